What follows belongs to an exercise in optimizing a design on an open flow for small area, a short achievable clock period and few clock cycles per item; a production flow would make more cautious choices.
Function was checked by simulation only, so behaviour that the tests miss may differ from the original.
The runs stand in the order in which they began. Some may have run side by side, so a run need not build on the results above it, and the first need not be the original design.
The series may have gaps, and a smaller design here may also do less where the tests do not look.

<file path="flow/run.sh">
#!/bin/bash
# synth_recipe.tcl (not shown) runs the flow's synth.tcl, then flattens the netlist and writes it again
# the make line also repeats each setting of config.mk as NAME=value (left out here)
make -C /OpenROAD-flow-scripts/flow DESIGN_CONFIG=/design/flow/config.mk WORK_HOME=/design/flow/orfs CLKGATE_MAP_FILE= SYNTH_SCRIPT=/design/flow/synth_recipe.tcl finish
</file>
<file path="flow/constraint.sdc">
create_clock -name core_clock -period 14.0 [get_ports {clk}]
set_input_delay 2.8000 -clock core_clock [delete_from_list [all_inputs] [get_ports {clk}]]
set_output_delay 2.8000 -clock core_clock [all_outputs]
set_load 0.01 [all_outputs]
</file>
<file path="flow/design.v">
module range_normalizer (
    input  wire [15:0]        y,
    input  wire [15:0]        cb,
    input  wire [15:0]        cr,
    input  wire               full_range,
    input  wire [4:0]         din,         
    output reg  signed [17:0] ny,
    output reg         [16:0] dy,
    output reg  signed [17:0] ncb,
    output reg  signed [17:0] ncr,
    output reg         [16:0] dc
);
    wire [4:0]  sh  = din - 5'd8;
    wire [16:0] s   = 17'd1 << sh;
    wire [16:0] m   = (17'd1 << din) - 17'd1;
    wire [16:0] mid = 17'd1 << (din - 5'd1);
    always @(*) begin
        if (!full_range) begin
            ny  = $signed({2'b00, y})  - $signed({1'b0, 17'd16  * s});
            dy  = 17'd219 * s;
            ncb = $signed({2'b00, cb}) - $signed({1'b0, 17'd128 * s});
            ncr = $signed({2'b00, cr}) - $signed({1'b0, 17'd128 * s});
            dc  = 17'd224 * s;
        end else begin
            ny  = $signed({2'b00, y});
            dy  = m;
            ncb = $signed({2'b00, cb}) - $signed({1'b0, mid});
            ncr = $signed({2'b00, cr}) - $signed({1'b0, mid});
            dc  = m;
        end
    end
endmodule
module colorspace_matrix_engine (
    input  wire [2:0]         space,
    input  wire [1:0]         ch,       
    output reg  signed [27:0] ky,
    output reg  signed [28:0] kcr,
    output reg  signed [28:0] kcb
);
    localparam integer K601 = 1000,  A601 = 299,  B601 = 114;    
    localparam integer K709 = 10000, A709 = 2126, B709 = 722;    
    localparam integer KFCC = 100,   AFCC = 30,   BFCC = 11;     
    localparam integer K240 = 1000,  A240 = 212,  B240 = 87;     
    always @(*) begin
        ky  = 28'sd1;
        kcr = 29'sd0;
        kcb = 29'sd0;
        case ({space, ch})
            {3'd0, 2'd0}, {3'd3, 2'd0}: begin ky = K601; kcr = 2 * (K601 - A601); end
            {3'd0, 2'd1}, {3'd3, 2'd1}: begin
                ky  = K601 * (K601 - A601 - B601);
                kcr = -2 * A601 * (K601 - A601);
                kcb = -2 * B601 * (K601 - B601);
            end
            {3'd0, 2'd2}, {3'd3, 2'd2}: begin ky = K601; kcb = 2 * (K601 - B601); end
            {3'd1, 2'd0}: begin ky = K709; kcr = 2 * (K709 - A709); end
            {3'd1, 2'd1}: begin
                ky  = K709 * (K709 - A709 - B709);
                kcr = -2 * A709 * (K709 - A709);
                kcb = -2 * B709 * (K709 - B709);
            end
            {3'd1, 2'd2}: begin ky = K709; kcb = 2 * (K709 - B709); end
            {3'd2, 2'd0}: begin ky = KFCC; kcr = 2 * (KFCC - AFCC); end
            {3'd2, 2'd1}: begin
                ky  = KFCC * (KFCC - AFCC - BFCC);
                kcr = -2 * AFCC * (KFCC - AFCC);
                kcb = -2 * BFCC * (KFCC - BFCC);
            end
            {3'd2, 2'd2}: begin ky = KFCC; kcb = 2 * (KFCC - BFCC); end
            {3'd4, 2'd0}: begin ky = K240; kcr = 2 * (K240 - A240); end
            {3'd4, 2'd1}: begin
                ky  = K240 * (K240 - A240 - B240);
                kcr = -2 * A240 * (K240 - A240);
                kcb = -2 * B240 * (K240 - B240);
            end
            {3'd4, 2'd2}: begin ky = K240; kcb = 2 * (K240 - B240); end
            {3'd5, 2'd0}: begin kcr =  29'sd1; kcb = -29'sd1; end
            {3'd5, 2'd1}: begin kcb =  29'sd1; end
            {3'd5, 2'd2}: begin kcr = -29'sd1; kcb = -29'sd1; end
            default: ;    
        endcase
    end
endmodule
module bitdepth_scaler (
    input  wire               clk,
    input  wire               rst,
    input  wire               start,
    input  wire signed [60:0] n,
    input  wire        [58:0] d,
    input  wire [4:0]         dout,      
    output reg                done,
    output reg  [15:0]        q
);
    localparam QBITS = 18;
    reg               busy;
    reg               prep;
    reg signed [60:0] n_r;
    reg        [58:0] d_r;
    reg        [16:0] mout;
    reg               neg;
    reg        [77:0] rem;
    reg        [77:0] dsh;
    reg        [QBITS-1:0] quo;
    reg        [4:0]  step;
    wire [16:0] mout_w = (17'd1 << dout) - 17'd1;
    wire signed [79:0] num = 80'sd2 * n_r * $signed({1'b0, mout}) + $signed({21'd0, d_r});
    wire        [77:0] den = {18'd0, d_r, 1'b0};
    wire [78:0] diff = {1'b0, rem} - {1'b0, dsh};
    always @(posedge clk) begin
        if (rst) begin
            busy <= 1'b0;
            prep <= 1'b0;
            done <= 1'b0;
        end else begin
            done <= 1'b0;
            if (start) begin
                n_r  <= n;
                d_r  <= d;
                mout <= mout_w;
                prep <= 1'b1;
                busy <= 1'b0;
            end else if (prep) begin
                prep <= 1'b0;
                busy <= 1'b1;
                neg  <= num < 0;
                rem  <= num[77:0];
                dsh  <= den << (QBITS - 1);
                quo  <= {QBITS{1'b0}};
                step <= 5'd0;
            end else if (busy) begin
                if (!diff[78]) begin
                    rem <= diff[77:0];
                    quo <= {quo[QBITS-2:0], 1'b1};
                end else begin
                    quo <= {quo[QBITS-2:0], 1'b0};
                end
                dsh  <= dsh >> 1;
                step <= step + 5'd1;
                if (step == QBITS - 1) begin
                    busy <= 1'b0;
                    done <= 1'b1;
                end
            end
        end
    end
    always @(*) begin
        if (neg)
            q = 16'd0;
        else if ({1'b0, quo} > {2'b00, mout})
            q = mout[15:0];
        else
            q = quo[15:0];
    end
endmodule
module yuv_to_rgb_converter (
    input  wire        clk,
    input  wire        rst,
    input  wire        cmd_valid,
    output wire        cmd_ready,
    input  wire [63:0] cmd_data,
    output reg         rsp_valid,
    input  wire        rsp_ready,
    output reg  [63:0] rsp_data
);
    localparam [3:0] ST_OK       = 4'd0,
                     ST_BITDEPTH = 4'd1,
                     ST_LENGTH   = 4'd2,
                     ST_RANGE    = 4'd3,
                     ST_SPACE    = 4'd4,
                     ST_ILLEGAL  = 4'd5,
                     ST_SEQUENCE = 4'd6;
    localparam [2:0] S_IDLE = 3'd0,
                     S_MUL1 = 3'd1,
                     S_MUL2 = 3'd2,
                     S_DIV  = 3'd3,
                     S_WAIT = 3'd4,
                     S_RESP = 3'd5;
    reg [2:0] state;
    reg        batch;
    reg [13:0] p_par;
    reg [15:0] rem;
    reg        berr;
    wire [1:0]  c_op    = cmd_data[63:62];
    wire [15:0] c_a     = cmd_data[61:46];
    wire [15:0] c_b     = cmd_data[45:30];
    wire [15:0] c_c     = cmd_data[29:14];
    wire [13:0] c_par   = cmd_data[13:0];
    wire [2:0]  c_space = cmd_data[13:11];
    wire [4:0]  c_din   = cmd_data[9:5];
    wire [4:0]  c_dout  = cmd_data[4:0];
    function legal_depth(input [4:0] dep);
        legal_depth = (dep == 5'd8) || (dep == 5'd10) || (dep == 5'd12) || (dep == 5'd16);
    endfunction
    function out_of_range(input [15:0] a, input [15:0] b, input [15:0] c, input [4:0] dep);
        reg [16:0] lim;
        begin
            lim = (17'd1 << dep) - 17'd1;
            out_of_range = ({1'b0, a} > lim) || ({1'b0, b} > lim) || ({1'b0, c} > lim);
        end
    endfunction
    wire [4:0] p_din     = p_par[9:5];
    assign cmd_ready = (state == S_IDLE);
    wire   accept    = cmd_valid && cmd_ready;
    reg [15:0] x_y, x_cb, x_cr;
    reg [2:0]  x_space;
    reg        x_full;
    reg [4:0]  x_din, x_dout;
    reg [1:0]  ch;
    reg [15:0] res_r, res_g, res_b;
    reg [3:0]  r_status;
    reg [1:0]  r_op;
    reg        r_last, r_berr;
    wire signed [17:0] ny, ncb, ncr;
    wire        [16:0] dy, dc;
    range_normalizer u_norm (
        .y(x_y), .cb(x_cb), .cr(x_cr), .full_range(x_full), .din(x_din),
        .ny(ny), .dy(dy), .ncb(ncb), .ncr(ncr), .dc(dc)
    );
    wire signed [27:0] ky;
    wire signed [28:0] kcr, kcb;
    colorspace_matrix_engine u_mat (
        .space(x_space), .ch(ch), .ky(ky), .kcr(kcr), .kcb(kcb)
    );
    reg signed [45:0] p_yk;      
    reg signed [47:0] p_ck;      
    reg        [33:0] p_dyc;     
    reg signed [60:0] m_n;
    reg        [58:0] m_d;
    wire signed [63:0] n_y = p_yk * $signed({1'b0, dc});
    wire signed [65:0] n_c = p_ck * $signed({1'b0, dy});
    wire signed [66:0] n_full = n_y + n_c;
    wire        [61:0] d_full = ky[27:0] * p_dyc;
    wire [15:0] id_v = (ch == 2'd0) ? x_cr : (ch == 2'd1) ? x_y : x_cb;
    wire [16:0] id_m = (17'd1 << x_din) - 17'd1;
    reg         sc_start;
    wire        sc_done;
    wire [15:0] sc_q;
    bitdepth_scaler u_scale (
        .clk(clk), .rst(rst), .start(sc_start), .n(m_n), .d(m_d), .dout(x_dout),
        .done(sc_done), .q(sc_q)
    );
    always @(posedge clk) begin
        if (rst) begin
            state     <= S_IDLE;
            batch     <= 1'b0;
            p_par     <= 14'd0;
            rem       <= 16'd0;
            berr      <= 1'b0;
            rsp_valid <= 1'b0;
            rsp_data  <= 64'd0;
            sc_start  <= 1'b0;
        end else begin
            sc_start <= 1'b0;
            case (state)
            S_IDLE: if (accept) begin
                r_op   <= c_op;
                r_last <= 1'b0;
                r_berr <= 1'b0;
                res_r  <= 16'd0;
                res_g  <= 16'd0;
                res_b  <= 16'd0;
                ch     <= 2'd0;
                x_y    <= c_a;
                x_cb   <= c_b;
                x_cr   <= c_c;
                state  <= S_RESP;
                if (batch) begin
                    if (c_op != 2'b11) begin
                        r_status <= ST_SEQUENCE;
                        r_last   <= 1'b1;
                        r_berr   <= 1'b1;
                        batch    <= 1'b0;
                        rem      <= 16'd0;
                        berr     <= 1'b0;
                    end else begin
                        x_space <= p_par[13:11];
                        x_full  <= p_par[10];
                        x_din   <= p_par[9:5];
                        x_dout  <= p_par[4:0];
                        rem     <= rem - 16'd1;
                        if (rem == 16'd1) begin
                            r_last <= 1'b1;
                            batch  <= 1'b0;
                            berr   <= 1'b0;
                        end
                        if (c_par != 14'd0) begin
                            r_status <= ST_ILLEGAL;
                            if (rem == 16'd1) r_berr <= 1'b1;
                            else              berr   <= 1'b1;
                        end else if (out_of_range(c_a, c_b, c_c, p_din)) begin
                            r_status <= ST_RANGE;
                            if (rem == 16'd1) r_berr <= 1'b1;
                            else              berr   <= 1'b1;
                        end else begin
                            r_status <= ST_OK;
                            if (rem == 16'd1) r_berr <= berr;
                            state <= S_MUL1;
                        end
                    end
                end else begin
                    x_space <= c_space;
                    x_full  <= cmd_data[10];
                    x_din   <= c_din;
                    x_dout  <= c_dout;
                    if (c_op == 2'b00)
                        r_status <= ST_ILLEGAL;
                    else if (c_op == 2'b11)
                        r_status <= ST_SEQUENCE;
                    else if (!legal_depth(c_din) || !legal_depth(c_dout))
                        r_status <= ST_BITDEPTH;
                    else if (c_space == 3'd7)
                        r_status <= ST_SPACE;
                    else if (c_op == 2'b01) begin
                        if (out_of_range(c_a, c_b, c_c, c_din))
                            r_status <= ST_RANGE;
                        else begin
                            r_status <= ST_OK;
                            state    <= S_MUL1;
                        end
                    end else begin
                        if (c_a != c_b || c_a != c_c)
                            r_status <= ST_LENGTH;
                        else begin
                            r_status <= ST_OK;
                            if (c_a == 16'd0)
                                r_last <= 1'b1;       
                            else begin
                                batch <= 1'b1;
                                p_par <= c_par;
                                rem   <= c_a;
                                berr  <= 1'b0;
                            end
                        end
                    end
                end
            end
            S_MUL1: begin
                p_yk  <= ny * ky;
                p_ck  <= kcr * ncr + kcb * ncb;
                p_dyc <= dy * dc;
                state <= S_MUL2;
            end
            S_MUL2: begin
                if (x_space == 3'd6) begin
                    m_n <= $signed({45'd0, id_v});
                    m_d <= {42'd0, id_m};
                end else begin
                    m_n <= n_full[60:0];
                    m_d <= d_full[58:0];
                end
                sc_start <= 1'b1;
                state    <= S_DIV;
            end
            S_DIV: if (sc_done) begin
                case (ch)
                    2'd0:    res_r <= sc_q;
                    2'd1:    res_g <= sc_q;
                    default: res_b <= sc_q;
                endcase
                if (ch == 2'd2)
                    state <= S_RESP;
                else begin
                    ch    <= ch + 2'd1;
                    state <= S_MUL1;
                end
            end
            S_RESP: begin
                rsp_valid <= 1'b1;
                rsp_data  <= {r_status, r_op, r_last, r_berr, 8'd0, res_r, res_g, res_b};
                state     <= S_WAIT;
            end
            S_WAIT: if (rsp_ready) begin
                rsp_valid <= 1'b0;
                state     <= S_IDLE;
            end
            default: state <= S_IDLE;
            endcase
        end
    end
endmodule
</file>
<file path="flow/config.mk">
export PLATFORM = sky130hd
export DESIGN_NAME = yuv_to_rgb_converter
export DESIGN_NICKNAME = yuv_to_rgb_converter
export VERILOG_FILES = /design/flow/design.v
export SDC_FILE = /design/flow/constraint.sdc
export NUM_CORES = 4
export LEC_CHECK = 0
export CAP_MARGIN = 20
export CORE_MARGIN = 2
export CORE_UTILIZATION = 30
export PLACE_DENSITY = 0.5
export SLEW_MARGIN = 20
</file>
==> results of run 1 <==
-- cells in the final DEF (no fill, tap or decap), types with 68 or more instances in the layout --
master	count
and2_1	1052
nand2b_1	144
nor3_1	133
xnor2_1	337
o21bai_1	71
inv_1	5264
a21oi_1	619
a21o_1	301
clkbuf_16	109
a31oi_1	68
nand4_1	96
mux2i_1	73
nand3_1	143
dfxtp_1	94
edfxtp_1	683
o21a_1	115
fa_1	4604
nor2_1	853
xor2_1	185
and3_1	128
nand2_1	3438
nor2b_1	231
ha_1	1548
buf_4	374
o21ai_0	458
clkdlybuf4s50_1	123
-- registers in the layout (all words and copies together), names as in the netlist, 17 cells and up --
signal	flops
u_scale.mout	17
m_n	61
p_dyc	34
u_scale.n_r	61
p_yk	46
u_scale.quo	18
m_d	59
p_ck	48
u_scale.dsh	77
rsp_data	55
u_scale.rem	78
u_scale.d_r	59
-- cell type report --
| type | count | area [µm²] | share of cell area |
|---|---|---|---|
| clock inverters | 64 | 815 | 0.00367 |
| diodes | 12 | 30.0 | 0.000135 |
| flip-flops and latches | 778 | 22400 | 0.101 |
| well taps | 9027 | 11300 | 0.0508 |
| inverters | 5265 | 19800 | 0.0889 |
| multi-input cells | 15300 | 161000 | 0.723 |
| repair buffers | 516 | 4410 | 0.0198 |
| clock buffers | 125 | 2830 | 0.0127 |
-- cell families after synthesis --
family,after synthesis
AND/OR/NAND/NOR,6405
buffers and inverters,6256
adder cells (fa/ha/maj),6154
AO/OA/AOI/OAI,2139
flip-flops,778
XOR/XNOR,525
multiplexers,112
other,1
-- repair_timing --
item,CTS,global route
gates resized for setup,0,5
endpoints found under the setup margin,0,10
setup buffers,0,0
-- metal layers --
layer  up-vias  track usage  share of wire
met5         -            0        0.00028
met1     79100        0.274           0.44
met3       848       0.0390          0.071
li1      66500            -              -
met4        30       0.0530          0.031
met2      4428        0.328           0.46
-- per-stage QoR --
| step | hold slack, ps | cells | setup WS (ps) | util | cell area (µm²) |
|---|---|---|---|---|---|
| after floorplan | 400 | 22400 | 1550 | - | 206000 |
| after global placement | 402 | 30900 | 376 | 0.319 | 218000 |
| after detailed placement | 405 | 30900 | 288 | 0.319 | 218000 |
| after CTS | 362 | 31100 | 242 | 0.324 | 222000 |
| after global routing | 358 | 31100 | 9.86 | 0.325 | 222000 |
| final | 369 | 31100 | 796 | 0.325 | 222000 |
-- final timing paths --
check	cells after the start	end	slack [ps]	from
max	42	p_ck[47]$_DFFE_PP_	800	x_din[2]$_DFFE_PP_
min	0	u_scale.d_r[40]$_DFFE_PP_	370	m_d[40]$_SDFFCE_PP0P_
max reg2reg	42	p_ck[47]$_DFFE_PP_	800	x_din[2]$_DFFE_PP_
min reg2reg	0	u_scale.d_r[40]$_DFFE_PP_	370	m_d[40]$_SDFFCE_PP0P_
-- synthesized netlist by cell type, types with 45 or more instances --
| cell type | instances |
|---|---|
| a21o_1 | 303 |
| a21oi_1 | 634 |
| or3_1 | 45 |
| nand2_1 | 3440 |
| mux2i_1 | 80 |
| inv_1 | 5264 |
| and3_1 | 130 |
| nand2b_1 | 144 |
| o21bai_1 | 71 |
| edfxtp_1 | 683 |
| a31oi_1 | 68 |
| nand3_1 | 144 |
| nand4_1 | 96 |
| o21a_1 | 122 |
| nor2b_1 | 234 |
| xnor2_1 | 339 |
| a211oi_1 | 66 |
| dfxtp_1 | 95 |
| xor2_1 | 185 |
| nor3_1 | 134 |
| o21ai_0 | 465 |
| clkbuf_1 | 907 |
| fa_1 | 4604 |
| ha_1 | 1550 |
| buf_1 | 68 |
| and2_1 | 1054 |
| nor2_1 | 860 |
==> qor.csv, run 1 <==
metric,value,unit
status,timing/DRC/antenna clean,
rsz0062_at_grt,no,
start_util,0.301,
slew_viol_final,0,
cts_buffer_depth,4,
synth_seq_area_share,0.109,
post-route-min-period,13200,ps
tightest_slew,1230,ps
synth_top_area_frac,0.448,
postCtsHoldBufs,0,
drc,0,
cpLargestDelayFamily,adder cells,
ys_ff_latch,778,
cpPeakStageDelay,740,ps
gp_congestion,0.960,
synthAdderAreaFrac,0.542,
drive_gt1_frac,0.0340,
port_buffers,124,
pin_count,134,
coreArea,685000,µm²
muxShareOfSynthArea,0.00564,
grt_max_degree,101,
start_kind,flip-flop,
fp.dieH,832,µm
insertion_delay,910,ps
cts_tree,built,
fin_tns_setup,0,ps
routed_wl,695000,µm
min_path_type,reg2reg,
cp_num_buf_inv,6,
crit_arrival,13820,ps
crit_path_frequent_cell,fa_1,
grt_usage,0.201,
die_x,832,µm
grt_pass1_vias,162000,
async_flop_share,0,
post-route-period-util,0.943,
avgRoutedWirePerCell,22.3,µm
drt_iter0_drc,10700,
worstPathMaxFanout,15,
finalSetupViolations,0,
synth_simple_gate_area_share,0.141,
synthDistinctLibCells,92,
cts.clk_slew.worst_paths,80,ps
synth_flop_cell,edfxtp_1,
synth_comb_area_leader,adder cells,
cp_slowest_cell,xnor2_2,
synth_top_area_cell,fa_1,
hold_viol,0,
cts_buffers,104,
crit_type,reg2reg,
yosys-top-cells-area,"fa_1 (45%), edfxtp_1 (10%), inv_1 (9.6%)",
root_buffer,clkbuf_16,
ctsHtreeMaxLevel,3,
cts_sinks,778,
fillers,71500,
synth_warnings,4,
synthCells,22400,
drtAntennaViolNets,0,
grt_antenna_before_repair,61,
syn_area,206000,µm²
nets,28200,
slew_headroom,0.180,
synth_compound_area_frac,0.0658,
dieArea,693000,µm²
endpoint_kind,flip-flop,
skew,93.2,ps
via_per_inst,4.85,
fmax,75.7,MHz
grt_first_pass_wirelength,1050000,µm
dp_hpwl,581000,µm
area_growth,7.91,%
cap_violations,0,
avgSynthCellArea,9.21,µm²
synth_edf_count,683,
grt.overflow.total,0,
fp-row-count,304,
firstDrtPassIters,6,
synth_xor_area_frac,0.0224,
via_count,151000,
required,14620,ps
Testbench counts, summed over its fixed seeds: cycles 160,311, items 2,400.
Power of run 1 is not shown: default switching activity piles up to over one toggle a cycle in this logic, so the estimate is an artifact.
==> run 2: changes to the inputs <==
==> flow/design.v (replaced) <==
module range_normalizer (
    input  wire [15:0]        y,
    input  wire [15:0]        cb,
    input  wire [15:0]        cr,
    input  wire               fulln,     
    input  wire               idn,       
    input  wire [1:0]         dc,        
    output wire signed [16:0] vy,
    output wire signed [16:0] vcr,
    output wire signed [16:0] vcb
);
    function [15:0] align(input [15:0] v, input [1:0] code);
        case (code)
            2'd0:    align = {v[7:0], 8'd0};
            2'd1:    align = {v[9:0], 6'd0};
            2'd2:    align = {v[11:0], 4'd0};
            default: align = v;
        endcase
    endfunction
    wire [15:0] y16  = align(y, dc);
    wire [15:0] cb16 = align(cb, dc);
    wire [15:0] cr16 = align(cr, dc);
    assign vy  = fulln ? $signed({1'b0, y16}) : $signed({1'b0, y16}) - 17'sd4096;
    assign vcr = idn ? $signed({1'b0, cr16}) : $signed({{2{~cr16[15]}}, cr16[14:0]});
    assign vcb = idn ? $signed({1'b0, cb16}) : $signed({{2{~cb16[15]}}, cb16[14:0]});
endmodule
module luma_u (
    input  wire signed [16:0] vy,
    output wire signed [27:0] u
);
    wire signed [27:0] v = {{11{vy[16]}}, vy};
    assign u = (v <<< 10) + (v <<< 7) + (v <<< 5) + (v <<< 3) + (v <<< 2) + v;
endmodule
module luma_term (
    input  wire signed [27:0] u,
    input  wire signed [16:0] vy,        
    input  wire               fulln,
    input  wire [1:0]         dc,
    output wire signed [40:0] yt
);
    wire signed [64:0] ux = {{37{u[27]}}, u};
    wire signed [64:0] su = (ux <<< 36) + (ux <<< 18) + ux;
    reg [37:0] yf;
    always @(*) begin
        case (dc)
            2'd0:    yf = {vy[15:8], vy[15:8], vy[15:8], vy[15:8], vy[15:10]};
            2'd1:    yf = {vy[15:6], vy[15:6], vy[15:6], vy[15:8]};
            2'd2:    yf = {vy[15:4], vy[15:4], vy[15:4], vy[15:14]};
            default: yf = {vy[15:0], vy[15:0], vy[15:10]};
        endcase
    end
    assign yt = fulln ? $signed({3'b000, yf}) : su[64:24];
endmodule
module coef_table (
    input  wire [5:0] spo,     
    input  wire [4:0] nio,     
    output wire signed [39:0] a_r,
    output wire signed [38:0] a_gr,
    output wire signed [39:0] a_gb,
    output wire signed [40:0] a_b
);
    assign a_r = ({40{spo[0] & nio[0]}} & 40'h668bd9616d)
        | ({40{spo[0] & nio[1]}} & 40'h5a1472a7e7)
        | ({40{spo[0] & nio[2]}} & 40'h59d0d269da)
        | ({40{spo[0] & nio[3]}} & 40'h59bffa34e3)
        | ({40{spo[0] & nio[4]}} & 40'h59bab7eff7)
        | ({40{spo[1] & nio[0]}} & 40'h732f74807f)
        | ({40{spo[1] & nio[1]}} & 40'h652eb4a514)
        | ({40{spo[1] & nio[2]}} & 40'h64e2bea017)
        | ({40{spo[1] & nio[3]}} & 40'h64cfd2ed9e)
        | ({40{spo[1] & nio[4]}} & 40'h64c9eaba5a)
        | ({40{spo[2] & nio[0]}} & 40'h6666666666)
        | ({40{spo[2] & nio[1]}} & 40'h59f38d26c0)
        | ({40{spo[2] & nio[2]}} & 40'h59b0059b00)
        | ({40{spo[2] & nio[3]}} & 40'h599f338cd2)
        | ({40{spo[2] & nio[4]}} & 40'h5999f3338d)
        | ({40{spo[3] & nio[0]}} & 40'h7345ecb0b7)
        | ({40{spo[3] & nio[1]}} & 40'h6542718c2c)
        | ({40{spo[3] & nio[2]}} & 40'h64f66cb5cd)
        | ({40{spo[3] & nio[3]}} & 40'h64e37d5275)
        | ({40{spo[3] & nio[4]}} & 40'h64dd93f834)
        | ({40{spo[4] & nio[0]}} & 40'h4924924925)
        | ({40{spo[4] & nio[1]}} & 40'h4040404040)
        | ({40{spo[4] & nio[2]}} & 40'h4010040100)
        | ({40{spo[4] & nio[3]}} & 40'h4004004004)
        | ({40{spo[4] & nio[4]}} & 40'h4000400040)
        | ({40{spo[5] & nio[1]}} & 40'h4040404040)
        | ({40{spo[5] & nio[2]}} & 40'h4010040100)
        | ({40{spo[5] & nio[3]}} & 40'h4004004004)
        | ({40{spo[5] & nio[4]}} & 40'h4000400040);
    assign a_gr = ({39{spo[0] & nio[0]}} & 39'h4bc41aa640)
        | ({39{spo[0] & nio[1]}} & 39'h521db5067f)
        | ({39{spo[0] & nio[2]}} & 39'h5240275b4f)
        | ({39{spo[0] & nio[3]}} & 39'h5248bbdd36)
        | ({39{spo[0] & nio[4]}} & 39'h524b699ce2)
        | ({39{spo[1] & nio[0]}} & 39'h5dc292d85f)
        | ({39{spo[1] & nio[1]}} & 39'h61ec2ca9fd)
        | ({39{spo[1] & nio[2]}} & 39'h6202c12d9f)
        | ({39{spo[1] & nio[3]}} & 39'h6208610363)
        | ({39{spo[1] & nio[4]}} & 39'h620a228776)
        | ({39{spo[2] & nio[0]}} & 39'h4beea4e1a1)
        | ({39{spo[2] & nio[1]}} & 39'h52431358c5)
        | ({39{spo[2] & nio[2]}} & 39'h5265699fd4)
        | ({39{spo[2] & nio[3]}} & 39'h526df724df)
        | ({39{spo[2] & nio[4]}} & 39'h5270a2b60f)
        | ({39{spo[3] & nio[0]}} & 39'h5d23753936)
        | ({39{spo[3] & nio[1]}} & 39'h616066f908)
        | ({39{spo[3] & nio[2]}} & 39'h6177646b2a)
        | ({39{spo[3] & nio[3]}} & 39'h617d1e63f5)
        | ({39{spo[3] & nio[4]}} & 39'h617ee810f7);
    assign a_gb = ({40{spo[0] & nio[0]}} & 40'he6d4320e1d)
        | ({40{spo[0] & nio[1]}} & 40'he9e38f5bb5)
        | ({40{spo[0] & nio[2]}} & 40'he9f428d68f)
        | ({40{spo[0] & nio[3]}} & 40'he9f84b510f)
        | ({40{spo[0] & nio[4]}} & 40'he9f995c5ef)
        | ({40{spo[1] & nio[0]}} & 40'hf24c6eeadd)
        | ({40{spo[1] & nio[1]}} & 40'hf3f6d7e566)
        | ({40{spo[1] & nio[2]}} & 40'hf3ffe105c2)
        | ({40{spo[1] & nio[3]}} & 40'hf402212f94)
        | ({40{spo[1] & nio[4]}} & 40'hf402d51056)
        | ({40{spo[2] & nio[0]}} & 40'he7b9fb309f)
        | ({40{spo[2] & nio[1]}} & 40'heaad6933bf)
        | ({40{spo[2] & nio[2]}} & 40'heabd6b2555)
        | ({40{spo[2] & nio[3]}} & 40'heac167e109)
        | ({40{spo[2] & nio[4]}} & 40'heac2a68d32)
        | ({40{spo[3] & nio[0]}} & 40'hef6c99cb7f)
        | ({40{spo[3] & nio[1]}} & 40'hf170770918)
        | ({40{spo[3] & nio[2]}} & 40'hf17b656b6a)
        | ({40{spo[3] & nio[3]}} & 40'hf17e1e73f6)
        | ({40{spo[3] & nio[4]}} & 40'hf17ef81107)
        | ({40{spo[4] & nio[0]}} & 40'h4924924925)
        | ({40{spo[4] & nio[1]}} & 40'h4040404040)
        | ({40{spo[4] & nio[2]}} & 40'h4010040100)
        | ({40{spo[4] & nio[3]}} & 40'h4004004004)
        | ({40{spo[4] & nio[4]}} & 40'h4000400040);
    assign a_b = ({41{spo[0] & nio[0]}} & 41'h819bf0c94a)
        | ({41{spo[0] & nio[1]}} & 41'h71da4cfd1e)
        | ({41{spo[0] & nio[2]}} & 41'h7184d3e51a)
        | ({41{spo[0] & nio[3]}} & 41'h716f89a8bb)
        | ({41{spo[0] & nio[4]}} & 41'h7168e41905)
        | ({41{spo[1] & nio[0]}} & 41'h87b95092fd)
        | ({41{spo[1] & nio[1]}} & 41'h77395fe07e)
        | ({41{spo[1] & nio[2]}} & 41'h76dfde783b)
        | ({41{spo[1] & nio[3]}} & 41'h76c99319cf)
        | ({41{spo[1] & nio[4]}} & 41'h76c29d433b)
        | ({41{spo[2] & nio[0]}} & 41'h8231bcb565)
        | ({41{spo[2] & nio[1]}} & 41'h725de301ba)
        | ({41{spo[2] & nio[2]}} & 41'h7208072080)
        | ({41{spo[2] & nio[3]}} & 41'h71f2a448fd)
        | ({41{spo[2] & nio[4]}} & 41'h71ebf70aaf)
        | ({41{spo[3] & nio[0]}} & 41'h858f114300)
        | ({41{spo[3] & nio[1]}} & 41'h7552819c3c)
        | ({41{spo[3] & nio[2]}} & 41'h74fa6db60d)
        | ({41{spo[3] & nio[3]}} & 41'h74e47d6276)
        | ({41{spo[3] & nio[4]}} & 41'h74dda3f844)
        | ({41{spo[4] & nio[0]}} & 41'h4924924925)
        | ({41{spo[4] & nio[1]}} & 41'h4040404040)
        | ({41{spo[4] & nio[2]}} & 41'h4010040100)
        | ({41{spo[4] & nio[3]}} & 41'h4004004004)
        | ({41{spo[4] & nio[4]}} & 41'h4000400040)
        | ({41{spo[5] & nio[1]}} & 41'h4040404040)
        | ({41{spo[5] & nio[2]}} & 41'h4010040100)
        | ({41{spo[5] & nio[3]}} & 41'h4004004004)
        | ({41{spo[5] & nio[4]}} & 41'h4000400040);
endmodule
module trust_table (
    input  wire [2:0] sp,
    input  wire       rg,
    input  wire [1:0] dc,
    input  wire [1:0] ec,
    output reg  [2:0] tr       
);
    always @(*) begin
        case ({sp, rg, dc, ec})
        {3'd0, 1'b0, 2'd0, 2'd2}: tr = 3'b101;
        {3'd0, 1'b0, 2'd1, 2'd2}: tr = 3'b100;
        {3'd0, 1'b1, 2'd0, 2'd0}: tr = 3'b111;
        {3'd0, 1'b1, 2'd0, 2'd1}: tr = 3'b101;
        {3'd0, 1'b1, 2'd0, 2'd2}: tr = 3'b101;
        {3'd0, 1'b1, 2'd0, 2'd3}: tr = 3'b111;
        {3'd0, 1'b1, 2'd1, 2'd0}: tr = 3'b101;
        {3'd0, 1'b1, 2'd1, 2'd1}: tr = 3'b111;
        {3'd0, 1'b1, 2'd1, 2'd2}: tr = 3'b101;
        {3'd0, 1'b1, 2'd1, 2'd3}: tr = 3'b101;
        {3'd0, 1'b1, 2'd2, 2'd0}: tr = 3'b101;
        {3'd0, 1'b1, 2'd2, 2'd1}: tr = 3'b100;
        {3'd0, 1'b1, 2'd2, 2'd2}: tr = 3'b111;
        {3'd0, 1'b1, 2'd2, 2'd3}: tr = 3'b101;
        {3'd0, 1'b1, 2'd3, 2'd0}: tr = 3'b101;
        {3'd0, 1'b1, 2'd3, 2'd3}: tr = 3'b111;
        {3'd1, 1'b1, 2'd0, 2'd0}: tr = 3'b101;
        {3'd1, 1'b1, 2'd0, 2'd1}: tr = 3'b101;
        {3'd1, 1'b1, 2'd0, 2'd2}: tr = 3'b101;
        {3'd1, 1'b1, 2'd0, 2'd3}: tr = 3'b101;
        {3'd1, 1'b1, 2'd1, 2'd0}: tr = 3'b101;
        {3'd1, 1'b1, 2'd1, 2'd1}: tr = 3'b101;
        {3'd1, 1'b1, 2'd1, 2'd2}: tr = 3'b101;
        {3'd1, 1'b1, 2'd1, 2'd3}: tr = 3'b101;
        {3'd1, 1'b1, 2'd2, 2'd2}: tr = 3'b101;
        {3'd1, 1'b1, 2'd3, 2'd3}: tr = 3'b101;
        {3'd2, 1'b0, 2'd0, 2'd0}: tr = 3'b101;
        {3'd2, 1'b0, 2'd0, 2'd1}: tr = 3'b001;
        {3'd2, 1'b0, 2'd0, 2'd2}: tr = 3'b101;
        {3'd2, 1'b0, 2'd0, 2'd3}: tr = 3'b101;
        {3'd2, 1'b0, 2'd1, 2'd0}: tr = 3'b001;
        {3'd2, 1'b0, 2'd1, 2'd1}: tr = 3'b001;
        {3'd2, 1'b0, 2'd1, 2'd2}: tr = 3'b101;
        {3'd2, 1'b0, 2'd1, 2'd3}: tr = 3'b001;
        {3'd2, 1'b0, 2'd2, 2'd0}: tr = 3'b001;
        {3'd2, 1'b0, 2'd2, 2'd1}: tr = 3'b001;
        {3'd2, 1'b0, 2'd2, 2'd2}: tr = 3'b101;
        {3'd2, 1'b0, 2'd2, 2'd3}: tr = 3'b001;
        {3'd2, 1'b1, 2'd0, 2'd0}: tr = 3'b111;
        {3'd2, 1'b1, 2'd0, 2'd1}: tr = 3'b111;
        {3'd2, 1'b1, 2'd0, 2'd2}: tr = 3'b111;
        {3'd2, 1'b1, 2'd0, 2'd3}: tr = 3'b111;
        {3'd2, 1'b1, 2'd1, 2'd0}: tr = 3'b111;
        {3'd2, 1'b1, 2'd1, 2'd1}: tr = 3'b111;
        {3'd2, 1'b1, 2'd1, 2'd2}: tr = 3'b111;
        {3'd2, 1'b1, 2'd1, 2'd3}: tr = 3'b111;
        {3'd2, 1'b1, 2'd2, 2'd0}: tr = 3'b101;
        {3'd2, 1'b1, 2'd2, 2'd1}: tr = 3'b101;
        {3'd2, 1'b1, 2'd2, 2'd2}: tr = 3'b111;
        {3'd2, 1'b1, 2'd2, 2'd3}: tr = 3'b101;
        {3'd2, 1'b1, 2'd3, 2'd0}: tr = 3'b101;
        {3'd2, 1'b1, 2'd3, 2'd1}: tr = 3'b001;
        {3'd2, 1'b1, 2'd3, 2'd2}: tr = 3'b101;
        {3'd2, 1'b1, 2'd3, 2'd3}: tr = 3'b111;
        {3'd3, 1'b0, 2'd0, 2'd2}: tr = 3'b101;
        {3'd3, 1'b0, 2'd1, 2'd2}: tr = 3'b100;
        {3'd3, 1'b1, 2'd0, 2'd0}: tr = 3'b111;
        {3'd3, 1'b1, 2'd0, 2'd1}: tr = 3'b101;
        {3'd3, 1'b1, 2'd0, 2'd2}: tr = 3'b101;
        {3'd3, 1'b1, 2'd0, 2'd3}: tr = 3'b111;
        {3'd3, 1'b1, 2'd1, 2'd0}: tr = 3'b101;
        {3'd3, 1'b1, 2'd1, 2'd1}: tr = 3'b111;
        {3'd3, 1'b1, 2'd1, 2'd2}: tr = 3'b101;
        {3'd3, 1'b1, 2'd1, 2'd3}: tr = 3'b101;
        {3'd3, 1'b1, 2'd2, 2'd0}: tr = 3'b101;
        {3'd3, 1'b1, 2'd2, 2'd1}: tr = 3'b100;
        {3'd3, 1'b1, 2'd2, 2'd2}: tr = 3'b111;
        {3'd3, 1'b1, 2'd2, 2'd3}: tr = 3'b101;
        {3'd3, 1'b1, 2'd3, 2'd0}: tr = 3'b101;
        {3'd3, 1'b1, 2'd3, 2'd3}: tr = 3'b111;
        {3'd4, 1'b0, 2'd0, 2'd0}: tr = 3'b001;
        {3'd4, 1'b0, 2'd0, 2'd2}: tr = 3'b101;
        {3'd4, 1'b0, 2'd0, 2'd3}: tr = 3'b001;
        {3'd4, 1'b0, 2'd1, 2'd2}: tr = 3'b001;
        {3'd4, 1'b1, 2'd0, 2'd0}: tr = 3'b111;
        {3'd4, 1'b1, 2'd0, 2'd1}: tr = 3'b101;
        {3'd4, 1'b1, 2'd0, 2'd2}: tr = 3'b101;
        {3'd4, 1'b1, 2'd0, 2'd3}: tr = 3'b111;
        {3'd4, 1'b1, 2'd1, 2'd0}: tr = 3'b101;
        {3'd4, 1'b1, 2'd1, 2'd1}: tr = 3'b111;
        {3'd4, 1'b1, 2'd1, 2'd2}: tr = 3'b101;
        {3'd4, 1'b1, 2'd1, 2'd3}: tr = 3'b101;
        {3'd4, 1'b1, 2'd2, 2'd0}: tr = 3'b101;
        {3'd4, 1'b1, 2'd2, 2'd1}: tr = 3'b001;
        {3'd4, 1'b1, 2'd2, 2'd2}: tr = 3'b111;
        {3'd4, 1'b1, 2'd2, 2'd3}: tr = 3'b101;
        {3'd4, 1'b1, 2'd3, 2'd0}: tr = 3'b101;
        {3'd4, 1'b1, 2'd3, 2'd3}: tr = 3'b111;
        {3'd5, 1'b0, 2'd0, 2'd0}: tr = 3'b111;
        {3'd5, 1'b0, 2'd0, 2'd1}: tr = 3'b111;
        {3'd5, 1'b0, 2'd0, 2'd2}: tr = 3'b111;
        {3'd5, 1'b0, 2'd0, 2'd3}: tr = 3'b111;
        {3'd5, 1'b0, 2'd1, 2'd0}: tr = 3'b111;
        {3'd5, 1'b0, 2'd1, 2'd1}: tr = 3'b111;
        {3'd5, 1'b0, 2'd1, 2'd2}: tr = 3'b111;
        {3'd5, 1'b0, 2'd1, 2'd3}: tr = 3'b111;
        {3'd5, 1'b0, 2'd2, 2'd0}: tr = 3'b111;
        {3'd5, 1'b0, 2'd2, 2'd1}: tr = 3'b111;
        {3'd5, 1'b0, 2'd2, 2'd2}: tr = 3'b111;
        {3'd5, 1'b0, 2'd2, 2'd3}: tr = 3'b111;
        {3'd5, 1'b1, 2'd0, 2'd0}: tr = 3'b111;
        {3'd5, 1'b1, 2'd0, 2'd1}: tr = 3'b111;
        {3'd5, 1'b1, 2'd0, 2'd2}: tr = 3'b111;
        {3'd5, 1'b1, 2'd0, 2'd3}: tr = 3'b111;
        {3'd5, 1'b1, 2'd1, 2'd0}: tr = 3'b111;
        {3'd5, 1'b1, 2'd1, 2'd1}: tr = 3'b111;
        {3'd5, 1'b1, 2'd1, 2'd2}: tr = 3'b111;
        {3'd5, 1'b1, 2'd1, 2'd3}: tr = 3'b111;
        {3'd5, 1'b1, 2'd2, 2'd0}: tr = 3'b111;
        {3'd5, 1'b1, 2'd2, 2'd1}: tr = 3'b111;
        {3'd5, 1'b1, 2'd2, 2'd2}: tr = 3'b111;
        {3'd5, 1'b1, 2'd2, 2'd3}: tr = 3'b111;
        {3'd5, 1'b1, 2'd3, 2'd0}: tr = 3'b111;
        {3'd5, 1'b1, 2'd3, 2'd1}: tr = 3'b111;
        {3'd5, 1'b1, 2'd3, 2'd2}: tr = 3'b111;
        {3'd5, 1'b1, 2'd3, 2'd3}: tr = 3'b111;
        {3'd6, 1'b0, 2'd0, 2'd0}: tr = 3'b111;
        {3'd6, 1'b0, 2'd0, 2'd1}: tr = 3'b111;
        {3'd6, 1'b0, 2'd0, 2'd2}: tr = 3'b111;
        {3'd6, 1'b0, 2'd0, 2'd3}: tr = 3'b111;
        {3'd6, 1'b0, 2'd1, 2'd0}: tr = 3'b111;
        {3'd6, 1'b0, 2'd1, 2'd1}: tr = 3'b111;
        {3'd6, 1'b0, 2'd1, 2'd2}: tr = 3'b111;
        {3'd6, 1'b0, 2'd1, 2'd3}: tr = 3'b111;
        {3'd6, 1'b0, 2'd2, 2'd0}: tr = 3'b111;
        {3'd6, 1'b0, 2'd2, 2'd1}: tr = 3'b111;
        {3'd6, 1'b0, 2'd2, 2'd2}: tr = 3'b111;
        {3'd6, 1'b0, 2'd2, 2'd3}: tr = 3'b111;
        {3'd6, 1'b0, 2'd3, 2'd0}: tr = 3'b111;
        {3'd6, 1'b0, 2'd3, 2'd1}: tr = 3'b111;
        {3'd6, 1'b0, 2'd3, 2'd2}: tr = 3'b111;
        {3'd6, 1'b0, 2'd3, 2'd3}: tr = 3'b111;
        {3'd6, 1'b1, 2'd0, 2'd0}: tr = 3'b111;
        {3'd6, 1'b1, 2'd0, 2'd1}: tr = 3'b111;
        {3'd6, 1'b1, 2'd0, 2'd2}: tr = 3'b111;
        {3'd6, 1'b1, 2'd0, 2'd3}: tr = 3'b111;
        {3'd6, 1'b1, 2'd1, 2'd0}: tr = 3'b111;
        {3'd6, 1'b1, 2'd1, 2'd1}: tr = 3'b111;
        {3'd6, 1'b1, 2'd1, 2'd2}: tr = 3'b111;
        {3'd6, 1'b1, 2'd1, 2'd3}: tr = 3'b111;
        {3'd6, 1'b1, 2'd2, 2'd0}: tr = 3'b111;
        {3'd6, 1'b1, 2'd2, 2'd1}: tr = 3'b111;
        {3'd6, 1'b1, 2'd2, 2'd2}: tr = 3'b111;
        {3'd6, 1'b1, 2'd2, 2'd3}: tr = 3'b111;
        {3'd6, 1'b1, 2'd3, 2'd0}: tr = 3'b111;
        {3'd6, 1'b1, 2'd3, 2'd1}: tr = 3'b111;
        {3'd6, 1'b1, 2'd3, 2'd2}: tr = 3'b111;
        {3'd6, 1'b1, 2'd3, 2'd3}: tr = 3'b111;
        default: tr = 3'b000;
        endcase
    end
endmodule
module k_table (
    input  wire [2:0] sp,
    input  wire [1:0] ch,
    input  wire [1:0] kidx,
    output reg  signed [27:0] k
);
    always @(*) begin
        case ({sp, ch, kidx})
        {3'd0, 2'd0, 2'd0}: k = 28'sd1000;
        {3'd0, 2'd0, 2'd1}: k = 28'sd1402;
        {3'd0, 2'd0, 2'd3}: k = 28'sd1000;
        {3'd0, 2'd1, 2'd0}: k = 28'sd587000;
        {3'd0, 2'd1, 2'd1}: k = -28'sd419198;
        {3'd0, 2'd1, 2'd2}: k = -28'sd202008;
        {3'd0, 2'd1, 2'd3}: k = 28'sd587000;
        {3'd0, 2'd2, 2'd0}: k = 28'sd1000;
        {3'd0, 2'd2, 2'd2}: k = 28'sd1772;
        {3'd0, 2'd2, 2'd3}: k = 28'sd1000;
        {3'd1, 2'd0, 2'd0}: k = 28'sd10000;
        {3'd1, 2'd0, 2'd1}: k = 28'sd15748;
        {3'd1, 2'd0, 2'd3}: k = 28'sd10000;
        {3'd1, 2'd1, 2'd0}: k = 28'sd71520000;
        {3'd1, 2'd1, 2'd1}: k = -28'sd33480248;
        {3'd1, 2'd1, 2'd2}: k = -28'sd13397432;
        {3'd1, 2'd1, 2'd3}: k = 28'sd71520000;
        {3'd1, 2'd2, 2'd0}: k = 28'sd10000;
        {3'd1, 2'd2, 2'd2}: k = 28'sd18556;
        {3'd1, 2'd2, 2'd3}: k = 28'sd10000;
        {3'd2, 2'd0, 2'd0}: k = 28'sd100;
        {3'd2, 2'd0, 2'd1}: k = 28'sd140;
        {3'd2, 2'd0, 2'd3}: k = 28'sd100;
        {3'd2, 2'd1, 2'd0}: k = 28'sd5900;
        {3'd2, 2'd1, 2'd1}: k = -28'sd4200;
        {3'd2, 2'd1, 2'd2}: k = -28'sd1958;
        {3'd2, 2'd1, 2'd3}: k = 28'sd5900;
        {3'd2, 2'd2, 2'd0}: k = 28'sd100;
        {3'd2, 2'd2, 2'd2}: k = 28'sd178;
        {3'd2, 2'd2, 2'd3}: k = 28'sd100;
        {3'd3, 2'd0, 2'd0}: k = 28'sd1000;
        {3'd3, 2'd0, 2'd1}: k = 28'sd1402;
        {3'd3, 2'd0, 2'd3}: k = 28'sd1000;
        {3'd3, 2'd1, 2'd0}: k = 28'sd587000;
        {3'd3, 2'd1, 2'd1}: k = -28'sd419198;
        {3'd3, 2'd1, 2'd2}: k = -28'sd202008;
        {3'd3, 2'd1, 2'd3}: k = 28'sd587000;
        {3'd3, 2'd2, 2'd0}: k = 28'sd1000;
        {3'd3, 2'd2, 2'd2}: k = 28'sd1772;
        {3'd3, 2'd2, 2'd3}: k = 28'sd1000;
        {3'd4, 2'd0, 2'd0}: k = 28'sd1000;
        {3'd4, 2'd0, 2'd1}: k = 28'sd1576;
        {3'd4, 2'd0, 2'd3}: k = 28'sd1000;
        {3'd4, 2'd1, 2'd0}: k = 28'sd701000;
        {3'd4, 2'd1, 2'd1}: k = -28'sd334112;
        {3'd4, 2'd1, 2'd2}: k = -28'sd158862;
        {3'd4, 2'd1, 2'd3}: k = 28'sd701000;
        {3'd4, 2'd2, 2'd0}: k = 28'sd1000;
        {3'd4, 2'd2, 2'd2}: k = 28'sd1826;
        {3'd4, 2'd2, 2'd3}: k = 28'sd1000;
        {3'd5, 2'd0, 2'd0}: k = 28'sd1;
        {3'd5, 2'd0, 2'd1}: k = 28'sd1;
        {3'd5, 2'd0, 2'd2}: k = -28'sd1;
        {3'd5, 2'd0, 2'd3}: k = 28'sd1;
        {3'd5, 2'd1, 2'd0}: k = 28'sd1;
        {3'd5, 2'd1, 2'd2}: k = 28'sd1;
        {3'd5, 2'd1, 2'd3}: k = 28'sd1;
        {3'd5, 2'd2, 2'd0}: k = 28'sd1;
        {3'd5, 2'd2, 2'd1}: k = -28'sd1;
        {3'd5, 2'd2, 2'd2}: k = -28'sd1;
        {3'd5, 2'd2, 2'd3}: k = 28'sd1;
        {3'd6, 2'd0, 2'd1}: k = 28'sd1;
        {3'd6, 2'd0, 2'd3}: k = 28'sd1;
        {3'd6, 2'd1, 2'd0}: k = 28'sd1;
        {3'd6, 2'd1, 2'd3}: k = 28'sd1;
        {3'd6, 2'd2, 2'd2}: k = 28'sd1;
        {3'd6, 2'd2, 2'd3}: k = 28'sd1;
        default: k = 28'sd0;
        endcase
    end
endmodule
module bdot #(
    parameter XW1 = 18, parameter AW1 = 41,
    parameter XW2 = 17, parameter AW2 = 40,
    parameter TWO = 1,                       
    parameter OW  = 59
) (
    input  wire signed [XW1-1:0] x1,
    input  wire signed [AW1-1:0] a1,
    input  wire signed [XW2-1:0] x2,
    input  wire signed [AW2-1:0] a2,
    input  wire        [OW-1:0]  c,
    output wire        [OW-1:0]  s
);
    localparam ND1 = (XW1 + 1) / 2;
    localparam ND2 = (XW2 + 1) / 2;
    wire [2*ND1:0] xe1 = {{(2*ND1-XW1){x1[XW1-1]}}, x1, 1'b0};
    wire [2*ND2:0] xe2 = {{(2*ND2-XW2){x2[XW2-1]}}, x2, 1'b0};
    wire [AW1:0]   as1 = {a1[AW1-1], a1};
    wire [AW2:0]   as2 = {a2[AW2-1], a2};
    reg [OW-1:0] rows1 [0:ND1-1];
    reg [OW-1:0] rows2 [0:ND2-1];
    reg [OW-1:0] fix;
    reg [AW1:0]  r1;
    reg [AW2:0]  r2;
    reg one, two, neg;
    integer i, j;
    always @(*) begin
        fix = c;
        for (i = 0; i < ND1; i = i + 1) begin
            one = xe1[2*i] ^ xe1[2*i+1];
            two = (xe1[2*i+2] & ~xe1[2*i+1] & ~xe1[2*i]) | (~xe1[2*i+2] & xe1[2*i+1] & xe1[2*i]);
            neg = xe1[2*i+2] & ~(xe1[2*i+1] & xe1[2*i]);
            for (j = 0; j <= AW1; j = j + 1)
                r1[j] = ((one & as1[j]) | (two & (j == 0 ? 1'b0 : as1[j-1]))) ^ neg;
            rows1[i] = {{(OW-AW1-1){1'b0}}, ~r1[AW1], r1[AW1-1:0]} << (2*i);
            fix = fix + ({{(OW-1){1'b0}}, neg} << (2*i)) - ({{(OW-1){1'b0}}, 1'b1} << (AW1 + 2*i));
        end
        for (i = 0; i < ND2; i = i + 1) begin
            one = xe2[2*i] ^ xe2[2*i+1];
            two = (xe2[2*i+2] & ~xe2[2*i+1] & ~xe2[2*i]) | (~xe2[2*i+2] & xe2[2*i+1] & xe2[2*i]);
            neg = xe2[2*i+2] & ~(xe2[2*i+1] & xe2[2*i]);
            for (j = 0; j <= AW2; j = j + 1)
                r2[j] = ((one & as2[j]) | (two & (j == 0 ? 1'b0 : as2[j-1]))) ^ neg;
            rows2[i] = TWO ? ({{(OW-AW2-1){1'b0}}, ~r2[AW2], r2[AW2-1:0]} << (2*i)) : {OW{1'b0}};
            if (TWO)
                fix = fix + ({{(OW-1){1'b0}}, neg} << (2*i)) - ({{(OW-1){1'b0}}, 1'b1} << (AW2 + 2*i));
        end
    end
    reg [OW-1:0] sum;
    integer k;
    always @(*) begin
        sum = fix;
        for (k = 0; k < ND1; k = k + 1) sum = sum + rows1[k];
        if (TWO)
            for (k = 0; k < ND2; k = k + 1) sum = sum + rows2[k];
    end
    assign s = sum;
endmodule
module exact_check (
    input  wire               clk,
    input  wire               rst,
    input  wire               start,
    input  wire [2:0]         sp,
    input  wire [1:0]         ch,
    input  wire               studio,
    input  wire [1:0]         dc,        
    input  wire [1:0]         ec,        
    input  wire signed [16:0] vy,
    input  wire signed [16:0] vcr,
    input  wire signed [16:0] vcb,
    input  wire [15:0]        c,
    output reg                busy,
    output reg                done,
    output reg                ge         
);
    localparam NCOL = 45;
    reg [5:0]         col;
    reg [4:0]         t;
    reg signed [35:0] acc;
    wire [4:0] e  = (ec == 2'd0) ? 5'd8 : (ec == 2'd1) ? 5'd10 : (ec == 2'd2) ? 5'd12 : 5'd16;
    wire [4:0] d  = (dc == 2'd0) ? 5'd8 : (dc == 2'd1) ? 5'd10 : (dc == 2'd2) ? 5'd12 : 5'd16;
    reg [1:0] tv;       
    reg       tneg;
    reg [5:0] tsh;
    reg [4:0] tlast;
    reg [5:0] mo_sh;    
    reg       mo_neg;
    always @(*) begin
        tv = 2'd0; tneg = 1'b0; tsh = 6'd0; mo_sh = 6'd0; mo_neg = 1'b0;
        if (studio) begin
            tlast = 5'd23;
            if (t < 5'd20) begin
                mo_neg = (t >= 5'd10);
                mo_sh  = mo_neg ? 6'd1 : {1'b0, e} + 6'd1;
                case (mo_neg ? t - 5'd10 : t)
                    5'd0: begin tv = 2'd0; tsh = mo_sh + 6'd8; tneg = mo_neg;  end
                    5'd1: begin tv = 2'd0; tsh = mo_sh + 6'd5; tneg = !mo_neg; end
                    5'd2: begin tv = 2'd1; tsh = mo_sh + 6'd8; tneg = mo_neg;  end
                    5'd3: begin tv = 2'd1; tsh = mo_sh + 6'd5; tneg = !mo_neg; end
                    5'd4: begin tv = 2'd1; tsh = mo_sh + 6'd2; tneg = !mo_neg; end
                    5'd5: begin tv = 2'd1; tsh = mo_sh;        tneg = !mo_neg; end
                    5'd6: begin tv = 2'd2; tsh = mo_sh + 6'd8; tneg = mo_neg;  end
                    5'd7: begin tv = 2'd2; tsh = mo_sh + 6'd5; tneg = !mo_neg; end
                    5'd8: begin tv = 2'd2; tsh = mo_sh + 6'd2; tneg = !mo_neg; end
                    default: begin tv = 2'd2; tsh = mo_sh;     tneg = !mo_neg; end
                endcase
            end else begin
                tv = 2'd3;
                case (t)
                    5'd20:   begin tsh = 6'd24; tneg = 1'b1; end
                    5'd21:   begin tsh = 6'd22; tneg = 1'b0; end
                    5'd22:   begin tsh = 6'd15; tneg = 1'b0; end
                    default: begin tsh = 6'd13; tneg = 1'b1; end
                endcase
            end
        end else begin
            tlast = 5'd7;
            case (t)
                5'd0: begin tv = 2'd0; tsh = {1'b0, e} + 6'd1; tneg = 1'b0; end
                5'd1: begin tv = 2'd1; tsh = {1'b0, e} + 6'd1; tneg = 1'b0; end
                5'd2: begin tv = 2'd2; tsh = {1'b0, e} + 6'd1; tneg = 1'b0; end
                5'd3: begin tv = 2'd0; tsh = 6'd1;             tneg = 1'b1; end
                5'd4: begin tv = 2'd1; tsh = 6'd1;             tneg = 1'b1; end
                5'd5: begin tv = 2'd2; tsh = 6'd1;             tneg = 1'b1; end
                5'd6: begin tv = 2'd3; tsh = 6'd16;            tneg = 1'b1; end
                default: begin tv = 2'd3; tsh = 6'd16 - {1'b0, d}; tneg = 1'b0; end
            endcase
        end
    end
    wire signed [27:0] k;
    k_table u_k (.sp(sp), .ch(ch), .kidx(tv), .k(k));
    wire [18:0] w  = {2'b00, c, 1'b0} - 19'd1;
    wire [18:0] vv = (tv == 2'd0) ? {{2{vy[16]}}, vy} :
                     (tv == 2'd1) ? {{2{vcr[16]}}, vcr} :
                     (tv == 2'd2) ? {{2{vcb[16]}}, vcb} : w;
    wire [6:0]  idx  = {1'b0, col} - {1'b0, tsh};
    wire        inr  = !idx[6] && (idx[5:0] <= 6'd18);
    wire        b    = inr && vv[idx[4:0]];
    wire        nn   = tneg ^ (idx[5:0] == 6'd18);    
    wire signed [35:0] kx = {{8{k[27]}}, k};
    wire signed [35:0] sum = b ? (nn ? acc - kx : acc + kx) : acc;
    always @(posedge clk) begin
        if (rst) begin
            busy <= 1'b0;
            done <= 1'b0;
            ge   <= 1'b0;
        end else begin
            done <= 1'b0;
            if (start && !busy) begin
                busy <= 1'b1;
                col  <= 6'd0;
                t    <= 5'd0;
                acc  <= 36'sd0;
            end else if (busy) begin
                if (t == tlast) begin
                    t   <= 5'd0;
                    acc <= sum >>> 1;
                    col <= col + 6'd1;
                    if (col == NCOL - 1) begin
                        busy <= 1'b0;
                        done <= 1'b1;
                        ge   <= !sum[35];
                    end
                end else begin
                    t   <= t + 5'd1;
                    acc <= sum;
                end
            end
        end
    end
endmodule
module yuv_to_rgb_converter (
    input  wire        clk,
    input  wire        rst,
    input  wire        cmd_valid,
    output wire        cmd_ready,
    input  wire [63:0] cmd_data,
    output wire        rsp_valid,
    input  wire        rsp_ready,
    output wire [63:0] rsp_data
);
    localparam [3:0] ST_OK       = 4'd0,
                     ST_BITDEPTH = 4'd1,
                     ST_LENGTH   = 4'd2,
                     ST_RANGE    = 4'd3,
                     ST_SPACE    = 4'd4,
                     ST_ILLEGAL  = 4'd5,
                     ST_SEQUENCE = 4'd6;
    reg        batch;
    reg [13:0] p_par;
    reg [15:0] rem;
    reg        berr;
    reg        v1, v2, v3;
    reg        cv1, cv2, cv3;           
    reg [7:0]  h1, h2, h3;              
    reg [2:0]  sp1, sp2, sp3;
    reg        rg1, rg2, rg3;
    reg [1:0]  dc1, dc2, dc3;
    reg [1:0]  ec1, ec2, ec3;
    reg signed [16:0] vy1, vcr1, vcb1;
    reg signed [17:0] xr1, xb1;
    reg signed [27:0] u1;
    reg [5:0]  spo1;
    reg [4:0]  nio1;
    reg signed [16:0] vy2, vcr2, vcb2, vy3, vcr3, vcb3;
    reg signed [41:0] vr2, vg2, vb2;
    reg [15:0] q3 [0:2];
    reg [2:0]  amb3;
    reg        hv, sv;
    reg [55:0] hd, sd;
    wire adv = !v3 || (amb3 == 3'b000 && !(hv && sv));
    assign cmd_ready = adv;
    wire accept = cmd_valid && adv;
    assign rsp_valid = hv;
    assign rsp_data  = {hd[55:48], 8'd0, hd[47:0]};
    wire [1:0]  c_op    = cmd_data[63:62];
    wire [15:0] c_a     = cmd_data[61:46];
    wire [15:0] c_b     = cmd_data[45:30];
    wire [15:0] c_c     = cmd_data[29:14];
    wire [13:0] c_par   = cmd_data[13:0];
    wire [2:0]  c_space = cmd_data[13:11];
    wire [4:0]  c_din   = cmd_data[9:5];
    wire [4:0]  c_dout  = cmd_data[4:0];
    function legal_depth(input [4:0] dep);
        legal_depth = (dep == 5'd8) || (dep == 5'd10) || (dep == 5'd12) || (dep == 5'd16);
    endfunction
    function [1:0] dcode(input [4:0] dep);
        dcode = (dep == 5'd8) ? 2'd0 : (dep == 5'd10) ? 2'd1 : (dep == 5'd12) ? 2'd2 : 2'd3;
    endfunction
    function out_of_range(input [15:0] a, input [15:0] b, input [15:0] c, input [1:0] code);
        reg [15:0] m;
        begin
            m = a | b | c;
            case (code)
                2'd0:    out_of_range = |m[15:8];
                2'd1:    out_of_range = |m[15:10];
                2'd2:    out_of_range = |m[15:12];
                default: out_of_range = 1'b0;
            endcase
        end
    endfunction
    wire [1:0] p_dc = dcode(p_par[9:5]);    
    wire [1:0] c_dc = dcode(c_din);
    reg [3:0] n_st;
    reg       n_last, n_berr, n_cv;
    reg [2:0] n_sp;
    reg       n_rg;
    reg [1:0] n_dc, n_ec;
    always @(*) begin
        n_last = 1'b0;
        n_berr = 1'b0;
        n_cv   = 1'b0;
        n_sp   = c_space;
        n_rg   = cmd_data[10];
        n_dc   = c_dc;
        n_ec   = dcode(c_dout);
        n_st   = ST_OK;
        if (batch) begin
            n_sp = p_par[13:11];
            n_rg = p_par[10];
            n_dc = p_dc;
            n_ec = dcode(p_par[4:0]);
            if (c_op != 2'b11) begin
                n_st   = ST_SEQUENCE;
                n_last = 1'b1;
                n_berr = 1'b1;
            end else begin
                if (c_par != 14'd0)
                    n_st = ST_ILLEGAL;
                else if (out_of_range(c_a, c_b, c_c, p_dc))
                    n_st = ST_RANGE;
                else
                    n_cv = 1'b1;
                if (rem == 16'd1) begin
                    n_last = 1'b1;
                    n_berr = berr || (n_st != ST_OK);
                end
            end
        end else begin
            if (c_op == 2'b00)
                n_st = ST_ILLEGAL;
            else if (c_op == 2'b11)
                n_st = ST_SEQUENCE;
            else if (!legal_depth(c_din) || !legal_depth(c_dout))
                n_st = ST_BITDEPTH;
            else if (c_space == 3'd7)
                n_st = ST_SPACE;
            else if (c_op == 2'b01) begin
                if (out_of_range(c_a, c_b, c_c, c_dc))
                    n_st = ST_RANGE;
                else
                    n_cv = 1'b1;
            end else begin
                if (c_a != c_b || c_a != c_c)
                    n_st = ST_LENGTH;
                else if (c_a == 16'd0)
                    n_last = 1'b1;
            end
        end
    end
    always @(posedge clk) begin
        if (rst) begin
            batch <= 1'b0;
            p_par <= 14'd0;
            rem   <= 16'd0;
            berr  <= 1'b0;
        end else if (accept) begin
            if (batch) begin
                if (c_op != 2'b11) begin
                    batch <= 1'b0;
                    rem   <= 16'd0;
                    berr  <= 1'b0;
                end else begin
                    rem <= rem - 16'd1;
                    if (rem == 16'd1) begin
                        batch <= 1'b0;
                        berr  <= 1'b0;
                    end else if (n_st != ST_OK)
                        berr <= 1'b1;
                end
            end else if (c_op == 2'b10 && legal_depth(c_din) && legal_depth(c_dout) &&
                         c_space != 3'd7 && c_a == c_b && c_a == c_c && c_a != 16'd0) begin
                batch <= 1'b1;
                p_par <= c_par;
                rem   <= c_a;
                berr  <= 1'b0;
            end
        end
    end
    wire n_idn   = (n_sp == 3'd6);
    wire n_fulln = n_rg || n_idn;
    wire n_yc    = (n_sp == 3'd5);
    wire signed [16:0] vy, vcr, vcb;
    range_normalizer u_norm (
        .y(c_a), .cb(c_b), .cr(c_c), .fulln(n_fulln), .idn(n_idn), .dc(n_dc),
        .vy(vy), .vcr(vcr), .vcb(vcb)
    );
    wire signed [27:0] u;
    luma_u u_lu (.vy(vy), .u(u));
    wire [5:0] n_spo = {n_sp == 3'd6, n_sp == 3'd5, n_sp == 3'd4, n_sp == 3'd2, n_sp == 3'd1,
                        n_sp == 3'd0 || n_sp == 3'd3};
    wire [4:0] n_nio = {n_fulln && n_dc == 2'd3, n_fulln && n_dc == 2'd2, n_fulln && n_dc == 2'd1,
                        n_fulln && n_dc == 2'd0, !n_fulln};
    wire signed [17:0] xr = n_yc ? {vcr[16], vcr} - {vcb[16], vcb} : {vcr[16], vcr};
    wire signed [17:0] xb = n_yc ? -({vcb[16], vcb} + {vcr[16], vcr}) : {vcb[16], vcb};
    wire idn1   = (sp1 == 3'd6);
    wire fulln1 = rg1 || idn1;
    wire signed [40:0] yt1;
    luma_term u_luma (.u(u1), .vy(vy1), .fulln(fulln1), .dc(dc1), .yt(yt1));
    wire signed [39:0] a_r;
    wire signed [38:0] a_gr;
    wire signed [39:0] a_gb;
    wire signed [40:0] a_b;
    coef_table u_coef (
        .spo(spo1), .nio(nio1),
        .a_r(a_r), .a_gr(a_gr), .a_gb(a_gb), .a_b(a_b)
    );
    localparam [58:0] BIAS = 59'd5 << 16;
    wire [58:0] ytw  = {{2{yt1[40]}}, yt1, 16'd0} + BIAS;
    wire [58:0] ytrb = idn1 ? BIAS : ytw;
    wire [58:0] s_r, s_g, s_b;
    bdot #(.XW1(18), .AW1(40), .XW2(17), .AW2(40), .TWO(0), .OW(59)) u_dr (
        .x1(xr1), .a1(a_r), .x2(17'sd0), .a2(40'sd0), .c(ytrb), .s(s_r));
    bdot #(.XW1(17), .AW1(39), .XW2(17), .AW2(40), .TWO(1), .OW(59)) u_dg (
        .x1(vcr1), .a1(a_gr), .x2(vcb1), .a2(a_gb), .c(ytw), .s(s_g));
    bdot #(.XW1(18), .AW1(41), .XW2(17), .AW2(40), .TWO(0), .OW(59)) u_db (
        .x1(xb1), .a1(a_b), .x2(17'sd0), .a2(40'sd0), .c(ytrb), .s(s_b));
    wire [2:0] trust;
    trust_table u_trust (.sp(sp2), .rg(rg2), .dc(dc2), .ec(ec2), .tr(trust));
    function [58:0] mo_times(input [41:0] v, input [1:0] code);
        reg [58:0] vx, vs;
        begin
            vx = {{17{v[41]}}, v};
            case (code)
                2'd0:    vs = vx << 8;
                2'd1:    vs = vx << 10;
                2'd2:    vs = vx << 12;
                default: vs = vx << 16;
            endcase
            mo_times = vs - vx + (59'd1 << 37);
        end
    endfunction
    wire [15:0] mo2 = (ec2 == 2'd0) ? 16'h00ff : (ec2 == 2'd1) ? 16'h03ff :
                      (ec2 == 2'd2) ? 16'h0fff : 16'hffff;
    reg [15:0] nq [0:2];
    reg [2:0]  namb;
    reg [58:0] tt;
    reg [20:0] cc;
    integer ch;
    always @(*) begin
        for (ch = 0; ch < 3; ch = ch + 1) begin
            tt = mo_times(ch == 0 ? vr2 : ch == 1 ? vg2 : vb2, ec2);
            cc = tt[58:38];
            if (cc[20])
                nq[ch] = 16'd0;
            else if (cc[19:16] != 4'd0 || cc[15:0] > mo2)
                nq[ch] = mo2;
            else
                nq[ch] = cc[15:0];
            namb[ch] = cv2 && !trust[ch] && (tt[37:20] == 18'd0) && !cc[20] &&
                       (cc != 21'd0) && (cc[19:16] == 4'd0) && (cc[15:0] <= mo2);
        end
    end
    wire       xc_busy, xc_done, xc_ge;
    wire [1:0] xc_ch = amb3[0] ? 2'd0 : amb3[1] ? 2'd1 : 2'd2;
    exact_check u_xc (
        .clk(clk), .rst(rst), .start(v3 && amb3 != 3'b000 && !xc_busy && !xc_done),
        .sp(sp3), .ch(xc_ch), .studio(!(rg3 || sp3 == 3'd6)), .dc(dc3), .ec(ec3),
        .vy(vy3), .vcr(vcr3), .vcb(vcb3), .c(q3[xc_ch]),
        .busy(xc_busy), .done(xc_done), .ge(xc_ge)
    );
    wire [55:0] w3 = {h3, cv3 ? {q3[0], q3[1], q3[2]} : 48'd0};
    wire push = adv && v3;
    wire pop  = hv && rsp_ready;
    always @(posedge clk) begin
        if (rst) begin
            v1 <= 1'b0; v2 <= 1'b0; v3 <= 1'b0;
            amb3 <= 3'b000;
            hv <= 1'b0; sv <= 1'b0;
        end else begin
            if (adv) begin
                v1 <= accept;
                v2 <= v1;
                v3 <= v2;
                amb3 <= namb;
            end else if (xc_done) begin
                amb3[xc_ch] <= 1'b0;
            end
            if (pop) begin
                if (sv) begin
                    sv <= push;
                end else begin
                    hv <= push;
                end
            end else if (push) begin
                if (hv) sv <= 1'b1;
                else    hv <= 1'b1;
            end
        end
    end
    always @(posedge clk) begin
        if (adv) begin
            cv1 <= n_cv;  h1 <= {n_st, c_op, n_last, n_berr};
            sp1 <= n_sp;  rg1 <= n_rg;  dc1 <= n_dc;  ec1 <= n_ec;
            vy1 <= vy;    vcr1 <= vcr;  vcb1 <= vcb;
            xr1 <= xr;    xb1 <= xb;    u1 <= u;
            spo1 <= n_spo; nio1 <= n_nio;
            cv2 <= cv1;   h2 <= h1;
            sp2 <= sp1;   rg2 <= rg1;   dc2 <= dc1;   ec2 <= ec1;
            vy2 <= vy1;   vcr2 <= vcr1; vcb2 <= vcb1;
            vr2 <= s_r[57:16];
            vg2 <= s_g[57:16];
            vb2 <= s_b[57:16];
            cv3 <= cv2;   h3 <= h2;
            sp3 <= sp2;   rg3 <= rg2;   dc3 <= dc2;   ec3 <= ec2;
            vy3 <= vy2;   vcr3 <= vcr2; vcb3 <= vcb2;
            q3[0] <= nq[0]; q3[1] <= nq[1]; q3[2] <= nq[2];
        end else if (xc_done && !xc_ge) begin
            q3[xc_ch] <= q3[xc_ch] - 16'd1;
        end
        if (pop) begin
            hd <= sv ? sd : w3;
            if (sv) sd <= w3;
        end else if (push) begin
            if (hv) sd <= w3;
            else    hd <= w3;
        end
    end
endmodule
--- a/flow/config.mk
+++ b/flow/config.mk
@@ -10,3 +10,4 @@
 export CORE_UTILIZATION = 30
 export PLACE_DENSITY = 0.5
 export SLEW_MARGIN = 20
+export SYNTH_MEMORY_MAX_BITS = 65536
==> run 2 against run 1 <==
Wire length shrank 27%; core utilization grew 0.40 points; critical endpoint is now vg2[41]$_DFFE_PP_; first-iteration DRC count grew 5.0%; hold slack gained 23 ps; still clean; global-route usage grew 4.0 points; critical path depth shrank 12.
==> qor.csv, run 2 <==
metric,value,unit
cp_slowest_cell,o31ai_1,
avgRoutedWirePerCell,27.4,µm
synth_flop_cell,edfxtp_1,
crit_arrival,12180,ps
post-route-period-util,0.832,
cts_resized,0,
grt_usage,0.241,
start_util,0.301,
finalSetupViolations,0,
synth_warnings,17,
die_x,641,µm
pin_count,134,
async_flop_share,0,
nets,15400,
fin_tns_setup,0,ps
synth_commonest_cells,"inv_1 (1627), fa_1 (1342), a22oi_1 (1139), ha_1 (1055), xor2_1 (906)",
min-delay-start,vcr2[1]$_DFFE_PP_,
fin_util,0.329,
drt_iter0_drc,11200,
avgSynthCellArea,9.27,µm²
slew_viol_final,0,
min_path_type,reg2reg,
drtAntennaViolNets,0,
fillers,42200,
cpPeakStageDelay,950,ps
synth_edf_count,605,
grt_first_pass_wirelength,730000,µm
via_per_inst,5.51,
yosys-top-cells-area,"fa_1 (22%), edfxtp_1 (15%), ha_1 (11%)",
cts.clk_slew.worst_paths,60,ps
finalInstanceArea,133000,µm²
start_kind,flip-flop,
ys_ff_latch,651,
ctsHtreeMaxLevel,3,
postCtsHoldBufs,0,
insertion_delay,850,ps
syn_area,122000,µm²
cts_sinks,651,
port_buffers,124,
routed_wl,504000,µm
gp_congestion,1.08,
drc,0,
coreArea,405000,µm²
critPathLaunch,nio1[0]$_DFFE_PP_,
skew,66.0,ps
synthDistinctLibCells,108,
grt_antenna_before_repair,49,
grt.overflow.total,0,
dp_hpwl,390000,µm
cts_buffers,86,
fmax,85.9,MHz
synth_seq_area_share,0.157,
firstDrtPassIters,8,
post-route-min-period,11650,ps
cap_violations,0,
synth_top_area_cell,fa_1,
synth_top_area_frac,0.220,
hold_viol,0,
drive_gt1_frac,0.0737,
status,timing/DRC/antenna clean,
yosysMostFrequentCell,inv_1,
slew_headroom,0.0527,
fp.dieH,641,µm
multiInputGateArea,93600,µm²
dieArea,411000,µm²
r2r_start,nio1[0]$_DFFE_PP_,
rsz0062_at_grt,no,
mostFrequentLayoutCells,"inv_1 (1625), fa_1 (1342), a22oi_1 (1139)",
postPlaceCellArea,130000,µm²
required,14530,ps
crit_path_frequent_cell,fa_1,
via_count,101000,
top_regs,"hd x55, sd x55, q3 x48",
cts_tree,built,
endpoint_kind,flip-flop,
grt_max_degree,137,
root_buffer,clkbuf_16,
layout_commonest_cell,inv_1,
fp-row-count,234,
area_growth,9.25,%
grt_pass1_vias,100000,
cts_buffer_depth,4,
ff_latch_area,19100,µm²
post_cts_buffers,0,
worstPathMaxFanout,19,
crit_type,reg2reg,
tightest_slew,1420,ps
synthCells,13100,
-- run 2: cell types whose count changed in the layout (fill, tap and decap cells not counted), moves of 120 or more --
cell | previous run | this run
nor2_1 | 853 | 583
nand2_1 | 3438 | 621
xnor2_1 | 337 | 773
nor2b_1 | 231 | 111
ha_1 | 1548 | 1046
and2_1 | 1052 | 116
inv_1 | 5264 | 1625
xor2_1 | 185 | 904
fa_1 | 4604 | 1342
mux2i_1 | 73 | 258
a22oi_1 | 14 | 1139
-- run 2: cells by family after synthesis --
kind of cell	after synthesis	share of synthesized area
fa+ha+maj	2397	0.329
xor+xnor	1690	0.121
other cells	1	0.0000308
flops	651	0.157
mux	451	0.0495
buf+inv	2565	0.0796
compound gates	3048	0.170
simple gates	2344	0.0938
-- run 2: final timing paths --
| path | endpoint | depth (start not counted) | slack [ps] |
|---|---|---|---|
| setup / recovery | vg2[41]$_DFFE_PP_ | 30 | 2350 |
| hold / removal | vcr3[1]$_DFFE_PP_ | 0 | 390 |
| setup reg to reg | vg2[41]$_DFFE_PP_ | 30 | 2350 |
| hold reg to reg | vcr3[1]$_DFFE_PP_ | 0 | 390 |
-- run 2: routing by layer --
metal	vias to the layer above	global-route usage	routed length, µm
li1	45000	-	-
met1	50600	0.326	215000
met2	4893	0.359	214000
met3	891	0.0579	47200
met4	32	0.114	27600
met5	-	0	210
-- run 2: final cells by class --
cell class / instances / area share
clock inverter: 44 / 0.00307
multi-input combinational: 9939 / 0.703
clock buffer: 109 / 0.0173
tap: 5428 / 0.0510
sequential: 651 / 0.143
timing repair buffer: 565 / 0.0347
antenna: 33 / 0.000620
inverter: 1646 / 0.0465
-- run 2: metrics by stage --
| step | hold WS (ps) | std cells | worst slack (ps) |
|---|---|---|---|
| after global routing | 394 | 18400 | 1710 |
| after global placement | 401 | 18200 | 2140 |
| final | 391 | 18400 | 2350 |
| after detailed placement | 405 | 18200 | 2250 |
| after floorplan | 400 | 13200 | 586 |
| after CTS | 380 | 18400 | 2220 |
-- run 2: worst max-delay path: cells and delay by family (launching register included) --
family,cells,cell delay (ps)
buf+inv,4,620
xor+xnor,2,300
fa+ha+maj,8,3720
simple gates,6,2550
compound gates,10,3430
flops,1,680
Testbench counts for the RTL of run 2, summed over its fixed seeds: cycles 2,416, items 2,400.
Power of run 2 is left out for the same reason.
--- run 3: outline of the changes from run 2 ---
flow/design.v: 874 -> 3686 lines; modules unchanged: 4
  luma_rows: new, 22 lines
  k_table: edited, 79 -> 147 lines
  csmul_r: new, 694 lines, not shown
  csmul_gr: new, 678 lines, not shown
  csmul_gb: new, 694 lines, not shown
  csmul_b: new, 710 lines, shown in part
  exact_check: edited, 113 -> 109 lines
  yuv_to_rgb_converter: edited, 298 -> 326 lines
  removed: luma_term, bdot
==> module luma_rows as of run 3 <==
module luma_rows (
    input  wire signed [27:0] u,
    input  wire signed [16:0] vy,        
    input  wire               fulln,
    input  wire [1:0]         dc,
    output wire [42:0]        r0,
    output wire [42:0]        r1,
    output wire [42:0]        r2
);
    reg [37:0] yf;
    always @(*) begin
        case (dc)
            2'd0:    yf = {vy[15:8], vy[15:8], vy[15:8], vy[15:8], vy[15:10]};
            2'd1:    yf = {vy[15:6], vy[15:6], vy[15:6], vy[15:8]};
            2'd2:    yf = {vy[15:4], vy[15:4], vy[15:4], vy[15:14]};
            default: yf = {vy[15:0], vy[15:0], vy[15:10]};
        endcase
    end
    assign r0 = fulln ? {5'd0, yf} : {{3{u[27]}}, u, 12'd0};
    assign r1 = fulln ? 43'd0 : {{21{u[27]}}, u[27:6]};
    assign r2 = fulln ? 43'd0 : {{39{u[27]}}, u[27:24]};
endmodule
==> module k_table as of run 3 <==
module k_table (
    input  wire [2:0] sp,
    input  wire [1:0] ch,
    input  wire [1:0] kidx,
    input  wire       studio,    
    output reg  signed [34:0] k
);
    always @(*) begin
        case ({studio, sp, ch, kidx})
        {1'b0, 3'd0, 2'd0, 2'd0}: k = 35'sd1000;
        {1'b0, 3'd0, 2'd0, 2'd1}: k = 35'sd1402;
        {1'b0, 3'd0, 2'd0, 2'd3}: k = 35'sd1000;
        {1'b0, 3'd0, 2'd1, 2'd0}: k = 35'sd587000;
        {1'b0, 3'd0, 2'd1, 2'd1}: k = -35'sd419198;
        {1'b0, 3'd0, 2'd1, 2'd2}: k = -35'sd202008;
        {1'b0, 3'd0, 2'd1, 2'd3}: k = 35'sd587000;
        {1'b0, 3'd0, 2'd2, 2'd0}: k = 35'sd1000;
        {1'b0, 3'd0, 2'd2, 2'd2}: k = 35'sd1772;
        {1'b0, 3'd0, 2'd2, 2'd3}: k = 35'sd1000;
        {1'b0, 3'd1, 2'd0, 2'd0}: k = 35'sd10000;
        {1'b0, 3'd1, 2'd0, 2'd1}: k = 35'sd15748;
        {1'b0, 3'd1, 2'd0, 2'd3}: k = 35'sd10000;
        {1'b0, 3'd1, 2'd1, 2'd0}: k = 35'sd71520000;
        {1'b0, 3'd1, 2'd1, 2'd1}: k = -35'sd33480248;
        {1'b0, 3'd1, 2'd1, 2'd2}: k = -35'sd13397432;
        {1'b0, 3'd1, 2'd1, 2'd3}: k = 35'sd71520000;
        {1'b0, 3'd1, 2'd2, 2'd0}: k = 35'sd10000;
        {1'b0, 3'd1, 2'd2, 2'd2}: k = 35'sd18556;
        {1'b0, 3'd1, 2'd2, 2'd3}: k = 35'sd10000;
        {1'b0, 3'd2, 2'd0, 2'd0}: k = 35'sd100;
        {1'b0, 3'd2, 2'd0, 2'd1}: k = 35'sd140;
        {1'b0, 3'd2, 2'd0, 2'd3}: k = 35'sd100;
        {1'b0, 3'd2, 2'd1, 2'd0}: k = 35'sd5900;
        {1'b0, 3'd2, 2'd1, 2'd1}: k = -35'sd4200;
        {1'b0, 3'd2, 2'd1, 2'd2}: k = -35'sd1958;
        {1'b0, 3'd2, 2'd1, 2'd3}: k = 35'sd5900;
        {1'b0, 3'd2, 2'd2, 2'd0}: k = 35'sd100;
        {1'b0, 3'd2, 2'd2, 2'd2}: k = 35'sd178;
        {1'b0, 3'd2, 2'd2, 2'd3}: k = 35'sd100;
        {1'b0, 3'd3, 2'd0, 2'd0}: k = 35'sd1000;
        {1'b0, 3'd3, 2'd0, 2'd1}: k = 35'sd1402;
        {1'b0, 3'd3, 2'd0, 2'd3}: k = 35'sd1000;
        {1'b0, 3'd3, 2'd1, 2'd0}: k = 35'sd587000;
        {1'b0, 3'd3, 2'd1, 2'd1}: k = -35'sd419198;
        {1'b0, 3'd3, 2'd1, 2'd2}: k = -35'sd202008;
        {1'b0, 3'd3, 2'd1, 2'd3}: k = 35'sd587000;
        {1'b0, 3'd3, 2'd2, 2'd0}: k = 35'sd1000;
        {1'b0, 3'd3, 2'd2, 2'd2}: k = 35'sd1772;
        {1'b0, 3'd3, 2'd2, 2'd3}: k = 35'sd1000;
        {1'b0, 3'd4, 2'd0, 2'd0}: k = 35'sd1000;
        {1'b0, 3'd4, 2'd0, 2'd1}: k = 35'sd1576;
        {1'b0, 3'd4, 2'd0, 2'd3}: k = 35'sd1000;
        {1'b0, 3'd4, 2'd1, 2'd0}: k = 35'sd701000;
        {1'b0, 3'd4, 2'd1, 2'd1}: k = -35'sd334112;
        {1'b0, 3'd4, 2'd1, 2'd2}: k = -35'sd158862;
        {1'b0, 3'd4, 2'd1, 2'd3}: k = 35'sd701000;
        {1'b0, 3'd4, 2'd2, 2'd0}: k = 35'sd1000;
        {1'b0, 3'd4, 2'd2, 2'd2}: k = 35'sd1826;
        {1'b0, 3'd4, 2'd2, 2'd3}: k = 35'sd1000;
        {1'b0, 3'd5, 2'd0, 2'd0}: k = 35'sd1;
        {1'b0, 3'd5, 2'd0, 2'd1}: k = 35'sd1;
        {1'b0, 3'd5, 2'd0, 2'd2}: k = -35'sd1;
        {1'b0, 3'd5, 2'd0, 2'd3}: k = 35'sd1;
        {1'b0, 3'd5, 2'd1, 2'd0}: k = 35'sd1;
        {1'b0, 3'd5, 2'd1, 2'd2}: k = 35'sd1;
        {1'b0, 3'd5, 2'd1, 2'd3}: k = 35'sd1;
        {1'b0, 3'd5, 2'd2, 2'd0}: k = 35'sd1;
        {1'b0, 3'd5, 2'd2, 2'd1}: k = -35'sd1;
        {1'b0, 3'd5, 2'd2, 2'd2}: k = -35'sd1;
        {1'b0, 3'd5, 2'd2, 2'd3}: k = 35'sd1;
        {1'b0, 3'd6, 2'd0, 2'd1}: k = 35'sd1;
        {1'b0, 3'd6, 2'd0, 2'd3}: k = 35'sd1;
        {1'b0, 3'd6, 2'd1, 2'd0}: k = 35'sd1;
        {1'b0, 3'd6, 2'd1, 2'd3}: k = 35'sd1;
        {1'b0, 3'd6, 2'd2, 2'd2}: k = 35'sd1;
        {1'b0, 3'd6, 2'd2, 2'd3}: k = 35'sd1;
        {1'b1, 3'd0, 2'd0, 2'd0}: k = 35'sd224000;
        {1'b1, 3'd0, 2'd0, 2'd1}: k = 35'sd307038;
        {1'b1, 3'd0, 2'd0, 2'd3}: k = 35'sd1000;
        {1'b1, 3'd0, 2'd1, 2'd0}: k = 35'sd131488000;
        {1'b1, 3'd0, 2'd1, 2'd1}: k = -35'sd91804362;
        {1'b1, 3'd0, 2'd1, 2'd2}: k = -35'sd44239752;
        {1'b1, 3'd0, 2'd1, 2'd3}: k = 35'sd587000;
        {1'b1, 3'd0, 2'd2, 2'd0}: k = 35'sd224000;
        {1'b1, 3'd0, 2'd2, 2'd2}: k = 35'sd388068;
        {1'b1, 3'd0, 2'd2, 2'd3}: k = 35'sd1000;
        {1'b1, 3'd1, 2'd0, 2'd0}: k = 35'sd2240000;
        {1'b1, 3'd1, 2'd0, 2'd1}: k = 35'sd3448812;
        {1'b1, 3'd1, 2'd0, 2'd3}: k = 35'sd10000;
        {1'b1, 3'd1, 2'd1, 2'd0}: k = 35'sd16020480000;
        {1'b1, 3'd1, 2'd1, 2'd1}: k = -35'sd7332174312;
        {1'b1, 3'd1, 2'd1, 2'd2}: k = -35'sd2934037608;
        {1'b1, 3'd1, 2'd1, 2'd3}: k = 35'sd71520000;
        {1'b1, 3'd1, 2'd2, 2'd0}: k = 35'sd2240000;
        {1'b1, 3'd1, 2'd2, 2'd2}: k = 35'sd4063764;
        {1'b1, 3'd1, 2'd2, 2'd3}: k = 35'sd10000;
        {1'b1, 3'd2, 2'd0, 2'd0}: k = 35'sd22400;
        {1'b1, 3'd2, 2'd0, 2'd1}: k = 35'sd30660;
        {1'b1, 3'd2, 2'd0, 2'd3}: k = 35'sd100;
        {1'b1, 3'd2, 2'd1, 2'd0}: k = 35'sd1321600;
        {1'b1, 3'd2, 2'd1, 2'd1}: k = -35'sd919800;
        {1'b1, 3'd2, 2'd1, 2'd2}: k = -35'sd428802;
        {1'b1, 3'd2, 2'd1, 2'd3}: k = 35'sd5900;
        {1'b1, 3'd2, 2'd2, 2'd0}: k = 35'sd22400;
        {1'b1, 3'd2, 2'd2, 2'd2}: k = 35'sd38982;
        {1'b1, 3'd2, 2'd2, 2'd3}: k = 35'sd100;
        {1'b1, 3'd3, 2'd0, 2'd0}: k = 35'sd224000;
        {1'b1, 3'd3, 2'd0, 2'd1}: k = 35'sd307038;
        {1'b1, 3'd3, 2'd0, 2'd3}: k = 35'sd1000;
        {1'b1, 3'd3, 2'd1, 2'd0}: k = 35'sd131488000;
        {1'b1, 3'd3, 2'd1, 2'd1}: k = -35'sd91804362;
        {1'b1, 3'd3, 2'd1, 2'd2}: k = -35'sd44239752;
        {1'b1, 3'd3, 2'd1, 2'd3}: k = 35'sd587000;
        {1'b1, 3'd3, 2'd2, 2'd0}: k = 35'sd224000;
        {1'b1, 3'd3, 2'd2, 2'd2}: k = 35'sd388068;
        {1'b1, 3'd3, 2'd2, 2'd3}: k = 35'sd1000;
        {1'b1, 3'd4, 2'd0, 2'd0}: k = 35'sd224000;
        {1'b1, 3'd4, 2'd0, 2'd1}: k = 35'sd345144;
        {1'b1, 3'd4, 2'd0, 2'd3}: k = 35'sd1000;
        {1'b1, 3'd4, 2'd1, 2'd0}: k = 35'sd157024000;
        {1'b1, 3'd4, 2'd1, 2'd1}: k = -35'sd73170528;
        {1'b1, 3'd4, 2'd1, 2'd2}: k = -35'sd34790778;
        {1'b1, 3'd4, 2'd1, 2'd3}: k = 35'sd701000;
        {1'b1, 3'd4, 2'd2, 2'd0}: k = 35'sd224000;
        {1'b1, 3'd4, 2'd2, 2'd2}: k = 35'sd399894;
        {1'b1, 3'd4, 2'd2, 2'd3}: k = 35'sd1000;
        {1'b1, 3'd5, 2'd0, 2'd0}: k = 35'sd224;
        {1'b1, 3'd5, 2'd0, 2'd1}: k = 35'sd219;
        {1'b1, 3'd5, 2'd0, 2'd2}: k = -35'sd219;
        {1'b1, 3'd5, 2'd0, 2'd3}: k = 35'sd1;
        {1'b1, 3'd5, 2'd1, 2'd0}: k = 35'sd224;
        {1'b1, 3'd5, 2'd1, 2'd2}: k = 35'sd219;
        {1'b1, 3'd5, 2'd1, 2'd3}: k = 35'sd1;
        {1'b1, 3'd5, 2'd2, 2'd0}: k = 35'sd224;
        {1'b1, 3'd5, 2'd2, 2'd1}: k = -35'sd219;
        {1'b1, 3'd5, 2'd2, 2'd2}: k = -35'sd219;
        {1'b1, 3'd5, 2'd2, 2'd3}: k = 35'sd1;
        {1'b1, 3'd6, 2'd0, 2'd1}: k = 35'sd219;
        {1'b1, 3'd6, 2'd0, 2'd3}: k = 35'sd1;
        {1'b1, 3'd6, 2'd1, 2'd0}: k = 35'sd224;
        {1'b1, 3'd6, 2'd1, 2'd3}: k = 35'sd1;
        {1'b1, 3'd6, 2'd2, 2'd2}: k = 35'sd219;
        {1'b1, 3'd6, 2'd2, 2'd3}: k = 35'sd1;
        default: k = 35'sd0;
        endcase
    end
endmodule
==> module csmul_b as of run 3, first 41 of 710 lines <==
module csmul_b (
    input  wire signed [17:0] x,
    input  wire signed [40:0] a,
    output wire [42:0] s_hi,
    output wire [42:0] c_hi,
    output wire        c16
);
    wire [18:0] xe = {x, 1'b0};
    wire [41:0] as = {a[40], a};
    wire one0 = xe[0] ^ xe[1];
    wire two0 = (xe[2] & ~xe[1] & ~xe[0]) | (~xe[2] & xe[1] & xe[0]);
    wire neg0 = xe[2] & ~(xe[1] & xe[0]);
    wire [41:0] r0;
    assign r0[0] = (one0 & as[0]) ^ neg0;
    assign r0[41:1] = ({41{one0}} & as[41:1] | {41{two0}} & as[40:0]) ^ {41{neg0}};
    wire one1 = xe[2] ^ xe[3];
    wire two1 = (xe[4] & ~xe[3] & ~xe[2]) | (~xe[4] & xe[3] & xe[2]);
    wire neg1 = xe[4] & ~(xe[3] & xe[2]);
    wire [41:0] r1;
    assign r1[0] = (one1 & as[0]) ^ neg1;
    assign r1[41:1] = ({41{one1}} & as[41:1] | {41{two1}} & as[40:0]) ^ {41{neg1}};
    wire one2 = xe[4] ^ xe[5];
    wire two2 = (xe[6] & ~xe[5] & ~xe[4]) | (~xe[6] & xe[5] & xe[4]);
    wire neg2 = xe[6] & ~(xe[5] & xe[4]);
    wire [41:0] r2;
    assign r2[0] = (one2 & as[0]) ^ neg2;
    assign r2[41:1] = ({41{one2}} & as[41:1] | {41{two2}} & as[40:0]) ^ {41{neg2}};
    wire one3 = xe[6] ^ xe[7];
    wire two3 = (xe[8] & ~xe[7] & ~xe[6]) | (~xe[8] & xe[7] & xe[6]);
    wire neg3 = xe[8] & ~(xe[7] & xe[6]);
    wire [41:0] r3;
    assign r3[0] = (one3 & as[0]) ^ neg3;
    assign r3[41:1] = ({41{one3}} & as[41:1] | {41{two3}} & as[40:0]) ^ {41{neg3}};
    wire one4 = xe[8] ^ xe[9];
    wire two4 = (xe[10] & ~xe[9] & ~xe[8]) | (~xe[10] & xe[9] & xe[8]);
    wire neg4 = xe[10] & ~(xe[9] & xe[8]);
    wire [41:0] r4;
    assign r4[0] = (one4 & as[0]) ^ neg4;
    assign r4[41:1] = ({41{one4}} & as[41:1] | {41{two4}} & as[40:0]) ^ {41{neg4}};
    wire one5 = xe[10] ^ xe[11];
    wire two5 = (xe[12] & ~xe[11] & ~xe[10]) | (~xe[12] & xe[11] & xe[10]);
==> module exact_check as of run 3 <==
module exact_check (
    input  wire               clk,
    input  wire               rst,
    input  wire               start,
    input  wire [2:0]         sp,
    input  wire [1:0]         ch,
    input  wire               studio,
    input  wire [1:0]         dc,        
    input  wire [1:0]         ec,        
    input  wire signed [16:0] vy,
    input  wire signed [16:0] vcr,
    input  wire signed [16:0] vcb,
    input  wire [15:0]        c,
    output reg                busy,
    output reg                done,
    output reg                ge         
);
    localparam NCOL = 45;
    reg [5:0]         col;
    reg [3:0]         t;
    reg signed [39:0] acc;
    wire [4:0] e  = (ec == 2'd0) ? 5'd8 : (ec == 2'd1) ? 5'd10 : (ec == 2'd2) ? 5'd12 : 5'd16;
    wire [4:0] d  = (dc == 2'd0) ? 5'd8 : (dc == 2'd1) ? 5'd10 : (dc == 2'd2) ? 5'd12 : 5'd16;
    reg [1:0] tv;       
    reg       tneg;
    reg [5:0] tsh;
    wire [3:0] tlast = studio ? 4'd9 : 4'd7;
    always @(*) begin
        tv = 2'd0; tneg = 1'b0; tsh = 6'd0;
        case (t)
            4'd0: begin tv = 2'd0; tsh = {1'b0, e} + 6'd1; end
            4'd1: begin tv = 2'd1; tsh = {1'b0, e} + 6'd1; end
            4'd2: begin tv = 2'd2; tsh = {1'b0, e} + 6'd1; end
            4'd3: begin tv = 2'd0; tsh = 6'd1; tneg = 1'b1; end
            4'd4: begin tv = 2'd1; tsh = 6'd1; tneg = 1'b1; end
            4'd5: begin tv = 2'd2; tsh = 6'd1; tneg = 1'b1; end
            default: begin
                tv = 2'd3;
                if (studio) begin
                    case (t)
                        4'd6:    begin tsh = 6'd24; tneg = 1'b1; end
                        4'd7:    begin tsh = 6'd22; tneg = 1'b0; end
                        4'd8:    begin tsh = 6'd15; tneg = 1'b0; end
                        default: begin tsh = 6'd13; tneg = 1'b1; end
                    endcase
                end else begin
                    if (t == 4'd6) begin tsh = 6'd16; tneg = 1'b1; end
                    else           begin tsh = 6'd16 - {1'b0, d}; tneg = 1'b0; end
                end
            end
        endcase
    end
    wire signed [34:0] k;
    k_table u_k (.sp(sp), .ch(ch), .kidx(tv), .studio(studio), .k(k));
    wire [18:0] w  = {2'b00, c, 1'b0} - 19'd1;
    wire [18:0] vv = (tv == 2'd0) ? {{2{vy[16]}}, vy} :
                     (tv == 2'd1) ? {{2{vcr[16]}}, vcr} :
                     (tv == 2'd2) ? {{2{vcb[16]}}, vcb} : w;
    wire [6:0]  idx  = {1'b0, col} - {1'b0, tsh};
    wire        inr  = !idx[6] && (idx[5:0] <= 6'd18);
    wire        b    = inr && vv[idx[4:0]];
    wire        nn   = tneg ^ (idx[5:0] == 6'd18);    
    wire signed [39:0] kx = {{5{k[34]}}, k};
    reg               run;             
    reg               pv, plast, pfin, pneg;
    reg signed [39:0] pk;
    wire signed [39:0] sum = acc + (pk ^ {40{pneg}}) + {39'd0, pneg};
    always @(posedge clk) begin
        if (rst) begin
            busy <= 1'b0;
            done <= 1'b0;
            ge   <= 1'b0;
            run  <= 1'b0;
            pv   <= 1'b0;
        end else begin
            done <= 1'b0;
            if (start && !busy) begin
                busy <= 1'b1;
                run  <= 1'b1;
                pv   <= 1'b0;
                col  <= 6'd0;
                t    <= 4'd0;
                acc  <= 40'sd0;
            end else if (busy) begin
                pv <= run;
                if (run) begin
                    pk    <= b ? kx : 40'sd0;
                    pneg  <= b && nn;
                    plast <= (t == tlast);
                    pfin  <= (t == tlast) && (col == NCOL - 1);
                    if (t == tlast) begin
                        t   <= 4'd0;
                        col <= col + 6'd1;
                        if (col == NCOL - 1) run <= 1'b0;
                    end else
                        t <= t + 4'd1;
                end
                if (pv) begin
                    acc <= plast ? (sum >>> 1) : sum;
                    if (pfin) begin
                        busy <= 1'b0;
                        done <= 1'b1;
                        ge   <= !sum[39];
                    end
                end
            end
        end
    end
endmodule
==> module yuv_to_rgb_converter as of run 3 <==
module yuv_to_rgb_converter (
    input  wire        clk,
    input  wire        rst,
    input  wire        cmd_valid,
    output wire        cmd_ready,
    input  wire [63:0] cmd_data,
    output wire        rsp_valid,
    input  wire        rsp_ready,
    output wire [63:0] rsp_data
);
    localparam [3:0] ST_OK       = 4'd0,
                     ST_BITDEPTH = 4'd1,
                     ST_LENGTH   = 4'd2,
                     ST_RANGE    = 4'd3,
                     ST_SPACE    = 4'd4,
                     ST_ILLEGAL  = 4'd5,
                     ST_SEQUENCE = 4'd6;
    reg        batch;
    reg [13:0] p_par;
    reg [15:0] rem;
    reg        berr;
    reg        v0, v1, v2, v3, v4;
    reg [63:0] d0;                      
    reg        cv1, cv2, cv3, cv4;      
    reg [7:0]  h1, h2, h3, h4;          
    reg [2:0]  sp1, sp2, sp3, sp4;
    reg        rg1, rg2, rg3, rg4;
    reg [1:0]  dc1, dc2, dc3, dc4;
    reg [1:0]  ec1, ec2, ec3, ec4;
    reg signed [16:0] vy1, vcr1, vcb1;
    reg signed [17:0] xr1, xb1;
    reg [5:0]  spo1;
    reg [4:0]  nio1;
    reg signed [16:0] vy2, vcr2, vcb2, vy3, vcr3, vcb3, vy4, vcr4, vcb4;
    reg [42:0] sr2, cr2, sgr2, cgr2, sgb2, cgb2, sb2, cb2;
    reg [3:0]  k2;                      
    reg [42:0] yt2;
    reg signed [27:0] u1;
    reg signed [42:0] vr3, vg3, vb3;
    reg [15:0] q4 [0:2];
    reg [2:0]  amb4;
    reg        hv, sv;
    reg [55:0] hd, sd;
    wire adv = !v4 || (amb4 == 3'b000 && !(hv && sv));
    assign cmd_ready = adv;
    wire accept = cmd_valid && adv;
    assign rsp_valid = hv;
    assign rsp_data  = {hd[55:48], 8'd0, hd[47:0]};
    wire [1:0]  c_op    = d0[63:62];
    wire [15:0] c_a     = d0[61:46];
    wire [15:0] c_b     = d0[45:30];
    wire [15:0] c_c     = d0[29:14];
    wire [13:0] c_par   = d0[13:0];
    wire [2:0]  c_space = d0[13:11];
    wire [4:0]  c_din   = d0[9:5];
    wire [4:0]  c_dout  = d0[4:0];
    function legal_depth(input [4:0] dep);
        legal_depth = (dep == 5'd8) || (dep == 5'd10) || (dep == 5'd12) || (dep == 5'd16);
    endfunction
    function [1:0] dcode(input [4:0] dep);
        dcode = (dep == 5'd8) ? 2'd0 : (dep == 5'd10) ? 2'd1 : (dep == 5'd12) ? 2'd2 : 2'd3;
    endfunction
    function out_of_range(input [15:0] a, input [15:0] b, input [15:0] c, input [1:0] code);
        reg [15:0] m;
        begin
            m = a | b | c;
            case (code)
                2'd0:    out_of_range = |m[15:8];
                2'd1:    out_of_range = |m[15:10];
                2'd2:    out_of_range = |m[15:12];
                default: out_of_range = 1'b0;
            endcase
        end
    endfunction
    wire [1:0] p_dc = dcode(p_par[9:5]);    
    wire [1:0] c_dc = dcode(c_din);
    reg [3:0] n_st;
    reg       n_last, n_berr, n_cv;
    reg [2:0] n_sp;
    reg       n_rg;
    reg [1:0] n_dc, n_ec;
    always @(*) begin
        n_last = 1'b0;
        n_berr = 1'b0;
        n_cv   = 1'b0;
        n_sp   = c_space;
        n_rg   = d0[10];
        n_dc   = c_dc;
        n_ec   = dcode(c_dout);
        n_st   = ST_OK;
        if (batch) begin
            n_sp = p_par[13:11];
            n_rg = p_par[10];
            n_dc = p_dc;
            n_ec = dcode(p_par[4:0]);
            if (c_op != 2'b11) begin
                n_st   = ST_SEQUENCE;
                n_last = 1'b1;
                n_berr = 1'b1;
            end else begin
                if (c_par != 14'd0)
                    n_st = ST_ILLEGAL;
                else if (out_of_range(c_a, c_b, c_c, p_dc))
                    n_st = ST_RANGE;
                else
                    n_cv = 1'b1;
                if (rem == 16'd1) begin
                    n_last = 1'b1;
                    n_berr = berr || (n_st != ST_OK);
                end
            end
        end else begin
            if (c_op == 2'b00)
                n_st = ST_ILLEGAL;
            else if (c_op == 2'b11)
                n_st = ST_SEQUENCE;
            else if (!legal_depth(c_din) || !legal_depth(c_dout))
                n_st = ST_BITDEPTH;
            else if (c_space == 3'd7)
                n_st = ST_SPACE;
            else if (c_op == 2'b01) begin
                if (out_of_range(c_a, c_b, c_c, c_dc))
                    n_st = ST_RANGE;
                else
                    n_cv = 1'b1;
            end else begin
                if (c_a != c_b || c_a != c_c)
                    n_st = ST_LENGTH;
                else if (c_a == 16'd0)
                    n_last = 1'b1;
            end
        end
    end
    always @(posedge clk) begin
        if (rst) begin
            batch <= 1'b0;
            p_par <= 14'd0;
            rem   <= 16'd0;
            berr  <= 1'b0;
        end else if (adv && v0) begin
            if (batch) begin
                if (c_op != 2'b11) begin
                    batch <= 1'b0;
                    rem   <= 16'd0;
                    berr  <= 1'b0;
                end else begin
                    rem <= rem - 16'd1;
                    if (rem == 16'd1) begin
                        batch <= 1'b0;
                        berr  <= 1'b0;
                    end else if (n_st != ST_OK)
                        berr <= 1'b1;
                end
            end else if (c_op == 2'b10 && legal_depth(c_din) && legal_depth(c_dout) &&
                         c_space != 3'd7 && c_a == c_b && c_a == c_c && c_a != 16'd0) begin
                batch <= 1'b1;
                p_par <= c_par;
                rem   <= c_a;
                berr  <= 1'b0;
            end
        end
    end
    wire n_idn   = (n_sp == 3'd6);
    wire n_fulln = n_rg || n_idn;
    wire n_yc    = (n_sp == 3'd5);
    wire signed [16:0] vy, vcr, vcb;
    range_normalizer u_norm (
        .y(c_a), .cb(c_b), .cr(c_c), .fulln(n_fulln), .idn(n_idn), .dc(n_dc),
        .vy(vy), .vcr(vcr), .vcb(vcb)
    );
    wire [5:0] n_spo = {n_sp == 3'd6, n_sp == 3'd5, n_sp == 3'd4, n_sp == 3'd2, n_sp == 3'd1,
                        n_sp == 3'd0 || n_sp == 3'd3};
    wire [4:0] n_nio = {n_fulln && n_dc == 2'd3, n_fulln && n_dc == 2'd2, n_fulln && n_dc == 2'd1,
                        n_fulln && n_dc == 2'd0, !n_fulln};
    wire [26:0] uraw = c_a * 11'd1197;
    reg  [27:0] ush;
    always @(*) begin
        case (n_dc)
            2'd0:    ush = {uraw[19:0], 8'd0};
            2'd1:    ush = {uraw[21:0], 6'd0};
            2'd2:    ush = {uraw[23:0], 4'd0};
            default: ush = {1'b0, uraw};
        endcase
    end
    wire signed [27:0] u = ush - 28'd4902912;
    wire signed [17:0] xr = n_yc ? {vcr[16], vcr} - {vcb[16], vcb} : {vcr[16], vcr};
    wire signed [17:0] xb = n_yc ? -({vcb[16], vcb} + {vcr[16], vcr}) : {vcb[16], vcb};
    wire idn1   = (sp1 == 3'd6);
    wire fulln1 = rg1 || idn1;
    wire [42:0] yr0, yr1, yr2;
    luma_rows u_ly (.u(u1), .vy(vy1), .fulln(fulln1), .dc(dc1), .r0(yr0), .r1(yr1), .r2(yr2));
    wire [42:0] yt = yr0 + yr1 + yr2;
    wire signed [39:0] a_r;
    wire signed [38:0] a_gr;
    wire signed [39:0] a_gb;
    wire signed [40:0] a_b;
    coef_table u_coef (
        .spo(spo1), .nio(nio1),
        .a_r(a_r), .a_gr(a_gr), .a_gb(a_gb), .a_b(a_b)
    );
    wire [42:0] ps_r, pc_r, ps_gr, pc_gr, ps_gb, pc_gb, ps_b, pc_b;
    wire [3:0]  pk;
    csmul_r  u_mr  (.x(xr1),  .a(a_r),  .s_hi(ps_r),  .c_hi(pc_r),  .c16(pk[0]));
    csmul_gr u_mgr (.x(vcr1), .a(a_gr), .s_hi(ps_gr), .c_hi(pc_gr), .c16(pk[1]));
    csmul_gb u_mgb (.x(vcb1), .a(a_gb), .s_hi(ps_gb), .c_hi(pc_gb), .c16(pk[2]));
    csmul_b  u_mb  (.x(xb1),  .a(a_b),  .s_hi(ps_b),  .c_hi(pc_b),  .c16(pk[3]));
    localparam [42:0] KK_R  = 43'h6aaab000000;    
    localparam [42:0] KK_GR = 43'h75555800000;
    localparam [42:0] KK_GB = 43'h6aaab000000;
    localparam [42:0] KK_B  = 43'h55556000000;
    localparam [42:0] BIAS  = 43'd6;
    wire idn2   = (sp2 == 3'd6);
    wire [42:0] ytz = idn2 ? 43'd0 : yt2;
    wire [42:0] nvr = sr2 + cr2 + {42'd0, k2[0]} + ytz + (KK_R + BIAS);
    wire [42:0] nvg = sgr2 + cgr2 + sgb2 + cgb2 + {42'd0, k2[1]} + {42'd0, k2[2]}
                    + yt2 + (KK_GR + KK_GB + BIAS);
    wire [42:0] nvb = sb2 + cb2 + {42'd0, k2[3]} + ytz + (KK_B + BIAS);
    wire [2:0] trust;
    trust_table u_trust (.sp(sp3), .rg(rg3), .dc(dc3), .ec(ec3), .tr(trust));
    function [58:0] mo_times(input [42:0] v, input [1:0] code);
        reg [58:0] vx, vs;
        begin
            vx = {{16{v[42]}}, v};
            case (code)
                2'd0:    vs = vx << 8;
                2'd1:    vs = vx << 10;
                2'd2:    vs = vx << 12;
                default: vs = vx << 16;
            endcase
            mo_times = vs - vx + (59'd1 << 37);
        end
    endfunction
    wire [15:0] mo3 = (ec3 == 2'd0) ? 16'h00ff : (ec3 == 2'd1) ? 16'h03ff :
                      (ec3 == 2'd2) ? 16'h0fff : 16'hffff;
    reg [15:0] nq [0:2];
    reg [2:0]  namb;
    reg [58:0] tt;
    reg [20:0] cc;
    integer ch;
    always @(*) begin
        for (ch = 0; ch < 3; ch = ch + 1) begin
            tt = mo_times(ch == 0 ? vr3 : ch == 1 ? vg3 : vb3, ec3);
            cc = tt[58:38];
            if (cc[20])
                nq[ch] = 16'd0;
            else if (cc[19:16] != 4'd0 || (cc[15:0] & ~mo3) != 16'd0)
                nq[ch] = mo3;
            else
                nq[ch] = cc[15:0];
            namb[ch] = cv3 && !trust[ch] && (tt[37:20] == 18'd0) && !cc[20] &&
                       (cc != 21'd0) && (cc[19:16] == 4'd0) && (cc[15:0] <= mo3);
        end
    end
    wire       xc_busy, xc_done, xc_ge;
    wire [1:0] xc_ch = amb4[0] ? 2'd0 : amb4[1] ? 2'd1 : 2'd2;
    exact_check u_xc (
        .clk(clk), .rst(rst), .start(v4 && amb4 != 3'b000 && !xc_busy && !xc_done),
        .sp(sp4), .ch(xc_ch), .studio(!(rg4 || sp4 == 3'd6)), .dc(dc4), .ec(ec4),
        .vy(vy4), .vcr(vcr4), .vcb(vcb4), .c(q4[xc_ch]),
        .busy(xc_busy), .done(xc_done), .ge(xc_ge)
    );
    wire [55:0] w4 = {h4, cv4 ? {q4[0], q4[1], q4[2]} : 48'd0};
    wire push = adv && v4;
    wire pop  = hv && rsp_ready;
    always @(posedge clk) begin
        if (rst) begin
            v0 <= 1'b0; v1 <= 1'b0; v2 <= 1'b0; v3 <= 1'b0; v4 <= 1'b0;
            amb4 <= 3'b000;
            hv <= 1'b0; sv <= 1'b0;
        end else begin
            if (adv) begin
                v0 <= accept;
                v1 <= v0;
                v2 <= v1;
                v3 <= v2;
                v4 <= v3;
                amb4 <= namb;
            end else if (xc_done) begin
                amb4[xc_ch] <= 1'b0;
            end
            if (pop) begin
                if (sv) begin
                    sv <= push;
                end else begin
                    hv <= push;
                end
            end else if (push) begin
                if (hv) sv <= 1'b1;
                else    hv <= 1'b1;
            end
        end
    end
    always @(posedge clk) begin
        if (adv) begin
            d0  <= cmd_data;
            cv1 <= n_cv;  h1 <= {n_st, c_op, n_last, n_berr};
            sp1 <= n_sp;  rg1 <= n_rg;  dc1 <= n_dc;  ec1 <= n_ec;
            vy1 <= vy;    vcr1 <= vcr;  vcb1 <= vcb;
            xr1 <= xr;    xb1 <= xb;    u1 <= u;
            spo1 <= n_spo; nio1 <= n_nio;
            cv2 <= cv1;   h2 <= h1;
            sp2 <= sp1;   rg2 <= rg1;   dc2 <= dc1;   ec2 <= ec1;
            vy2 <= vy1;   vcr2 <= vcr1; vcb2 <= vcb1;
            sr2 <= ps_r;  cr2 <= pc_r;  sgr2 <= ps_gr; cgr2 <= pc_gr;
            sgb2 <= ps_gb; cgb2 <= pc_gb; sb2 <= ps_b; cb2 <= pc_b;
            k2 <= pk;     yt2 <= yt;
            cv3 <= cv2;   h3 <= h2;
            sp3 <= sp2;   rg3 <= rg2;   dc3 <= dc2;   ec3 <= ec2;
            vy3 <= vy2;   vcr3 <= vcr2; vcb3 <= vcb2;
            vr3 <= nvr;   vg3 <= nvg;   vb3 <= nvb;
            cv4 <= cv3;   h4 <= h3;
            sp4 <= sp3;   rg4 <= rg3;   dc4 <= dc3;   ec4 <= ec3;
            vy4 <= vy3;   vcr4 <= vcr3; vcb4 <= vcb3;
            q4[0] <= nq[0]; q4[1] <= nq[1]; q4[2] <= nq[2];
        end else if (xc_done && !xc_ge) begin
            q4[xc_ch] <= q4[xc_ch] - 16'd1;
        end
        if (pop) begin
            hd <= sv ? sd : w4;
            if (sv) sd <= w4;
        end else if (push) begin
            if (hv) sd <= w4;
            else    hd <= w4;
        end
    end
endmodule
==> run 3 against run 2 <==
Still clean on timing, DRC and antenna; core utilization increased by 0.19 points; die area grew 17%; non-clock buffer count is 65 lower; wire length increased by 3.6%; register-to-register slack better by 4300 ps; count of clock-buffer cells in the layout increased by 79; critical path type unchanged; critical endpoint is now q4[2][12]$_DFFE_PP_; largest cell class unchanged.
==> qor.csv, run 3 <==
metric,value,unit
holdPathStages,0,
slew_headroom,0.165,
postCtsHoldBufs,0,
reg2regPathDepth,19,
yosysMostFrequentCell,inv_1,
rsz0062_at_grt,no,
fp.dieH,694,µm
status,timing/DRC/antenna clean,
cts.clk_slew.worst_paths,60,ps
synth_seq_area_share,0.248,
gp_congestion,0.938,
cpPeakStageDelay,690,ps
ys_ff_latch,1197,
synthCells,14600,
drtAntennaViolNets,0,
slew_viol_final,0,
finalInstanceArea,157000,µm²
r2r_start,ec3[1]$_DFFE_PN_,
skew,104,ps
ctsHtreeMaxLevel,4,
grt_pass1_vias,110000,
layout_commonest_cell,inv_1,
cts_tree,built,
fp-row-count,253,
cts_resized,0,
grt_max_degree,164,
synth_flop_cell,edfxtp_1,
die_x,694,µm
postPlaceCellArea,152000,µm²
via_count,111000,
start_kind,flip-flop,
grt_usage,0.212,
firstDrtPassIters,7,
crit_type,reg2reg,
cap_violations,0,
largest_reg_flops,64,
insertion_delay,910,ps
required,14530,ps
min_to,vcr3[9]$_DFFE_PN_,
drc,0,
drt_iter0_drc,11500,
cp_slowest_cell,buf_4,
fmax,137,MHz
async_flop_share,0,
synth_edf_count,1147,
synth_top_area_frac,0.241,
mostFrequentLayoutCells,"inv_1 (2014), fa_1 (1316), xnor2_1 (1168)",
pin_count,134,
dp_hpwl,386000,µm
synthDistinctLibCells,102,
min_path_type,reg2reg,
post-route-min-period,7300,ps
post-route-period-util,0.522,
worstPathMaxFanout,92,
coreArea,475000,µm²
via_per_inst,5.35,
crit_path_cell_trace,buf_12 > buf_4 > mux4_2 > ha_1 > ha_1 > a21o_1 > a221o_1 > a21oi_1 > o211ai_1 > a21oi_1 > a211oi_1 > or3_1 > and2_1 > ha_1 > nor4_1 > nand2_1 > nor2_2 > mux2i_1 > o21ai_0,
fin_util,0.330,
syn_area,143000,µm²
routed_wl,522000,µm
synth_top_area_cell,edfxtp_1,
cts_buffers,156,
avgRoutedWirePerCell,25.2,µm
min-delay-start,vcr2[9]$_DFFE_PN_,
critPathLaunch,ec3[1]$_DFFE_PN_,
port_buffers,124,
synth_warnings,8,
largest_register,d0,
r2r_slack,6700,ps
synth_commonest_cells,"inv_1 (2016), fa_1 (1316), xnor2_1 (1171), edfxtp_1 (1147), ha_1 (1135)",
avgSynthCellArea,9.77,µm²
root_buffer,clkbuf_16,
nets,16900,
worstReg2RegEnd,q4[2][12]$_DFFE_PP_,
tightest_slew,1250,ps
crit_path_frequent_cell,ha_1,
endpoint_kind,flip-flop,
grt_antenna_before_repair,33,
fin_tns_setup,0,ps
place_inst,20400,
grt_first_pass_wirelength,768000,µm
hold_viol,0,
finalSetupViolations,0,
dieArea,482000,µm²
fin_cells,20700,
top_regs,"d0 x64, hd x55, sd x55",
grt.overflow.total,0,
post_cts_buffers,0,
crit_arrival,7830,ps
cts_buffer_depth,4,
area_growth,9.81,%
yosys-top-cells-area,"edfxtp_1 (24%), fa_1 (18%), ha_1 (9.9%)",
cts_sinks,1197,
drive_gt1_frac,0.0675,
start_util,0.301,
[run 3: layout make-up]
| class | count | area (µm²) |
|---|---|---|
| clock inverter | 85 | 985 |
| clock buffer | 188 | 4110 |
| multi-input combinational | 10400 | 96700 |
| sequential | 1197 | 35400 |
| timing repair buffer | 500 | 4100 |
| tap | 6247 | 7820 |
| inverter | 2041 | 7680 |
| antenna | 11 | 27.5 |
| fill | 48600 | 318000 |
[run 3: metrics by stage]
stage	worst slack [ps]	hold slack (ps)
6_report	6700	398
5_1_grt	6190	396
4_1_cts	6420	390
3_5_place_dp	6500	405
3_3_place_gp	6400	400
2_1_floorplan	862	400
[run 3: logic make-up (layout without fill, tap and decap cells)]
kind of cell	Yosys count	count (layout)	synth area share
simple gates	2547	2547	0.0869
buf+inv	2982	2814	0.0788
mux	400	400	0.0410
xor+xnor	1769	1769	0.108
fa+ha+maj	2451	2451	0.284
compound gates	3264	3264	0.153
other cells	1	20	0.0000263
flops	1197	1197	0.248
[run 3: how the worst max path moves through the flow]
stage / cells after the start / to / slack (ps)
floorplan: 11 / p_par[4]$_SDFFE_PP0P_ / 860
global placement: 20 / q4[2][13]$_DFFE_PP_ / 6400
detailed placement: 19 / q4[2][12]$_DFFE_PP_ / 6500
CTS: 19 / q4[2][12]$_DFFE_PP_ / 6420
global route: 19 / q4[2][12]$_DFFE_PP_ / 6190
finish: 19 / q4[2][12]$_DFFE_PP_ / 6700
[run 3: per-layer routing]
layer / GRT usage / wire [µm] / vias up
li1: - / - / 49800
met1: 0.302 / 234000 / 55500
met2: 0.315 / 222000 / 4598
met3: 0.0392 / 42500 / 847
met4: 0.0835 / 23300 / 10
met5: 0 / 61 / -
[run 3: critical path, delay by kind of cell, from the launching register on]
kind	cells	cell delay [ps]
adders and majority gates	3	830
muxes	2	860
DFF	1	370
and+or+nand+nor	5	1520
AOI/OAI and AO/OA	7	2130
buffers and inverters	2	1030
Testbench counts for the RTL of run 3, summed over its fixed seeds: cycles 2,424, items 2,400.
Power of run 3 is left out for the same reason.
==> run 4: changes to the inputs <==
--- a/flow/design.v
+++ b/flow/design.v
@@ -32,14 +32,17 @@
     assign u = (v <<< 10) + (v <<< 7) + (v <<< 5) + (v <<< 3) + (v <<< 2) + v;
 endmodule
 module luma_rows (
-    input  wire signed [27:0] u,
+    input  wire [27:0]        us,
     input  wire signed [16:0] vy,        
     input  wire               fulln,
     input  wire [1:0]         dc,
     output wire [42:0]        r0,
     output wire [42:0]        r1,
-    output wire [42:0]        r2
+    output wire [42:0]        r2,
+    output wire [42:0]        r3,
+    output wire [42:0]        r4
 );
+    localparam [42:0] C = 43'd4902912;
     reg [37:0] yf;
     always @(*) begin
         case (dc)
@@ -49,9 +52,12 @@
             default: yf = {vy[15:0], vy[15:0], vy[15:10]};
         endcase
     end
-    assign r0 = fulln ? {5'd0, yf} : {{3{u[27]}}, u, 12'd0};
-    assign r1 = fulln ? 43'd0 : {{21{u[27]}}, u[27:6]};
-    assign r2 = fulln ? 43'd0 : {{39{u[27]}}, u[27:24]};
+    wire lt = us[23:0] < C[23:0];
+    assign r0 = fulln ? {5'd0, yf} : {3'd0, us, 12'd0};
+    assign r1 = fulln ? 43'd0 : {21'd0, us[27:6]};
+    assign r2 = fulln ? 43'd0 : {39'd0, us[27:24]};
+    assign r4 = {43{!fulln && lt}};              
+    assign r3 = fulln ? 43'd0 : -((C << 12) + (C >> 6));
 endmodule
 module coef_table (
     input  wire [5:0] spo,     
@@ -3395,8 +3401,9 @@
     reg [42:0] sr2, cr2, sgr2, cgr2, sgb2, cgb2, sb2, cb2;
     reg [3:0]  k2;                      
     reg [42:0] yt2;
-    reg signed [27:0] u1;
+    reg [27:0] u1;
     reg signed [42:0] vr3, vg3, vb3;
+    reg [3:0]  eo3;                     
     reg [15:0] q4 [0:2];
     reg [2:0]  amb4;
     reg        hv, sv;
@@ -3542,14 +3549,14 @@
             default: ush = {1'b0, uraw};
         endcase
     end
-    wire signed [27:0] u = ush - 28'd4902912;
     wire signed [17:0] xr = n_yc ? {vcr[16], vcr} - {vcb[16], vcb} : {vcr[16], vcr};
     wire signed [17:0] xb = n_yc ? -({vcb[16], vcb} + {vcr[16], vcr}) : {vcb[16], vcb};
     wire idn1   = (sp1 == 3'd6);
     wire fulln1 = rg1 || idn1;
-    wire [42:0] yr0, yr1, yr2;
-    luma_rows u_ly (.u(u1), .vy(vy1), .fulln(fulln1), .dc(dc1), .r0(yr0), .r1(yr1), .r2(yr2));
-    wire [42:0] yt = yr0 + yr1 + yr2;
+    wire [42:0] yr0, yr1, yr2, yr3, yr4;
+    luma_rows u_ly (.us(u1), .vy(vy1), .fulln(fulln1), .dc(dc1),
+                    .r0(yr0), .r1(yr1), .r2(yr2), .r3(yr3), .r4(yr4));
+    wire [42:0] yt = yr0 + yr1 + yr2 + yr3 + yr4;
     wire signed [39:0] a_r;
     wire signed [38:0] a_gr;
     wire signed [39:0] a_gb;
@@ -3577,21 +3584,16 @@
     wire [42:0] nvb = sb2 + cb2 + {42'd0, k2[3]} + ytz + (KK_B + BIAS);
     wire [2:0] trust;
     trust_table u_trust (.sp(sp3), .rg(rg3), .dc(dc3), .ec(ec3), .tr(trust));
-    function [58:0] mo_times(input [42:0] v, input [1:0] code);
+    function [58:0] mo_times(input [42:0] v, input [3:0] eo);
         reg [58:0] vx, vs;
         begin
             vx = {{16{v[42]}}, v};
-            case (code)
-                2'd0:    vs = vx << 8;
-                2'd1:    vs = vx << 10;
-                2'd2:    vs = vx << 12;
-                default: vs = vx << 16;
-            endcase
+            vs = ({59{eo[0]}} & (vx << 8)) | ({59{eo[1]}} & (vx << 10)) |
+                 ({59{eo[2]}} & (vx << 12)) | ({59{eo[3]}} & (vx << 16));
             mo_times = vs - vx + (59'd1 << 37);
         end
     endfunction
-    wire [15:0] mo3 = (ec3 == 2'd0) ? 16'h00ff : (ec3 == 2'd1) ? 16'h03ff :
-                      (ec3 == 2'd2) ? 16'h0fff : 16'hffff;
+    wire [15:0] mo3 = {{4{eo3[3]}}, {2{eo3[3] | eo3[2]}}, {2{eo3[3] | eo3[2] | eo3[1]}}, 8'hff};
     reg [15:0] nq [0:2];
     reg [2:0]  namb;
     reg [58:0] tt;
@@ -3599,7 +3601,7 @@
     integer ch;
     always @(*) begin
         for (ch = 0; ch < 3; ch = ch + 1) begin
-            tt = mo_times(ch == 0 ? vr3 : ch == 1 ? vg3 : vb3, ec3);
+            tt = mo_times(ch == 0 ? vr3 : ch == 1 ? vg3 : vb3, eo3);
             cc = tt[58:38];
             if (cc[20])
                 nq[ch] = 16'd0;
@@ -3656,7 +3658,7 @@
             cv1 <= n_cv;  h1 <= {n_st, c_op, n_last, n_berr};
             sp1 <= n_sp;  rg1 <= n_rg;  dc1 <= n_dc;  ec1 <= n_ec;
             vy1 <= vy;    vcr1 <= vcr;  vcb1 <= vcb;
-            xr1 <= xr;    xb1 <= xb;    u1 <= u;
+            xr1 <= xr;    xb1 <= xb;    u1 <= ush;
             spo1 <= n_spo; nio1 <= n_nio;
             cv2 <= cv1;   h2 <= h1;
             sp2 <= sp1;   rg2 <= rg1;   dc2 <= dc1;   ec2 <= ec1;
@@ -3668,6 +3670,7 @@
             sp3 <= sp2;   rg3 <= rg2;   dc3 <= dc2;   ec3 <= ec2;
             vy3 <= vy2;   vcr3 <= vcr2; vcb3 <= vcb2;
             vr3 <= nvr;   vg3 <= nvg;   vb3 <= nvb;
+            eo3 <= {ec2 == 2'd3, ec2 == 2'd2, ec2 == 2'd1, ec2 == 2'd0};
             cv4 <= cv3;   h4 <= h3;
             sp4 <= sp3;   rg4 <= rg3;   dc4 <= dc3;   ec4 <= ec3;
             vy4 <= vy3;   vcr4 <= vcr3; vcb4 <= vcb3;
==> run 4 against run 3 <==
Die area shrank 0.51%; count of clock-buffer cells in the layout shrank 8; wire length grew 1.5%; final cell count grew 0.27%; sequential cell count grew 5; non-clock buffer count shrank 1; via count shrank 0.16%; core utilization grew 0.065 points.
==> qor.csv, run 4 <==
metric,value,unit
status,timing/DRC/antenna clean,
dp_hpwl,396000,µm
slew_headroom,0.198,
start_util,0.301,
top_regs,"d0 x64, hd x55, sd x55",
grt_antenna_before_repair,37,
worstPathMaxFanout,19,
drive_gt1_frac,0.0608,
fin_tns_setup,0,ps
slew_viol_final,0,
cts_buffer_depth,4,
cp_slowest_cell,edfxtp_1,
dieArea,479000,µm²
layout_commonest_cell,inv_1,
ff_latch_area,35600,µm²
syn_area,142000,µm²
required,14570,ps
largest_register,d0,
skew,107,ps
grt.overflow.total,0,
via_per_inst,5.33,
synth_comb_area_leader,adder cells,
mostFrequentLayoutCells,"inv_1 (2006), a22oi_1 (1340), fa_1 (1332)",
gp_congestion,0.932,
cts_tree,built,
coreArea,471000,µm²
drt_iter0_drc,11100,
synthDistinctLibCells,94,
cts_resized,0,
fp-row-count,252,
cts_buffers,158,
synth_flop_cell,edfxtp_1,
fp.dieH,692,µm
crit_type,reg2reg,
die_x,692,µm
grt_pass1_vias,110000,
fmax,136,MHz
cts_sinks,1202,
synth_xor_area_frac,0.105,
synth_commonest_cells,"inv_1 (2009), a22oi_1 (1340), fa_1 (1332), ha_1 (1179), edfxtp_1 (1152)",
grt_first_pass_wirelength,777000,µm
async_flop_share,0,
setup_slack,6660,ps
fillers,48400,
post-route-min-period,7340,ps
routed_wl,530000,µm
synth_compound_area_frac,0.162,
port_buffers,124,
pre_cts_slack,6820,ps
postCtsHoldBufs,0,
post_cts_buffers,0,
synthCells,14700,
crit_arrival,7910,ps
yosys-top-cells-area,"edfxtp_1 (24%), fa_1 (19%), ha_1 (10%)",
largest_reg_flops,64,
area_growth,9.86,%
synth_top_area_cell,edfxtp_1,
synth_warnings,8,
firstDrtPassIters,9,
cts.clk_slew.worst_paths,60,ps
crit_path_frequent_cell,fa_1,
avgSynthCellArea,9.67,µm²
pin_count,134,
root_buffer,clkbuf_16,
via_count,111000,
cap_violations,0,
finalSetupViolations,0,
grt_usage,0.216,
post-route-period-util,0.525,
drc,0,
synth_top_area_frac,0.243,
multiInputGateArea,95800,µm²
grt_max_degree,155,
drtAntennaViolNets,0,
tightest_slew,1200,ps
cp_num_buf_inv,3,
synth_seq_area_share,0.251,
min_path_type,reg2reg,
cpPeakStageDelay,710,ps
start_kind,flip-flop,
synth_simple_gate_area_share,0.0872,
cpLargestDelayFamily,simple AND/OR/NAND/NOR gates,
synth_edf_count,1152,
crit_path_cell_trace,or2_2 > nand2_1 > and3_1 > nand2_1 > nor3_1 > and3_1 > and2_1 > buf_4 > nand2_1 > a22oi_1 > xnor2_1 > ha_1 > fa_1 > inv_1 > fa_1 > fa_1 > inv_1 > fa_1,
endpoint_kind,flip-flop,
hold_viol,0,
ctsHtreeMaxLevel,4,
muxShareOfSynthArea,0.0245,
synthAdderAreaFrac,0.292,
yosysMostFrequentCell,inv_1,
avgRoutedWirePerCell,25.5,µm
insertion_delay,930,ps
nets,17000,
ys_ff_latch,1202,
rsz0062_at_grt,no,
-- run 4: changes by cell type in the layout (fill, tap and decap cells not counted), moves of 45 or more --
cell and change:
a22oi_1 +207, mux4_2 -135, o21ai_0 -82, a22o_1 +68, a21o_1 -52, nor2_1 +52, mux2i_1 +51, nand3_1 -48
ha_1 +45
-- run 4: final cells by class --
type,count,area share
Tap cell,6223,0.0499
Sequential cell,1202,0.228
Antenna cell,7,0.000112
Clock buffer,180,0.0263
Timing Repair Buffer,499,0.0264
Multi-Input combinational cell,10500,0.614
Inverter,2032,0.0489
Clock inverter,104,0.00645
-- run 4: worst reg2reg max path, stage by stage, from the launching register on --
cell,delay (ps)
edfxtp_1,710
or2_2,550
nand2_1,330
and3_1,460
nand2_1,210
nor3_1,450
and3_1,610
and2_1,220
buf_4,240
nand2_1,520
a22oi_1,370
xnor2_1,100
ha_1,340
fa_1,510
inv_1,50
fa_1,380
fa_1,510
inv_1,50
fa_1,430
-- run 4: stage by stage --
| step | hold WS (ps) | area [µm²] | utilization | instances |
|---|---|---|---|---|
| 6_report | 417 | 156000 | 0.331 | 20800 |
| 3_3_place_gp | 401 | 151000 | 0.320 | 20500 |
| 4_1_cts | 410 | 156000 | 0.331 | 20800 |
| 5_1_grt | 421 | 156000 | 0.331 | 20800 |
| 2_1_floorplan | 400 | 142000 | - | 14700 |
| 3_5_place_dp | 405 | 151000 | 0.320 | 20500 |
-- run 4: metal layers --
metal / vias to the layer above / GRT usage / wire length [µm]
met5: - / 0 / 64
met1: 55200 / 0.299 / 232000
li1: 50100 / - / -
met3: 870 / 0.0326 / 38100
met2: 4466 / 0.333 / 232000
met4: 10 / 0.0966 / 27700
-- run 4: cells by family after synthesis --
kind of cell,after synthesis
AO/OA/AOI/OAI,3386
XOR/XNOR,1700
adder cells (fa/ha/maj),2511
buffers and inverters,2977
flip-flops,1202
multiplexers,329
other,1
AND/OR/NAND/NOR,2582
-- run 4: path summary, 6_finish.rpt --
| check | depth (start not counted) | slack (ps) | end | start |
|---|---|---|---|---|
| worst max-delay path | 18 | 6660 | cr2[25]$_DFFE_PP_ | nio1[1]$_DFFE_PP_ |
| worst min-delay path | 0 | 420 | vcr3[7]$_DFFE_PP_ | vcr2[7]$_DFFE_PP_ |
| worst max register to register | 18 | 6660 | cr2[25]$_DFFE_PP_ | nio1[1]$_DFFE_PP_ |
| worst min register to register | 0 | 420 | vcr3[7]$_DFFE_PP_ | vcr2[7]$_DFFE_PP_ |
Testbench counts for the RTL of run 4, summed over its fixed seeds: cycles 2,424, items 2,400.
Power of run 4 is left out for the same reason.
## Run 5: large edit since run 4, in outline
flow/design.v: 3689 -> 3305 lines; modules unchanged: 5
  luma_rows: edited, 28 -> 25 lines
  trust_table: edited, 161 -> 154 lines
  csmul_r: edited, 694 -> 601 lines, not shown
  csmul_gr: edited, 678 -> 585 lines, not shown
  csmul_gb: edited, 694 -> 601 lines, not shown
  csmul_b: edited, 710 -> 617 lines, shown in part
  yuv_to_rgb_converter: edited, 323 -> 321 lines
==> module luma_rows as of run 5 <==
module luma_rows (
    input  wire [27:0]        us,
    input  wire signed [16:0] vy,        
    input  wire               fulln,
    input  wire [1:0]         dc,
    output wire [42:0]        r0,
    output wire [42:0]        r1,
    output wire [42:0]        r2,
    output wire [42:0]        r3
);
    localparam [42:0] C = 43'd4902912;
    reg [37:0] yf;
    always @(*) begin
        case (dc)
            2'd0:    yf = {vy[15:8], vy[15:8], vy[15:8], vy[15:8], vy[15:10]};
            2'd1:    yf = {vy[15:6], vy[15:6], vy[15:6], vy[15:8]};
            2'd2:    yf = {vy[15:4], vy[15:4], vy[15:4], vy[15:14]};
            default: yf = {vy[15:0], vy[15:0], vy[15:10]};
        endcase
    end
    assign r0 = fulln ? {5'd0, yf} : {3'd0, us, 12'd0};
    assign r1 = fulln ? 43'd0 : {21'd0, us[27:6]};
    assign r2 = fulln ? 43'd0 : {39'd0, us[27:24]};
    assign r3 = fulln ? 43'd0 : -((C << 12) + (C >> 6) + 43'd1);
endmodule
==> module trust_table, changes in run 5 <==
@@ -8,21 +8,19 @@
     always @(*) begin
         case ({sp, rg, dc, ec})
         {3'd0, 1'b0, 2'd0, 2'd2}: tr = 3'b101;
-        {3'd0, 1'b0, 2'd1, 2'd2}: tr = 3'b100;
-        {3'd0, 1'b1, 2'd0, 2'd0}: tr = 3'b111;
+        {3'd0, 1'b1, 2'd0, 2'd0}: tr = 3'b101;
         {3'd0, 1'b1, 2'd0, 2'd1}: tr = 3'b101;
         {3'd0, 1'b1, 2'd0, 2'd2}: tr = 3'b101;
-        {3'd0, 1'b1, 2'd0, 2'd3}: tr = 3'b111;
+        {3'd0, 1'b1, 2'd0, 2'd3}: tr = 3'b101;
         {3'd0, 1'b1, 2'd1, 2'd0}: tr = 3'b101;
-        {3'd0, 1'b1, 2'd1, 2'd1}: tr = 3'b111;
+        {3'd0, 1'b1, 2'd1, 2'd1}: tr = 3'b101;
         {3'd0, 1'b1, 2'd1, 2'd2}: tr = 3'b101;
         {3'd0, 1'b1, 2'd1, 2'd3}: tr = 3'b101;
         {3'd0, 1'b1, 2'd2, 2'd0}: tr = 3'b101;
-        {3'd0, 1'b1, 2'd2, 2'd1}: tr = 3'b100;
-        {3'd0, 1'b1, 2'd2, 2'd2}: tr = 3'b111;
+        {3'd0, 1'b1, 2'd2, 2'd2}: tr = 3'b101;
         {3'd0, 1'b1, 2'd2, 2'd3}: tr = 3'b101;
         {3'd0, 1'b1, 2'd3, 2'd0}: tr = 3'b101;
-        {3'd0, 1'b1, 2'd3, 2'd3}: tr = 3'b111;
+        {3'd0, 1'b1, 2'd3, 2'd3}: tr = 3'b101;
         {3'd1, 1'b1, 2'd0, 2'd0}: tr = 3'b101;
         {3'd1, 1'b1, 2'd0, 2'd1}: tr = 3'b101;
         {3'd1, 1'b1, 2'd0, 2'd2}: tr = 3'b101;
@@ -43,7 +41,7 @@
         {3'd2, 1'b0, 2'd1, 2'd3}: tr = 3'b001;
         {3'd2, 1'b0, 2'd2, 2'd0}: tr = 3'b001;
         {3'd2, 1'b0, 2'd2, 2'd1}: tr = 3'b001;
-        {3'd2, 1'b0, 2'd2, 2'd2}: tr = 3'b101;
+        {3'd2, 1'b0, 2'd2, 2'd2}: tr = 3'b001;
         {3'd2, 1'b0, 2'd2, 2'd3}: tr = 3'b001;
         {3'd2, 1'b1, 2'd0, 2'd0}: tr = 3'b111;
         {3'd2, 1'b1, 2'd0, 2'd1}: tr = 3'b111;
@@ -62,39 +60,34 @@
         {3'd2, 1'b1, 2'd3, 2'd2}: tr = 3'b101;
         {3'd2, 1'b1, 2'd3, 2'd3}: tr = 3'b111;
         {3'd3, 1'b0, 2'd0, 2'd2}: tr = 3'b101;
-        {3'd3, 1'b0, 2'd1, 2'd2}: tr = 3'b100;
-        {3'd3, 1'b1, 2'd0, 2'd0}: tr = 3'b111;
+        {3'd3, 1'b1, 2'd0, 2'd0}: tr = 3'b101;
         {3'd3, 1'b1, 2'd0, 2'd1}: tr = 3'b101;
         {3'd3, 1'b1, 2'd0, 2'd2}: tr = 3'b101;
-        {3'd3, 1'b1, 2'd0, 2'd3}: tr = 3'b111;
+        {3'd3, 1'b1, 2'd0, 2'd3}: tr = 3'b101;
         {3'd3, 1'b1, 2'd1, 2'd0}: tr = 3'b101;
-        {3'd3, 1'b1, 2'd1, 2'd1}: tr = 3'b111;
+        {3'd3, 1'b1, 2'd1, 2'd1}: tr = 3'b101;
         {3'd3, 1'b1, 2'd1, 2'd2}: tr = 3'b101;
         {3'd3, 1'b1, 2'd1, 2'd3}: tr = 3'b101;
         {3'd3, 1'b1, 2'd2, 2'd0}: tr = 3'b101;
-        {3'd3, 1'b1, 2'd2, 2'd1}: tr = 3'b100;
-        {3'd3, 1'b1, 2'd2, 2'd2}: tr = 3'b111;
+        {3'd3, 1'b1, 2'd2, 2'd2}: tr = 3'b101;
         {3'd3, 1'b1, 2'd2, 2'd3}: tr = 3'b101;
         {3'd3, 1'b1, 2'd3, 2'd0}: tr = 3'b101;
-        {3'd3, 1'b1, 2'd3, 2'd3}: tr = 3'b111;
-        {3'd4, 1'b0, 2'd0, 2'd0}: tr = 3'b001;
+        {3'd3, 1'b1, 2'd3, 2'd3}: tr = 3'b101;
         {3'd4, 1'b0, 2'd0, 2'd2}: tr = 3'b101;
-        {3'd4, 1'b0, 2'd0, 2'd3}: tr = 3'b001;
         {3'd4, 1'b0, 2'd1, 2'd2}: tr = 3'b001;
-        {3'd4, 1'b1, 2'd0, 2'd0}: tr = 3'b111;
+        {3'd4, 1'b1, 2'd0, 2'd0}: tr = 3'b101;
         {3'd4, 1'b1, 2'd0, 2'd1}: tr = 3'b101;
         {3'd4, 1'b1, 2'd0, 2'd2}: tr = 3'b101;
-        {3'd4, 1'b1, 2'd0, 2'd3}: tr = 3'b111;
+        {3'd4, 1'b1, 2'd0, 2'd3}: tr = 3'b101;
         {3'd4, 1'b1, 2'd1, 2'd0}: tr = 3'b101;
-        {3'd4, 1'b1, 2'd1, 2'd1}: tr = 3'b111;
+        {3'd4, 1'b1, 2'd1, 2'd1}: tr = 3'b101;
         {3'd4, 1'b1, 2'd1, 2'd2}: tr = 3'b101;
         {3'd4, 1'b1, 2'd1, 2'd3}: tr = 3'b101;
         {3'd4, 1'b1, 2'd2, 2'd0}: tr = 3'b101;
-        {3'd4, 1'b1, 2'd2, 2'd1}: tr = 3'b001;
-        {3'd4, 1'b1, 2'd2, 2'd2}: tr = 3'b111;
+        {3'd4, 1'b1, 2'd2, 2'd2}: tr = 3'b101;
         {3'd4, 1'b1, 2'd2, 2'd3}: tr = 3'b101;
         {3'd4, 1'b1, 2'd3, 2'd0}: tr = 3'b101;
-        {3'd4, 1'b1, 2'd3, 2'd3}: tr = 3'b111;
+        {3'd4, 1'b1, 2'd3, 2'd3}: tr = 3'b101;
         {3'd5, 1'b0, 2'd0, 2'd0}: tr = 3'b111;
         {3'd5, 1'b0, 2'd0, 2'd1}: tr = 3'b111;
         {3'd5, 1'b0, 2'd0, 2'd2}: tr = 3'b111;
==> module csmul_b as of run 5, first 40 of 617 lines <==
module csmul_b (
    input  wire signed [17:0] x,
    input  wire signed [40:0] a,
    output wire [42:0] s_hi,
    output wire [42:0] c_hi
);
    wire [18:0] xe = {x, 1'b0};
    wire [41:0] as = {a[40], a};
    wire one0 = xe[0] ^ xe[1];
    wire two0 = (xe[2] & ~xe[1] & ~xe[0]) | (~xe[2] & xe[1] & xe[0]);
    wire neg0 = xe[2] & ~(xe[1] & xe[0]);
    wire [41:0] r0;
    assign r0[0] = (one0 & as[0]) ^ neg0;
    assign r0[41:1] = ({41{one0}} & as[41:1] | {41{two0}} & as[40:0]) ^ {41{neg0}};
    wire one1 = xe[2] ^ xe[3];
    wire two1 = (xe[4] & ~xe[3] & ~xe[2]) | (~xe[4] & xe[3] & xe[2]);
    wire neg1 = xe[4] & ~(xe[3] & xe[2]);
    wire [41:0] r1;
    assign r1[0] = (one1 & as[0]) ^ neg1;
    assign r1[41:1] = ({41{one1}} & as[41:1] | {41{two1}} & as[40:0]) ^ {41{neg1}};
    wire one2 = xe[4] ^ xe[5];
    wire two2 = (xe[6] & ~xe[5] & ~xe[4]) | (~xe[6] & xe[5] & xe[4]);
    wire neg2 = xe[6] & ~(xe[5] & xe[4]);
    wire [41:0] r2;
    assign r2[0] = (one2 & as[0]) ^ neg2;
    assign r2[41:1] = ({41{one2}} & as[41:1] | {41{two2}} & as[40:0]) ^ {41{neg2}};
    wire one3 = xe[6] ^ xe[7];
    wire two3 = (xe[8] & ~xe[7] & ~xe[6]) | (~xe[8] & xe[7] & xe[6]);
    wire neg3 = xe[8] & ~(xe[7] & xe[6]);
    wire [41:0] r3;
    assign r3[0] = (one3 & as[0]) ^ neg3;
    assign r3[41:1] = ({41{one3}} & as[41:1] | {41{two3}} & as[40:0]) ^ {41{neg3}};
    wire one4 = xe[8] ^ xe[9];
    wire two4 = (xe[10] & ~xe[9] & ~xe[8]) | (~xe[10] & xe[9] & xe[8]);
    wire neg4 = xe[10] & ~(xe[9] & xe[8]);
    wire [41:0] r4;
    assign r4[0] = (one4 & as[0]) ^ neg4;
    assign r4[41:1] = ({41{one4}} & as[41:1] | {41{two4}} & as[40:0]) ^ {41{neg4}};
    wire one5 = xe[10] ^ xe[11];
    wire two5 = (xe[12] & ~xe[11] & ~xe[10]) | (~xe[12] & xe[11] & xe[10]);
==> module yuv_to_rgb_converter, changes in run 5 <==
@@ -33,7 +33,6 @@
     reg [4:0]  nio1;
     reg signed [16:0] vy2, vcr2, vcb2, vy3, vcr3, vcb3, vy4, vcr4, vcb4;
     reg [42:0] sr2, cr2, sgr2, cgr2, sgb2, cgb2, sb2, cb2;
-    reg [3:0]  k2;                      
     reg [42:0] yt2;
     reg [27:0] u1;
     reg signed [42:0] vr3, vg3, vb3;
@@ -187,10 +186,10 @@
     wire signed [17:0] xb = n_yc ? -({vcb[16], vcb} + {vcr[16], vcr}) : {vcb[16], vcb};
     wire idn1   = (sp1 == 3'd6);
     wire fulln1 = rg1 || idn1;
-    wire [42:0] yr0, yr1, yr2, yr3, yr4;
+    wire [42:0] yr0, yr1, yr2, yr3;
     luma_rows u_ly (.us(u1), .vy(vy1), .fulln(fulln1), .dc(dc1),
-                    .r0(yr0), .r1(yr1), .r2(yr2), .r3(yr3), .r4(yr4));
-    wire [42:0] yt = yr0 + yr1 + yr2 + yr3 + yr4;
+                    .r0(yr0), .r1(yr1), .r2(yr2), .r3(yr3));
+    wire [42:0] yt = yr0 + yr1 + yr2 + yr3;
     wire signed [39:0] a_r;
     wire signed [38:0] a_gr;
     wire signed [39:0] a_gb;
@@ -200,22 +199,21 @@
         .a_r(a_r), .a_gr(a_gr), .a_gb(a_gb), .a_b(a_b)
     );
     wire [42:0] ps_r, pc_r, ps_gr, pc_gr, ps_gb, pc_gb, ps_b, pc_b;
-    wire [3:0]  pk;
-    csmul_r  u_mr  (.x(xr1),  .a(a_r),  .s_hi(ps_r),  .c_hi(pc_r),  .c16(pk[0]));
-    csmul_gr u_mgr (.x(vcr1), .a(a_gr), .s_hi(ps_gr), .c_hi(pc_gr), .c16(pk[1]));
-    csmul_gb u_mgb (.x(vcb1), .a(a_gb), .s_hi(ps_gb), .c_hi(pc_gb), .c16(pk[2]));
-    csmul_b  u_mb  (.x(xb1),  .a(a_b),  .s_hi(ps_b),  .c_hi(pc_b),  .c16(pk[3]));
+    csmul_r  u_mr  (.x(xr1),  .a(a_r),  .s_hi(ps_r),  .c_hi(pc_r));
+    csmul_gr u_mgr (.x(vcr1), .a(a_gr), .s_hi(ps_gr), .c_hi(pc_gr));
+    csmul_gb u_mgb (.x(vcb1), .a(a_gb), .s_hi(ps_gb), .c_hi(pc_gb));
+    csmul_b  u_mb  (.x(xb1),  .a(a_b),  .s_hi(ps_b),  .c_hi(pc_b));
     localparam [42:0] KK_R  = 43'h6aaab000000;    
     localparam [42:0] KK_GR = 43'h75555800000;
     localparam [42:0] KK_GB = 43'h6aaab000000;
     localparam [42:0] KK_B  = 43'h55556000000;
-    localparam [42:0] BIAS  = 43'd6;
+    localparam [42:0] BIAS  = 43'd12;
     wire idn2   = (sp2 == 3'd6);
     wire [42:0] ytz = idn2 ? 43'd0 : yt2;
-    wire [42:0] nvr = sr2 + cr2 + {42'd0, k2[0]} + ytz + (KK_R + BIAS);
-    wire [42:0] nvg = sgr2 + cgr2 + sgb2 + cgb2 + {42'd0, k2[1]} + {42'd0, k2[2]}
+    wire [42:0] nvr = sr2 + cr2 + ytz + (KK_R + BIAS);
+    wire [42:0] nvg = sgr2 + cgr2 + sgb2 + cgb2 + 
                     + yt2 + (KK_GR + KK_GB + BIAS);
-    wire [42:0] nvb = sb2 + cb2 + {42'd0, k2[3]} + ytz + (KK_B + BIAS);
+    wire [42:0] nvb = sb2 + cb2 + ytz + (KK_B + BIAS);
     wire [2:0] trust;
     trust_table u_trust (.sp(sp3), .rg(rg3), .dc(dc3), .ec(ec3), .tr(trust));
     function [58:0] mo_times(input [42:0] v, input [3:0] eo);
@@ -299,7 +297,7 @@
             vy2 <= vy1;   vcr2 <= vcr1; vcb2 <= vcb1;
             sr2 <= ps_r;  cr2 <= pc_r;  sgr2 <= ps_gr; cgr2 <= pc_gr;
             sgb2 <= ps_gb; cgb2 <= pc_gb; sb2 <= ps_b; cb2 <= pc_b;
-            k2 <= pk;     yt2 <= yt;
+            yt2 <= yt;
             cv3 <= cv2;   h3 <= h2;
             sp3 <= sp2;   rg3 <= rg2;   dc3 <= dc2;   ec3 <= ec2;
             vy3 <= vy2;   vcr3 <= vcr2; vcb3 <= vcb2;
==> run 5 against run 4 <==
Wire length fell by 7.6%; synthesized cell count shrank 8.4%; via count shrank 7.3%; non-clock buffer count fell by 73; global-route usage fell by 0.11 points; sequential share of layout area grew 1.6 points; first-iteration DRC count is 7.9% lower; register-to-register slack got worse by 650 ps; critical path depth increased by 4; core utilization hardly changed; clock skew is 35 ps higher.
==> qor.csv, run 5 <==
metric,value,unit
status,timing/DRC/antenna clean,
root_buffer,clkbuf_16,
cts_resized,0,
cts_buffer_depth,4,
mostFrequentLayoutCells,"inv_1 (1765), a22oi_1 (1190), fa_1 (1182)",
via_per_inst,5.37,
fp.dieH,667,µm
dp_hpwl,368000,µm
skew,142,ps
min_path_type,reg2reg,
grt_first_pass_wirelength,715000,µm
synth_top_area_cell,edfxtp_1,
start_util,0.301,
async_flop_share,0,
finalSetupViolations,0,
port_buffers,124,
cts_tree,built,
routed_wl,490000,µm
synth_top_area_frac,0.262,
crit_type,reg2reg,
ff_latch_area,35500,µm²
ys_ff_latch,1198,
cts_buffers,162,
required,14650,ps
grt.overflow.total,0,
synthDistinctLibCells,97,
largest_reg_flops,64,
tightest_slew,1220,ps
synth_warnings,8,
gp_congestion,0.941,
postCtsHoldBufs,0,
rsz0062_at_grt,no,
coreArea,438000,µm²
cts.clk_slew.worst_paths,60,ps
start_kind,flip-flop,
worstPathMaxFanout,57,
largest_register,d0,
nets,15500,
yosysMostFrequentCell,inv_1,
hold_viol,0,
fin_tns_setup,0,ps
pin_count,134,
drtAntennaViolNets,0,
worstReg2RegEnd,q4[0][13]$_DFFE_PP_,
synth_edf_count,1148,
reg2regPathDepth,22,
syn_area,132000,µm²
ctsHtreeMaxLevel,4,
multiInputGateArea,86800,µm²
min-delay-start,vcb3[3]$_DFFE_PP_,
grt_pass1_vias,102000,
r2r_slack,6000,ps
top_regs,"d0 x64, hd x55, sd x55",
cts_sinks,1198,
slew_viol_final,0,
post-route-min-period,8000,ps
area_growth,10.2,%
grt_usage,0.215,
fp-row-count,243,
synth_flop_cell,edfxtp_1,
drt_iter0_drc,10200,
post-route-period-util,0.571,
avgRoutedWirePerCell,25.6,µm
endpoint_kind,flip-flop,
holdPathStages,0,
grt_max_degree,146,
crit_arrival,8650,ps
min_to,vcb4[3]$_DFFE_PP_,
drc,0,
cap_violations,0,
synth_commonest_cells,"inv_1 (1766), a22oi_1 (1190), fa_1 (1182), edfxtp_1 (1148), ha_1 (1063)",
synth_seq_area_share,0.269,
fillers,45000,
slew_headroom,0.183,
yosys-top-cells-area,"edfxtp_1 (26%), fa_1 (18%), ha_1 (10%)",
fmax,125,MHz
synthCells,13500,
dieArea,445000,µm²
insertion_delay,900,ps
drive_gt1_frac,0.0592,
r2r_start,eo3[1]$_DFFE_PP_,
grt_antenna_before_repair,29,
die_x,667,µm
post_cts_buffers,0,
via_count,103000,
firstDrtPassIters,9,
avgSynthCellArea,9.79,µm²
layout_commonest_cell,inv_1,
-- run 5: cell types whose count changed in the layout (fill, tap and decap cells not counted), sizes merged, moves of 100 or more --
cell   change
xnor2    -263
ha       -116
inv      -249
a22oi    -150
xor2     +100
fa       -150
-- run 5: logic make-up after synthesis --
| family | share of synthesized area |
|---|---|
| adder cells (fa/ha/maj) | 0.281 |
| flip-flops | 0.269 |
| AND/OR/NAND/NOR | 0.0895 |
| AO/OA/AOI/OAI | 0.160 |
| buffers and inverters | 0.0754 |
| other | 0.0000285 |
| multiplexers | 0.0227 |
| XOR/XNOR | 0.102 |
-- run 5: worst max path at each step --
stage	cells after the start	start	endpoint
final	22	eo3[1]$_DFFE_PP_	q4[0][13]$_DFFE_PP_
after global placement	22	eo3[1]$_DFFE_PP_	q4[0][12]$_DFFE_PP_
after CTS	22	eo3[1]$_DFFE_PP_	q4[0][13]$_DFFE_PP_
after detailed placement	22	eo3[1]$_DFFE_PP_	q4[0][12]$_DFFE_PP_
after floorplan	8	amb4[0]$_SDFFE_PP0P_	cmd_ready
after global routing	21	eo3[1]$_DFFE_PP_	q4[0][13]$_DFFE_PP_
-- run 5: metrics by stage --
step / worst slack, ps / std cells / util / hold WS [ps] / cell area [µm²]
final: 6000 / 19100 / 0.332 / 407 / 145000
after global routing: 5380 / 19100 / 0.331 / 414 / 145000
after CTS: 6070 / 19100 / 0.331 / 410 / 145000
after detailed placement: 6120 / 18800 / 0.319 / 405 / 140000
after global placement: 6250 / 18800 / 0.319 / 401 / 140000
after floorplan: 3370 / 13500 / - / 400 / 132000
-- run 5: cell type report --
cell class                 instances  share of cell area
sequential                      1198               0.244
timing repair buffer             426              0.0245
multi-input combinational       9640               0.598
inverter                        1783              0.0462
clock buffer                     195              0.0297
clock inverter                    94             0.00722
tap                             5757              0.0496
antenna                            7            0.000121
-- run 5: metal layers --
layer  vias to the layer above  global-route usage  part of all wire
met3                       811              0.0402             0.079
met5                         -                   0          0.000047
met2                      4150               0.329              0.44
met4                         4              0.0831             0.042
met1                     51400               0.298              0.44
li1                      46200                   -                 -
-- run 5: worst max-delay path, cell delays in order, from the launching register on --
cell,delay (ps)
edfxtp_1,1010
buf_4,570
buf_4,630
a22oi_1,140
nand2_1,100
ha_1,230
ha_1,330
a21o_1,200
a21o_1,180
a21oi_1,260
o22ai_1,160
a21o_1,210
a211oi_2,420
a211oi_1,260
nor3_1,540
o31ai_1,160
xor2_1,200
ha_1,230
nor4_1,300
and3_1,220
nand3_1,520
and3_1,480
nor4_1,340
Testbench counts for the RTL of run 5, summed over its fixed seeds: cycles 2,424, items 2,400.
Power of run 5 is left out for the same reason.
==> run 6: changes to the inputs <==
--- a/flow/design.v
+++ b/flow/design.v
@@ -3003,30 +3003,34 @@
     reg [13:0] p_par;
     reg [15:0] rem;
     reg        berr;
-    reg        v0, v1, v2, v3, v4;
+    reg        v0, v1, v2, v3, v4, v5;
     reg [63:0] d0;                      
-    reg        cv1, cv2, cv3, cv4;      
-    reg [7:0]  h1, h2, h3, h4;          
-    reg [2:0]  sp1, sp2, sp3, sp4;
-    reg        rg1, rg2, rg3, rg4;
-    reg [1:0]  dc1, dc2, dc3, dc4;
-    reg [1:0]  ec1, ec2, ec3, ec4;
+    reg        cv1, cv2, cv3, cv4, cv5;  
+    reg [7:0]  h1, h2, h3, h4, h5;      
+    reg [2:0]  sp1, sp2, sp3, sp4, sp5;
+    reg        rg1, rg2, rg3, rg4, rg5;
+    reg [1:0]  dc1, dc2, dc3, dc4, dc5;
+    reg [1:0]  ec1, ec2, ec3, ec4, ec5;
     reg signed [16:0] vy1, vcr1, vcb1;
     reg signed [17:0] xr1, xb1;
     reg [5:0]  spo1;
     reg [4:0]  nio1;
-    reg signed [16:0] vy2, vcr2, vcb2, vy3, vcr3, vcb3, vy4, vcr4, vcb4;
+    reg signed [16:0] vy2, vcr2, vcb2, vy3, vcr3, vcb3, vy4, vcr4, vcb4, vy5, vcr5, vcb5;
     reg [42:0] sr2, cr2, sgr2, cgr2, sgb2, cgb2, sb2, cb2;
     reg [42:0] yt2;
     reg [27:0] u1;
     reg signed [42:0] vr3, vg3, vb3;
     reg [3:0]  eo3;                     
-    reg [15:0] q4 [0:2];
-    reg [2:0]  amb4;
+    reg [38:0] t4 [0:2];                
+    reg [2:0]  tr4;
+    reg [3:0]  eo4;
+    reg [15:0] q5 [0:2];
+    reg [2:0]  amb5;
     reg        hv, sv;
     reg [55:0] hd, sd;
-    wire adv = !v4 || (amb4 == 3'b000 && !(hv && sv));
-    assign cmd_ready = adv;
+    wire adv = !v5 || (amb5 == 3'b000 && !(hv && sv));
+    reg  ready_r;
+    assign cmd_ready = ready_r;
     wire accept = cmd_valid && adv;
     assign rsp_valid = hv;
     assign rsp_data  = {hd[55:48], 8'd0, hd[47:0]};
@@ -3209,52 +3213,75 @@
             mo_times = vs - vx + (59'd1 << 37);
         end
     endfunction
-    wire [15:0] mo3 = {{4{eo3[3]}}, {2{eo3[3] | eo3[2]}}, {2{eo3[3] | eo3[2] | eo3[1]}}, 8'hff};
+    wire [58:0] tt_r = mo_times(vr3, eo3);
+    wire [58:0] tt_g = mo_times(vg3, eo3);
+    wire [58:0] tt_b = mo_times(vb3, eo3);
+    wire [15:0] mo4 = {{4{eo4[3]}}, {2{eo4[3] | eo4[2]}}, {2{eo4[3] | eo4[2] | eo4[1]}}, 8'hff};
     reg [15:0] nq [0:2];
     reg [2:0]  namb;
-    reg [58:0] tt;
     reg [20:0] cc;
     integer ch;
     always @(*) begin
         for (ch = 0; ch < 3; ch = ch + 1) begin
-            tt = mo_times(ch == 0 ? vr3 : ch == 1 ? vg3 : vb3, eo3);
-            cc = tt[58:38];
+            cc = t4[ch][38:18];
             if (cc[20])
                 nq[ch] = 16'd0;
-            else if (cc[19:16] != 4'd0 || (cc[15:0] & ~mo3) != 16'd0)
-                nq[ch] = mo3;
+            else if (cc[19:16] != 4'd0 || (cc[15:0] & ~mo4) != 16'd0)
+                nq[ch] = mo4;
             else
                 nq[ch] = cc[15:0];
-            namb[ch] = cv3 && !trust[ch] && (tt[37:20] == 18'd0) && !cc[20] &&
-                       (cc != 21'd0) && (cc[19:16] == 4'd0) && (cc[15:0] <= mo3);
+            namb[ch] = cv4 && !tr4[ch] && (t4[ch][17:0] == 18'd0) && !cc[20] &&
+                       (cc != 21'd0) && (cc[19:16] == 4'd0) && ((cc[15:0] & ~mo4) == 16'd0);
         end
     end
     wire       xc_busy, xc_done, xc_ge;
-    wire [1:0] xc_ch = amb4[0] ? 2'd0 : amb4[1] ? 2'd1 : 2'd2;
+    wire [1:0] xc_ch = amb5[0] ? 2'd0 : amb5[1] ? 2'd1 : 2'd2;
     exact_check u_xc (
-        .clk(clk), .rst(rst), .start(v4 && amb4 != 3'b000 && !xc_busy && !xc_done),
-        .sp(sp4), .ch(xc_ch), .studio(!(rg4 || sp4 == 3'd6)), .dc(dc4), .ec(ec4),
-        .vy(vy4), .vcr(vcr4), .vcb(vcb4), .c(q4[xc_ch]),
+        .clk(clk), .rst(rst), .start(v5 && amb5 != 3'b000 && !xc_busy && !xc_done),
+        .sp(sp5), .ch(xc_ch), .studio(!(rg5 || sp5 == 3'd6)), .dc(dc5), .ec(ec5),
+        .vy(vy5), .vcr(vcr5), .vcb(vcb5), .c(q5[xc_ch]),
         .busy(xc_busy), .done(xc_done), .ge(xc_ge)
     );
-    wire [55:0] w4 = {h4, cv4 ? {q4[0], q4[1], q4[2]} : 48'd0};
-    wire push = adv && v4;
+    wire [55:0] w5 = {h5, cv5 ? {q5[0], q5[1], q5[2]} : 48'd0};
+    wire push = adv && v5;
     wire pop  = hv && rsp_ready;
+    reg       v5_n, hv_n, sv_n;
+    reg [2:0] amb5_n;
+    always @(*) begin
+        v5_n   = adv ? v4 : v5;
+        amb5_n = amb5;
+        if (adv)
+            amb5_n = namb;
+        else if (xc_done)
+            amb5_n[xc_ch] = 1'b0;
+        hv_n = hv;
+        sv_n = sv;
+        if (pop) begin
+            if (sv) sv_n = push;
+            else    hv_n = push;
+        end else if (push) begin
+            if (hv) sv_n = 1'b1;
+            else    hv_n = 1'b1;
+        end
+    end
     always @(posedge clk) begin
         if (rst) begin
-            v0 <= 1'b0; v1 <= 1'b0; v2 <= 1'b0; v3 <= 1'b0; v4 <= 1'b0;
-            amb4 <= 3'b000;
+            v0 <= 1'b0; v1 <= 1'b0; v2 <= 1'b0; v3 <= 1'b0; v4 <= 1'b0; v5 <= 1'b0;
+            amb5 <= 3'b000;
             hv <= 1'b0; sv <= 1'b0;
+            ready_r <= 1'b1;
         end else begin
+            ready_r <= !v5_n || (amb5_n == 3'b000 && !(hv_n && sv_n));
             if (adv) begin
                 v0 <= accept;
                 v1 <= v0;
                 v2 <= v1;
                 v3 <= v2;
                 v4 <= v3;
-                amb4 <= namb;
+                v5 <= v4;
+                amb5 <= namb;
             end else if (xc_done) begin
-                amb4[xc_ch] <= 1'b0;
+                amb5[xc_ch] <= 1'b0;
             end
             if (pop) begin
                 if (sv) begin
@@ -3290,16 +3317,21 @@
             cv4 <= cv3;   h4 <= h3;
             sp4 <= sp3;   rg4 <= rg3;   dc4 <= dc3;   ec4 <= ec3;
             vy4 <= vy3;   vcr4 <= vcr3; vcb4 <= vcb3;
-            q4[0] <= nq[0]; q4[1] <= nq[1]; q4[2] <= nq[2];
+            t4[0] <= tt_r[58:20]; t4[1] <= tt_g[58:20]; t4[2] <= tt_b[58:20];
+            tr4 <= trust; eo4 <= eo3;
+            cv5 <= cv4;   h5 <= h4;
+            sp5 <= sp4;   rg5 <= rg4;   dc5 <= dc4;   ec5 <= ec4;
+            vy5 <= vy4;   vcr5 <= vcr4; vcb5 <= vcb4;
+            q5[0] <= nq[0]; q5[1] <= nq[1]; q5[2] <= nq[2];
         end else if (xc_done && !xc_ge) begin
-            q4[xc_ch] <= q4[xc_ch] - 16'd1;
+            q5[xc_ch] <= q5[xc_ch] - 16'd1;
         end
         if (pop) begin
-            hd <= sv ? sd : w4;
-            if (sv) sd <= w4;
+            hd <= sv ? sd : w5;
+            if (sv) sd <= w5;
         end else if (push) begin
-            if (hv) sd <= w4;
-            else    hd <= w4;
+            if (hv) sd <= w5;
+            else    hd <= w5;
         end
     end
 endmodule
==> run 6 against run 5 <==
Clock skew down 9.3 ps; synthesized area is 4.2% higher; synthesized cell count grew 2.1%; worst setup slack improved by 1000 ps; critical path depth is 7 lower; register-to-register slack gained 1000 ps; sequential cell count increased by 189; first-iteration DRC count is 5.1% higher.
==> qor.csv, run 6 <==
metric,value,unit
cts_buffer_depth,4,
drive_gt1_frac,0.0547,
holdPathStages,0,
insertion_delay,970,ps
fillers,46500,
pin_count,134,
r2r_slack,7020,ps
gp_congestion,0.945,
drc,0,
cp_slowest_cell,and4_1,
crit_arrival,7580,ps
drtAntennaViolNets,0,
start_kind,flip-flop,
cts_resized,0,
largest_reg_flops,117,
yosys-top-cells-area,"edfxtp_1 (29%), fa_1 (17%), ha_1 (9.5%)",
dieArea,463000,µm²
required,14600,ps
avgRoutedWirePerCell,25.4,µm
status,timing/DRC/antenna clean,
synth_commonest_cells,"inv_1 (1730), edfxtp_1 (1338), a22oi_1 (1199), fa_1 (1182), ha_1 (1039)",
fin_util,0.332,
grt.overflow.total,0,
min-delay-start,vcr3[8]$_DFFE_PN_,
syn_area,137000,µm²
start_util,0.301,
grt_first_pass_wirelength,728000,µm
top_regs,"t4 x117, d0 x64",
reg2regPathDepth,15,
synthDistinctLibCells,102,
grt_antenna_before_repair,27,
crit_path_cell_trace,and2_1 > nor2_1 > nand2_1 > nor2_1 > and4_1 > nand3_1 > a22oi_1 > xor2_1 > ha_1 > fa_1 > inv_1 > fa_1 > fa_1 > inv_1 > fa_1,
r2r_start,spo1[2]$_DFFE_PN_,
post-route-period-util,0.498,
synth_seq_area_share,0.300,
multiInputGateArea,86800,µm²
cts_buffers,177,
grt_usage,0.211,
worstPathMaxFanout,19,
synth_warnings,10,
rsz0062_at_grt,no,
min_to,vcr4[8]$_DFFE_PN_,
drt_iter0_drc,10700,
finalSetupViolations,0,
synth_edf_count,1338,
via_count,104000,
hold_ws,350,ps
firstDrtPassIters,6,
postCtsHoldBufs,0,
mostFrequentLayoutCells,"inv_1 (1728), edfxtp_1 (1338), a22oi_1 (1199)",
area_growth,10.3,%
port_buffers,124,
fp-row-count,248,
crit_type,reg2reg,
synth_top_area_frac,0.293,
fp.dieH,680,µm
largest_register,t4,
crit_path_frequent_cell,fa_1,
cts_tree,built,
min_path_type,reg2reg,
ff_latch_area,41200,µm²
coreArea,456000,µm²
root_buffer,clkbuf_16,
avgSynthCellArea,9.99,µm²
slew_headroom,0.148,
layout_commonest_cell,inv_1,
grt_max_degree,167,
setup_slack,7020,ps
endpoint_kind,flip-flop,
synth_flop_cell,edfxtp_1,
tightest_slew,1270,ps
ys_ff_latch,1387,
skew,132,ps
via_per_inst,5.32,
post-route-min-period,6980,ps
nets,15800,
cap_violations,0,
routed_wl,499000,µm
hold_viol,0,
synth_top_area_cell,edfxtp_1,
yosysMostFrequentCell,inv_1,
die_x,680,µm
dp_hpwl,371000,µm
async_flop_share,0,
post_cts_buffers,0,
pre_cts_slack,7160,ps
cts_sinks,1387,
fmax,143,MHz
cts.clk_slew.worst_paths,60,ps
fin_tns_setup,0,ps
synthCells,13700,
grt_pass1_vias,104000,
cpPeakStageDelay,930,ps
worstReg2RegEnd,cr2[25]$_DFFE_PN_,
slew_viol_final,0,
ctsHtreeMaxLevel,4,
==> run 6: changes by cell type after synthesis, sizes merged, moves of 25 or more <==
cell / previous run / this run
edfxtp: 1148 / 1338
nand2: 716 / 883
o22ai: 126 / 50
mux2: 85 / 21
nand2b: 86 / 131
o21ai: 439 / 480
a21oi: 558 / 519
inv: 1779 / 1743
a21o: 193 / 158
nor3: 167 / 137
a22o: 57 / 85
nor2: 619 / 646
o21a: 56 / 81
==> run 6: metal layers <==
layer | track usage | part of all wire
met4 | 0.0937 | 0.050
met5 | 0 | 0.000026
met2 | 0.323 | 0.44
met1 | 0.287 | 0.43
met3 | 0.0411 | 0.082
==> run 6: per-stage QoR <==
stage | instance area (µm²) | std cells
global route | 151000 | 19600
floorplan | 137000 | 13700
finish | 151000 | 19600
global placement | 145000 | 19300
detailed placement | 145000 | 19300
CTS | 151000 | 19600
==> run 6: cells by family (layout without fill, tap and decap cells) <==
kind of cell | after synthesis | in the layout | share of synthesized area
buf+inv | 2606 | 2488 | 0.0718
other cells | 1 | 19 | 0.0000273
mux | 194 | 194 | 0.0155
xor+xnor | 1541 | 1541 | 0.0983
compound gates | 3123 | 3123 | 0.155
flops | 1387 | 1387 | 0.300
simple gates | 2657 | 2657 | 0.0922
fa+ha+maj | 2226 | 2226 | 0.267
==> run 6: final cells by class <==
| type | instances | area share |
|---|---|---|
| clock buffer | 221 | 0.0305 |
| sequential | 1387 | 0.272 |
| antenna | 9 | 0.000149 |
| tap | 6000 | 0.0496 |
| timing repair buffer | 409 | 0.0227 |
| multi-input combinational | 9751 | 0.573 |
| inverter | 1751 | 0.0435 |
| clock inverter | 107 | 0.00836 |
==> run 6: worst max-delay path by stage <==
stage                       start            endpoint  cells after the start
5_1_grt         nio1[4]$_DFFE_PN_   cr2[25]$_DFFE_PN_                     15
4_1_cts         spo1[2]$_DFFE_PN_   cr2[25]$_DFFE_PN_                     15
3_5_place_dp    spo1[2]$_DFFE_PN_   cr2[25]$_DFFE_PN_                     15
6_report        spo1[2]$_DFFE_PN_   cr2[25]$_DFFE_PN_                     15
2_1_floorplan  amb5[1]$_SDFF_PP0_  q5[0][0]$_DFFE_PP_                     10
3_3_place_gp    spo1[2]$_DFFE_PN_   cr2[25]$_DFFE_PN_                     15
==> run 6: worst max-delay path: cells and delay by family, from the launching register on <==
family	cells	cell delay, ps
buffers and inverters	2	130
adder cells (fa/ha/maj)	5	2080
AND/OR/NAND/NOR	6	3150
AO/OA/AOI/OAI	1	430
flip-flops	1	720
XOR/XNOR	1	190
Testbench counts for the RTL of run 6, summed over its fixed seeds: cycles 2,428, items 2,400.
Power of run 6 is left out for the same reason.
==> run 7: changes to the inputs <==
--- a/flow/config.mk
+++ b/flow/config.mk
@@ -7,7 +7,7 @@
 export LEC_CHECK = 0
 export CAP_MARGIN = 20
 export CORE_MARGIN = 2
-export CORE_UTILIZATION = 30
-export PLACE_DENSITY = 0.5
+export CORE_UTILIZATION = 45
+export PLACE_DENSITY = 0.65
 export SLEW_MARGIN = 20
 export SYNTH_MEMORY_MAX_BITS = 65536
==> run 7 against run 6 <==
Core utilization increased by 16 points; design area fell by 2.0%; hold slack improved by 27 ps; die area decreased by 33%; final cell count down 11%; critical path type unchanged; count of clock-buffer cells in the layout fell by 22; non-clock buffer count fell by 13; sequential cell count is the same; still clean; first-iteration DRC count grew 9.1%; via count is 0.81% higher.
==> qor.csv, run 7 <==
metric,value,unit
status,timing/DRC/antenna clean,
fin_tns_setup,0,ps
firstDrtPassIters,9,
slew_viol_final,0,
cts_buffers,164,
fp.dieH,556,µm
synth_flop_cell,edfxtp_1,
synth_edf_count,1338,
post-route-period-util,0.495,
grt_first_pass_wirelength,686000,µm
required,14560,ps
mostFrequentLayoutCells,"inv_1 (1728), edfxtp_1 (1338), a22oi_1 (1199)",
synth_top_area_cell,edfxtp_1,
top_regs,"t4 x117, d0 x64",
post_cts_buffers,0,
nets,15700,
fin_util,0.489,
skew,103,ps
port_buffers,124,
drc,0,
ctsHtreeMaxLevel,4,
hold_viol,0,
cts_buffer_depth,4,
routed_wl,462000,µm
cp_slowest_cell,and4_1,
area_growth,8.10,%
drive_gt1_frac,0.0526,
coreArea,303000,µm²
start_util,0.453,
tightest_slew,1220,ps
fmax,144,MHz
cts_sinks,1387,
largest_reg_flops,117,
synth_seq_area_share,0.300,
grt_usage,0.294,
endpoint_kind,flip-flop,
crit_path_frequent_cell,fa_1,
cts.clk_slew.worst_paths,60,ps
cp_num_buf_inv,2,
die_x,556,µm
yosysMostFrequentCell,inv_1,
rsz0062_at_grt,no,
synth_top_area_frac,0.293,
finalSetupViolations,0,
async_flop_share,0,
grt_max_degree,169,
cap_violations,0,
layout_commonest_cell,inv_1,
drt_iter0_drc,11700,
largest_register,t4,
dp_hpwl,339000,µm
fp-row-count,202,
cpLargestDelayFamily,simple AND/OR/NAND/NOR gates,
syn_area,137000,µm²
synth_warnings,10,
start_kind,flip-flop,
synthCells,13700,
insertion_delay,890,ps
via_per_inst,5.99,
avgRoutedWirePerCell,26.3,µm
synthDistinctLibCells,102,
cts_tree,built,
via_count,105000,
avgSynthCellArea,9.99,µm²
dieArea,309000,µm²
min_path_type,reg2reg,
cts_resized,0,
worstPathMaxFanout,19,
slew_headroom,0.186,
pin_count,134,
crit_arrival,7490,ps
place_inst,17300,
root_buffer,clkbuf_16,
crit_path_cell_trace,and2_1 > nor2_1 > nand2_1 > nor2_1 > and4_1 > nand3_1 > a22oi_1 > xor2_1 > ha_1 > fa_1 > inv_1 > fa_1 > fa_1 > inv_1 > fa_1,
synth_commonest_cells,"inv_1 (1730), edfxtp_1 (1338), a22oi_1 (1199), fa_1 (1182), ha_1 (1039)",
gp_congestion,0.974,
cpPeakStageDelay,760,ps
grt_antenna_before_repair,23,
ys_ff_latch,1387,
fin_cells,17600,
crit_type,reg2reg,
grt_pass1_vias,104000,
grt.overflow.total,0,
postCtsHoldBufs,0,
yosys-top-cells-area,"edfxtp_1 (29%), fa_1 (17%), ha_1 (9.5%)",
post-route-min-period,6940,ps
drtAntennaViolNets,0,
==> run 7: cell count changes in the layout (fill, tap and decap cells not counted), moves of 5 or more <==
cell and delta:
buf_4 -17, clkbuf_1 -13, clkbuf_16 -9, clkinv_2 -6, nor3_1 +5, o21ai_4 -5
==> run 7: kinds of logic (layout without fill, tap and decap cells) <==
group           count (synthesis)  in the layout  synth area share
compound gates               3123           3123             0.155
simple gates                 2657           2657            0.0922
buf+inv                      2606           2448            0.0718
fa+ha+maj                    2226           2226             0.267
xor+xnor                     1541           1541            0.0983
flops                        1387           1387             0.300
mux                           194            194            0.0155
other cells                     1             15         0.0000273
==> run 7: final cells by class <==
type                    instances  area, µm²
fillers                     27800     155000
multi-input cells            9751      86700
flip-flops and latches       1387      41200
inverters                    1751       6590
well taps                    3978       4980
clock buffers                 199       4350
repair buffers                396       3400
clock inverters               102       1190
diodes                          5       12.5
==> run 7: stage by stage <==
step / cell area, µm² / hold slack, ps / setup slack [ps]
floorplan: 137000 / 400 / 3980
global placement: 143000 / 400 / 7260
detailed placement: 143000 / 405 / 7200
CTS: 148000 / 370 / 7220
global route: 148000 / 392 / 6850
finish: 148000 / 377 / 7060
==> run 7: path summary, 6_finish.rpt <==
check / start / endpoint / slack [ps] / cells after the start
max: spo1[2]$_DFFE_PN_ / cr2[25]$_DFFE_PN_ / 7060 / 15
min: vcb4[14]$_DFFE_PN_ / vcb5[14]$_DFFE_PN_ / 380 / 0
max reg2reg: spo1[2]$_DFFE_PN_ / cr2[25]$_DFFE_PN_ / 7060 / 15
min reg2reg: vcb4[14]$_DFFE_PN_ / vcb5[14]$_DFFE_PN_ / 380 / 0
==> run 7: routing by layer <==
metal	up-vias	GRT usage	part of all wire
li1	47000	-	-
met1	51500	0.395	0.41
met2	5531	0.441	0.43
met3	1125	0.0632	0.099
met4	14	0.163	0.063
met5	-	0.00422	0.00047
Power of run 7 is left out for the same reason.
==> run 8: changes to the inputs <==
--- a/flow/design.v
+++ b/flow/design.v
@@ -35,22 +35,17 @@
     input  wire [27:0]        us,
     input  wire signed [16:0] vy,        
     input  wire               fulln,
-    input  wire [1:0]         dc,
+    input  wire [3:0]         dco,       
     output wire [42:0]        r0,
     output wire [42:0]        r1,
     output wire [42:0]        r2,
     output wire [42:0]        r3
 );
     localparam [42:0] C = 43'd4902912;
-    reg [37:0] yf;
-    always @(*) begin
-        case (dc)
-            2'd0:    yf = {vy[15:8], vy[15:8], vy[15:8], vy[15:8], vy[15:10]};
-            2'd1:    yf = {vy[15:6], vy[15:6], vy[15:6], vy[15:8]};
-            2'd2:    yf = {vy[15:4], vy[15:4], vy[15:4], vy[15:14]};
-            default: yf = {vy[15:0], vy[15:0], vy[15:10]};
-        endcase
-    end
+    wire [37:0] yf = ({38{dco[0]}} & {vy[15:8], vy[15:8], vy[15:8], vy[15:8], vy[15:10]})
+                   | ({38{dco[1]}} & {vy[15:6], vy[15:6], vy[15:6], vy[15:8]})
+                   | ({38{dco[2]}} & {vy[15:4], vy[15:4], vy[15:4], vy[15:14]})
+                   | ({38{dco[3]}} & {vy[15:0], vy[15:0], vy[15:10]});
     assign r0 = fulln ? {5'd0, yf} : {3'd0, us, 12'd0};
     assign r1 = fulln ? 43'd0 : {21'd0, us[27:6]};
     assign r2 = fulln ? 43'd0 : {39'd0, us[27:24]};
@@ -2925,8 +2920,6 @@
             end
         endcase
     end
-    wire signed [34:0] k;
-    k_table u_k (.sp(sp), .ch(ch), .kidx(tv), .studio(studio), .k(k));
     wire [18:0] w  = {2'b00, c, 1'b0} - 19'd1;
     wire [18:0] vv = (tv == 2'd0) ? {{2{vy[16]}}, vy} :
                      (tv == 2'd1) ? {{2{vcr[16]}}, vcr} :
@@ -2935,11 +2928,14 @@
     wire        inr  = !idx[6] && (idx[5:0] <= 6'd18);
     wire        b    = inr && vv[idx[4:0]];
     wire        nn   = tneg ^ (idx[5:0] == 6'd18);    
-    wire signed [39:0] kx = {{5{k[34]}}, k};
     reg               run;             
-    reg               pv, plast, pfin, pneg;
-    reg signed [39:0] pk;
-    wire signed [39:0] sum = acc + (pk ^ {40{pneg}}) + {39'd0, pneg};
+    reg               pv, plast, pfin, pb, pneg;
+    reg [1:0]         ptv;
+    wire signed [34:0] k;
+    k_table u_k (.sp(sp), .ch(ch), .kidx(ptv), .studio(studio), .k(k));
+    wire signed [39:0] kx  = pb ? {{5{k[34]}}, k} : 40'sd0;
+    wire        [39:0] kxn = kx ^ {40{pneg}};
+    wire signed [39:0] sum = acc + $signed(kxn) + {39'd0, pneg};
     always @(posedge clk) begin
         if (rst) begin
             busy <= 1'b0;
@@ -2959,7 +2955,8 @@
             end else if (busy) begin
                 pv <= run;
                 if (run) begin
-                    pk    <= b ? kx : 40'sd0;
+                    ptv   <= tv;
+                    pb    <= b;
                     pneg  <= b && nn;
                     plast <= (t == tlast);
                     pfin  <= (t == tlast) && (col == NCOL - 1);
@@ -3013,8 +3010,10 @@
     reg [1:0]  ec1, ec2, ec3, ec4, ec5;
     reg signed [16:0] vy1, vcr1, vcb1;
     reg signed [17:0] xr1, xb1;
-    reg [5:0]  spo1;
-    reg [4:0]  nio1;
+    reg signed [39:0] ar1, agb1;
+    reg signed [38:0] agr1;
+    reg signed [40:0] ab1;
+    reg [3:0]  dco1;                    
     reg signed [16:0] vy2, vcr2, vcb2, vy3, vcr3, vcb3, vy4, vcr4, vcb4, vy5, vcr5, vcb5;
     reg [42:0] sr2, cr2, sgr2, cgr2, sgb2, cgb2, sb2, cb2;
     reg [42:0] yt2;
@@ -3156,6 +3155,14 @@
         .y(c_a), .cb(c_b), .cr(c_c), .fulln(n_fulln), .idn(n_idn), .dc(n_dc),
         .vy(vy), .vcr(vcr), .vcb(vcb)
     );
+    wire signed [39:0] a_r;
+    wire signed [38:0] a_gr;
+    wire signed [39:0] a_gb;
+    wire signed [40:0] a_b;
+    coef_table u_coef (
+        .spo(n_spo), .nio(n_nio),
+        .a_r(a_r), .a_gr(a_gr), .a_gb(a_gb), .a_b(a_b)
+    );
     wire [5:0] n_spo = {n_sp == 3'd6, n_sp == 3'd5, n_sp == 3'd4, n_sp == 3'd2, n_sp == 3'd1,
                         n_sp == 3'd0 || n_sp == 3'd3};
     wire [4:0] n_nio = {n_fulln && n_dc == 2'd3, n_fulln && n_dc == 2'd2, n_fulln && n_dc == 2'd1,
@@ -3175,22 +3182,14 @@
     wire idn1   = (sp1 == 3'd6);
     wire fulln1 = rg1 || idn1;
     wire [42:0] yr0, yr1, yr2, yr3;
-    luma_rows u_ly (.us(u1), .vy(vy1), .fulln(fulln1), .dc(dc1),
+    luma_rows u_ly (.us(u1), .vy(vy1), .fulln(fulln1), .dco(dco1),
                     .r0(yr0), .r1(yr1), .r2(yr2), .r3(yr3));
     wire [42:0] yt = yr0 + yr1 + yr2 + yr3;
-    wire signed [39:0] a_r;
-    wire signed [38:0] a_gr;
-    wire signed [39:0] a_gb;
-    wire signed [40:0] a_b;
-    coef_table u_coef (
-        .spo(spo1), .nio(nio1),
-        .a_r(a_r), .a_gr(a_gr), .a_gb(a_gb), .a_b(a_b)
-    );
     wire [42:0] ps_r, pc_r, ps_gr, pc_gr, ps_gb, pc_gb, ps_b, pc_b;
-    csmul_r  u_mr  (.x(xr1),  .a(a_r),  .s_hi(ps_r),  .c_hi(pc_r));
-    csmul_gr u_mgr (.x(vcr1), .a(a_gr), .s_hi(ps_gr), .c_hi(pc_gr));
-    csmul_gb u_mgb (.x(vcb1), .a(a_gb), .s_hi(ps_gb), .c_hi(pc_gb));
-    csmul_b  u_mb  (.x(xb1),  .a(a_b),  .s_hi(ps_b),  .c_hi(pc_b));
+    csmul_r  u_mr  (.x(xr1),  .a(ar1),  .s_hi(ps_r),  .c_hi(pc_r));
+    csmul_gr u_mgr (.x(vcr1), .a(agr1), .s_hi(ps_gr), .c_hi(pc_gr));
+    csmul_gb u_mgb (.x(vcb1), .a(agb1), .s_hi(ps_gb), .c_hi(pc_gb));
+    csmul_b  u_mb  (.x(xb1),  .a(ab1),  .s_hi(ps_b),  .c_hi(pc_b));
     localparam [42:0] KK_R  = 43'h6aaab000000;    
     localparam [42:0] KK_GR = 43'h75555800000;
     localparam [42:0] KK_GB = 43'h6aaab000000;
@@ -3302,7 +3301,8 @@
             sp1 <= n_sp;  rg1 <= n_rg;  dc1 <= n_dc;  ec1 <= n_ec;
             vy1 <= vy;    vcr1 <= vcr;  vcb1 <= vcb;
             xr1 <= xr;    xb1 <= xb;    u1 <= ush;
-            spo1 <= n_spo; nio1 <= n_nio;
+            ar1 <= a_r;   agr1 <= a_gr; agb1 <= a_gb; ab1 <= a_b;
+            dco1 <= {n_dc == 2'd3, n_dc == 2'd2, n_dc == 2'd1, n_dc == 2'd0};
             cv2 <= cv1;   h2 <= h1;
             sp2 <= sp1;   rg2 <= rg1;   dc2 <= dc1;   ec2 <= ec1;
             vy2 <= vy1;   vcr2 <= vcr1; vcb2 <= vcb1;
--- a/flow/config.mk
+++ b/flow/config.mk
@@ -7,7 +7,7 @@
 export LEC_CHECK = 0
 export CAP_MARGIN = 20
 export CORE_MARGIN = 2
-export CORE_UTILIZATION = 45
-export PLACE_DENSITY = 0.65
+export CORE_UTILIZATION = 30
+export PLACE_DENSITY = 0.5
 export SLEW_MARGIN = 20
 export SYNTH_MEMORY_MAX_BITS = 65536
==> run 8 against run 7 <==
Die area increased by 54%; non-clock buffer count decreased by 52; critical endpoint is now u_xc.acc[38]$_SDFFCE_PP0P_; count of clock-buffer cells in the layout increased by 19.
==> qor.csv, run 8 <==
metric,value,unit
firstDrtPassIters,9,
syn_area,141000,µm²
post-route-min-period,7100,ps
hold_viol,0,
synth_edf_count,1455,
cp-endpoint,u_xc.acc[38]$_SDFFCE_PP0P_,
finalSetupViolations,0,
grt_antenna_before_repair,33,
endpoint_kind,flip-flop,
pre_cts_slack,7040,ps
post_cts_buffers,0,
synth_flop_cell,edfxtp_1,
worstReg2RegEnd,u_xc.acc[38]$_SDFFCE_PP0P_,
synth_seq_area_share,0.316,
reg2regPathDepth,23,
pin_count,134,
cts_buffer_depth,4,
rsz0062_at_grt,no,
largest_register,t4,
dieArea,476000,µm²
tightest_slew,1320,ps
critPathLaunch,u_xc.ptv[1]$_DFFE_PP_,
async_flop_share,0,
largest_reg_flops,117,
wl_met1,228000,µm
drc,0,
yosys-top-cells-area,"edfxtp_1 (31%), fa_1 (17%), ha_1 (9.2%)",
insertion_delay,930,ps
holdPathStages,0,
dp_hpwl,381000,µm
coreArea,468000,µm²
grt.overflow.total,0,
avgSynthCellArea,10.0,µm²
mostFrequentLayoutCells,"inv_1 (1805), edfxtp_1 (1455), a22oi_1 (1240)",
area_growth,9.62,%
grt_usage,0.209,
crit_type,reg2reg,
crit_arrival,7750,ps
cts_resized,0,
min_path_type,reg2reg,
slew_viol_final,0,
synth_top_area_cell,edfxtp_1,
met3WireLength,40300,µm
slew_headroom,0.118,
synth_warnings,9,
highest_layer,met5,
synthCells,14100,
cts_buffers,183,
synth_top_area_frac,0.309,
route.met2.wl,218000,µm
r2r_slack,6900,ps
via_per_inst,5.29,
drive_gt1_frac,0.0492,
cts_tree,built,
yosysMostFrequentCell,inv_1,
top_regs,"t4 x117, d0 x64",
ys_ff_latch,1504,
postCtsHoldBufs,0,
port_buffers,124,
synth_commonest_cells,"inv_1 (1806), edfxtp_1 (1455), a22oi_1 (1240), fa_1 (1182), ha_1 (1041)",
die_x,690,µm
min-delay-start,vy2[16]$_DFFE_PN_,
layout_commonest_cell,inv_1,
setup_slack,6900,ps
drtAntennaViolNets,0,
skew,107,ps
post-route-period-util,0.507,
ctsHtreeMaxLevel,4,
fin_tns_setup,0,ps
grt_max_degree,171,
grt_pass1_vias,105000,
cts_sinks,1504,
worstPathMaxFanout,22,
fillers,47600,
avgRoutedWirePerCell,25.5,µm
via_count,106000,
grt_first_pass_wirelength,745000,µm
status,timing/DRC/antenna clean,
fp.dieH,690,µm
start_kind,flip-flop,
required,14660,ps
root_buffer,clkbuf_16,
cap_violations,0,
fp-row-count,251,
fmax,141,MHz
drt_iter0_drc,11900,
gp_congestion,0.927,
r2r_start,u_xc.ptv[1]$_DFFE_PP_,
cts.clk_slew.worst_paths,60,ps
start_util,0.302,
routed_wl,511000,µm
nets,16000,
synthDistinctLibCells,103,
run 8: cell types whose count changed after synthesis, moves of 27 or more:
| cell | change |
|---|---|
| mux2i_1 | -80 |
| a21o_1 | +49 |
| buf_1 | +75 |
| nand2_1 | +119 |
| a21oi_1 | -28 |
| inv_1 | +76 |
| a22o_1 | -69 |
| nand3b_1 | -27 |
| a22oi_1 | +41 |
| nand3_1 | +102 |
| edfxtp_1 | +117 |
run 8: area by class of cell:
type | count | area (µm²) | area share
Clock buffer | 218 | 4810 | 0.0311
Tap cell | 6198 | 7750 | 0.0501
Multi-Input combinational cell | 9843 | 86600 | 0.559
Inverter | 1825 | 6880 | 0.0444
Timing Repair Buffer | 344 | 2980 | 0.0192
Sequential cell | 1504 | 44700 | 0.289
Antenna cell | 11 | 27.5 | 0.000178
Clock inverter | 105 | 1070 | 0.00692
run 8: worst min-delay path by stage:
stage	end
detailed placement	h2[0]$_DFFE_PN_
global route	vcb3[11]$_DFFE_PN_
global placement	vcb5[4]$_DFFE_PN_
finish	vy3[16]$_DFFE_PN_
floorplan	cv2$_DFFE_PN_
CTS	vcr4[0]$_DFFE_PN_
run 8: metal layers:
| layer | GRT usage | vias up |
|---|---|---|
| li1 | - | 47800 |
| met1 | 0.299 | 52800 |
| met2 | 0.313 | 4517 |
| met3 | 0.0333 | 816 |
| met4 | 0.0856 | 2 |
| met5 | 0 | - |
run 8: logic make-up (layout without fill, tap and decap cells):
| kind of cell | Yosys count | count (layout) | synth area share |
|---|---|---|---|
| muxes | 119 | 119 | 0.00994 |
| adders and majority gates | 2228 | 2228 | 0.260 |
| DFF | 1504 | 1504 | 0.316 |
| AOI/OAI and AO/OA | 3085 | 3085 | 0.149 |
| and+or+nand+nor | 2858 | 2858 | 0.0954 |
| other | 1 | 21 | 0.0000266 |
| xor gates and xnor gates | 1543 | 1543 | 0.0957 |
| buffers and inverters | 2749 | 2492 | 0.0737 |
run 8: critical path: stages, from the launching register on:
cell and delay [ps]:
edfxtp_1 790, inv_1 300, ha_1 920, or3b_1 430, and2_1 170, nand2_1 100
nand2_1 160, o221ai_1 230, o31ai_1 120, o21ai_0 310, nand2_1 130, xnor2_1 180
ha_1 360, and2_1 200, a221o_1 340, a21oi_1 260, o211ai_1 230, nand3_1 200
a21oi_1 120, o31ai_1 440, nand2b_1 110, a211oi_1 300, xor2_1 250, o221ai_1 160
run 8: per-stage QoR:
step	cells	hold WS, ps	utilization	cell area (µm²)
finish	20000	371	0.331	155000
global route	20000	382	0.331	155000
global placement	19700	400	0.318	149000
floorplan	14100	400	-	141000
detailed placement	19700	405	0.318	149000
CTS	20000	358	0.331	155000
Testbench counts for the RTL of run 8, summed over its fixed seeds: cycles 2,428, items 2,400.
Power of run 8 is left out for the same reason.
==> run 9: changes to the inputs <==
--- a/flow/config.mk
+++ b/flow/config.mk
@@ -7,7 +7,7 @@
 export LEC_CHECK = 0
 export CAP_MARGIN = 20
 export CORE_MARGIN = 2
-export CORE_UTILIZATION = 30
-export PLACE_DENSITY = 0.5
+export CORE_UTILIZATION = 55
+export PLACE_DENSITY = 0.72
 export SLEW_MARGIN = 20
 export SYNTH_MEMORY_MAX_BITS = 65536
==> run 9 against run 8 <==
Global-route usage up 14 points; still clean; hold slack better by 30 ps; design area down 2.4%; count of clock-buffer cells in the layout down 21; final cell count down 14%; via count up 1.9%; synthesized area unchanged; die area down 45%; sequential share of layout area up 0.70 points; first-iteration DRC count up 20%.
==> qor.csv, run 9 <==
metric,value,unit
status,timing/DRC/antenna clean,
postCtsHoldBufs,0,
largest_reg_flops,117,
skew,75.3,ps
syn_area,141000,µm²
endpoint_kind,flip-flop,
synth_top_area_cell,edfxtp_1,
min-delay-start,h2[2]$_DFFE_PN_,
ctsHtreeMaxLevel,4,
fp-row-count,186,
layout_commonest_cell,inv_1,
critPathLaunch,u_xc.ptv[1]$_DFFE_PP_,
cts_buffers,169,
tightest_slew,1370,ps
largest_register,t4,
avgRoutedWirePerCell,26.5,µm
grt_usage,0.345,
routed_wl,456000,µm
synth_top_area_frac,0.309,
r2r_slack,7390,ps
grt_pass1_vias,104000,
fin_tns_setup,0,ps
drt_iter0_drc,14200,
required,14630,ps
slew_viol_final,0,
via_count,108000,
r2r_start,u_xc.ptv[1]$_DFFE_PP_,
die_x,511,µm
reg2regPathDepth,21,
gp_congestion,1.01,
postPlaceCellArea,145000,µm²
synthCells,14100,
yosysMostFrequentCell,inv_1,
grt_max_degree,184,
cts_resized,0,
synth_warnings,9,
post-route-period-util,0.472,
nets,16000,
start_kind,flip-flop,
cts_sinks,1504,
finalInstanceArea,151000,µm²
holdPathStages,0,
min_to,h3[2]$_DFFE_PN_,
crit_arrival,7240,ps
dieArea,261000,µm²
cts.clk_slew.worst_paths,60,ps
synth_edf_count,1455,
async_flop_share,0,
cts_tree,built,
ys_ff_latch,1504,
avgSynthCellArea,10.0,µm²
synth_commonest_cells,"inv_1 (1806), edfxtp_1 (1455), a22oi_1 (1240), fa_1 (1182), ha_1 (1041)",
synth_flop_cell,edfxtp_1,
area_growth,7.02,%
grt_antenna_before_repair,44,
fp.dieH,511,µm
start_util,0.552,
synth_seq_area_share,0.316,
grt_first_pass_wirelength,677000,µm
grt.overflow.total,0,
top_regs,"t4 x117, d0 x64",
pin_count,134,
worstReg2RegEnd,u_xc.acc[38]$_SDFFCE_PP0P_,
rsz0062_at_grt,no,
synthDistinctLibCells,103,
post_cts_buffers,0,
crit_type,reg2reg,
dp_hpwl,338000,µm
cts_buffer_depth,3,
cap_violations,0,
worstPathMaxFanout,20,
firstDrtPassIters,14,
hold_viol,0,
slew_headroom,0.0885,
insertion_delay,890,ps
drive_gt1_frac,0.0469,
min_path_type,reg2reg,
drtAntennaViolNets,0,
port_buffers,124,
drc,0,
hold_ws,401,ps
coreArea,256000,µm²
fmax,151,MHz
finalSetupViolations,0,
post-route-min-period,6610,ps
yosys-top-cells-area,"edfxtp_1 (31%), fa_1 (17%), ha_1 (9.2%)",
via_per_inst,6.27,
mostFrequentLayoutCells,"inv_1 (1805), edfxtp_1 (1455), a22oi_1 (1240)",
root_buffer,clkbuf_16,
## run 9: logic make-up (layout without fill, tap and decap cells)
logic type / after synthesis / count (layout) / share of synthesized area
AOI/OAI and AO/OA: 3085 / 3085 / 0.149
and+or+nand+nor: 2858 / 2858 / 0.0954
buffers and inverters: 2749 / 2458 / 0.0737
adders and majority gates: 2228 / 2228 / 0.260
xor gates and xnor gates: 1543 / 1543 / 0.0957
DFF: 1504 / 1504 / 0.316
muxes: 119 / 119 / 0.00994
other: 1 / 41 / 0.0000266
## run 9: area by class of cell
type	count	area [µm²]
Timing Repair Buffer	326	2830
Clock inverter	110	1520
Sequential cell	1504	44700
Multi-Input combinational cell	9843	86600
Fill cell	21600	105000
Clock buffer	197	4340
Antenna cell	31	77.6
Tap cell	3384	4230
Inverter	1825	6880
## run 9: worst max path at each step
stage,end,slack [ps],depth (start not counted)
3_3_place_gp,u_xc.acc[38]$_SDFFCE_PP0P_,7580,23
6_report,u_xc.acc[38]$_SDFFCE_PP0P_,7390,21
3_5_place_dp,u_xc.acc[38]$_SDFFCE_PP0P_,7610,24
5_1_grt,u_xc.acc[38]$_SDFFCE_PP0P_,7010,21
4_1_cts,u_xc.acc[38]$_SDFFCE_PP0P_,7550,24
2_1_floorplan,q5[0][0]$_DFFE_PP_,3540,11
## run 9: per-layer routing
layer	part of all wire	vias to the layer above	wire length, µm	global-route usage
li1	-	47800	-	-
met1	0.39	52500	180000	0.473
met2	0.41	6540	188000	0.490
met3	0.13	1155	58000	0.101
met4	0.064	22	29300	0.188
met5	0.00035	-	158	0
## run 9: per-stage QoR
step,util,instances,setup WS [ps]
2_1_floorplan,-,14100,3540
3_3_place_gp,0.567,16900,7580
3_5_place_dp,0.567,16900,7610
4_1_cts,0.590,17200,7550
5_1_grt,0.590,17200,7010
6_report,0.590,17200,7390
## run 9: worst max-delay path, cell delays in order, from the launching register on
cell	delay [ps]
edfxtp_1	810
inv_1	330
ha_1	380
or3b_1	390
and2_1	230
a21oi_1	660
o21ai_0	270
o211ai_1	230
nand3_1	110
xnor2_1	220
fa_1	430
a21o_1	170
a21oi_1	290
o21a_1	180
o211ai_1	160
nand3_1	160
a21oi_1	120
o31ai_1	410
nand2b_1	100
a211oi_1	280
xor2_1	240
o221ai_1	160
Power of run 9 is left out for the same reason.
==> run 10: changes to the inputs <==
--- a/flow/config.mk
+++ b/flow/config.mk
@@ -7,7 +7,7 @@
 export LEC_CHECK = 0
 export CAP_MARGIN = 20
 export CORE_MARGIN = 2
-export CORE_UTILIZATION = 55
-export PLACE_DENSITY = 0.72
+export CORE_UTILIZATION = 65
+export PLACE_DENSITY = 0.78
 export SLEW_MARGIN = 20
 export SYNTH_MEMORY_MAX_BITS = 65536
==> run 10 against run 9 <==
Hold slack worse by 4.7 ps; wire length is 6.8% higher; sequential share of layout area increased by 0.15 points; clock skew increased by 24 ps; worst setup slack gained 58 ps; critical path depth grew 3; via count rose by 4.9%; core utilization up 10 points; design area shrank 0.49%; count of clock-buffer cells in the layout up 2; fmax grew 0.89%; synthesized cell count stayed put; critical path type unchanged; highest routed layer unchanged.
==> qor.csv, run 10 <==
metric,value,unit
synth_seq_area_share,0.316,
synth_top_area_cell,edfxtp_1,
crit_path_frequent_cell,nand2_1,
cts_sinks,1504,
layout_commonest_cell,inv_1,
rsz0062_at_grt,no,
yosysMostFrequentCell,inv_1,
port_buffers,124,
synth_warnings,9,
fp-row-count,171,
pin_count,134,
crit_arrival,7170,ps
cpLargestDelayFamily,compound AO/OA/AOI/OAI gates,
hold_viol,0,
drt_iter0_drc,16700,
insertion_delay,930,ps
worstPathMaxFanout,22,
via_count,113000,
avgRoutedWirePerCell,29.2,µm
grt_antenna_before_repair,36,
gr-max-usage-layer,met2,
cts_tree,built,
post-route-min-period,6550,ps
routed_wl,487000,µm
drtAntennaViolNets,0,
synth_top_area_frac,0.309,
r2r_start,u_xc.ptv[1]$_DFFE_PP_,
setup_slack,7450,ps
start_kind,flip-flop,
grt_first_pass_wirelength,721000,µm
drc,0,
ys_ff_latch,1504,
synth_edf_count,1455,
critPathLaunch,u_xc.ptv[1]$_DFFE_PP_,
grt_usage,0.436,
dieArea,221000,µm²
pre_cts_slack,7680,ps
fillers,15900,
min-delay-start,rg2$_DFFE_PN_,
grt_max_degree,169,
postCtsHoldBufs,0,
cts.clk_slew.worst_paths,60,ps
ctsHtreeMaxLevel,4,
avgSynthCellArea,10.0,µm²
cp_num_buf_inv,2,
finalSetupViolations,0,
die_x,470,µm
use_met2,0.643,
firstDrtPassIters,13,
top_regs,"t4 x117, d0 x64",
synth_commonest_cells,"inv_1 (1806), edfxtp_1 (1455), a22oi_1 (1240), fa_1 (1182), ha_1 (1041)",
gp_congestion,1.04,
tightest_slew,1270,ps
yosys-top-cells-area,"edfxtp_1 (31%), fa_1 (17%), ha_1 (9.2%)",
post_cts_buffers,0,
dp_hpwl,359000,µm
crit_type,reg2reg,
fp.dieH,470,µm
mostFrequentLayoutCells,"inv_1 (1803), edfxtp_1 (1455), a22oi_1 (1240)",
required,14620,ps
fin_tns_setup,0,ps
min_path_type,reg2reg,
met1_usage,0.552,
slew_viol_final,0,
grt_use_met3,0.155,
slew_headroom,0.156,
cts_buffers,168,
via_per_inst,6.78,
endpoint_kind,flip-flop,
fmax,153,MHz
synthCells,14100,
cp_slowest_cell,edfxtp_1,
crit_path_cell_trace,inv_1 > ha_1 > buf_4 > or3b_1 > and2_1 > nand2_1 > nand2_1 > o221ai_1 > o31ai_1 > o21ai_0 > nand2_1 > xnor2_1 > ha_1 > and2_1 > a221o_1 > a21oi_1 > o211ai_1 > nand3_1 > a21oi_1 > o31ai_1 > nand2b_1 > a211oi_1 > xor2_1 > o221ai_1,
start_util,0.652,
synthDistinctLibCells,103,
area_growth,6.49,%
grt.overflow.total,0,
fin_util,0.694,
cap_violations,0,
root_buffer,clkbuf_16,
drive_gt1_frac,0.0478,
cts_resized,0,
post-route-period-util,0.468,
largest_register,t4,
synth_flop_cell,edfxtp_1,
syn_area,141000,µm²
grt_pass1_vias,115000,
status,timing/DRC/antenna clean,
nets,16000,
cpPeakStageDelay,760,ps
coreArea,217000,µm²
largest_reg_flops,117,
async_flop_share,0,
skew,99.7,ps
cts_buffer_depth,3,
[run 10: per-stage QoR]
step / area, µm² / std cells / hold WS (ps)
finish: 150000 / 16700 / 396
CTS: 150000 / 16700 / 395
global route: 150000 / 16700 / 409
global placement: 144000 / 16400 / 401
detailed placement: 145000 / 16400 / 405
floorplan: 141000 / 14100 / 400
[run 10: layer usage]
metal	routed length (µm)	part of all wire
met1	175000	0.36
met2	207000	0.43
met3	68900	0.14
met4	35400	0.073
met5	230	0.00047
[run 10: cell families after synthesis]
kind of cell / after synthesis / synth area share
AOI/OAI and AO/OA: 3085 / 0.149
and+or+nand+nor: 2858 / 0.0954
buffers and inverters: 2749 / 0.0737
adders and majority gates: 2228 / 0.260
xor gates and xnor gates: 1543 / 0.0957
DFF: 1504 / 0.316
muxes: 119 / 0.00994
other: 1 / 0.0000266
[run 10: final cells by class]
| class | instances | area, µm² | share of cell area |
|---|---|---|---|
| multi-input cells | 9843 | 86600 | 0.576 |
| flip-flops and latches | 1504 | 44700 | 0.297 |
| inverters | 1825 | 6880 | 0.0457 |
| clock buffers | 199 | 4320 | 0.0287 |
| well taps | 2854 | 3570 | 0.0237 |
| repair buffers | 341 | 2950 | 0.0196 |
| clock inverters | 107 | 1380 | 0.00917 |
| diodes | 20 | 50.0 | 0.000333 |
[run 10: worst register-to-register path: stages (launching register included)]
cell      delay [ps]
edfxtp_1         760
inv_1            310
ha_1             360
buf_4            280
or3b_1           400
and2_1           190
nand2_1          100
nand2_1          140
o221ai_1         220
o31ai_1          130
o21ai_0          210
nand2_1          100
xnor2_1          180
ha_1             370
and2_1           220
a221o_1          350
a21oi_1          230
o211ai_1         190
nand3_1          150
a21oi_1          130
o31ai_1          440
nand2b_1         110
a211oi_1         310
xor2_1           240
o221ai_1         150
[run 10: final timing paths]
path / endpoint / slack [ps] / depth (start not counted)
worst max register to register: u_xc.acc[38]$_SDFFCE_PP0P_ / 7450 / 24
worst min register to register: rg3$_DFFE_PN_ / 400 / 0
worst min-delay path: rg3$_DFFE_PN_ / 400 / 0
worst max-delay path: u_xc.acc[38]$_SDFFCE_PP0P_ / 7450 / 24
Power of run 10 is left out for the same reason.
==> run 11: changes to the inputs <==
--- a/flow/design.v
+++ b/flow/design.v
@@ -2920,6 +2920,8 @@
             end
         endcase
     end
+    wire signed [34:0] k;
+    k_table u_k (.sp(sp), .ch(ch), .kidx(tv), .studio(studio), .k(k));
     wire [18:0] w  = {2'b00, c, 1'b0} - 19'd1;
     wire [18:0] vv = (tv == 2'd0) ? {{2{vy[16]}}, vy} :
                      (tv == 2'd1) ? {{2{vcr[16]}}, vcr} :
@@ -2928,14 +2930,11 @@
     wire        inr  = !idx[6] && (idx[5:0] <= 6'd18);
     wire        b    = inr && vv[idx[4:0]];
     wire        nn   = tneg ^ (idx[5:0] == 6'd18);    
+    wire signed [39:0] kx = {{5{k[34]}}, k};
     reg               run;             
-    reg               pv, plast, pfin, pb, pneg;
-    reg [1:0]         ptv;
-    wire signed [34:0] k;
-    k_table u_k (.sp(sp), .ch(ch), .kidx(ptv), .studio(studio), .k(k));
-    wire signed [39:0] kx  = pb ? {{5{k[34]}}, k} : 40'sd0;
-    wire        [39:0] kxn = kx ^ {40{pneg}};
-    wire signed [39:0] sum = acc + $signed(kxn) + {39'd0, pneg};
+    reg               pv, plast, pfin, pneg;
+    reg signed [39:0] pk;
+    wire signed [39:0] sum = acc + (pk ^ {40{pneg}}) + {39'd0, pneg};
     always @(posedge clk) begin
         if (rst) begin
             busy <= 1'b0;
@@ -2955,8 +2954,7 @@
             end else if (busy) begin
                 pv <= run;
                 if (run) begin
-                    ptv   <= tv;
-                    pb    <= b;
+                    pk    <= b ? kx : 40'sd0;
                     pneg  <= b && nn;
                     plast <= (t == tlast);
                     pfin  <= (t == tlast) && (col == NCOL - 1);
@@ -3014,6 +3012,7 @@
     reg signed [38:0] agr1;
     reg signed [40:0] ab1;
     reg [3:0]  dco1;                    
+    reg        idn1, fulln1, idn2;      
     reg signed [16:0] vy2, vcr2, vcb2, vy3, vcr3, vcb3, vy4, vcr4, vcb4, vy5, vcr5, vcb5;
     reg [42:0] sr2, cr2, sgr2, cgr2, sgb2, cgb2, sb2, cb2;
     reg [42:0] yt2;
@@ -3179,8 +3178,6 @@
     end
     wire signed [17:0] xr = n_yc ? {vcr[16], vcr} - {vcb[16], vcb} : {vcr[16], vcr};
     wire signed [17:0] xb = n_yc ? -({vcb[16], vcb} + {vcr[16], vcr}) : {vcb[16], vcb};
-    wire idn1   = (sp1 == 3'd6);
-    wire fulln1 = rg1 || idn1;
     wire [42:0] yr0, yr1, yr2, yr3;
     luma_rows u_ly (.us(u1), .vy(vy1), .fulln(fulln1), .dco(dco1),
                     .r0(yr0), .r1(yr1), .r2(yr2), .r3(yr3));
@@ -3195,7 +3192,6 @@
     localparam [42:0] KK_GB = 43'h6aaab000000;
     localparam [42:0] KK_B  = 43'h55556000000;
     localparam [42:0] BIAS  = 43'd12;
-    wire idn2   = (sp2 == 3'd6);
     wire [42:0] ytz = idn2 ? 43'd0 : yt2;
     wire [42:0] nvr = sr2 + cr2 + ytz + (KK_R + BIAS);
     wire [42:0] nvg = sgr2 + cgr2 + sgb2 + cgb2 + 
@@ -3303,8 +3299,10 @@
             xr1 <= xr;    xb1 <= xb;    u1 <= ush;
             ar1 <= a_r;   agr1 <= a_gr; agb1 <= a_gb; ab1 <= a_b;
             dco1 <= {n_dc == 2'd3, n_dc == 2'd2, n_dc == 2'd1, n_dc == 2'd0};
+            idn1 <= n_idn; fulln1 <= n_fulln;
             cv2 <= cv1;   h2 <= h1;
             sp2 <= sp1;   rg2 <= rg1;   dc2 <= dc1;   ec2 <= ec1;
+            idn2 <= idn1;
             vy2 <= vy1;   vcr2 <= vcr1; vcb2 <= vcb1;
             sr2 <= ps_r;  cr2 <= pc_r;  sgr2 <= ps_gr; cgr2 <= pc_gr;
             sgb2 <= ps_gb; cgb2 <= pc_gb; sb2 <= ps_b; cb2 <= pc_b;
--- a/flow/config.mk
+++ b/flow/config.mk
@@ -7,7 +7,7 @@
 export LEC_CHECK = 0
 export CAP_MARGIN = 20
 export CORE_MARGIN = 2
-export CORE_UTILIZATION = 65
-export PLACE_DENSITY = 0.78
+export CORE_UTILIZATION = 55
+export PLACE_DENSITY = 0.72
 export SLEW_MARGIN = 20
 export SYNTH_MEMORY_MAX_BITS = 65536
==> run 11 against run 10 <==
Count of clock-buffer cells in the layout increased by 10; synthesized area rose by 0.61%; hold slack hardly changed; critical path depth shrank 5; still clean; design area up 1.1%; clock skew is 41 ps lower; global-route usage decreased by 9.0 points; sequential cell count is 32 higher; die area is 19% higher; via count down 4.0%; final cell count grew 3.4%; core utilization decreased by 10 points.
==> qor.csv, run 11 <==
metric,value,unit
status,timing/DRC/antenna clean,
drtAntennaViolNets,0,
top_regs,"t4 x117, d0 x64",
cts_buffers,174,
area_growth,7.05,%
cts_tree,built,
postCtsHoldBufs,0,
postPlaceCellArea,146000,µm²
largest_reg_flops,117,
grt_max_degree,162,
start_util,0.553,
grt_usage,0.346,
grt_antenna_before_repair,43,
routed_wl,460000,µm
gp_congestion,1.07,
synth_top_area_frac,0.314,
start_kind,flip-flop,
fp-row-count,186,
skew,58.2,ps
fin_tns_setup,0,ps
hold_viol,0,
slew_headroom,0.106,
drive_gt1_frac,0.0478,
worstPathMaxFanout,34,
dieArea,262000,µm²
rsz0062_at_grt,no,
insertion_delay,880,ps
post-route-min-period,6320,ps
min_path_type,reg2reg,
die_x,512,µm
nets,16000,
cap_violations,0,
grt.overflow.total,0,
pin_count,134,
mostFrequentLayoutCells,"inv_1 (1784), edfxtp_1 (1487), a22oi_1 (1243)",
grt_first_pass_wirelength,684000,µm
yosysMostFrequentCell,inv_1,
firstDrtPassIters,10,
avgRoutedWirePerCell,26.6,µm
finalInstanceArea,152000,µm²
r2r_slack,7680,ps
layout_commonest_cell,inv_1,
largest_register,t4,
fmax,158,MHz
drc,0,
synth_commonest_cells,"inv_1 (1784), edfxtp_1 (1487), a22oi_1 (1243), fa_1 (1182), ha_1 (1039)",
drt_iter0_drc,14400,
crit_arrival,6930,ps
post_cts_buffers,0,
synth_edf_count,1487,
root_buffer,clkbuf_16,
crit_type,reg2reg,
cts.clk_slew.worst_paths,60,ps
synthDistinctLibCells,117,
avgSynthCellArea,10.1,µm²
pre_cts_slack,7820,ps
slew_viol_final,0,
ys_ff_latch,1536,
via_count,109000,
tightest_slew,1330,ps
fp.dieH,512,µm
syn_area,142000,µm²
async_flop_share,0,
post-route-period-util,0.452,
port_buffers,124,
yosys-top-cells-area,"edfxtp_1 (31%), fa_1 (17%), ha_1 (9.2%)",
dp_hpwl,344000,µm
cts_resized,0,
endpoint_kind,flip-flop,
cts_buffer_depth,3,
finalSetupViolations,0,
synth_top_area_cell,edfxtp_1,
synthCells,14100,
coreArea,257000,µm²
ctsHtreeMaxLevel,4,
synth_seq_area_share,0.321,
required,14610,ps
fillers,21600,
setup_slack,7680,ps
cts_sinks,1536,
synth_warnings,9,
fin_util,0.592,
synth_flop_cell,edfxtp_1,
via_per_inst,6.30,
grt_pass1_vias,106000,
[run 11: cell count changes after synthesis, sizes merged, moves of 17 or more]
cell / delta
o21ai: +29
o21bai: -21
a21o: -46
nor2: +83
nor2b: +71
edfxtp: +32
and2: -68
xnor2: -54
xor2: +41
inv: -17
[run 11: kinds of logic after synthesis]
kind of cell               Yosys count  synth area share
AOI/OAI and AO/OA                 3059             0.146
and+or+nand+nor                   2925            0.0969
buffers and inverters             2735            0.0729
adders and majority gates         2226             0.258
DFF                               1536             0.321
xor gates and xnor gates          1530            0.0944
muxes                              118           0.00994
other                                1         0.0000264
[run 11: cell type report]
class,count,area (µm²),area share
multi-input combinational,9868,86500,0.569
sequential,1536,45600,0.300
inverter,1806,6800,0.0447
clock buffer,209,4520,0.0297
tap,3384,4230,0.0278
timing repair buffer,327,2910,0.0192
clock inverter,117,1460,0.00959
antenna,18,45.0,0.000296
[run 11: worst paths after layout]
kind / from / to / cells past startpoint
setup / recovery: batch$_SDFFE_PP0P_ / xb1[16]$_DFFE_PN_ / 19
hold / removal: vcr3[12]$_DFFE_PN_ / vcr4[12]$_DFFE_PN_ / 0
setup reg to reg: batch$_SDFFE_PP0P_ / xb1[16]$_DFFE_PN_ / 19
hold reg to reg: vcr3[12]$_DFFE_PN_ / vcr4[12]$_DFFE_PN_ / 0
[run 11: per-layer routing]
metal  routed length, µm  vias up  GRT usage  share of wire
li1                    -    47900          -              -
met1              174000    52800      0.446           0.38
met2              197000     6576      0.515           0.43
met3               58200     1398      0.117           0.13
met4               29500       38      0.187          0.064
met5                 265        -          0        0.00058
[run 11: critical path, cell delays in order (launching register included)]
cell and delay [ps]:
dfxtp_1 710, nand3_1 230, nor2_1 130, or2_2 650, inv_1 130, nand2_1 580, inv_1 520, a22oi_1 470
ha_1 330, ha_1 320, inv_1 60, o21ai_0 70, a21o_1 200, a21oi_1 200, o21ai_0 160, o41ai_1 630
o2111ai_1 210, a21oi_1 200, xor2_1 140, o21ai_0 80
[run 11: per-stage QoR]
step	std cells	hold slack, ps
after floorplan	14100	400
after global placement	16900	400
after detailed placement	16900	405
after CTS	17200	381
after global routing	17200	404
final	17300	396
Testbench counts for the RTL of run 11, summed over its fixed seeds: cycles 2,428, items 2,400.
Power of run 11 is left out for the same reason.
==> run 12: changes to the inputs <==
--- a/flow/design.v
+++ b/flow/design.v
@@ -32,24 +32,29 @@
     assign u = (v <<< 10) + (v <<< 7) + (v <<< 5) + (v <<< 3) + (v <<< 2) + v;
 endmodule
 module luma_rows (
-    input  wire [27:0]        us,
+    input  wire [26:0]        ua,
+    input  wire [19:0]        ub,
     input  wire signed [16:0] vy,        
     input  wire               fulln,
     input  wire [3:0]         dco,       
     output wire [42:0]        r0,
     output wire [42:0]        r1,
     output wire [42:0]        r2,
-    output wire [42:0]        r3
+    output wire [42:0]        r3,
+    output wire [42:0]        r4,
+    output wire [42:0]        r5
 );
     localparam [42:0] C = 43'd4902912;
     wire [37:0] yf = ({38{dco[0]}} & {vy[15:8], vy[15:8], vy[15:8], vy[15:8], vy[15:10]})
                    | ({38{dco[1]}} & {vy[15:6], vy[15:6], vy[15:6], vy[15:8]})
                    | ({38{dco[2]}} & {vy[15:4], vy[15:4], vy[15:4], vy[15:14]})
                    | ({38{dco[3]}} & {vy[15:0], vy[15:0], vy[15:10]});
-    assign r0 = fulln ? {5'd0, yf} : {3'd0, us, 12'd0};
-    assign r1 = fulln ? 43'd0 : {21'd0, us[27:6]};
-    assign r2 = fulln ? 43'd0 : {39'd0, us[27:24]};
-    assign r3 = fulln ? 43'd0 : -((C << 12) + (C >> 6) + 43'd1);
+    assign r0 = fulln ? {5'd0, yf} : {4'd0, ua, 12'd0};
+    assign r1 = fulln ? 43'd0 : {11'd0, ub, 12'd0};
+    assign r2 = fulln ? 43'd0 : {22'd0, ua[26:6]};
+    assign r3 = fulln ? 43'd0 : {29'd0, ub[19:6]};
+    assign r4 = fulln ? 43'd0 : {40'd0, ua[26:24]};
+    assign r5 = fulln ? 43'd0 : -((C << 12) + (C >> 6) + 43'd1);
 endmodule
 module coef_table (
     input  wire [5:0] spo,     
@@ -3016,7 +3021,8 @@
     reg signed [16:0] vy2, vcr2, vcb2, vy3, vcr3, vcb3, vy4, vcr4, vcb4, vy5, vcr5, vcb5;
     reg [42:0] sr2, cr2, sgr2, cgr2, sgb2, cgb2, sb2, cb2;
     reg [42:0] yt2;
-    reg [27:0] u1;
+    reg [26:0] ua1;
+    reg [19:0] ub1;
     reg signed [42:0] vr3, vg3, vb3;
     reg [3:0]  eo3;                     
     reg [38:0] t4 [0:2];                
@@ -3166,22 +3172,24 @@
                         n_sp == 3'd0 || n_sp == 3'd3};
     wire [4:0] n_nio = {n_fulln && n_dc == 2'd3, n_fulln && n_dc == 2'd2, n_fulln && n_dc == 2'd1,
                         n_fulln && n_dc == 2'd0, !n_fulln};
-    wire [26:0] uraw = c_a * 11'd1197;
-    reg  [27:0] ush;
+    wire [26:0] uraw_a = c_a * 11'd1184;
+    wire [19:0] uraw_b = c_a * 4'd13;
+    reg  [26:0] usa;
+    reg  [19:0] usb;
     always @(*) begin
         case (n_dc)
-            2'd0:    ush = {uraw[19:0], 8'd0};
-            2'd1:    ush = {uraw[21:0], 6'd0};
-            2'd2:    ush = {uraw[23:0], 4'd0};
-            default: ush = {1'b0, uraw};
+            2'd0:    begin usa = {uraw_a[18:0], 8'd0}; usb = {uraw_b[11:0], 8'd0}; end
+            2'd1:    begin usa = {uraw_a[20:0], 6'd0}; usb = {uraw_b[13:0], 6'd0}; end
+            2'd2:    begin usa = {uraw_a[22:0], 4'd0}; usb = {uraw_b[15:0], 4'd0}; end
+            default: begin usa = uraw_a;               usb = uraw_b; end
         endcase
     end
     wire signed [17:0] xr = n_yc ? {vcr[16], vcr} - {vcb[16], vcb} : {vcr[16], vcr};
     wire signed [17:0] xb = n_yc ? -({vcb[16], vcb} + {vcr[16], vcr}) : {vcb[16], vcb};
-    wire [42:0] yr0, yr1, yr2, yr3;
-    luma_rows u_ly (.us(u1), .vy(vy1), .fulln(fulln1), .dco(dco1),
-                    .r0(yr0), .r1(yr1), .r2(yr2), .r3(yr3));
-    wire [42:0] yt = yr0 + yr1 + yr2 + yr3;
+    wire [42:0] yr0, yr1, yr2, yr3, yr4, yr5;
+    luma_rows u_ly (.ua(ua1), .ub(ub1), .vy(vy1), .fulln(fulln1), .dco(dco1),
+                    .r0(yr0), .r1(yr1), .r2(yr2), .r3(yr3), .r4(yr4), .r5(yr5));
+    wire [42:0] yt = yr0 + yr1 + yr2 + yr3 + yr4 + yr5;
     wire [42:0] ps_r, pc_r, ps_gr, pc_gr, ps_gb, pc_gb, ps_b, pc_b;
     csmul_r  u_mr  (.x(xr1),  .a(ar1),  .s_hi(ps_r),  .c_hi(pc_r));
     csmul_gr u_mgr (.x(vcr1), .a(agr1), .s_hi(ps_gr), .c_hi(pc_gr));
@@ -3191,7 +3199,7 @@
     localparam [42:0] KK_GR = 43'h75555800000;
     localparam [42:0] KK_GB = 43'h6aaab000000;
     localparam [42:0] KK_B  = 43'h55556000000;
-    localparam [42:0] BIAS  = 43'd12;
+    localparam [42:0] BIAS  = 43'd14;
     wire [42:0] ytz = idn2 ? 43'd0 : yt2;
     wire [42:0] nvr = sr2 + cr2 + ytz + (KK_R + BIAS);
     wire [42:0] nvg = sgr2 + cgr2 + sgb2 + cgb2 + 
@@ -3296,7 +3304,7 @@
             cv1 <= n_cv;  h1 <= {n_st, c_op, n_last, n_berr};
             sp1 <= n_sp;  rg1 <= n_rg;  dc1 <= n_dc;  ec1 <= n_ec;
             vy1 <= vy;    vcr1 <= vcr;  vcb1 <= vcb;
-            xr1 <= xr;    xb1 <= xb;    u1 <= ush;
+            xr1 <= xr;    xb1 <= xb;    ua1 <= usa;   ub1 <= usb;
             ar1 <= a_r;   agr1 <= a_gr; agb1 <= a_gb; ab1 <= a_b;
             dco1 <= {n_dc == 2'd3, n_dc == 2'd2, n_dc == 2'd1, n_dc == 2'd0};
             idn1 <= n_idn; fulln1 <= n_fulln;
==> run 12 against run 11 <==
Still clean on timing, DRC and antenna; first-iteration DRC count is 1.3% lower; count of clock-buffer cells in the layout is 10 higher; sequential share of layout area hardly changed; global-route usage is 0.76 points higher.
==> qor.csv, run 12 <==
metric,value,unit
drt_iter0_drc,14200,
post-route-min-period,7410,ps
cts_resized,0,
drc,0,
routed_wl,471000,µm
start_util,0.551,
post-route-period-util,0.529,
synth_top_area_frac,0.315,
fp-row-count,187,
tightest_slew,1300,ps
synthAdderAreaFrac,0.258,
synth_comb_area_leader,adder cells,
dieArea,264000,µm²
hold_viol,0,
fin_cells,17400,
cp_num_buf_inv,6,
drive_gt1_frac,0.0486,
fmax,135,MHz
finalSetupViolations,0,
synth_xor_area_frac,0.0940,
coreArea,259000,µm²
yosys-top-cells-area,"edfxtp_1 (31%), fa_1 (17%), ha_1 (9.3%)",
pin_count,134,
port_buffers,124,
synthDistinctLibCells,98,
slew_viol_final,0,
endpoint_kind,flip-flop,
cpLargestDelayFamily,compound AO/OA/AOI/OAI gates,
root_buffer,clkbuf_16,
cts_buffer_depth,4,
largest_register,t4,
required,14680,ps
synth_top_area_cell,edfxtp_1,
skew,120,ps
synth_edf_count,1498,
grt.overflow.total,0,
place_inst,17100,
ff_latch_area,46000,µm²
synth_flop_cell,edfxtp_1,
fin_tns_setup,0,ps
slew_headroom,0.132,
mostFrequentLayoutCells,"inv_1 (1862), edfxtp_1 (1498), a22oi_1 (1234)",
drtAntennaViolNets,0,
cts_sinks,1547,
ctsHtreeMaxLevel,4,
post_cts_buffers,0,
grt_pass1_vias,106000,
status,timing/DRC/antenna clean,
grt_first_pass_wirelength,697000,µm
area_growth,7.10,%
muxShareOfSynthArea,0.00900,
yosysMostFrequentCell,inv_1,
fp.dieH,514,µm
dp_hpwl,348000,µm
rsz0062_at_grt,no,
start_kind,flip-flop,
grt_antenna_before_repair,40,
synth_compound_area_frac,0.145,
die_x,514,µm
synth_warnings,9,
synth_seq_area_share,0.322,
grt_usage,0.354,
synthCells,14300,
crit_arrival,8090,ps
async_flop_share,0,
grt_max_degree,241,
setup_slack,6590,ps
cts_tree,built,
crit_type,reg2reg,
insertion_delay,930,ps
ys_ff_latch,1547,
gp_congestion,1.01,
layout_commonest_cell,inv_1,
nets,16200,
pre_cts_slack,6660,ps
cp_slowest_cell,a2111oi_0,
crit_path_frequent_cell,inv_1,
via_per_inst,6.30,
cap_violations,0,
cpPeakStageDelay,930,ps
avgSynthCellArea,10.0,µm²
avgRoutedWirePerCell,27.1,µm
hold_ws,394,ps
synth_commonest_cells,"inv_1 (1863), edfxtp_1 (1498), a22oi_1 (1234), fa_1 (1179), ha_1 (1059)",
crit_path_cell_trace,buf_4 > inv_1 > buf_4 > nand2_1 > inv_1 > fa_1 > fa_1 > inv_1 > fa_1 > inv_1 > ha_1 > a21o_1 > a21oi_1 > o21a_1 > o21ai_0 > a2111oi_0 > nor3_1 > a2111oi_0 > o31ai_1 > a21oi_1 > o21bai_1 > mux2_2,
min_path_type,reg2reg,
syn_area,143000,µm²
fillers,21800,
cts.clk_slew.worst_paths,60,ps
largest_reg_flops,117,
firstDrtPassIters,8,
postCtsHoldBufs,0,
synth_simple_gate_area_share,0.0965,
cts_buffers,184,
worstPathMaxFanout,48,
multiInputGateArea,86700,µm²
via_count,110000,
top_regs,"t4 x117, d0 x64",
[run 12: changes by cell type in the layout (fill, tap and decap cells not counted), sizes merged, moves of 19 or more]
| cell | delta |
|---|---|
| inv | +81 |
| xnor2 | +35 |
| xor2 | -33 |
| nor3 | +29 |
| nor2 | -24 |
| ha | +20 |
| nor2b | -19 |
[run 12: worst reg2reg max path: cells and delay by family (launching register included)]
family          cells  cell delay (ps)
compound gates      9             3010
simple gates        2              360
flops               1              320
fa+ha+maj           4             1570
buf+inv             6             1710
mux                 1              270
[run 12: layout make-up]
| class | instances | area share |
|---|---|---|
| antenna | 15 | 0.000245 |
| clock buffer | 219 | 0.0313 |
| clock inverter | 109 | 0.00751 |
| inverter | 1884 | 0.0464 |
| multi-input combinational | 9898 | 0.567 |
| sequential | 1547 | 0.301 |
| tap | 3402 | 0.0278 |
| timing repair buffer | 343 | 0.0196 |
[run 12: per-layer routing]
layer,GRT usage,part of all wire,up-vias
met5,0.00237,0.00068,-
met4,0.182,0.064,34
met3,0.120,0.13,1323
met2,0.499,0.41,6940
met1,0.482,0.39,53100
li1,-,-,48300
[run 12: logic make-up after synthesis]
kind of cell,count (synthesis)
compound gates,3069
xor+xnor,1532
fa+ha+maj,2243
buf+inv,2824
flops,1547
mux,118
other cells,1
simple gates,2927
[run 12: through the flow]
stage	utilization	cell area, µm²
after global routing	0.590	153000
after floorplan	-	143000
after global placement	0.567	147000
after detailed placement	0.567	147000
final	0.591	153000
after CTS	0.590	153000
[run 12: final timing paths]
kind | from | endpoint | slack, ps | cells after the start
max | fulln1$_DFFE_PN_ | yt2[42]$_DFFE_PN_ | 6590 | 22
min | vcb4[15]$_DFFE_PN_ | vcb5[15]$_DFFE_PN_ | 390 | 0
max reg2reg | fulln1$_DFFE_PN_ | yt2[42]$_DFFE_PN_ | 6590 | 22
min reg2reg | vcb4[15]$_DFFE_PN_ | vcb5[15]$_DFFE_PN_ | 390 | 0
Testbench counts for the RTL of run 12, summed over its fixed seeds: cycles 2,428, items 2,400.
Power of run 12 is left out for the same reason.
==> run 13: changes to the inputs <==
--- a/flow/design.v
+++ b/flow/design.v
@@ -32,29 +32,25 @@
     assign u = (v <<< 10) + (v <<< 7) + (v <<< 5) + (v <<< 3) + (v <<< 2) + v;
 endmodule
 module luma_rows (
-    input  wire [26:0]        ua,
-    input  wire [19:0]        ub,
+    input  wire [27:0]        us,
     input  wire signed [16:0] vy,        
-    input  wire               fulln,
+    input  wire               studio,
     input  wire [3:0]         dco,       
     output wire [42:0]        r0,
     output wire [42:0]        r1,
     output wire [42:0]        r2,
-    output wire [42:0]        r3,
-    output wire [42:0]        r4,
-    output wire [42:0]        r5
+    output wire [42:0]        r3
 );
-    localparam [42:0] C = 43'd4902912;
+    localparam [42:0] C  = 43'd4902912;
+    localparam [42:0] KC = -((C << 12) + (C >> 6) + 43'd1);
     wire [37:0] yf = ({38{dco[0]}} & {vy[15:8], vy[15:8], vy[15:8], vy[15:8], vy[15:10]})
                    | ({38{dco[1]}} & {vy[15:6], vy[15:6], vy[15:6], vy[15:8]})
                    | ({38{dco[2]}} & {vy[15:4], vy[15:4], vy[15:4], vy[15:14]})
                    | ({38{dco[3]}} & {vy[15:0], vy[15:0], vy[15:10]});
-    assign r0 = fulln ? {5'd0, yf} : {4'd0, ua, 12'd0};
-    assign r1 = fulln ? 43'd0 : {11'd0, ub, 12'd0};
-    assign r2 = fulln ? 43'd0 : {22'd0, ua[26:6]};
-    assign r3 = fulln ? 43'd0 : {29'd0, ub[19:6]};
-    assign r4 = fulln ? 43'd0 : {40'd0, ua[26:24]};
-    assign r5 = fulln ? 43'd0 : -((C << 12) + (C >> 6) + 43'd1);
+    assign r0 = {5'd0, yf} | {3'd0, us, 12'd0};
+    assign r1 = {21'd0, us[27:6]};
+    assign r2 = {39'd0, us[27:24]};
+    assign r3 = {43{studio}} & KC;
 endmodule
 module coef_table (
     input  wire [5:0] spo,     
@@ -158,11 +154,11 @@
         | ({41{spo[3] & nio[2]}} & 41'h74fa6db60d)
         | ({41{spo[3] & nio[3]}} & 41'h74e47d6276)
         | ({41{spo[3] & nio[4]}} & 41'h74dda3f844)
-        | ({41{spo[4] & nio[0]}} & 41'h4924924925)
-        | ({41{spo[4] & nio[1]}} & 41'h4040404040)
-        | ({41{spo[4] & nio[2]}} & 41'h4010040100)
-        | ({41{spo[4] & nio[3]}} & 41'h4004004004)
-        | ({41{spo[4] & nio[4]}} & 41'h4000400040)
+        | ({41{spo[4] & nio[0]}} & 41'h1b6db6db6db)
+        | ({41{spo[4] & nio[1]}} & 41'h1bfbfbfbfc0)
+        | ({41{spo[4] & nio[2]}} & 41'h1bfeffbff00)
+        | ({41{spo[4] & nio[3]}} & 41'h1bffbffbffc)
+        | ({41{spo[4] & nio[4]}} & 41'h1bfffbfffc0)
         | ({41{spo[5] & nio[1]}} & 41'h4040404040)
         | ({41{spo[5] & nio[2]}} & 41'h4010040100)
         | ({41{spo[5] & nio[3]}} & 41'h4004004004)
@@ -3021,8 +3017,7 @@
     reg signed [16:0] vy2, vcr2, vcb2, vy3, vcr3, vcb3, vy4, vcr4, vcb4, vy5, vcr5, vcb5;
     reg [42:0] sr2, cr2, sgr2, cgr2, sgb2, cgb2, sb2, cb2;
     reg [42:0] yt2;
-    reg [26:0] ua1;
-    reg [19:0] ub1;
+    reg [27:0] u1;
     reg signed [42:0] vr3, vg3, vb3;
     reg [3:0]  eo3;                     
     reg [38:0] t4 [0:2];                
@@ -3172,24 +3167,33 @@
                         n_sp == 3'd0 || n_sp == 3'd3};
     wire [4:0] n_nio = {n_fulln && n_dc == 2'd3, n_fulln && n_dc == 2'd2, n_fulln && n_dc == 2'd1,
                         n_fulln && n_dc == 2'd0, !n_fulln};
-    wire [26:0] uraw_a = c_a * 11'd1184;
-    wire [19:0] uraw_b = c_a * 4'd13;
-    reg  [26:0] usa;
-    reg  [19:0] usb;
+    wire [26:0] uraw = c_a * 11'd1197;
+    reg  [27:0] ush;
+    always @(*) begin
+        case (n_dc)
+            2'd0:    ush = {uraw[19:0], 8'd0};
+            2'd1:    ush = {uraw[21:0], 6'd0};
+            2'd2:    ush = {uraw[23:0], 4'd0};
+            default: ush = {1'b0, uraw};
+        endcase
+    end
+    wire [16:0] rd = {1'b0, c_c} - {1'b0, c_b};
+    wire [16:0] rs = {1'b0, c_b} + {1'b0, c_c};
+    reg  [17:0] rd16, rs16;
     always @(*) begin
         case (n_dc)
-            2'd0:    begin usa = {uraw_a[18:0], 8'd0}; usb = {uraw_b[11:0], 8'd0}; end
-            2'd1:    begin usa = {uraw_a[20:0], 6'd0}; usb = {uraw_b[13:0], 6'd0}; end
-            2'd2:    begin usa = {uraw_a[22:0], 4'd0}; usb = {uraw_b[15:0], 4'd0}; end
-            default: begin usa = uraw_a;               usb = uraw_b; end
+            2'd0:    begin rd16 = {rd[9:0], 8'd0};  rs16 = {rs[9:0], 8'd0}; end
+            2'd1:    begin rd16 = {rd[11:0], 6'd0}; rs16 = {rs[11:0], 6'd0}; end
+            2'd2:    begin rd16 = {rd[13:0], 4'd0}; rs16 = {rs[13:0], 4'd0}; end
+            default: begin rd16 = {rd[16], rd};     rs16 = {1'b0, rs}; end
         endcase
     end
-    wire signed [17:0] xr = n_yc ? {vcr[16], vcr} - {vcb[16], vcb} : {vcr[16], vcr};
-    wire signed [17:0] xb = n_yc ? -({vcb[16], vcb} + {vcr[16], vcr}) : {vcb[16], vcb};
-    wire [42:0] yr0, yr1, yr2, yr3, yr4, yr5;
-    luma_rows u_ly (.ua(ua1), .ub(ub1), .vy(vy1), .fulln(fulln1), .dco(dco1),
-                    .r0(yr0), .r1(yr1), .r2(yr2), .r3(yr3), .r4(yr4), .r5(yr5));
-    wire [42:0] yt = yr0 + yr1 + yr2 + yr3 + yr4 + yr5;
+    wire signed [17:0] xr = n_yc ? rd16 : {vcr[16], vcr};
+    wire signed [17:0] xb = n_yc ? {~(rs16[17] ^ rs16[16]), ~rs16[16], rs16[15:0]} : {vcb[16], vcb};
+    wire [42:0] yr0, yr1, yr2, yr3;
+    luma_rows u_ly (.us(u1), .vy(vy1), .studio(!fulln1), .dco(dco1),
+                    .r0(yr0), .r1(yr1), .r2(yr2), .r3(yr3));
+    wire [42:0] yt = yr0 + yr1 + yr2 + yr3;
     wire [42:0] ps_r, pc_r, ps_gr, pc_gr, ps_gb, pc_gb, ps_b, pc_b;
     csmul_r  u_mr  (.x(xr1),  .a(ar1),  .s_hi(ps_r),  .c_hi(pc_r));
     csmul_gr u_mgr (.x(vcr1), .a(agr1), .s_hi(ps_gr), .c_hi(pc_gr));
@@ -3199,7 +3203,7 @@
     localparam [42:0] KK_GR = 43'h75555800000;
     localparam [42:0] KK_GB = 43'h6aaab000000;
     localparam [42:0] KK_B  = 43'h55556000000;
-    localparam [42:0] BIAS  = 43'd14;
+    localparam [42:0] BIAS  = 43'd12;
     wire [42:0] ytz = idn2 ? 43'd0 : yt2;
     wire [42:0] nvr = sr2 + cr2 + ytz + (KK_R + BIAS);
     wire [42:0] nvg = sgr2 + cgr2 + sgb2 + cgb2 + 
@@ -3304,9 +3308,9 @@
             cv1 <= n_cv;  h1 <= {n_st, c_op, n_last, n_berr};
             sp1 <= n_sp;  rg1 <= n_rg;  dc1 <= n_dc;  ec1 <= n_ec;
             vy1 <= vy;    vcr1 <= vcr;  vcb1 <= vcb;
-            xr1 <= xr;    xb1 <= xb;    ua1 <= usa;   ub1 <= usb;
+            xr1 <= xr;    xb1 <= xb;    u1 <= n_fulln ? 28'd0 : ush;
             ar1 <= a_r;   agr1 <= a_gr; agb1 <= a_gb; ab1 <= a_b;
-            dco1 <= {n_dc == 2'd3, n_dc == 2'd2, n_dc == 2'd1, n_dc == 2'd0};
+            dco1 <= {4{n_fulln}} & {n_dc == 2'd3, n_dc == 2'd2, n_dc == 2'd1, n_dc == 2'd0};
             idn1 <= n_idn; fulln1 <= n_fulln;
             cv2 <= cv1;   h2 <= h1;
             sp2 <= sp1;   rg2 <= rg1;   dc2 <= dc1;   ec2 <= ec1;
==> run 13 against run 12 <==
Critical path type unchanged; hold slack worse by 53 ps; via count decreased by 0.25%; synthesized area about the same; final cell count shrank 0.68%; core utilization hardly changed; sequential cell count is 7 lower; register-to-register slack gained 620 ps; clock skew fell by 25 ps; count of clock-buffer cells in the layout decreased by 11; highest routed layer unchanged; design area about the same; sequential share of layout area decreased by 0.11 points.
==> qor.csv, run 13 <==
metric,value,unit
synthDistinctLibCells,101,
required,14470,ps
synth_top_area_cell,edfxtp_1,
cts.clk_slew.worst_paths,60,ps
fillers,21500,
synthAdderAreaFrac,0.257,
layout_commonest_cell,inv_1,
gp_congestion,1.02,
tightest_slew,1280,ps
ctsHtreeMaxLevel,4,
cts_sinks,1540,
synthCells,14200,
cap_violations,0,
post-route-period-util,0.485,
dieArea,264000,µm²
muxShareOfSynthArea,0.00944,
synth_seq_area_share,0.320,
top_regs,"t4 x117, d0 x64",
endpoint_kind,flip-flop,
pin_count,134,
cts_resized,0,
cts_buffer_depth,4,
grt_usage,0.338,
grt_antenna_before_repair,40,
largest_register,t4,
avgRoutedWirePerCell,26.1,µm
post_cts_buffers,0,
min_path_type,reg2reg,
grt_max_degree,198,
start_util,0.551,
slew_viol_final,0,
synth_edf_count,1491,
synth_comb_area_leader,adder cells,
synth_warnings,9,
die_x,514,µm
coreArea,259000,µm²
cts_tree,built,
crit_arrival,7260,ps
firstDrtPassIters,10,
drive_gt1_frac,0.0478,
async_flop_share,0,
avgSynthCellArea,10.1,µm²
fp-row-count,187,
fin_util,0.590,
synth_flop_cell,edfxtp_1,
start_kind,flip-flop,
drc,0,
status,timing/DRC/antenna clean,
hold_viol,0,
cts_buffers,179,
mostFrequentLayoutCells,"inv_1 (1746), edfxtp_1 (1491), a22oi_1 (1241)",
fmax,147,MHz
yosys-top-cells-area,"edfxtp_1 (31%), fa_1 (17%), ha_1 (9.0%)",
worstPathMaxFanout,197,
root_buffer,clkbuf_16,
nets,16000,
via_count,110000,
routed_wl,452000,µm
ys_ff_latch,1540,
synth_top_area_frac,0.313,
drt_iter0_drc,14400,
postCtsHoldBufs,0,
port_buffers,124,
finalSetupViolations,0,
grt_first_pass_wirelength,676000,µm
hold_ws,341,ps
r2r_slack,7210,ps
skew,94.5,ps
grt.overflow.total,0,
rsz0062_at_grt,no,
synth_xor_area_frac,0.0958,
area_growth,7.00,%
dp_hpwl,334000,µm
insertion_delay,890,ps
syn_area,143000,µm²
fp.dieH,514,µm
grt_pass1_vias,107000,
slew_headroom,0.139,
via_per_inst,6.33,
synth_compound_area_frac,0.152,
largest_reg_flops,117,
drtAntennaViolNets,0,
fin_tns_setup,0,ps
synth_commonest_cells,"inv_1 (1747), edfxtp_1 (1491), a22oi_1 (1241), fa_1 (1190), ha_1 (1030)",
yosysMostFrequentCell,inv_1,
synth_simple_gate_area_share,0.0932,
post-route-min-period,6790,ps
crit_type,reg2reg,
-- run 13: per-stage QoR --
step / instances / setup slack, ps / instance area, µm²
5_1_grt: 17300 / 6760 / 153000
3_5_place_dp: 17000 / 7400 / 147000
4_1_cts: 17300 / 7360 / 153000
2_1_floorplan: 14200 / 3310 / 143000
6_report: 17300 / 7210 / 153000
3_3_place_gp: 17000 / 7540 / 147000
-- run 13: cell families after synthesis --
logic type                 after synthesis
adders and majority gates             2225
other                                    1
muxes                                  120
AOI/OAI and AO/OA                     3172
and+or+nand+nor                       2833
DFF                                   1540
buffers and inverters                 2725
xor gates and xnor gates              1561
-- run 13: metal layers --
metal	vias to the layer above	track usage	routed length (µm)
met5	-	0	154
met4	20	0.183	28600
met3	1313	0.0906	54800
met2	6750	0.502	193000
met1	53200	0.451	175000
li1	48300	-	-
-- run 13: worst max-delay path, cell delays in order, from the launching register on --
cell	delay (ps)
dfxtp_1	310
inv_2	550
nand2_1	510
a211oi_1	520
nor2b_2	270
clkinv_16	420
buf_4	860
buf_4	930
buf_12	710
buf_4	850
-- run 13: final timing paths --
check | startpoint | to | depth (start not counted)
setup / recovery | amb5[0]$_SDFF_PP0_ | sgr2[15]$_DFFE_PN_ | 9
hold / removal | vy3[7]$_DFFE_PN_ | vy4[7]$_DFFE_PN_ | 0
setup reg to reg | amb5[0]$_SDFF_PP0_ | sgr2[15]$_DFFE_PN_ | 9
hold reg to reg | vy3[7]$_DFFE_PN_ | vy4[7]$_DFFE_PN_ | 0
-- run 13: final cells by class --
class | count | area (µm²) | area share
Timing Repair Buffer | 336 | 2880 | 0.0188
Tap cell | 3402 | 4260 | 0.0279
Multi-Input combinational cell | 9920 | 87300 | 0.571
Inverter | 1763 | 6640 | 0.0435
Sequential cell | 1540 | 45800 | 0.299
Clock inverter | 114 | 1390 | 0.00909
Clock buffer | 208 | 4600 | 0.0301
Antenna cell | 15 | 37.5 | 0.000246
Testbench counts for the RTL of run 13, summed over its fixed seeds: cycles 2,428, items 2,400.
Power of run 13 is left out for the same reason.
==> run 14: changes to the inputs <==
--- a/flow/config.mk
+++ b/flow/config.mk
@@ -7,7 +7,7 @@
 export LEC_CHECK = 0
 export CAP_MARGIN = 20
 export CORE_MARGIN = 2
-export CORE_UTILIZATION = 55
-export PLACE_DENSITY = 0.72
+export CORE_UTILIZATION = 60
+export PLACE_DENSITY = 0.75
 export SLEW_MARGIN = 20
 export SYNTH_MEMORY_MAX_BITS = 65536
==> run 14 against run 13 <==
Fmax increased by 11%; sequential share of layout area about the same; final cell count decreased by 1.2%; core utilization increased by 5.3 points; count of clock-buffer cells in the layout decreased by 2; register-to-register slack improved by 670 ps; first-iteration DRC count decreased by 4.2%; wire length increased by 8.4%; sequential cell count unchanged; global-route usage increased by 6.2 points; design area decreased by 0.15%.
==> qor.csv, run 14 <==
metric,value,unit
crit_path_frequent_cell,inv_1,
nets,16100,
fp-row-count,179,
synth_top_area_cell,edfxtp_1,
cp_num_buf_inv,5,
area_growth,6.84,%
drtAntennaViolNets,0,
yosys-top-cells-area,"edfxtp_1 (31%), fa_1 (17%), ha_1 (9.0%)",
slew_headroom,0.0326,
post-route-period-util,0.437,
layout_commonest_cell,inv_1,
crit_type,reg2reg,
synth_edf_count,1491,
root_buffer,clkbuf_16,
syn_area,143000,µm²
dieArea,242000,µm²
slew_viol_final,0,
fin_tns_setup,0,ps
grt.overflow.total,0,
hold_viol,0,
postCtsHoldBufs,0,
top_regs,"t4 x117, d0 x64",
coreArea,237000,µm²
drt_iter0_drc,13800,
via_count,112000,
cpLargestDelayFamily,adder cells,
dp_hpwl,367000,µm
synth_xor_area_frac,0.0958,
cpPeakStageDelay,720,ps
skew,64.8,ps
die_x,492,µm
avgSynthCellArea,10.1,µm²
min-delay-start,vcb4[6]$_DFFE_PN_,
cts_sinks,1540,
port_buffers,124,
r2r_start,d0[56]$_DFFE_PN_,
pin_count,134,
cts.clk_slew.worst_paths,60,ps
insertion_delay,890,ps
cts_resized,0,
mostFrequentLayoutCells,"inv_1 (1746), edfxtp_1 (1491), a22oi_1 (1241)",
required,14640,ps
ctsHtreeMaxLevel,4,
synth_simple_gate_area_share,0.0932,
cts_buffer_depth,3,
critPathLaunch,d0[56]$_DFFE_PN_,
synthAdderAreaFrac,0.257,
cts_tree,built,
synth_flop_cell,edfxtp_1,
ys_ff_latch,1540,
avgRoutedWirePerCell,28.6,µm
muxShareOfSynthArea,0.00944,
tightest_slew,1440,ps
cts_buffers,171,
synth_warnings,9,
drc,0,
yosysMostFrequentCell,inv_1,
min_path_type,reg2reg,
largest_register,t4,
crit_arrival,6760,ps
synth_commonest_cells,"inv_1 (1747), edfxtp_1 (1491), a22oi_1 (1241), fa_1 (1190), ha_1 (1030)",
rsz0062_at_grt,no,
status,timing/DRC/antenna clean,
endpoint_kind,flip-flop,
start_util,0.602,
worstPathMaxFanout,10,
synthCells,14200,
grt_first_pass_wirelength,723000,µm
grt_antenna_before_repair,32,
finalSetupViolations,0,
start_kind,flip-flop,
drive_gt1_frac,0.0492,
cp_slowest_cell,edfxtp_1,
largest_reg_flops,117,
fp.dieH,492,µm
cap_violations,0,
synthDistinctLibCells,101,
async_flop_share,0,
fmax,164,MHz
grt_pass1_vias,111000,
post-route-min-period,6120,ps
grt_max_degree,184,
crit_path_cell_trace,inv_1 > ha_1 > inv_1 > fa_1 > inv_1 > fa_1 > inv_1 > fa_1 > inv_1 > fa_1 > ha_1 > and3_1 > a221oi_1 > nand4_1 > a31o_2 > a31o_2 > a21oi_1 > xnor2_1 > nor2_1 > a311oi_1,
grt_usage,0.400,
routed_wl,489000,µm
gp_congestion,1.02,
synth_seq_area_share,0.320,
post_cts_buffers,0,
synth_top_area_frac,0.313,
synth_comb_area_leader,adder cells,
via_per_inst,6.55,
synth_compound_area_frac,0.152,
firstDrtPassIters,10,
## run 14: cell counts after synthesis
Identical to the previous run, type by type.
## run 14: final timing paths
| path | cells past startpoint | slack (ps) | endpoint |
|---|---|---|---|
| min | 0 | 400 | vcb5[6]$_DFFE_PN_ |
| min reg2reg | 0 | 400 | vcb5[6]$_DFFE_PN_ |
| max | 20 | 7880 | u1[23]$_SDFFCE_PN0N_ |
| max reg2reg | 20 | 7880 | u1[23]$_SDFFCE_PN0N_ |
## run 14: area by class of cell
type / count / area (µm²)
timing repair buffer: 367 / 3160
tap: 3167 / 3960
sequential: 1540 / 45800
inverter: 1763 / 6640
clock buffer: 206 / 4510
antenna: 23 / 57.6
multi-input combinational: 9920 / 87200
fill: 18700 / 84600
clock inverter: 108 / 1250
## run 14: cells by family (layout without fill, tap and decap cells)
family | after synthesis | in the layout
DFF | 1540 | 1540
other | 1 | 32
and+or+nand+nor | 2833 | 2833
adders and majority gates | 2225 | 2225
xor gates and xnor gates | 1561 | 1561
buffers and inverters | 2725 | 2444
AOI/OAI and AO/OA | 3172 | 3172
muxes | 120 | 120
## run 14: metrics by stage
| step | utilization | area [µm²] | hold WS [ps] | std cells | worst slack, ps |
|---|---|---|---|---|---|
| floorplan | - | 143000 | 400 | 14200 | 3310 |
| global placement | 0.618 | 147000 | 401 | 16800 | 7970 |
| detailed placement | 0.618 | 147000 | 405 | 16800 | 7950 |
| CTS | 0.643 | 152000 | 401 | 17100 | 7890 |
| global route | 0.643 | 153000 | 418 | 17100 | 7590 |
| finish | 0.643 | 153000 | 405 | 17100 | 7880 |
## run 14: worst register-to-register path, delay by kind of cell, from the launching register on
family / cells / cell delay (ps)
AOI/OAI and AO/OA: 5 / 1460
and+or+nand+nor: 3 / 450
buffers and inverters: 5 / 390
adders and majority gates: 6 / 2670
xor gates and xnor gates: 1 / 190
DFF: 1 / 720
## run 14: layer usage
| layer | routed length (µm) | GRT usage | part of all wire |
|---|---|---|---|
| met5 | 172 | 0.00615 | 0.00035 |
| met4 | 31000 | 0.212 | 0.063 |
| met3 | 58800 | 0.114 | 0.12 |
| met2 | 216000 | 0.610 | 0.44 |
| met1 | 183000 | 0.516 | 0.37 |
Power of run 14 is left out for the same reason.
==> run 15: changes to the inputs <==
--- a/flow/design.v
+++ b/flow/design.v
@@ -3020,6 +3020,8 @@
     reg [27:0] u1;
     reg signed [42:0] vr3, vg3, vb3;
     reg [3:0]  eo3;                     
+    reg [3:0]  eon3;                    
+    reg [2:0]  eth3;                    
     reg [38:0] t4 [0:2];                
     reg [2:0]  tr4;
     reg [3:0]  eo4;
@@ -3220,9 +3222,10 @@
             mo_times = vs - vx + (59'd1 << 37);
         end
     endfunction
+    wire [3:0]  eob3 = {eth3[2], eth3[1] & ~eth3[2], eth3[0] & ~eth3[1], ~eth3[0]};
     wire [58:0] tt_r = mo_times(vr3, eo3);
-    wire [58:0] tt_g = mo_times(vg3, eo3);
-    wire [58:0] tt_b = mo_times(vb3, eo3);
+    wire [58:0] tt_g = mo_times(vg3, ~eon3);
+    wire [58:0] tt_b = mo_times(vb3, eob3);
     wire [15:0] mo4 = {{4{eo4[3]}}, {2{eo4[3] | eo4[2]}}, {2{eo4[3] | eo4[2] | eo4[1]}}, 8'hff};
     reg [15:0] nq [0:2];
     reg [2:0]  namb;
@@ -3324,6 +3327,8 @@
             vy3 <= vy2;   vcr3 <= vcr2; vcb3 <= vcb2;
             vr3 <= nvr;   vg3 <= nvg;   vb3 <= nvb;
             eo3 <= {ec2 == 2'd3, ec2 == 2'd2, ec2 == 2'd1, ec2 == 2'd0};
+            eon3 <= ~{ec2 == 2'd3, ec2 == 2'd2, ec2 == 2'd1, ec2 == 2'd0};
+            eth3 <= {ec2 == 2'd3, ec2 >= 2'd2, ec2 != 2'd0};
             cv4 <= cv3;   h4 <= h3;
             sp4 <= sp3;   rg4 <= rg3;   dc4 <= dc3;   ec4 <= ec3;
             vy4 <= vy3;   vcr4 <= vcr3; vcb4 <= vcb3;
--- a/flow/config.mk
+++ b/flow/config.mk
@@ -7,7 +7,7 @@
 export LEC_CHECK = 0
 export CAP_MARGIN = 20
 export CORE_MARGIN = 2
-export CORE_UTILIZATION = 60
-export PLACE_DENSITY = 0.75
+export CORE_UTILIZATION = 65
+export PLACE_DENSITY = 0.78
 export SLEW_MARGIN = 20
 export SYNTH_MEMORY_MAX_BITS = 65536
==> run 15 against run 14 <==
Critical path depth down 1; synthesized area down 0.15%; clock skew up 31 ps; core utilization up 5.6 points; highest routed layer unchanged.
==> qor.csv, run 15 <==
metric,value,unit
start_kind,flip-flop,
insertion_delay,900,ps
r2r_start,d0[54]$_DFFE_PN_,
die_x,472,µm
required,14660,ps
status,timing/DRC/antenna clean,
grt_use_met3,0.174,
fin_tns_setup,0,ps
tightest_slew,1310,ps
reg2regPathDepth,19,
hold_viol,0,
gp_congestion,1.06,
fp.dieH,472,µm
place_inst,16500,
grt_first_pass_wirelength,743000,µm
min_path_type,reg2reg,
skew,95.8,ps
post_cts_buffers,0,
syn_area,143000,µm²
top_regs,"t4 x117, d0 x64",
largest_reg_flops,117,
yosys-top-cells-area,"edfxtp_1 (32%), fa_1 (17%), ha_1 (9.0%)",
fin_cells,16800,
dp_hpwl,372000,µm
synth_top_area_frac,0.315,
worstReg2RegEnd,u1[22]$_SDFFCE_PN0N_,
drt_iter0_drc,17100,
mostFrequentLayoutCells,"inv_1 (1754), edfxtp_1 (1496), fa_1 (1190)",
drive_gt1_frac,0.0501,
grt_max_degree,198,
met1_usage,0.552,
slew_viol_final,0,
nets,16100,
synth_edf_count,1496,
synth_commonest_cells,"inv_1 (1757), edfxtp_1 (1496), fa_1 (1190), a22oi_1 (1147), ha_1 (1030)",
synthCells,14200,
synth_top_area_cell,edfxtp_1,
r2r_slack,7780,ps
cts_buffers,170,
holdPathStages,0,
ctsHtreeMaxLevel,4,
cts_resized,0,
coreArea,218000,µm²
cp_slowest_cell,edfxtp_1,
drc,0,
pin_count,134,
cts_buffer_depth,3,
via_per_inst,6.83,
ff_latch_area,45900,µm²
fmax,161,MHz
min_to,vcb3[11]$_DFFE_PN_,
crit_type,reg2reg,
layout_commonest_cell,inv_1,
use_met2,0.649,
routed_wl,507000,µm
post-route-min-period,6220,ps
avgSynthCellArea,10.0,µm²
async_flop_share,0,
root_buffer,clkbuf_16,
cts_sinks,1545,
area_growth,6.77,%
grt_usage,0.450,
min-delay-start,vcb2[11]$_DFFE_PN_,
rsz0062_at_grt,no,
synth_flop_cell,edfxtp_1,
grt.overflow.total,0,
dieArea,223000,µm²
avgRoutedWirePerCell,30.1,µm
cts_tree,built,
crit_arrival,6880,ps
yosysMostFrequentCell,inv_1,
synth_warnings,9,
grt_antenna_before_repair,46,
cts.clk_slew.worst_paths,60,ps
crit_path_frequent_cell,fa_1,
worstPathMaxFanout,9,
cap_violations,0,
post-route-period-util,0.444,
ys_ff_latch,1545,
crit_path_cell_trace,inv_1 > ha_1 > inv_1 > fa_1 > fa_1 > inv_1 > fa_1 > fa_1 > ha_1 > a21o_1 > a21o_1 > a21o_1 > or3_1 > o2111ai_1 > nand2_1 > a211o_1 > nor2_1 > nor3_1 > a2111oi_0,
start_util,0.655,
fillers,15400,
fin_util,0.700,
cpPeakStageDelay,720,ps
firstDrtPassIters,11,
drtAntennaViolNets,0,
endpoint_kind,flip-flop,
grt_pass1_vias,115000,
largest_register,t4,
via_count,115000,
gr-max-usage-layer,met2,
synth_seq_area_share,0.322,
synthDistinctLibCells,102,
multiInputGateArea,86900,µm²
slew_headroom,0.125,
port_buffers,124,
postCtsHoldBufs,0,
fp-row-count,171,
finalSetupViolations,0,
## run 15: cell types whose count changed after synthesis, moves of 34 or more
cell      change
nand3_1      +66
nand2_1      -34
a21o_1       -47
nor2_1       +81
a221o_1      +38
o221ai_1     +40
o21ai_0      +51
a22oi_1      -94
## run 15: worst max-delay path: cells and delay by family, from the launching register on
kind            cells  cell delay [ps]
buf+inv             3              310
fa+ha+maj           6             2620
compound gates      6             1730
flops               1              720
simple gates        4              640
## run 15: layout make-up
cell class,instances,share of cell area
Antenna cell,40,0.000657
Clock buffer,198,0.0293
Clock inverter,116,0.00895
Inverter,1776,0.0439
Multi-Input combinational cell,9952,0.571
Sequential cell,1545,0.301
Tap cell,2854,0.0235
Timing Repair Buffer,357,0.0212
## run 15: cell families (layout without fill, tap and decap cells)
family                   Yosys count  in the layout  synth area share
AND/OR/NAND/NOR                 2993           2993            0.0992
AO/OA/AOI/OAI                   3089           3089             0.146
other                              1             49         0.0000263
flip-flops                      1545           1545             0.322
XOR/XNOR                        1517           1517            0.0933
buffers and inverters           2711           2447            0.0720
adder cells (fa/ha/maj)         2225           2225             0.258
multiplexers                     119            119           0.00939
## run 15: how the worst max path moves through the flow
stage | from | to | slack (ps)
6_report | d0[54]$_DFFE_PN_ | u1[22]$_SDFFCE_PN0N_ | 7780
2_1_floorplan | amb5[1]$_SDFF_PP0_ | ab1[0]$_DFFE_PN_ | -6280
5_1_grt | d0[54]$_DFFE_PN_ | u1[23]$_SDFFCE_PN0N_ | 7280
4_1_cts | d0[54]$_DFFE_PN_ | u1[23]$_SDFFCE_PN0N_ | 7840
3_3_place_gp | d0[55]$_DFFE_PN_ | u1[26]$_SDFFCE_PN0N_ | 7830
3_5_place_dp | d0[54]$_DFFE_PN_ | u1[23]$_SDFFCE_PN0N_ | 7810
## run 15: metrics by stage
step / hold slack [ps] / setup slack, ps / area (µm²)
5_1_grt: 389 / 7280 / 152000
2_1_floorplan: 400 / -6280 / 143000
4_1_cts: 373 / 7840 / 152000
3_3_place_gp: 400 / 7830 / 146000
3_5_place_dp: 405 / 7810 / 146000
6_report: 379 / 7780 / 152000
## run 15: layer usage
layer  share of wire  wire (µm)  vias up
li1                -          -    48300
met5          0.0010        510        -
met1            0.35     176000    55500
met3            0.14      73300     2182
met2            0.42     213000     9029
met4           0.086      43700       36
Testbench counts for the RTL of run 15, summed over its fixed seeds: cycles 2,428, items 2,400.
Power of run 15 is left out for the same reason.

port drivers added, routing unchanged:
No port has a modelled driver above. Below, the same layouts with a new extraction and two added sets of constraints.
Step 1 (the two cells are an assumption about what drives the block):
set clk [get_ports {clk}]
set_driving_cell -lib_cell sky130_fd_sc_hd__clkbuf_16 $clk
set_driving_cell -lib_cell sky130_fd_sc_hd__buf_2 [delete_from_list [all_inputs] $clk]
Step 2 moves the port delays by t, midway between the first and last clock arrival at a register: inputs arrive t later, outputs are due t later. That takes back most of the time a late clock gives input paths.
Three values: ideal ports, drivers, drivers and shift; two values: the first two.
| run | t (ns) | setup slack, ns | worst setup path after step 2 |
|---|---|---|---|
| run 1 | 1.007 | 0.796 / 0.796 / 0.796 | register to register |
| run 2 | 0.931 | 2.353 / 2.353 / 2.353 | register to register |
| run 3 | 0.985 | 6.699 / 6.699 / 6.699 | register to register |
| run 4 | 1.004 | 6.656 / 6.656 / 6.656 | register to register |
| run 5 | 0.960 | 6.004 / 6.004 / 6.004 | register to register |
| run 6 | 1.016 | 7.023 / 7.023 / 7.023 | register to register |
| run 7 | 0.944 | 7.064 / 7.064 / 7.064 | register to register |
| run 8 | 1.001 | 6.902 / 6.902 / 6.902 | register to register |
| run 9 | 0.967 | 7.392 / 7.392 / 7.392 | register to register |
| run 10 | 0.975 | 7.450 / 7.450 / 7.450 | register to register |
| run 11 | 0.971 | 7.679 / 7.679 / 7.679 | register to register |
| run 12 | 0.970 | 6.591 / 6.591 / 6.591 | register to register |
| run 13 | 0.947 | 7.210 / 7.210 / 7.210 | register to register |
| run 14 | 0.957 | 7.884 / 7.884 / 7.884 | register to register |
| run 15 | 0.958 | 7.783 / 7.783 / 7.783 | register to register |
After both steps every run listed still meets setup and hold.
